Context: an optimization exercise on an open-source flow, tuned for small area, a short achievable clock period and few clock cycles. The choices shown serve that exercise and are no tape-out recipe.
Where RTL was checked, it was by simulation tests only, not by an equivalence proof against the original.
Runs are listed by start time; runs that overlapped did not see each other's results, and the first one shown may already differ from the original design.
The series may have gaps, and a smaller design here may also do less where the tests do not look.
The RTL of runs 1, 5, 8 to 10, 12, 18 and 19 was laid out without a check of its function.

File: flow/config.mk
export PLATFORM = sky130hd
export DESIGN_NAME = dsb1_pid
export DESIGN_NICKNAME = dsb1_pid
export VERILOG_FILES = /design/flow/design.v
export SDC_FILE = /design/flow/constraint.sdc
export NUM_CORES = 4
export LEC_CHECK = 0
export CAP_MARGIN = 20
export CORE_MARGIN = 2
export CORE_UTILIZATION = 40
export SLEW_MARGIN = 20
File: flow/constraint.sdc
create_clock -name core_clock -period 36.0 [get_ports {clk}]
set_input_delay 7.2000 -clock core_clock [delete_from_list [all_inputs] [get_ports {clk}]]
set_output_delay 7.2000 -clock core_clock [all_outputs]
set_load 0.01 [all_outputs]
File: flow/design.v
module dsb1_axis (
    input  wire               clk,
    input  wire               init,        
    input  wire               enc_add,     
    input  wire        [15:0] cnt_w,       
    input  wire               tick,        
    input  wire               pos_clear,   
    input  wire        [7:0]  target,
    input  wire        [7:0]  bias,
    output reg         [15:0] cnt,
    output reg         [31:0] pos,
    output wire        [31:0] pos_now,
    output reg         [15:0] last_delta,
    output reg         [7:0]  t_s,
    output reg         [7:0]  b_s
);
    reg pend_v;    
    reg pend_c;    
    wire [15:0] d     = cnt;
    wire        d_rnd = d[15] & (d[1] | d[0]);
    wire [7:0]  a1    = pos[7:0];
    wire [7:0]  b1    = d[9:2];
    wire [8:0]  c1;
    wire [7:0]  lo_n;
    assign c1[0] = d_rnd;
    wire [15:0] ld    = last_delta;
    wire [7:0]  a2    = pos[15:8];
    wire [7:0]  b2    = {ld[15], ld[15], ld[15:10]};
    wire [8:0]  c2;
    wire [7:0]  mid_n;
    assign c2[0] = pend_c;
    genvar gi;
    generate
        for (gi = 0; gi < 8; gi = gi + 1) begin : g_rc
            assign lo_n[gi]    = a1[gi] ^ b1[gi] ^ c1[gi];
            assign c1[gi + 1]  = (a1[gi] & b1[gi]) | (c1[gi] & (a1[gi] ^ b1[gi]));
            assign mid_n[gi]   = a2[gi] ^ b2[gi] ^ c2[gi];
            assign c2[gi + 1]  = (a2[gi] & b2[gi]) | (c2[gi] & (a2[gi] ^ b2[gi]));
        end
    endgenerate
    wire        inc = pend_v & c2[8] & ~ld[15];
    wire        dec = pend_v & ~c2[8] & ld[15];
    wire [15:0] hi  = pos[31:16];
    wire [16:0] run;              
    wire [15:0] hi_n;
    assign run[0] = inc | dec;
    generate
        for (gi = 0; gi < 16; gi = gi + 1) begin : g_hi
            assign run[gi + 1] = run[gi] & (hi[gi] ^ dec);
            assign hi_n[gi]    = hi[gi] ^ run[gi];
        end
    endgenerate
    wire [7:0] mid_now = pend_v ? mid_n : pos[15:8];
    assign pos_now = {hi_n, mid_now, pos[7:0]};
    always @(posedge clk) begin
        if (init) begin
            cnt        <= 16'd0;
            pos        <= 32'd0;
            pend_v     <= 1'b0;
            last_delta <= 16'd0;
        end else if (pos_clear) begin
            pos    <= 32'd0;
            pend_v <= 1'b0;
        end else begin
            pos[31:8] <= {hi_n, mid_now};
            pend_v    <= tick;
            if (tick) begin
                cnt        <= 16'd0;
                last_delta <= d;
                pos[7:0]   <= lo_n;
            end else if (enc_add) begin
                cnt <= cnt_w;
            end
        end
    end
    always @(posedge clk) begin
        if (tick) begin
            t_s    <= target;
            b_s    <= bias;
            pend_c <= c1[8];
        end
    end
endmodule
module dsb1_pid (
    input  wire         clk,
    input  wire         rst,         
    input  wire         ev_valid,
    input  wire [31:0]  ev_word,
    output wire         ev_ready,
    output reg          act_valid,
    output wire [10:0]  act_a,
    output wire [10:0]  act_b,
    output wire [10:0]  act_c,
    output wire [10:0]  act_d,
    output reg          tx_valid,
    output wire [335:0] tx_frame,    
    output reg          pos_valid,
    output reg  [1:0]   pos_axis,
    output reg  [31:0]  pos_value
);
    localparam [3:0] EV_INIT   = 4'h1;
    localparam [3:0] EV_TICK   = 4'h2;
    localparam [3:0] EV_TEL    = 4'h3;
    localparam [3:0] EV_RX     = 4'h4;
    localparam [3:0] EV_COMMIT = 4'h5;
    localparam [3:0] EV_TXDONE = 4'h6;
    localparam [3:0] EV_TXERR  = 4'h7;
    localparam [3:0] EV_POS    = 4'h8;
    localparam [3:0] EV_ENC    = 4'h9;
    localparam [4:0] S_HDR  = 5'd0;
    localparam [4:0] S_TAIL = 5'd10;
    localparam [4:0] S_C0   = 5'd16;
    localparam [4:0] S_C8   = 5'd24;
    localparam [7:0] HEADER = 8'h23;
    localparam [7:0] TAIL   = 8'h21;
    reg       sr_v, sa_v, sb_v, sc_v;
    reg [1:0] sr_k, sc_k;
    reg        rst_q;
    reg        ev_v;
    reg [3:0]  ev_q;
    reg [1:0]  ax_q;
    reg [15:0] data_q;
    reg        hold;      
    assign ev_ready = !hold;
    wire       go      = ev_v && !hold;
    wire       do_tick = go && ev_q == EV_TICK;
    wire       sr_v_n  = do_tick | (sr_v && sr_k != 2'd3);
    wire [1:0] sr_k_n  = do_tick ? 2'd0 : sr_k + 2'd1;
    wire       ev_v_n  = hold ? ev_v : ev_valid;
    wire [3:0] ev_q_n  = hold ? ev_q : ev_word[31:28];
    wire       hold_n  = ev_v_n &&
                         ((ev_q_n == EV_TICK && sr_v_n && sr_k_n != 2'd3) ||
                          (ev_q_n == EV_INIT && (sr_v_n || sr_v)));
    always @(posedge clk) begin
        rst_q <= rst;
        if (rst) begin
            ev_v <= 1'b0;
            hold <= 1'b0;
        end else begin
            ev_v <= ev_v_n;
            hold <= hold_n;
        end
        if (!hold) begin
            ev_q   <= ev_word[31:28];
            ax_q   <= ev_word[27:26];
            data_q <= ev_word[15:0];
        end
    end
    wire [7:0] b = data_q[7:0];
    wire init      = rst_q | (go && ev_q == EV_INIT);
    wire do_tel    = go && ev_q == EV_TEL;
    wire do_rx     = go && ev_q == EV_RX;
    wire do_commit = go && ev_q == EV_COMMIT;
    wire do_txclr  = go && (ev_q == EV_TXDONE || ev_q == EV_TXERR);
    wire do_pos    = go && ev_q == EV_POS;
    wire do_enc    = go && ev_q == EV_ENC;
    reg [7:0] target [0:3];
    reg [7:0] bias   [0:3];
    reg       ramp_en;
    reg       en_s;       
    reg  w21, w2140;
    wire trigger = do_rx && w2140 && b == 8'h21;
    wire [15:0] cnt        [0:3];
    wire [31:0] pos        [0:3];
    wire [31:0] pos_now    [0:3];
    wire [15:0] last_delta [0:3];
    wire [7:0]  t_s        [0:3];
    wire [7:0]  b_s        [0:3];
    wire [15:0] cnt_w = cnt[ax_q] + data_q;
    genvar gi;
    generate
        for (gi = 0; gi < 4; gi = gi + 1) begin : g_axis
            dsb1_axis u_axis (
                .clk        (clk),
                .init       (init),
                .enc_add    (do_enc && ax_q == gi),
                .cnt_w      (cnt_w),
                .tick       (do_tick),
                .pos_clear  (trigger),
                .target     (target[gi]),
                .bias       (bias[gi]),
                .cnt        (cnt[gi]),
                .pos        (pos[gi]),
                .pos_now    (pos_now[gi]),
                .last_delta (last_delta[gi]),
                .t_s        (t_s[gi]),
                .b_s        (b_s[gi])
            );
        end
    endgenerate
    reg signed [8:0]  ramp     [0:3];    
    reg signed [9:0]  integ    [0:3];
    reg signed [16:0] prev_err [0:3];
    reg signed [10:0] out      [0:3];
    assign act_a = out[0];
    assign act_b = out[1];
    assign act_c = out[2];
    assign act_d = out[3];
    wire signed [7:0]  t_r     = t_s[sr_k];
    wire signed [7:0]  b_r     = b_s[sr_k];
    wire signed [8:0]  r_r     = ramp[0];
    wire signed [8:0]  goal    = {t_r, 1'b0};
    wire signed [9:0]  rdiff   = goal - r_r;
    wire               near    = (rdiff > -10'sd55) && (rdiff < 10'sd55);
    wire signed [9:0]  r_up    = r_r + 10'sd55;
    wire signed [9:0]  r_dn    = r_r - 10'sd55;
    wire signed [9:0]  r_mv    = rdiff[9] ? r_dn : r_up;
    wire               to_goal = !en_s || near;
    wire signed [8:0]  ramp_n  = to_goal ? goal : r_mv[8:0];
    wire signed [7:0]  r_half  = (r_mv[8:0] + {8'd0, r_mv[8]}) >>> 1;
    wire signed [7:0]  sp_base = to_goal ? t_r : r_half;
    wire signed [8:0]  sp      = sp_base + b_r;
    reg signed [8:0]  sp_r;
    reg signed [15:0] d_r;
    wire signed [16:0] e       = sp_r - d_r;
    wire               e_hi    = !e[16] && e[15:0] > 16'd1000;
    wire               e_lo    = e[16] && e[15:0] < 16'hFC18;    
    wire signed [11:0] isum    = integ[0] + $signed(e[11:0]);
    wire signed [9:0]  integ_n = (e_hi || (!e_lo && isum > 12'sd500))  ? 10'sd500 :
                                 (e_lo || isum < -12'sd500)            ? -10'sd500 :
                                 isum[9:0];
    wire signed [17:0] base    = (e <<< 1) - (prev_err[0] >>> 1);
    reg signed [17:0] base_q;
    reg               p0_q;
    wire signed [9:0]  i_b  = integ[3];
    wire signed [27:0] y    = $signed({base_q, 10'd0}) + 28'sd205 * i_b + 28'sd100;
    wire        [9:0]  frac = y[9:0];
    reg signed [17:0] fl0_q;      
    reg               dec_q;      
    reg               rem_q;      
    wire signed [17:0] fl    = fl0_q - {17'd0, dec_q};
    wire signed [17:0] t     = fl + {17'd0, fl[17] & rem_q};
    wire signed [10:0] out_n = t > 18'sd1000 ? 11'sd1000 :
                               (t < -18'sd1000 ? -11'sd1000 : t[10:0]);
    integer j;
    always @(posedge clk) begin
        if (rst) begin
            sr_v      <= 1'b0;
            sa_v      <= 1'b0;
            sb_v      <= 1'b0;
            sc_v      <= 1'b0;
            act_valid <= 1'b0;
        end else begin
            sr_v      <= sr_v_n;
            sa_v      <= sr_v;
            sb_v      <= sa_v;
            sc_v      <= sb_v;
            act_valid <= sc_v && sc_k == 2'd3;
        end
        sr_k <= sr_k_n;
        if (sc_v)
            sc_k <= sc_k + 2'd1;
        else
            sc_k <= 2'd0;
        if (do_tick)
            en_s <= ramp_en;
        if (sr_v) begin
            sp_r <= sp;
            d_r  <= last_delta[sr_k];
        end
        if (sa_v) begin
            base_q <= base;
            p0_q   <= prev_err[0][0];
        end
        if (sb_v) begin
            fl0_q <= y[27:10];
            dec_q <= p0_q & (frac <= 10'd610);
            rem_q <= p0_q | (frac > 10'd200);
        end
        if (init) begin
            for (j = 0; j < 4; j = j + 1) begin
                ramp[j]     <= 9'sd0;
                integ[j]    <= 10'sd0;
                prev_err[j] <= 17'sd0;
            end
        end else begin
            if (sr_v) begin
                for (j = 0; j < 3; j = j + 1)
                    ramp[j] <= ramp[j + 1];
                ramp[3] <= ramp_n;
            end
            if (sa_v) begin
                for (j = 0; j < 3; j = j + 1) begin
                    integ[j]    <= integ[j + 1];
                    prev_err[j] <= prev_err[j + 1];
                end
                integ[3]    <= integ_n;
                prev_err[3] <= e;
            end
        end
        if (sc_v)
            out[sc_k] <= out_n;
    end
    reg  [4:0] dst;
    reg  [7:0] pl [0:8];
    wire [3:0] cidx = dst[3:0];    
    wire       rx_store = do_rx && dst >= 5'd1 && dst <= 5'd9;
    always @(posedge clk) begin
        if (rx_store || do_commit) begin
            for (j = 0; j < 8; j = j + 1)
                pl[j] <= pl[j + 1];
            pl[8] <= b;
        end
    end
    always @(posedge clk) begin
        if (init) begin
            dst     <= S_HDR;
            w21     <= 1'b0;
            w2140   <= 1'b0;
            ramp_en <= 1'b0;
            for (j = 0; j < 4; j = j + 1) begin
                target[j] <= 8'd0;
                bias[j]   <= 8'd0;
            end
        end else begin
            if (do_rx) begin
                w21   <= !trigger && b == 8'h21;
                w2140 <= !trigger && w21 && b == 8'h40;
                if (dst == S_HDR) begin
                    if (b == HEADER)
                        dst <= 5'd1;
                end else if (dst == S_TAIL) begin
                    dst <= (b == TAIL) ? S_C0 : S_HDR;
                end else begin
                    dst <= dst + 5'd1;
                end
            end
            if (do_commit) begin
                if (cidx <= 4'd3)
                    target[cidx[1:0]] <= pl[0];
                else if (cidx == 4'd4)
                    ramp_en <= pl[0][0];
                else
                    bias[cidx[1:0] - 2'd1] <= pl[0];
                dst <= (dst == S_C8) ? S_HDR : dst + 5'd1;
            end
        end
    end
    reg busy;
    always @(posedge clk) begin
        if (init)
            busy <= 1'b0;
        else if (do_tel && !busy && data_q[0])
            busy <= 1'b1;
        else if (do_txclr)
            busy <= 1'b0;
    end
    assign tx_frame[7:0]     = HEADER;
    assign tx_frame[335:328] = TAIL;
    generate
        for (gi = 0; gi < 4; gi = gi + 1) begin : g_frame
            assign tx_frame[8 + 16*gi +: 16]   = {{8{target[gi][7]}}, target[gi]};
            assign tx_frame[72 + 32*gi +: 32]  = pos[gi];
            assign tx_frame[200 + 32*gi +: 32] = {{16{last_delta[gi][15]}}, last_delta[gi]};
        end
    endgenerate
    always @(posedge clk) begin
        if (rst) begin
            tx_valid  <= 1'b0;
            pos_valid <= 1'b0;
        end else begin
            tx_valid  <= do_tel && !busy && data_q[0];
            pos_valid <= do_pos;
        end
        if (do_pos)
            pos_axis <= ax_q;
        pos_value <= pos_now[ax_q];
    end
endmodule
File: flow/run.sh
#!/bin/bash
# synth_recipe.tcl (not shown) runs the flow's synth.tcl, then flattens the netlist and writes it again
# the make line also repeats each setting of config.mk as NAME=value (left out here)
make -C /OpenROAD-flow-scripts/flow DESIGN_CONFIG=/design/flow/config.mk WORK_HOME=/design/flow/orfs CLKGATE_MAP_FILE= SYNTH_SCRIPT=/design/flow/synth_recipe.tcl finish
==> results of run 1 <==
==> state kept, by name, summed over array words and instances, names as in the netlist, 4 cells and up <==
register,cells
out,44
pos_value,32
g_axis.u_axis.last_delta,64
g_axis.u_axis.pend_c,4
pl,72
bias,32
g_axis.u_axis.pos,128
g_axis.u_axis.cnt,64
integ,40
prev_err,68
g_axis.u_axis.t_s,32
target,32
dst,5
g_axis.u_axis.b_s,32
base_q,18
d_r,16
fl0_q,18
sp_r,9
ev_q,4
ramp,36
data_q,16
==> stage by stage <==
stage | util, % | setup slack (ps) | hold WS, ps | instances
after floorplan | - | 26300 | 400 | 3827
after global placement | 45.0 | 26900 | 400 | 5313
after detailed placement | 45.0 | 26900 | 405 | 5313
after CTS | 47.9 | 26820 | 413 | 5480
after global routing | 47.9 | 26780 | 415 | 5480
final | 47.9 | 26870 | 411 | 5480
==> metal layers <==
| layer | track usage (%) | wire length [um] |
|---|---|---|
| met1 | 26.9 | 46100 |
| met4 | 7.94 | 3800 |
| met3 | 5.23 | 8200 |
| met5 | 0 | 0 |
| met2 | 32.8 | 49300 |
==> layout make-up <==
cell class / instances / area [um^2]
fill: 9119 / 51900
sequential: 793 / 19200
multi-input combinational: 2551 / 18700
timing repair buffer: 458 / 4500
clock buffer: 121 / 2460
tap: 1298 / 1620
inverter: 213 / 805
clock inverter: 46 / 469
==> cells by family (layout without fill, tap and decap cells) <==
family	after synthesis	count (layout)	share of synthesized area [%]
simple gates	1188	1188	13.7
flops	793	793	47.9
compound gates	621	621	9.87
buf+inv	483	838	5.68
fa+ha+maj	269	269	10.2
mux	239	239	7.59
xor+xnor	218	218	4.93
other cells	2	16	0.0187
==> cell usage after synthesis, drive strengths merged (19+ instances only) <==
master	n
dfxtp	460
nand2	395
nor2	387
edfxtp	333
a21oi	254
inv	210
ha	171
mux2i	169
buf	142
xnor2	131
clkbuf	128
o21ai	110
fa	98
nor2b	90
xor2	85
nor3	62
nand3	54
and2	50
mux4	50
a21o	43
a222oi	31
a211oi	27
or3	25
mux2	20
and3	19
nor4	19
==> worst paths after layout <==
check | from | cells after the start | slack (ps) | to
max reg2reg | sr_k[0] | 35 | 28070 | sp_r[8]
min | pl[6][3] | 0 | 410 | pl[5][3]
min reg2reg | pl[6][3] | 0 | 410 | pl[5][3]
max | g_axis[2].u_axis.last_delta[15] | 2 | 26870 | tx_frame[284]
==> flow_metrics.tcl, run 1 <==
set metrics [dict create \
    outcome "no timing/DRC/antenna violations" \
    synth_edf_count 333 \
    rsz0062_at_grt "no" \
    critPathBufInv 2 \
    synth_area_leaders "edfxtp_1 25%, dfxtp_1 23%, ha_1 5.3%, fa_1 4.9%, mux2i_1 4.2%" \
    worstSetupEndpointType "output port" \
    grt_pass1_vias 27542 \
    syn_inst 3813 \
    fin_crit_ps 9130 \
    dr.pass1.iters 8 \
    initial_core_util_pct 40.2 \
    max_stage_delay_ps 610 \
    globalplace.congestion 0.917 \
    drv_cap 0 \
    avgRoutedWirePerCell_um 19.6 \
    cts-root-buf "clkbuf_16" \
    clk_pin_slew_ps 60 \
    cp-start-kind "register" \
    setup_tns_ps 0 \
    critPathMaxFanout 27 \
    vias 28508 \
    synth-async-reset-ratio_pct 0 \
    crit_slowest_cell "clkdlybuf4s50_1" \
    synth_top_flop_cell "dfxtp_1" \
    ys_seq_area_share_pct 47.9 \
    clk_latency_ps 670 \
    cts_setup_buffers 0 \
    die_h_um 321 \
    drt_drc_violations_left 0 \
    drive_gt1_share_pct 6.93 \
    crit_type "reg2out" \
    wl_mm 107 \
    mostFrequentLayoutCell "dfxtp_1" \
    final_cell_mix "457 x dfxtp_1, 426 x clkdlybuf4s50_1, 395 x nand2_1" \
    final_antenna_net_count 0 \
    core_area_mm2 0.0997 \
    hold_class "reg2reg" \
    synth_top_area_cell "edfxtp_1" \
    fin_crit_sh_pct 25.4 \
    postCtsResizedCells 0 \
    antenna_found_initial 1 \
    cts_tree "built" \
    die_area_mm2 0.103 \
    areaGrowthSynthToFinish_pct 19.2 \
    worst_pin_slew_ps 1090 \
    cts_made_buffers 89 \
    post_dp_cell_area_mm2 0.0448 \
    ctsHoldBuffers 0 \
    num_antenna_cells 0 \
    setup_viol 0 \
    synthesis.area_mm2 0.0401 \
    clock_skew_ps 30.8 \
    synth.distinct_cells 92 \
    grt_util_all_layers_pct 20.6 \
    cp.arrival_ps 1930 \
    hpwl_mm 77.3 \
    die_w_um 321 \
    core.rowCount 116 \
    grt_max_degree 102 \
    cts_max_level 3 \
    worstPathRequired_ps 28800 \
    ys_warn_count 10 \
    synth_top_area_share_pct 25.0 \
    port-buffer-count 426 \
    gr-total-overflow 0 \
    postSynthAreaPerCell_um2 10.5 \
    maxSlewHeadroom_pct 26.8 \
    fin_nets 4410 \
    synth_seq_cells 793 \
    viasPerCell 5.20 \
    clock-sinks 793 \
    drv_slew 0 \
    max_freq_mhz 110 \
    cpLargestDelayFamily "buffers and inverters" \
    grt_pass1_wl_mm 164 \
    final-hold-violation-count 0 \
    io_pins 453 \
    first_iter_violations 1998 \
    crit_chain "buf_4, clkdlybuf4s50_1" \
    finalInstanceArea_mm2 0.0478 \
    cts_buffer_depth 3 \
]
Power of run 1 is not shown: the default activity estimate is doubtful for this run.
==> run 2, diff against run 1 <==
--- a/flow/design.v
+++ b/flow/design.v
@@ -217,3 +217,4 @@
     wire               e_lo    = e[16] && e[15:0] < 16'hFC18;    
-    wire signed [11:0] isum    = integ[0] + $signed(e[11:0]);
+    wire signed [11:0] e12     = e[11:0];
+    wire signed [11:0] isum    = integ[0] + e12;
     wire signed [9:0]  integ_n = (e_hi || (!e_lo && isum > 12'sd500))  ? 10'sd500 :
@@ -225,3 +226,4 @@
     wire signed [9:0]  i_b  = integ[3];
-    wire signed [27:0] y    = $signed({base_q, 10'd0}) + 28'sd205 * i_b + 28'sd100;
+    wire signed [27:0] bq10 = {base_q, 10'd0};
+    wire signed [27:0] y    = bq10 + 28'sd205 * i_b + 28'sd100;
     wire        [9:0]  frac = y[9:0];
@@ -256,15 +258,9 @@
             en_s <= ramp_en;
-        if (sr_v) begin
-            sp_r <= sp;
-            d_r  <= last_delta[sr_k];
-        end
-        if (sa_v) begin
-            base_q <= base;
-            p0_q   <= prev_err[0][0];
-        end
-        if (sb_v) begin
-            fl0_q <= y[27:10];
-            dec_q <= p0_q & (frac <= 10'd610);
-            rem_q <= p0_q | (frac > 10'd200);
-        end
+        sp_r   <= sp;
+        d_r    <= last_delta[sr_k];
+        base_q <= base;
+        p0_q   <= prev_err[0][0];
+        fl0_q  <= y[27:10];
+        dec_q  <= p0_q & (frac <= 10'd610);
+        rem_q  <= p0_q | (frac > 10'd200);
         if (init) begin
==> run 2 against run 1 <==
Effect of this change: sequential cell count unchanged; synthesized cell count is 0.29% lower; clock skew is 23 ps higher; non-clock buffer count up 7; clock-buffer cell count down 6; highest routed layer unchanged; critical path depth rose by 1; die area fell by 0.88%; design area shrank 0.27%; critical endpoint is now ev_ready.
==> flow_metrics.tcl, run 2 <==
set metrics [dict create \
    outcome "no timing/DRC/antenna violations" \
    worst_pin_slew_ps 1000 \
    syn_inst 3802 \
    fin_crit_sh_pct 25.8 \
    cts_made_buffers 88 \
    num_antenna_cells 0 \
    mostFrequentLayoutCell "dfxtp_1" \
    clk_pin_slew_ps 70 \
    largest_reg_flops 128 \
    ys_seq_area_share_pct 46.8 \
    final-hold-violation-count 0 \
    hold_class "reg2reg" \
    synth_seq_cells 793 \
    synth_area_leaders "dfxtp_1 26%, edfxtp_1 20%, ha_1 5.4%, fa_1 5.0%, mux2i_1 4.8%" \
    synth_xor_area_share_pct 4.98 \
    gr-total-overflow 0 \
    globalplace.congestion 0.866 \
    core_area_mm2 0.0984 \
    synth.distinct_cells 91 \
    fillers 9062 \
    vias 28448 \
    synth_top_area_share_pct 26.4 \
    die_area_mm2 0.102 \
    yosys.area_share.simple_pct 13.4 \
    reg.largest.list "g_axis.u_axis.pos (128), pl (72), prev_err (68)" \
    post-synth-top-count-cell "dfxtp_1" \
    io_pins 453 \
    clock-sinks 793 \
    post_dp_cell_area_mm2 0.0445 \
    viasPerCell 5.21 \
    synth_top_area_cell "dfxtp_1" \
    final_antenna_net_count 0 \
    postSynthAreaPerCell_um2 10.4 \
    die_w_um 319 \
    cts_max_level 3 \
    avgRoutedWirePerCell_um 19.2 \
    wl_mm 105 \
    synth_comb_area_leader "simple AND/OR/NAND/NOR gates" \
    dr.pass1.iters 5 \
    drv_cap 0 \
    cts-root-buf "clkbuf_16" \
    cp.arrival_ps 2090 \
    ys_warn_count 10 \
    synthesis.area_mm2 0.0397 \
    regMostFlops "g_axis.u_axis.pos" \
    grt_pass1_wl_mm 162 \
    port-buffer-count 426 \
    cts_buffer_depth 3 \
    ys_top_cells_by_count "524 x dfxtp_1, 369 x nand2_1, 316 x nor2_1" \
    max_freq_mhz 108 \
    cts_tree "built" \
    grt_pass1_vias 27407 \
    grt_max_degree 110 \
    initial_core_util_pct 40.4 \
    synthMuxAreaShare_pct 8.75 \
    crit_type "reg2out" \
    finalInstanceArea_mm2 0.0476 \
    die_h_um 319 \
    worstPathRequired_ps 28800 \
    postCtsResizedCells 0 \
    synth-async-reset-ratio_pct 0 \
    critPathMaxFanout 19 \
    cts_setup_buffers 0 \
    first_iter_violations 2363 \
    synth_compound_area_share_pct 9.72 \
    fin_nets 4399 \
    ctsHoldBuffers 0 \
    final_cell_mix "521 x dfxtp_1, 426 x clkdlybuf4s50_1, 367 x nand2_1" \
    setup_viol 0 \
    fin_crit_ps 9290 \
    grt_util_all_layers_pct 20.2 \
    rsz0062_at_grt "no" \
    clk_latency_ps 690 \
    synth_edf_count 269 \
    cp-start-kind "register" \
    maxSlewHeadroom_pct 33.1 \
    setup_tns_ps 0 \
    hpwl_mm 74.7 \
    drv_slew 0 \
    worstSetupEndpointType "output port" \
    antenna_found_initial 1 \
    drive_gt1_share_pct 7.34 \
    areaGrowthSynthToFinish_pct 20.0 \
    synthAdderAreaFrac_pct 10.4 \
    clock_skew_ps 53.5 \
    synth_top_flop_cell "dfxtp_1" \
    core.rowCount 115 \
    drt_drc_violations_left 0 \
]
## run 2: cell count changes in the layout (fill, tap and decap cells not counted), moves of 13 or more
cell      change
nor2b_1      -33
and3_1       +25
nand2_1      -28
a21oi_1      -22
inv_1        +32
mux2i_1      +22
nand3_1      +18
nor3_1       -13
dfxtp_1      +64
edfxtp_1     -64
nor2_1       -71
## run 2: layer usage
metal  track usage (%)  up-vias  wire length (um)
met2              33.1      705             49300
li1                  -    13747                 -
met4              6.54        0              3330
met1              27.2    13825             46600
met5                 0        -                 0
met3              3.26      171              5330
## run 2: final timing paths
kind / end / depth (start not counted) / from / slack (ps)
worst min-delay path: p0_q / 0 / prev_err[0][0] / 340
worst max-delay path: ev_ready / 3 / hold / 26710
worst max register to register: sp_r[8] / 32 / sr_k[0] / 27700
worst min register to register: p0_q / 0 / prev_err[0][0] / 340
## run 2: kinds of logic after synthesis
logic type                 count (synthesis)
buffers and inverters                    522
xor gates and xnor gates                 225
other                                      2
DFF                                      793
adders and majority gates                271
muxes                                    272
AOI/OAI and AO/OA                        600
and+or+nand+nor                         1117
## run 2: layout make-up
cell class	count	area, um^2	area share [%]
Clock buffer	115	2390	5.03
Clock inverter	51	721	1.51
Inverter	244	921	1.93
Multi-Input combinational cell	2501	18900	39.6
Sequential cell	793	18600	39.0
Tap cell	1287	1610	3.38
Timing Repair Buffer	465	4560	9.56
## run 2: critical path, cell delays in order, from the launching register on
cell             delay, ps
dfxtp_1                410
inv_1                   90
buf_4                  290
clkdlybuf4s50_1        610
## run 2: stage by stage
step / hold slack [ps] / utilization (%) / setup slack (ps) / cells
finish: 344 / 48.4 / 26710 / 5456
global route: 367 / 48.4 / 26610 / 5456
CTS: 339 / 48.4 / 26640 / 5456
detailed placement: 340 / 45.2 / 27380 / 5290
global placement: 345 / 45.2 / 27390 / 5290
floorplan: 330 / - / 27840 / 3816
Testbench counts for the RTL of run 2, summed over its fixed seeds: cycles 16,065.
Power of run 2 is not shown: the default activity estimate is doubtful for this run.
==> run 3, diff against run 2 <==
==> flow/flow/run.sh (new file) <==
#!/bin/bash
set -euo pipefail
bash standard.sh BUFFER_PORTS_ARGS="-buffer_cell sky130_fd_sc_hd__buf_4" finish > standard.log 2>&1
==> flow/standard.sh (new file) <==
#!/bin/bash
# synth_recipe.tcl (not shown) runs the flow's synth.tcl, then flattens the netlist and writes it again
# the make line also repeats each setting of config.mk as NAME=value (left out here)
make -C /OpenROAD-flow-scripts/flow DESIGN_CONFIG=/design/flow/config.mk WORK_HOME=/design/flow/orfs CLKGATE_MAP_FILE= SYNTH_SCRIPT=/design/flow/synth_recipe.tcl "${@:-finish}"
removed: flow/run.sh
==> run 3 against run 2 <==
Effect of this change: hold slack improved by 26 ps; cell count hardly changed; routed wire length fell by 1.3%; fmax increased by 4.5%; core utilization fell by 1.2 points; critical path depth unchanged; sequential share of layout area rose by 1.0 points; global-route usage shrank 0.43 points.
==> flow_metrics.tcl, run 3 <==
set metrics [dict create \
    outcome "no timing/DRC/antenna violations" \
    grt_pass1_vias 27181 \
    synth.distinct_cells 91 \
    hold_class "reg2reg" \
    max_freq_mhz 112 \
    postCtsResizedCells 0 \
    first_iter_violations 2025 \
    clock-sinks 793 \
    synth_seq_cells 793 \
    clk_pin_slew_ps 60 \
    reg.largest.list "g_axis.u_axis.pos (128), pl (72), prev_err (68)" \
    fin_crit_ps 8900 \
    synth_top_area_cell "dfxtp_1" \
    ys_warn_count 10 \
    cp-start-kind "register" \
    synth-async-reset-ratio_pct 0 \
    final-hold-violation-count 0 \
    setup_tns_ps 0 \
    synth_top_flop_cell "dfxtp_1" \
    avgRoutedWirePerCell_um 18.9 \
    areaGrowthSynthToFinish_pct 16.9 \
    num_antenna_cells 0 \
    fin_crit_sh_pct 24.7 \
    post-synth-top-count-cell "dfxtp_1" \
    regMostFlops "g_axis.u_axis.pos" \
    largest_reg_flops 128 \
    ys_top_cells_by_count "524 x dfxtp_1, 369 x nand2_1, 316 x nor2_1" \
    final_cell_mix "521 x dfxtp_1, 458 x buf_4, 367 x nand2_1" \
    regArea_mm2 0.0186 \
    grt_pass1_wl_mm 159 \
    initial_core_util_pct 40.4 \
    vias 28227 \
    drt_drc_violations_left 0 \
    worst_pin_slew_ps 1070 \
    grt_max_degree 175 \
    clk_latency_ps 680 \
    port-buffer-count 426 \
    gr-total-overflow 0 \
    synth_edf_count 269 \
    synthesis.area_mm2 0.0397 \
    mostFrequentLayoutCell "dfxtp_1" \
    worstPathRequired_ps 28800 \
    final_antenna_net_count 0 \
    cts_made_buffers 90 \
    antenna_found_initial 1 \
    fillers 9237 \
    maxSlewHeadroom_pct 28.7 \
    drv_slew 0 \
    synth_area_leaders "dfxtp_1 26%, edfxtp_1 20%, ha_1 5.4%, fa_1 5.0%, mux2i_1 4.8%" \
    viasPerCell 5.18 \
    wl_mm 103 \
    die_h_um 319 \
    cp.arrival_ps 1700 \
    rsz0062_at_grt "no" \
    globalplace.congestion 0.847 \
    cts_setup_buffers 0 \
    core.rowCount 115 \
    io_pins 453 \
    worstSetupEndpointType "output port" \
    core_area_mm2 0.0984 \
    cts-root-buf "clkbuf_16" \
    cts_buffer_depth 3 \
    ys_seq_area_share_pct 46.8 \
    grt_util_all_layers_pct 19.8 \
    cts_max_level 3 \
    die_area_mm2 0.102 \
    ctsHoldBuffers 0 \
    clock_skew_ps 58.9 \
    dr.pass1.iters 5 \
    die_w_um 319 \
    multi_input_area_mm2 0.0189 \
    fin_nets 4395 \
    drive_gt1_share_pct 17.4 \
    synth_top_area_share_pct 26.4 \
    setup_viol 0 \
    cts_tree "built" \
    crit_type "reg2out" \
    drv_cap 0 \
    critPathMaxFanout 19 \
    syn_inst 3802 \
    postSynthAreaPerCell_um2 10.4 \
    hpwl_mm 73.6 \
]
run 3: kinds of logic (layout without fill, tap and decap cells):
| kind of cell | Yosys count | after routing | share of synthesized area, % |
|---|---|---|---|
| mux | 272 | 272 | 8.75 |
| buf+inv | 522 | 870 | 6.02 |
| other cells | 2 | 16 | 0.0189 |
| fa+ha+maj | 271 | 271 | 10.4 |
| xor+xnor | 225 | 225 | 4.98 |
| simple gates | 1117 | 1117 | 13.4 |
| flops | 793 | 793 | 46.8 |
| compound gates | 600 | 600 | 9.72 |
run 3: critical path, cell delays in order, from the launching register on:
cell and delay [ps]:
dfxtp_1 520, inv_1 90, buf_4 230, buf_4 180
run 3: final cells by class:
| cell class | instances | share of cell area (%) |
|---|---|---|
| multi-input cells | 2501 | 40.6 |
| repair buffers | 459 | 7.45 |
| clock inverters | 45 | 1.14 |
| well taps | 1287 | 3.47 |
| flip-flops and latches | 793 | 40.0 |
| inverters | 244 | 1.98 |
| clock buffers | 122 | 5.33 |
run 3: per-stage QoR:
stage	instance area, um^2	setup slack, ps	cells	hold slack (ps)	util [%]
after detailed placement	43400	27800	5284	358	44.1
after floorplan	39800	27840	3816	330	-
after CTS	46400	27050	5451	368	47.2
after global placement	43400	27810	5284	347	44.1
final	46400	27100	5451	370	47.2
after global routing	46400	27000	5451	382	47.2
run 3: path summary, 6_finish.rpt:
path / from / slack (ps) / end / cells past startpoint
hold / removal: prev_err[0][0] / 370 / p0_q / 0
setup / recovery: hold / 27100 / ev_ready / 3
setup reg to reg: sr_k[0] / 28140 / sp_r[8] / 32
hold reg to reg: prev_err[0][0] / 370 / p0_q / 0
run 3: routing by layer:
layer  up-vias  GRT usage [%]  wire length [um]
met4         0           7.05              3600
met2       689           31.9             48000
met5         -              0                 0
li1      13736              -                 -
met3       180           4.05              5930
met1     13622           26.2             45700
Power of run 3 is not shown: the default activity estimate is doubtful for this run.
==> run 4, diff against run 3 <==
==> flow/flow/run.sh (replaced) <==
#!/bin/bash
set -euo pipefail
bash standard.sh BUFFER_PORTS_ARGS="-buffer_cell sky130_fd_sc_hd__buf_4" SETUP_SLACK_MARGIN=28 finish > standard.log 2>&1
==> run 4 against run 3 <==
Effect of this change: non-clock buffer count grew 220; first-iteration DRC count grew 12%; clock-buffer cell count grew 11; routed wire length grew 8.2%; setup slack gained 300 ps; core utilization grew 3.8 points; via count grew 5.2%; critical path type unchanged; highest routed layer unchanged.
==> flow_metrics.tcl, run 4 <==
set metrics [dict create \
    synth_top_area_cell "dfxtp_1" \
    ys_warn_count 10 \
    synth_seq_cells 793 \
    synthesis.area_mm2 0.0397 \
    vias 29703 \
    initial_core_util_pct 40.4 \
    clock_skew_ps 69.5 \
    die_w_um 319 \
    setup_viol 0 \
    hpwl_mm 74.7 \
    reg.largest.list "g_axis.u_axis.pos (128), pl (72), prev_err (68)" \
    grt_max_degree 87 \
    synth.distinct_cells 91 \
    outcome "no timing/DRC/antenna violations" \
    antenna_found_initial 2 \
    cts_buffer_depth 3 \
    core.rowCount 115 \
    top_usage_layer "met2" \
    regMostFlops "g_axis.u_axis.pos" \
    clk_latency_ps 690 \
    final_antenna_net_count 0 \
    largest_reg_flops 128 \
    post-synth-top-count-cell "dfxtp_1" \
    cp-start-kind "register" \
    avgRoutedWirePerCell_um 19.7 \
    use_met2_pct 35.4 \
    final_cell_mix "367 x nand2_1, 336 x buf_6, 334 x buf_4" \
    drive_gt1_share_pct 26.9 \
    ctsHoldBuffers 0 \
    use_met3_pct 3.69 \
    synth-async-reset-ratio_pct 0 \
    crit_type "reg2out" \
    min_from "prev_err[0][0]" \
    cts_made_buffers 89 \
    grt_pass1_vias 28756 \
    fin_crit_sh_pct 23.9 \
    maxSlewHeadroom_pct 23.6 \
    clk_pin_slew_ps 60 \
    worst_pin_slew_ps 1140 \
    cts-root-buf "clkbuf_16" \
    first_iter_violations 2278 \
    drt_drc_violations_left 0 \
    globalplace.congestion 0.851 \
    wl_mm 112 \
    ys_top_cells_by_count "524 x dfxtp_1, 369 x nand2_1, 316 x nor2_1" \
    worstSetupEndpointType "output port" \
    core_area_mm2 0.0984 \
    die_area_mm2 0.102 \
    syn_inst 3802 \
    final-hold-violation-count 0 \
    grt_use_met1_pct 28.1 \
    fin_crit_ps 8600 \
    synth_top_flop_cell "dfxtp_1" \
    reg2reg_from "g_axis[1].u_axis.last_delta[10]" \
    grt_pass1_wl_mm 171 \
    cp-startpoint "target[2][7]" \
    setup_tns_ps 0 \
    cts_tree "built" \
    num_antenna_cells 0 \
    die_h_um 319 \
    critPathMaxFanout 5 \
    synth_edf_count 269 \
    grt_util_all_layers_pct 21.5 \
    clock-sinks 793 \
    port-buffer-count 426 \
    cp.arrival_ps 1400 \
    synth_area_leaders "dfxtp_1 26%, edfxtp_1 20%, ha_1 5.4%, fa_1 5.0%, mux2i_1 4.8%" \
    postSynthAreaPerCell_um2 10.4 \
    gr-total-overflow 0 \
    drv_cap 0 \
    rsz0062_at_grt "yes" \
    dr.pass1.iters 6 \
    ys_seq_area_share_pct 46.8 \
    fin_nets 4614 \
    viasPerCell 5.24 \
    mostFrequentLayoutCell "nand2_1" \
    synth_top_area_share_pct 26.4 \
    areaGrowthSynthToFinish_pct 26.4 \
    drv_slew 0 \
    hold_class "reg2reg" \
    max_freq_mhz 116 \
    cts_max_level 3 \
    worstPathRequired_ps 28800 \
    io_pins 453 \
]
-- run 4: final cells by class --
| cell class | count | area, um^2 |
|---|---|---|
| clock inverter | 35 | 537 |
| clock buffer | 133 | 2580 |
| multi-input combinational | 2501 | 18900 |
| sequential | 793 | 19200 |
| tap | 1287 | 1610 |
| timing repair buffer | 679 | 6470 |
| inverter | 244 | 925 |
| fill | 8815 | 48200 |
-- run 4: kinds of logic (layout without fill, tap and decap cells) --
family,count (synthesis),count (layout),synth area share (%)
simple gates,1117,1117,13.4
flops,793,793,46.8
compound gates,600,600,9.72
buf+inv,522,1091,6.02
mux,272,272,8.75
fa+ha+maj,271,271,10.4
xor+xnor,225,225,4.98
other cells,2,16,0.0189
-- run 4: critical path, stage by stage, from the launching register on --
cell and delay (ps):
edfxtp_1 420, buf_6 160, buf_6 120
-- run 4: stage by stage --
step	hold slack, ps	cells	utilization [%]	cell area, um^2	worst slack [ps]
after floorplan	330	3816	-	39800	28030
after global placement	347	5282	44.1	43400	27350
after detailed placement	349	5283	44.1	43400	27340
after CTS	370	5653	50.6	49800	27380
after global routing	386	5672	51.0	50200	27350
final	366	5672	51.0	50200	27400
-- run 4: final timing paths --
| path | slack, ps | endpoint | depth (start not counted) |
|---|---|---|---|
| setup / recovery | 27400 | tx_frame[51] | 2 |
| hold / removal | 370 | p0_q | 0 |
| setup reg to reg | 28400 | pos_value[31] | 17 |
| hold reg to reg | 370 | p0_q | 0 |
-- run 4: routing by layer --
metal / share of wire [%] / vias to the layer above
met5: 0 / -
met4: 4.0 / 0
met3: 5.5 / 210
met2: 47 / 838
met1: 43 / 14453
li1: - / 14202
-- run 4: what timing repair did --
item                       CTS  global route
setup buffers              202            19
pin swaps                    0             1
setup endpoints to repair  405           407
gates resized for setup    636            72
Power of run 4 is not shown: the default activity estimate is doubtful for this run.
==> run 5, diff against run 4 <==
--- a/flow/design.v
+++ b/flow/design.v
@@ -123,3 +123,4 @@
     reg        hold;      
-    assign ev_ready = !hold;
+    reg        rdy;       
+    assign ev_ready = rdy;
     wire       go      = ev_v && !hold;
@@ -138,2 +139,3 @@
             hold <= 1'b0;
+            rdy  <= 1'b1;
         end else begin
@@ -141,2 +143,3 @@
             hold <= hold_n;
+            rdy  <= !hold_n;
         end
@@ -238,15 +241,14 @@
     always @(posedge clk) begin
-        if (rst) begin
-            sr_v      <= 1'b0;
-            sa_v      <= 1'b0;
-            sb_v      <= 1'b0;
-            sc_v      <= 1'b0;
-            act_valid <= 1'b0;
+        if (rst_q) begin
+            sr_v <= 1'b0;
+            sa_v <= 1'b0;
+            sb_v <= 1'b0;
+            sc_v <= 1'b0;
         end else begin
-            sr_v      <= sr_v_n;
-            sa_v      <= sr_v;
-            sb_v      <= sa_v;
-            sc_v      <= sb_v;
-            act_valid <= sc_v && sc_k == 2'd3;
+            sr_v <= sr_v_n;
+            sa_v <= sr_v;
+            sb_v <= sa_v;
+            sc_v <= sb_v;
         end
+        act_valid <= !rst && !rst_q && sc_v && sc_k == 2'd3;
         sr_k <= sr_k_n;
==> flow/run.sh (new file) <==
#!/bin/bash
# synth_recipe.tcl (not shown) runs the flow's synth.tcl, then flattens the netlist and writes it again
# the make line also repeats each setting of config.mk as NAME=value (left out here)
make -C /OpenROAD-flow-scripts/flow DESIGN_CONFIG=/design/flow/config.mk WORK_HOME=/design/flow/orfs CLKGATE_MAP_FILE= SYNTH_SCRIPT=/design/flow/synth_recipe.tcl finish
removed: flow/flow/run.sh
removed: flow/standard.sh
==> run 5 against run 4 <==
Effect of this change: sequential cell count increased by 1; critical endpoint is now tx_frame[217]; critical path type unchanged; clock skew decreased by 12 ps; global-route usage decreased by 1.1 points; design area decreased by 5.3%; still clean.
==> flow_metrics.tcl, run 5 <==
set metrics [dict create \
    outcome "no timing/DRC/antenna violations" \
    grt_pass1_vias 27467 \
    multi_input_area_mm2 0.0188 \
    viasPerCell 5.20 \
    worst_pin_slew_ps 1090 \
    final_antenna_net_count 0 \
    cts_buffer_depth 3 \
    cts_setup_buffers 0 \
    worstPathRequired_ps 28800 \
    vias 28370 \
    die_area_mm2 0.102 \
    postSynthAreaPerCell_um2 10.5 \
    ys_warn_count 10 \
    synth.distinct_cells 97 \
    synth_xor_area_share_pct 4.94 \
    synth_compound_area_share_pct 10.2 \
    clock-sinks 794 \
    regArea_mm2 0.0186 \
    drv_cap 0 \
    rsz0062_at_grt "no" \
    synth_top_area_share_pct 26.4 \
    synth_top_flop_cell "dfxtp_1" \
    use_met3_pct 3.92 \
    cp-start-kind "register" \
    final-hold-violation-count 0 \
    io_pins 453 \
    drive_gt1_share_pct 7.30 \
    die_w_um 319 \
    top_usage_layer "met2" \
    yosys.area_share.simple_pct 13.3 \
    mostFrequentLayoutCell "dfxtp_1" \
    antenna_found_initial 3 \
    cts_tree "built" \
    ctsHoldBuffers 0 \
    use_met2_pct 33.3 \
    grt_util_all_layers_pct 20.4 \
    postCtsResizedCells 0 \
    cts-root-buf "clkbuf_16" \
    synth_comb_area_leader "simple AND/OR/NAND/NOR gates" \
    post-synth-top-count-cell "dfxtp_1" \
    synth-async-reset-ratio_pct 0 \
    areaGrowthSynthToFinish_pct 19.6 \
    core_area_mm2 0.0984 \
    worstSetupEndpointType "output port" \
    ys_top_cells_by_count "525 x dfxtp_1, 366 x nand2_1, 313 x nor2_1" \
    fin_nets 4400 \
    crit_type "reg2out" \
    largest_reg_flops 128 \
    fin_crit_ps 9450 \
    initial_core_util_pct 40.4 \
    cts_made_buffers 88 \
    avgRoutedWirePerCell_um 19.3 \
    maxSlewHeadroom_pct 27.6 \
    fillers 9117 \
    dr.pass1.iters 8 \
    synthAdderAreaFrac_pct 10.4 \
    cp.arrival_ps 2250 \
    first_iter_violations 2192 \
    setup_viol 0 \
    clock_skew_ps 57.3 \
    clk_pin_slew_ps 60 \
    synth_top_area_cell "dfxtp_1" \
    regMostFlops "g_axis.u_axis.pos" \
    port-buffer-count 426 \
    clk_latency_ps 690 \
    grt_max_degree 107 \
    grt_use_met1_pct 26.4 \
    cts_max_level 3 \
    max_freq_mhz 106 \
    critPathMaxFanout 24 \
    gr-total-overflow 0 \
    fin_crit_sh_pct 26.3 \
    core.rowCount 115 \
    syn_inst 3796 \
    num_antenna_cells 0 \
    reg.largest.list "g_axis.u_axis.pos (128), pl (72), prev_err (68)" \
    synthMuxAreaShare_pct 8.25 \
    drt_drc_violations_left 0 \
    setup_tns_ps 0 \
    final_cell_mix "522 x dfxtp_1, 426 x clkdlybuf4s50_1, 365 x nand2_1" \
    synth_seq_cells 794 \
    globalplace.congestion 0.844 \
    synth_edf_count 269 \
    die_h_um 319 \
    synthesis.area_mm2 0.0398 \
    ys_seq_area_share_pct 46.8 \
    hpwl_mm 75.3 \
    hold_class "reg2reg" \
    synth_area_leaders "dfxtp_1 26%, edfxtp_1 20%, ha_1 5.4%, fa_1 5.0%, mux2i_1 4.7%" \
    wl_mm 105 \
    grt_pass1_wl_mm 162 \
    drv_slew 0 \
]
==> run 5: changes by cell type in the layout (fill, tap and decap cells not counted), sizes merged, moves of 9 or more <==
cell,delta
a211oi,+9
a21oi,-17
and3,-22
buf,-637
clkbuf,-9
clkdlybuf4s50,+426
nor2b,+21
nor3,+15
o21a,+13
xor2,-10
==> run 5: cells by family after synthesis <==
kind of cell,Yosys count
XOR/XNOR,221
AO/OA/AOI/OAI,611
buffers and inverters,522
other,2
adder cells (fa/ha/maj),271
AND/OR/NAND/NOR,1117
flip-flops,794
multiplexers,258
==> run 5: critical path, stage by stage, from the launching register on <==
cell             delay (ps)
dfxtp_1                 590
buf_4                   380
clkdlybuf4s50_1         600
==> run 5: through the flow <==
stage | util (%) | std cells | setup slack [ps] | hold slack [ps] | cell area, um^2
after floorplan | - | 3810 | 27840 | 330 | 39800
after global routing | 48.3 | 5452 | 26470 | 372 | 47600
after detailed placement | 45.3 | 5291 | 27250 | 350 | 44500
final | 48.3 | 5452 | 26550 | 356 | 47600
after CTS | 48.3 | 5452 | 26530 | 357 | 47600
after global placement | 45.3 | 5291 | 27230 | 347 | 44500
==> run 5: metal layers <==
metal  up-vias  part of all wire [%]
met4         0                   4.1
li1      13747                     -
met2       779                    47
met5         -                     0
met3       209                   6.1
met1     13635                    43
==> run 5: final timing paths <==
check | start | slack (ps) | end | cells past startpoint
worst max-delay path | g_axis[0].u_axis.last_delta[15] | 26550 | tx_frame[217] | 2
worst min-delay path | prev_err[0][0] | 360 | p0_q | 0
worst max register to register | sr_k[0] | 27950 | sp_r[8] | 32
worst min register to register | prev_err[0][0] | 360 | p0_q | 0
==> run 5: area by class of cell <==
type / instances / area share [%]
clock inverters: 37 / 1.06
flip-flops and latches: 794 / 39.1
inverters: 248 / 1.97
clock buffers: 124 / 5.25
well taps: 1287 / 3.39
repair buffers: 468 / 9.63
multi-input cells: 2494 / 39.6
Power of run 5 is not shown: the default activity estimate is doubtful for this run.
==> run 6, diff against run 5 <==
--- a/flow/design.v
+++ b/flow/design.v
@@ -13,2 +13,3 @@
     output reg         [15:0] last_delta,
+    output reg                ld_neg_n,    
     output reg         [7:0]  t_s,
@@ -60,2 +61,3 @@
             last_delta <= 16'd0;
+            ld_neg_n   <= 1'b1;
         end else if (pos_clear) begin
@@ -69,2 +71,3 @@
                 last_delta <= d;
+                ld_neg_n   <= ~d[15];
                 pos[7:0]   <= lo_n;
@@ -161,2 +164,3 @@
     reg [7:0] bias   [0:3];
+    reg [3:0] tgt_neg_n;    
     reg       ramp_en;
@@ -169,2 +173,3 @@
     wire [15:0] last_delta [0:3];
+    wire [3:0]  ld_neg_n;
     wire [7:0]  t_s        [0:3];
@@ -188,2 +193,3 @@
                 .last_delta (last_delta[gi]),
+                .ld_neg_n   (ld_neg_n[gi]),
                 .t_s        (t_s[gi]),
@@ -308,2 +314,3 @@
             ramp_en <= 1'b0;
+            tgt_neg_n <= 4'hF;
             for (j = 0; j < 4; j = j + 1) begin
@@ -326,4 +333,6 @@
             if (do_commit) begin
-                if (cidx <= 4'd3)
-                    target[cidx[1:0]] <= pl[0];
+                if (cidx <= 4'd3) begin
+                    target[cidx[1:0]]    <= pl[0];
+                    tgt_neg_n[cidx[1:0]] <= ~pl[0][7];
+                end
                 else if (cidx == 4'd4)
@@ -349,5 +358,5 @@
         for (gi = 0; gi < 4; gi = gi + 1) begin : g_frame
-            assign tx_frame[8 + 16*gi +: 16]   = {{8{target[gi][7]}}, target[gi]};
+            assign tx_frame[8 + 16*gi +: 16]   = {{8{~tgt_neg_n[gi]}}, target[gi]};
             assign tx_frame[72 + 32*gi +: 32]  = pos[gi];
-            assign tx_frame[200 + 32*gi +: 32] = {{16{last_delta[gi][15]}}, last_delta[gi]};
+            assign tx_frame[200 + 32*gi +: 32] = {{16{~ld_neg_n[gi]}}, last_delta[gi]};
         end
==> flow/flow/run.sh (new file) <==
#!/bin/bash
set -euo pipefail
bash standard.sh BUFFER_PORTS_ARGS="-buffer_cell sky130_fd_sc_hd__buf_4" finish > standard.log 2>&1
==> flow/standard.sh (new file) <==
#!/bin/bash
# synth_recipe.tcl (not shown) runs the flow's synth.tcl, then flattens the netlist and writes it again
# the make line also repeats each setting of config.mk as NAME=value (left out here)
make -C /OpenROAD-flow-scripts/flow DESIGN_CONFIG=/design/flow/config.mk WORK_HOME=/design/flow/orfs CLKGATE_MAP_FILE= SYNTH_SCRIPT=/design/flow/synth_recipe.tcl "${@:-finish}"
removed: flow/run.sh
==> run 6 against run 5 <==
Effect of this change: design area fell by 1.4%; synthesized area increased by 0.48%; non-clock buffer count is 13 lower; clock skew fell by 17 ps; die area up 0.47%; highest routed layer unchanged.
==> flow_metrics.tcl, run 6 <==
set metrics [dict create \
    crit_type "reg2out" \
    synth_seq_cells 802 \
    final-hold-violation-count 0 \
    grt_util_all_layers_pct 19.8 \
    critPathBufInv 2 \
    grt_pass1_wl_mm 160 \
    grt_max_degree 191 \
    worst_pin_slew_ps 1130 \
    synth-async-reset-ratio_pct 0 \
    cts_max_level 3 \
    die_area_mm2 0.102 \
    cts_setup_buffers 0 \
    max_freq_mhz 113 \
    final_core_util_pct 47.5 \
    viasPerCell 5.19 \
    synth_comb_area_leader "simple AND/OR/NAND/NOR gates" \
    synth_compound_area_share_pct 9.98 \
    outcome "no timing/DRC/antenna violations" \
    fillers 9195 \
    cts_made_buffers 90 \
    synth_edf_count 269 \
    synthesis.area_mm2 0.0399 \
    postCtsResizedCells 0 \
    dr.pass1.iters 9 \
    worstSetupEndpointType "output port" \
    clock-sinks 802 \
    post-synth-top-count-cell "dfxtp_1" \
    setup_tns_ps 0 \
    fin_nets 4444 \
    num_antenna_cells 0 \
    initial_core_util_pct 40.5 \
    hold_class "reg2reg" \
    crit_slowest_cell "inv_1" \
    syn_inst 3840 \
    areaGrowthSynthToFinish_pct 17.4 \
    die_w_um 320 \
    ys_warn_count 10 \
    port-buffer-count 426 \
    crit_chain "inv_1, buf_4" \
    drt_drc_violations_left 0 \
    regArea_mm2 0.0188 \
    largest_reg_flops 128 \
    grt_pass1_vias 27616 \
    avgRoutedWirePerCell_um 18.8 \
    synth_area_leaders "dfxtp_1 27%, edfxtp_1 20%, ha_1 5.5%, fa_1 4.9%, mux2i_1 4.7%" \
    cts_buffer_depth 3 \
    drv_cap 0 \
    reg.largest.list "g_axis.u_axis.pos (128), pl (72), prev_err (68)" \
    rsz0062_at_grt "no" \
    core.rowCount 115 \
    regMostFlops "g_axis.u_axis.pos" \
    final_antenna_net_count 0 \
    globalplace.congestion 0.839 \
    fin_crit_sh_pct 24.5 \
    cp.arrival_ps 1620 \
    finalInstanceArea_mm2 0.0469 \
    synth_xor_area_share_pct 4.76 \
    cpLargestDelayFamily "buffers and inverters" \
    synth_top_flop_cell "dfxtp_1" \
    synthMuxAreaShare_pct 8.54 \
    antenna_found_initial 2 \
    ctsHoldBuffers 0 \
    cts-root-buf "clkbuf_16" \
    final_cell_mix "530 x dfxtp_1, 454 x buf_4, 378 x nand2_1" \
    postSynthAreaPerCell_um2 10.4 \
    first_iter_violations 1810 \
    drv_slew 0 \
    synth_top_area_cell "dfxtp_1" \
    mostFrequentLayoutCell "dfxtp_1" \
    max_stage_delay_ps 390 \
    cp-start-kind "register" \
    ys_top_cells_by_count "533 x dfxtp_1, 380 x nand2_1, 334 x nor2_1" \
    ys_seq_area_share_pct 46.9 \
    setup_viol 0 \
    gr-total-overflow 0 \
    multi_input_area_mm2 0.0190 \
    synth.distinct_cells 81 \
    hpwl_mm 74.3 \
    synth_top_area_share_pct 26.7 \
    drive_gt1_share_pct 17.0 \
    clk_latency_ps 680 \
    clock_skew_ps 40.1 \
    yosys.area_share.simple_pct 13.7 \
    maxSlewHeadroom_pct 24.3 \
    fin_crit_ps 8820 \
    die_h_um 320 \
    vias 28543 \
    core_area_mm2 0.0987 \
    critPathMaxFanout 16 \
    io_pins 453 \
    synthAdderAreaFrac_pct 10.4 \
    cts_tree "built" \
    worstPathRequired_ps 28800 \
    clk_pin_slew_ps 60 \
    wl_mm 103 \
    post_dp_cell_area_mm2 0.0437 \
]
==> run 6: layer usage <==
metal / up-vias / global-route usage (%) / wire (um)
met5: - / 0 / 0
met4: 0 / 6.43 / 3180
met3: 173 / 3.22 / 5020
met2: 680 / 33.2 / 49400
met1: 13769 / 25.9 / 45500
li1: 13921 / - / -
==> run 6: layout make-up <==
class	instances	area share, %
Timing Repair Buffer	455	7.31
Multi-Input combinational cell	2549	40.6
Inverter	238	1.92
Tap cell	1287	3.43
Sequential cell	802	40.0
Clock buffer	123	5.31
Clock inverter	44	1.41
==> run 6: path summary, 6_finish.rpt <==
path | depth (start not counted) | from | slack, ps | end
max | 2 | g_axis[3].u_axis.ld_neg_n | 27180 | tx_frame[313]
min | 0 | prev_err[0][0] | 370 | p0_q
max reg2reg | 33 | sr_k[0] | 28400 | sp_r[8]
min reg2reg | 0 | prev_err[0][0] | 370 | p0_q
==> run 6: stage by stage <==
step,std cells,worst slack [ps],hold WS [ps]
after floorplan,3854,28030,330
after global placement,5331,27770,368
after detailed placement,5331,27740,368
after CTS,5498,27150,378
after global routing,5498,27110,386
final,5498,27180,371
==> run 6: kinds of logic (layout without fill, tap and decap cells) <==
| kind of cell | count (synthesis) | in the layout |
|---|---|---|
| AO/OA/AOI/OAI | 622 | 622 |
| buffers and inverters | 503 | 860 |
| multiplexers | 268 | 268 |
| XOR/XNOR | 213 | 213 |
| adder cells (fa/ha/maj) | 273 | 273 |
| AND/OR/NAND/NOR | 1157 | 1157 |
| flip-flops | 802 | 802 |
| other | 2 | 16 |
Testbench counts for the RTL of run 6, summed over its fixed seeds: cycles 16,065.
Power of run 6 is not shown: the default activity estimate is doubtful for this run.
==> run 7, diff against run 6 <==
==> flow/flow/run.sh (replaced) <==
#!/bin/bash
set -euo pipefail
bash standard.sh BUFFER_PORTS_ARGS="-buffer_cell sky130_fd_sc_hd__buf_2" finish > standard.log 2>&1
==> run 7 against run 6 <==
Effect of this change: critical path depth stayed put; critical path type unchanged; hold slack about the same; core utilization is 1.2 points lower; setup slack improved by 64 ps; die area unchanged; clock skew increased by 9.1 ps; routed wire length down 0.35%; first-iteration DRC count grew 3.7%; fmax is 0.73% higher; cell count hardly changed; design area shrank 2.4%; synthesized cell count unchanged.
==> flow_metrics.tcl, run 7 <==
set metrics [dict create \
    worstSetupEndpointType "output port" \
    synth_top_area_share_pct 26.7 \
    synthesis.area_mm2 0.0399 \
    cts_max_level 3 \
    drive_gt1_share_pct 17.2 \
    synth_top_area_cell "dfxtp_1" \
    fin_crit_sh_pct 24.3 \
    clock-sinks 802 \
    max_stage_delay_ps 350 \
    cp.arrival_ps 1550 \
    synthAdderAreaFrac_pct 10.4 \
    cts_setup_buffers 0 \
    drv_cap 0 \
    holdPathEnd "p0_q" \
    grt_pass1_vias 27269 \
    synth.distinct_cells 81 \
    vias 28669 \
    die_area_mm2 0.102 \
    synth_compound_area_share_pct 9.98 \
    hpwl_mm 73.7 \
    final_cell_mix "530 x dfxtp_1, 426 x buf_2, 378 x nand2_1" \
    post-synth-top-count-cell "dfxtp_1" \
    outcome "no timing/DRC/antenna violations" \
    postSynthAreaPerCell_um2 10.4 \
    regMostFlops "g_axis.u_axis.pos" \
    postCtsResizedCells 0 \
    synth_edf_count 269 \
    finalInstanceArea_mm2 0.0457 \
    post_dp_cell_area_mm2 0.0427 \
    final_antenna_net_count 0 \
    ys_warn_count 10 \
    setup_viol 0 \
    fin_nets 4446 \
    synthMuxAreaShare_pct 8.54 \
    regArea_mm2 0.0188 \
    fillers 9376 \
    crit_type "reg2out" \
    crit_slowest_cell "dfxtp_1" \
    die_w_um 320 \
    final-hold-violation-count 0 \
    synth_comb_area_leader "simple AND/OR/NAND/NOR gates" \
    grt_max_degree 114 \
    port-buffer-count 426 \
    critPathMaxFanout 16 \
    synth_xor_area_share_pct 4.76 \
    synth-async-reset-ratio_pct 0 \
    ys_seq_area_share_pct 46.9 \
    cts_made_buffers 89 \
    initial_core_util_pct 40.5 \
    syn_inst 3840 \
    dr.pass1.iters 8 \
    gr-total-overflow 0 \
    die_h_um 320 \
    grt_util_all_layers_pct 19.5 \
    ys_top_cells_by_count "533 x dfxtp_1, 380 x nand2_1, 334 x nor2_1" \
    r2r_end "sp_r[8]" \
    num_antenna_cells 0 \
    clk_latency_ps 660 \
    min_path_cells 0 \
    min_from "prev_err[0][0]" \
    viasPerCell 5.21 \
    fin_crit_ps 8750 \
    wl_mm 103 \
    max_freq_mhz 114 \
    globalplace.congestion 0.861 \
    r2r_cells 33 \
    multi_input_area_mm2 0.0190 \
    reg2reg_from "sr_k[0]" \
    grt_pass1_wl_mm 157 \
    drt_drc_violations_left 0 \
    mostFrequentLayoutCell "dfxtp_1" \
    cp-start-kind "register" \
    setup_tns_ps 0 \
    areaGrowthSynthToFinish_pct 14.5 \
    io_pins 453 \
    clk_pin_slew_ps 60 \
    ctsHoldBuffers 0 \
    avgRoutedWirePerCell_um 18.7 \
    hold_class "reg2reg" \
    cts_tree "built" \
    yosys.area_share.simple_pct 13.7 \
    core_area_mm2 0.0987 \
    first_iter_violations 1877 \
    drv_slew 0 \
    cts_buffer_depth 3 \
    rsz0062_at_grt "no" \
    crit_chain "inv_1, buf_2" \
    worstPathRequired_ps 28800 \
    cts-root-buf "clkbuf_16" \
    synth_area_leaders "dfxtp_1 27%, edfxtp_1 20%, ha_1 5.5%, fa_1 4.9%, mux2i_1 4.7%" \
    core.rowCount 115 \
    maxSlewHeadroom_pct 31.6 \
    clock_skew_ps 49.2 \
    synth_top_flop_cell "dfxtp_1" \
    r2r_slack_ps 28230 \
    largest_reg_flops 128 \
    worst_pin_slew_ps 1030 \
    reg.largest.list "g_axis.u_axis.pos (128), pl (72), prev_err (68)" \
    synth_seq_cells 802 \
    antenna_found_initial 3 \
]
-- run 7: changes by cell type in the layout (fill, tap and decap cells not counted), moves of 2 or more --
cell	before	now
clkbuf_1	23	18
buf_2	0	426
clkinv_2	13	16
bufinv_16	13	7
clkinvlp_4	2	4
clkbuf_8	9	14
buf_4	454	32
-- run 7: cell families (layout without fill, tap and decap cells) --
family / count (synthesis) / in the layout
AOI/OAI and AO/OA: 622 / 622
adders and majority gates: 273 / 273
DFF: 802 / 802
buffers and inverters: 503 / 864
xor gates and xnor gates: 213 / 213
other: 2 / 16
muxes: 268 / 268
and+or+nand+nor: 1157 / 1157
-- run 7: area by class of cell --
class | instances | share of cell area [%]
tap | 1287 | 3.52
multi-input combinational | 2549 | 41.6
clock inverter | 44 | 1.13
timing repair buffer | 458 | 5.19
inverter | 238 | 1.96
sequential | 802 | 41.0
clock buffer | 124 | 5.56
-- run 7: worst max path at each step --
stage                               from       endpoint  slack, ps  cells past startpoint
2_1_floorplan  g_axis[0].u_axis.ld_neg_n  tx_frame[217]      28030                      2
3_3_place_gp                 ev_word[28]            rdy      27750                      6
3_5_place_dp                 ev_word[28]            rdy      27750                      6
4_1_cts        g_axis[3].u_axis.ld_neg_n  tx_frame[313]      27210                      2
5_1_grt        g_axis[1].u_axis.ld_neg_n  tx_frame[256]      27180                      2
6_report       g_axis[1].u_axis.ld_neg_n  tx_frame[256]      27250                      2
-- run 7: worst max-delay path, delay by kind of cell (launching register included) --
kind / cells / cell delay [ps]
flip-flops: 1 / 350
buffers and inverters: 2 / 530
-- run 7: routing by layer --
metal  up-vias  global-route usage, %  wire length [um]
met4         0                   7.03              3520
met5         -                      0                 0
li1      13930                      -                 -
met1     13822                   25.8             45300
met3       169                   3.27              5340
met2       748                   32.3             48600
-- run 7: per-stage QoR --
stage | setup WS [ps] | cells | hold WS (ps) | utilization (%)
after floorplan | 28030 | 3854 | 330 | -
after global placement | 27750 | 5333 | 375 | 43.2
after detailed placement | 27750 | 5333 | 361 | 43.2
after CTS | 27210 | 5501 | 367 | 46.3
after global routing | 27180 | 5502 | 370 | 46.3
final | 27250 | 5502 | 371 | 46.3
Power of run 7 is not shown: the default activity estimate is doubtful for this run.
==> run 8, diff against run 7 <==
--- a/flow/design.v
+++ b/flow/design.v
@@ -358,5 +358,5 @@
         for (gi = 0; gi < 4; gi = gi + 1) begin : g_frame
-            assign tx_frame[8 + 16*gi +: 16]   = {{8{~tgt_neg_n[gi]}}, target[gi]};
+            assign tx_frame[8 + 16*gi +: 16]   = {{4{~tgt_neg_n[gi]}}, {4{target[gi][7]}}, target[gi]};
             assign tx_frame[72 + 32*gi +: 32]  = pos[gi];
-            assign tx_frame[200 + 32*gi +: 32] = {{16{~ld_neg_n[gi]}}, last_delta[gi]};
+            assign tx_frame[200 + 32*gi +: 32] = {{8{~ld_neg_n[gi]}}, {8{last_delta[gi][15]}}, last_delta[gi]};
         end
==> flow/flow/run.sh (replaced) <==
#!/bin/bash
set -euo pipefail
bash standard.sh BUFFER_PORTS_ARGS="-buffer_cell sky130_fd_sc_hd__buf_1" finish > standard.log 2>&1
--- a/flow/config.mk
+++ b/flow/config.mk
@@ -10,2 +10,3 @@
 export CORE_UTILIZATION = 40
+export CTS_BUF_LIST = sky130_fd_sc_hd__clkbuf_8
 export SLEW_MARGIN = 20
==> run 8 against run 7 <==
Effect of this change: core utilization decreased by 1.0 points; design area fell by 1.0%; sequential share of layout area up 0.43 points; critical path type unchanged; non-clock buffer count did not move; largest cell class unchanged.
==> flow_metrics.tcl, run 8 <==
set metrics [dict create \
    setup_tns_ps 0 \
    hpwl_mm 74.8 \
    final_cell_mix "530 x dfxtp_1, 426 x buf_1, 360 x nand2_1" \
    ys_top_cells_by_count "533 x dfxtp_1, 360 x nand2_1, 344 x nor2_1" \
    postSynthAreaPerCell_um2 10.4 \
    largest_reg_flops 128 \
    cts-root-buf "clkbuf_8" \
    avgRoutedWirePerCell_um 18.4 \
    top_layer "met5" \
    maxSlewHeadroom_pct 31.3 \
    max_freq_mhz 108 \
    wl_mm 104 \
    worstSetupEndpointType "output port" \
    outcome "no timing/DRC/antenna violations" \
    grt_pass1_vias 27641 \
    synth.distinct_cells 91 \
    core.rowCount 116 \
    dr.pass1.iters 8 \
    post-synth-top-count-cell "dfxtp_1" \
    synth_top_area_cell "dfxtp_1" \
    ys_warn_count 10 \
    setup_viol 0 \
    final_antenna_net_count 0 \
    drive_gt1_share_pct 8.43 \
    cts_max_level 4 \
    cts_buffer_depth 3 \
    fin_crit_sh_pct 25.7 \
    max_stage_delay_ps 980 \
    cts_made_buffers 141 \
    wl_met3_mm 6.16 \
    gr-total-overflow 0 \
    synth-async-reset-ratio_pct 0 \
    cp.arrival_ps 2040 \
    clk_latency_ps 830 \
    cp-start-kind "register" \
    die_h_um 321 \
    regMostFlops "g_axis.u_axis.pos" \
    areaGrowthSynthToFinish_pct 12.6 \
    cpLargestDelayFamily "flip-flops" \
    fin_nets 4523 \
    clock-sinks 802 \
    crit_chain "buf_1" \
    synthesis.area_mm2 0.0402 \
    vias 28997 \
    globalplace.congestion 0.910 \
    crit_type "reg2out" \
    synth_top_area_share_pct 26.6 \
    cts_tree "built" \
    viasPerCell 5.15 \
    grt_util_all_layers_pct 19.9 \
    syn_inst 3871 \
    die_w_um 321 \
    antenna_found_initial 3 \
    io_pins 453 \
    critPathBufInv 1 \
    fin_crit_ps 9240 \
    crit_slowest_cell "dfxtp_1" \
    fillers 9504 \
    grt_max_degree 115 \
    drt_drc_violations_left 0 \
    critPathMaxFanout 18 \
    ys_seq_area_share_pct 46.7 \
    reg.largest.list "g_axis.u_axis.pos (128), pl (72), prev_err (68)" \
    rsz0062_at_grt "no" \
    drv_slew 0 \
    clock_skew_ps 62.6 \
    synth_edf_count 269 \
    worst_pin_slew_ps 1020 \
    synth_seq_cells 802 \
    die_area_mm2 0.103 \
    first_iter_violations 2241 \
    mostFrequentLayoutCell "dfxtp_1" \
    core_area_mm2 0.0999 \
    hold_class "reg2reg" \
    wl_met1_mm 44.5 \
    final-hold-violation-count 0 \
    multi_input_area_mm2 0.0192 \
    port-buffer-count 426 \
    grt_pass1_wl_mm 160 \
    synth_area_leaders "dfxtp_1 27%, edfxtp_1 20%, ha_1 5.4%, fa_1 4.9%, mux2i_1 4.9%" \
    clk_pin_slew_ps 60 \
    postCtsResizedCells 0 \
    wl_met2_mm 49.7 \
    ctsHoldBuffers 0 \
    initial_core_util_pct 40.2 \
    drv_cap 0 \
    synth_top_flop_cell "dfxtp_1" \
    worstPathRequired_ps 28800 \
    cts_setup_buffers 0 \
    regArea_mm2 0.0188 \
]
==> run 8: cell count changes after synthesis, sizes merged, moves of 10 or more <==
cell and delta:
inv +11, a21o -12, nor2 +10, o21ai -14
nand2 -20
==> run 8: path summary, 6_finish.rpt <==
kind,start,to,slack (ps),cells past startpoint
setup reg to reg,sr_k[0],sp_r[7],27900,30
setup / recovery,g_axis[0].u_axis.last_delta[15],tx_frame[219],26760,1
hold / removal,prev_err[0][0],p0_q,380,0
hold reg to reg,prev_err[0][0],p0_q,380,0
==> run 8: per-stage QoR <==
stage | area, um^2 | setup WS [ps] | hold slack [ps] | util (%) | std cells
floorplan | 40200 | 27890 | 330 | - | 3885
global placement | 42300 | 27530 | 371 | 42.4 | 5370
detailed placement | 42300 | 27490 | 372 | 42.4 | 5370
CTS | 45300 | 26580 | 383 | 45.3 | 5629
global route | 45300 | 26670 | 391 | 45.3 | 5631
finish | 45300 | 26760 | 383 | 45.3 | 5632
==> run 8: area by class of cell <==
cell class	count	share of cell area, %
antenna	3	0.0166
inverter	249	2.08
multi-input combinational	2563	42.4
clock buffer	164	4.99
sequential	802	41.4
tap	1298	3.59
timing repair buffer	458	4.06
clock inverter	95	1.43
==> run 8: routing by layer <==
metal  global-route usage, %  vias up
li1                        -    14143
met4                    7.58        2
met2                    32.9      857
met3                    3.99      203
met1                    25.6    13792
met5                       0        -
==> run 8: cell families after synthesis <==
family	synth area share [%]
and+or+nand+nor	13.7
DFF	46.7
AOI/OAI and AO/OA	10.1
buffers and inverters	5.87
muxes	8.78
adders and majority gates	10.4
xor gates and xnor gates	4.51
other	0.0187
Power of run 8 is not shown: the default activity estimate is doubtful for this run.
==> run 9, diff against run 8 <==
--- a/flow/config.mk
+++ b/flow/config.mk
@@ -10,3 +10,2 @@
 export CORE_UTILIZATION = 40
-export CTS_BUF_LIST = sky130_fd_sc_hd__clkbuf_8
 export SLEW_MARGIN = 20
==> run 9 against run 8 <==
Effect of this change: global-route usage is 0.23 points lower; die area stayed put; still clean; sequential cell count stayed put; clock-buffer cell count is 38 lower; via count is 1.1% lower; sequential share of layout area is 0.16 points lower; hold slack worse by 2.2 ps; critical path type unchanged; setup slack better by 150 ps; non-clock buffer count stayed put; critical path depth stayed put; clock skew is 7.5 ps lower; design area is 0.38% higher.
==> flow_metrics.tcl, run 9 <==
set metrics [dict create \
    grt_util_all_layers_pct 19.6 \
    dr.pass1.iters 7 \
    final-hold-violation-count 0 \
    synthesis.area_mm2 0.0402 \
    viasPerCell 5.18 \
    crit_slowest_cell "dfxtp_1" \
    antenna_found_initial 1 \
    reg2reg_from "sr_k[0]" \
    post-synth-top-count-cell "dfxtp_1" \
    fin_nets 4471 \
    setup_viol 0 \
    holdPathEnd "p0_q" \
    rsz0062_at_grt "no" \
    initial_core_util_pct 40.2 \
    gr-total-overflow 0 \
    globalplace.congestion 0.910 \
    worst_pin_slew_ps 1040 \
    final_core_util_pct 45.5 \
    post_dp_cell_area_mm2 0.0423 \
    die_h_um 321 \
    core.rowCount 116 \
    synth_xor_area_share_pct 4.51 \
    cts_tree "built" \
    fin_crit_ps 9100 \
    r2r_cells 30 \
    critPathBufInv 1 \
    clock_skew_ps 55.1 \
    cts_made_buffers 89 \
    core_area_mm2 0.0999 \
    vias 28673 \
    drv_slew 0 \
    ys_warn_count 10 \
    mostFrequentLayoutCell "dfxtp_1" \
    cts-root-buf "clkbuf_16" \
    r2r_end "sp_r[7]" \
    synthMuxAreaShare_pct 8.78 \
    cp-start-kind "register" \
    postCtsResizedCells 0 \
    synth-async-reset-ratio_pct 0 \
    final_antenna_net_count 0 \
    postSynthAreaPerCell_um2 10.4 \
    grt_pass1_vias 27213 \
    areaGrowthSynthToFinish_pct 13.1 \
    min_from "prev_err[0][0]" \
    ys_top_cells_by_count "533 x dfxtp_1, 360 x nand2_1, 344 x nor2_1" \
    avgRoutedWirePerCell_um 18.6 \
    cpLargestDelayFamily "flip-flops" \
    hold_ws_ps 381 \
    drt_drc_violations_left 0 \
    yosys.area_share.simple_pct 13.7 \
    max_stage_delay_ps 980 \
    wl_mm 103 \
    synthAdderAreaFrac_pct 10.4 \
    max_freq_mhz 110 \
    die_w_um 321 \
    reg.largest.list "g_axis.u_axis.pos (128), pl (72), prev_err (68)" \
    clk_latency_ps 670 \
    io_pins 453 \
    drv_cap 0 \
    maxSlewHeadroom_pct 30.5 \
    first_iter_violations 2327 \
    largest_reg_flops 128 \
    cp.arrival_ps 1900 \
    cts_buffer_depth 3 \
    regMostFlops "g_axis.u_axis.pos" \
    fin_crit_sh_pct 25.3 \
    grt_max_degree 115 \
    finalInstanceArea_mm2 0.0454 \
    setup_tns_ps 0 \
    ctsHoldBuffers 0 \
    synth_seq_cells 802 \
    fillers 9377 \
    synth_area_leaders "dfxtp_1 27%, edfxtp_1 20%, ha_1 5.4%, fa_1 4.9%, mux2i_1 4.9%" \
    synth_compound_area_share_pct 10.1 \
    crit_chain "buf_1" \
    ys_seq_area_share_pct 46.7 \
    final_cell_mix "530 x dfxtp_1, 426 x buf_1, 360 x nand2_1" \
    outcome "no timing/DRC/antenna violations" \
    synth_edf_count 269 \
    synth_top_flop_cell "dfxtp_1" \
    syn_inst 3871 \
    hold_class "reg2reg" \
    worstPathRequired_ps 28800 \
    r2r_slack_ps 27870 \
    clock-sinks 802 \
    synth_top_area_share_pct 26.6 \
    die_area_mm2 0.103 \
    min_path_cells 0 \
    clk_pin_slew_ps 60 \
    synth_comb_area_leader "simple AND/OR/NAND/NOR gates" \
    cts_max_level 3 \
    worstSetupEndpointType "output port" \
    crit_type "reg2out" \
    hpwl_mm 74.8 \
    cp.depth 1 \
    port-buffer-count 426 \
    grt_pass1_wl_mm 159 \
    drive_gt1_share_pct 7.23 \
    cts_setup_buffers 0 \
    critPathMaxFanout 18 \
    synth.distinct_cells 91 \
    synth_top_area_cell "dfxtp_1" \
]
run 9: cell type report:
class                      count  area (um^2)  share of cell area, %
multi-input combinational   2563        19200                   42.2
sequential                   802        18800                   41.3
clock buffer                 126         2580                   5.68
timing repair buffer         458         1840                   4.05
tap                         1298         1620                   3.57
inverter                     249          940                   2.07
clock inverter                37          498                   1.10
antenna                        2         5.00                 0.0110
run 9: how the worst max path moves through the flow:
stage               endpoint  slack (ps)                       startpoint
3_5_place_dp   tx_frame[220]       27490  g_axis[0].u_axis.last_delta[15]
6_report       tx_frame[220]       26900  g_axis[0].u_axis.last_delta[15]
3_3_place_gp   tx_frame[215]       27530  g_axis[0].u_axis.last_delta[15]
5_1_grt        tx_frame[216]       26820  g_axis[0].u_axis.last_delta[15]
2_1_floorplan  tx_frame[216]       27890  g_axis[0].u_axis.last_delta[15]
4_1_cts        tx_frame[220]       26760  g_axis[0].u_axis.last_delta[15]
run 9: logic make-up after synthesis:
logic type | Yosys count
AO/OA/AOI/OAI | 627
XOR/XNOR | 207
adder cells (fa/ha/maj) | 273
buffers and inverters | 520
flip-flops | 802
multiplexers | 279
other | 2
AND/OR/NAND/NOR | 1161
run 9: per-stage QoR:
step,std cells,setup slack (ps)
global placement,5370,27530
detailed placement,5370,27490
floorplan,3885,27890
CTS,5533,26760
finish,5535,26900
global route,5533,26820
run 9: routing by layer:
| layer | vias up | global-route usage (%) | part of all wire (%) |
|---|---|---|---|
| met3 | 184 | 3.78 | 5.9 |
| met5 | - | 0 | 0 |
| met2 | 773 | 32.5 | 47 |
| met1 | 13728 | 25.7 | 43 |
| li1 | 13988 | - | - |
| met4 | 0 | 6.71 | 3.4 |
Power of run 9 is not shown: the default activity estimate is doubtful for this run.
==> run 10, diff against run 9 <==
==> flow/flow/run.sh (replaced) <==
#!/bin/bash
set -euo pipefail
bash standard.sh BUFFER_PORTS_ARGS="-buffer_cell sky130_fd_sc_hd__buf_1" SETUP_SLACK_MARGIN=27.6 finish > standard.log 2>&1
==> run 10 against run 9 <==
Effect of this change: cell count up 2.8%; global-route usage is 1.1 points higher; synthesized cell count did not move; largest cell class is now registers.
==> flow_metrics.tcl, run 10 <==
set metrics [dict create \
    outcome "no timing/DRC/antenna violations" \
    cp-start-kind "register" \
    fin_nets 4627 \
    postSynthAreaPerCell_um2 10.4 \
    drv_cap 0 \
    maxSlewHeadroom_pct 31.7 \
    critPathBufInv 1 \
    r2r_slack_ps 28410 \
    die_w_um 321 \
    cp.depth 1 \
    synth_top_area_cell "dfxtp_1" \
    finalInstanceArea_mm2 0.0488 \
    reg2reg_from "sr_k[0]" \
    setup_viol 0 \
    final-hold-violation-count 0 \
    worstPathRequired_ps 28800 \
    post-synth-top-count-cell "dfxtp_1" \
    fin_crit_sh_pct 23.7 \
    max_stage_delay_ps 490 \
    max_freq_mhz 117 \
    cts_max_level 3 \
    crit_type "reg2out" \
    core.rowCount 116 \
    grt_pass1_vias 28646 \
    first_iter_violations 2356 \
    clock_skew_ps 54.1 \
    crit_chain "clkbuf_2" \
    post_dp_cell_area_mm2 0.0423 \
    synthesis.area_mm2 0.0402 \
    antenna_found_initial 2 \
    critPathMaxFanout 6 \
    core_area_mm2 0.0999 \
    dp_slack_ps 27490 \
    drv_slew 0 \
    clock-sinks 802 \
    placed_cells 5370 \
    synth-async-reset-ratio_pct 0 \
    grt_max_degree 115 \
    cts_tree "built" \
    regMostFlops "g_axis.u_axis.pos" \
    final_antenna_net_count 0 \
    hold_class "reg2reg" \
    ys_warn_count 10 \
    largest_reg_flops 128 \
    cpLargestDelayFamily "flip-flops" \
    avgRoutedWirePerCell_um 19.2 \
    initial_core_util_pct 40.2 \
    areaGrowthSynthToFinish_pct 21.5 \
    syn_inst 3871 \
    reg.largest.list "g_axis.u_axis.pos (128), pl (72), prev_err (68)" \
    mostFrequentLayoutCell "nand2_1" \
    vias 29684 \
    wl_mm 109 \
    synth_top_area_share_pct 26.6 \
    ys_seq_area_share_pct 46.7 \
    die_area_mm2 0.103 \
    worst_pin_slew_ps 1020 \
    crit_slowest_cell "edfxtp_1" \
    worstSetupEndpointType "output port" \
    setup_tns_ps 0 \
    cts_buffer_depth 3 \
    ys_top_cells_by_count "533 x dfxtp_1, 360 x nand2_1, 344 x nor2_1" \
    fin_crit_ps 8540 \
    clk_latency_ps 670 \
    viasPerCell 5.22 \
    synth_edf_count 269 \
    drive_gt1_share_pct 23.6 \
    instances_no_fill 5689 \
    drt_drc_violations_left 0 \
    cts_made_buffers 89 \
    grt_pass1_wl_mm 167 \
    fin_ws_ps 27460 \
    synth.distinct_cells 91 \
    synth_area_leaders "dfxtp_1 27%, edfxtp_1 20%, ha_1 5.4%, fa_1 4.9%, mux2i_1 4.9%" \
    cp-startpoint "target[0][7]" \
    clk_pin_slew_ps 70 \
    final_cell_mix "360 x nand2_1, 344 x nor2_1, 324 x dfxtp_1" \
    synth_top_flop_cell "dfxtp_1" \
    globalplace.congestion 0.910 \
    crit_path_end "tx_frame[17]" \
    cts-root-buf "clkbuf_16" \
    num_antenna_cells 0 \
    r2r_cells 30 \
    r2r_end "sp_r[7]" \
    grt_util_all_layers_pct 20.8 \
    hpwl_mm 74.8 \
    synth_seq_cells 802 \
    rsz0062_at_grt "yes" \
    port-buffer-count 426 \
    io_pins 453 \
    die_h_um 321 \
    dr.pass1.iters 5 \
    gr-total-overflow 0 \
    cp.arrival_ps 1340 \
]
[run 10: changes by cell type in the layout (fill, tap and decap cells not counted), sizes merged]
cell,delta
diode,-2
buf,+85
clkbuf,+71
[run 10: layer usage]
metal	global-route usage (%)	routed length (um)	vias up
li1	-	-	14318
met1	26.1	45500	14222
met2	34.2	51600	892
met3	4.48	6820	252
met4	9.56	5470	0
met5	0	0	-
[run 10: worst min path at each step]
stage	slack, ps	to	depth (start not counted)	from
floorplan	330	p0_q	0	prev_err[0][0]
global placement	370	p0_q	0	prev_err[0][0]
detailed placement	370	p0_q	0	prev_err[0][0]
CTS	380	p0_q	0	prev_err[0][0]
global route	390	p0_q	0	prev_err[0][0]
finish	380	p0_q	0	prev_err[0][0]
[run 10: what timing repair did]
item                       4_1_cts  5_1_grt
setup buffers                  127       29
hold endpoints to repair         0        0
resized for setup              828      136
hold buffers                     0        0
setup endpoints to repair      362      263
[run 10: cell type report]
type	count	area, um^2
fillers	8991	51000
well taps	1298	1620
multi-input cells	2563	19200
clock buffers	126	2580
repair buffers	614	4660
inverters	249	975
flip-flops and latches	802	19300
clock inverters	37	498
[run 10: kinds of logic (layout without fill, tap and decap cells)]
family | after synthesis | after routing | synth area share, %
mux | 279 | 279 | 8.78
fa+ha+maj | 273 | 273 | 10.4
simple gates | 1161 | 1161 | 13.7
compound gates | 627 | 627 | 10.1
other cells | 2 | 16 | 0.0187
buf+inv | 520 | 1026 | 5.87
flops | 802 | 802 | 46.7
xor+xnor | 207 | 207 | 4.51
[run 10: metrics by stage]
stage               util [%]  hold WS [ps]
finish                  48.9           381
global route            48.9           392
CTS                     48.4           384
detailed placement      42.4           372
global placement        42.4           371
floorplan                  -           330
Power of run 10 is not shown: the default activity estimate is doubtful for this run.
==> run 11, diff against run 10 <==
--- a/flow/design.v
+++ b/flow/design.v
@@ -358,5 +358,5 @@
         for (gi = 0; gi < 4; gi = gi + 1) begin : g_frame
-            assign tx_frame[8 + 16*gi +: 16]   = {{4{~tgt_neg_n[gi]}}, {4{target[gi][7]}}, target[gi]};
+            assign tx_frame[8 + 16*gi +: 16]   = {{8{~tgt_neg_n[gi]}}, target[gi]};
             assign tx_frame[72 + 32*gi +: 32]  = pos[gi];
-            assign tx_frame[200 + 32*gi +: 32] = {{8{~ld_neg_n[gi]}}, {8{last_delta[gi][15]}}, last_delta[gi]};
+            assign tx_frame[200 + 32*gi +: 32] = {{16{~ld_neg_n[gi]}}, last_delta[gi]};
         end
==> flow/flow/run.sh (replaced) <==
#!/bin/bash
set -euo pipefail
bash standard.sh BUFFER_PORTS_ARGS="-buffer_cell sky130_fd_sc_hd__buf_1" finish > standard.log 2>&1
==> run 11 against run 10 <==
Effect of this change: routed wire length fell by 7.2%; first-iteration DRC count shrank 7.4%; global-route usage decreased by 1.4 points; core utilization decreased by 3.3 points; sequential share of layout area rose by 2.2 points.
==> flow_metrics.tcl, run 11 <==
set metrics [dict create \
    die_h_um 320 \
    cp.arrival_ps 1620 \
    gr-total-overflow 0 \
    core_area_mm2 0.0987 \
    rsz0062_at_grt "no" \
    initial_core_util_pct 40.5 \
    hold_ws_ps 385 \
    fin_crit_sh_pct 24.5 \
    post_dp_cell_area_mm2 0.0421 \
    grt_max_degree 95 \
    r2r_cells 33 \
    num_antenna_cells 0 \
    final-hold-violation-count 0 \
    core.rowCount 115 \
    multi_input_area_mm2 0.0190 \
    ys_warn_count 10 \
    synth_top_flop_cell "dfxtp_1" \
    syn_inst 3840 \
    mostFrequentLayoutCell "dfxtp_1" \
    max_stage_delay_ps 340 \
    final_antenna_net_count 0 \
    finalInstanceArea_mm2 0.0450 \
    synth_top_area_cell "dfxtp_1" \
    hold_class "reg2reg" \
    globalplace.congestion 0.869 \
    fillers 9300 \
    final_cell_mix "530 x dfxtp_1, 426 x buf_1, 378 x nand2_1" \
    cp-start-kind "register" \
    synthesis.area_mm2 0.0399 \
    viasPerCell 5.19 \
    min_from "prev_err[0][0]" \
    vias 28530 \
    drive_gt1_share_pct 6.66 \
    r2r_end "sp_r[8]" \
    critPathBufInv 2 \
    largest_reg_flops 128 \
    worst_pin_slew_ps 1030 \
    holdPathEnd "p0_q" \
    fin_crit_ps 8820 \
    setup_viol 0 \
    cpLargestDelayFamily "buffers and inverters" \
    postCtsResizedCells 0 \
    drt_drc_violations_left 0 \
    regArea_mm2 0.0188 \
    max_freq_mhz 113 \
    crit_slowest_cell "dfxtp_1" \
    synth_seq_cells 802 \
    worstPathRequired_ps 28800 \
    wl_mm 101 \
    synth_edf_count 269 \
    ys_top_cells_by_count "533 x dfxtp_1, 380 x nand2_1, 334 x nor2_1" \
    cts_setup_buffers 0 \
    reg.largest.list "g_axis.u_axis.pos (128), pl (72), prev_err (68)" \
    drv_slew 0 \
    synth_area_leaders "dfxtp_1 27%, edfxtp_1 20%, ha_1 5.5%, fa_1 4.9%, mux2i_1 4.7%" \
    hpwl_mm 73.1 \
    outcome "no timing/DRC/antenna violations" \
    cts_made_buffers 87 \
    cts_max_level 3 \
    fin_ws_ps 27180 \
    ctsHoldBuffers 0 \
    areaGrowthSynthToFinish_pct 12.7 \
    grt_pass1_wl_mm 156 \
    setup_tns_ps 0 \
    first_iter_violations 2181 \
    post-synth-top-count-cell "dfxtp_1" \
    die_w_um 320 \
    crit_type "reg2out" \
    synth.distinct_cells 81 \
    dp_slack_ps 27730 \
    synth-async-reset-ratio_pct 0 \
    avgRoutedWirePerCell_um 18.5 \
    clk_pin_slew_ps 60 \
    antenna_found_initial 2 \
    ys_seq_area_share_pct 46.9 \
    dr.pass1.iters 7 \
    min_path_cells 0 \
    reg2reg_from "sr_k[0]" \
    crit_chain "inv_1, buf_1" \
    port-buffer-count 426 \
    die_area_mm2 0.102 \
    cts_buffer_depth 3 \
    synth_top_area_share_pct 26.7 \
    io_pins 453 \
    drv_cap 0 \
    maxSlewHeadroom_pct 31.5 \
    worstSetupEndpointType "output port" \
    r2r_slack_ps 28240 \
    postSynthAreaPerCell_um2 10.4 \
    cts-root-buf "clkbuf_16" \
    grt_util_all_layers_pct 19.3 \
    clock-sinks 802 \
    grt_pass1_vias 27186 \
    critPathMaxFanout 16 \
    clk_latency_ps 680 \
    regMostFlops "g_axis.u_axis.pos" \
    fin_nets 4443 \
    clock_skew_ps 51.5 \
    cts_tree "built" \
]
run 11: cells by family (layout without fill, tap and decap cells):
| group | count (synthesis) | count (layout) | share of synthesized area [%] |
|---|---|---|---|
| adder cells (fa/ha/maj) | 273 | 273 | 10.4 |
| other | 2 | 16 | 0.0188 |
| multiplexers | 268 | 268 | 8.54 |
| XOR/XNOR | 213 | 213 | 4.76 |
| AO/OA/AOI/OAI | 622 | 622 | 9.98 |
| AND/OR/NAND/NOR | 1157 | 1157 | 13.7 |
| buffers and inverters | 503 | 856 | 5.73 |
| flip-flops | 802 | 802 | 46.9 |
run 11: layout make-up:
cell class	instances	share of cell area [%]
clock buffers	121	5.44
clock inverters	40	0.929
inverters	238	2.00
multi-input cells	2549	42.3
flip-flops and latches	802	41.7
well taps	1287	3.58
repair buffers	457	4.07
run 11: worst max-delay path by stage:
stage                               from             to  slack, ps  depth (start not counted)
2_1_floorplan  g_axis[0].u_axis.ld_neg_n  tx_frame[217]      28030                          2
3_3_place_gp                 ev_word[29]            rdy      27730                          6
3_5_place_dp                 ev_word[29]            rdy      27730                          6
4_1_cts        g_axis[1].u_axis.ld_neg_n  tx_frame[256]      27160                          2
5_1_grt        g_axis[1].u_axis.ld_neg_n  tx_frame[256]      27130                          2
6_report       g_axis[1].u_axis.ld_neg_n  tx_frame[256]      27180                          2
run 11: layer usage:
metal / global-route usage [%] / up-vias / part of all wire (%)
li1: - / 13890 / -
met1: 25.5 / 13668 / 44
met2: 31.4 / 780 / 46
met3: 3.59 / 192 / 6.1
met4: 7.56 / 0 / 3.9
met5: 0 / - / 0
run 11: per-stage QoR:
stage	utilization (%)	cells
4_1_cts	45.6	5494
6_report	45.6	5494
2_1_floorplan	-	3854
3_3_place_gp	42.7	5333
5_1_grt	45.6	5494
3_5_place_dp	42.7	5333
Testbench counts for the RTL of run 11, summed over its fixed seeds: cycles 16,065.
Power of run 11 is not shown: the default activity estimate is doubtful for this run.
==> run 12, diff against run 11 <==
--- a/flow/design.v
+++ b/flow/design.v
@@ -7,4 +7,2 @@
     input  wire               pos_clear,   
-    input  wire        [7:0]  target,
-    input  wire        [7:0]  bias,
     output reg         [15:0] cnt,
@@ -14,4 +12,4 @@
     output reg                ld_neg_n,    
-    output reg         [7:0]  t_s,
-    output reg         [7:0]  b_s
+    output reg                ld_sx,       
+    output reg                ld_sy        
 );
@@ -28,3 +26,4 @@
     wire [7:0]  a2    = pos[15:8];
-    wire [7:0]  b2    = {ld[15], ld[15], ld[15:10]};
+    wire        ld_s  = ~ld_neg_n;
+    wire [7:0]  b2    = {ld_s, ld_s, ld[15:10]};
     wire [8:0]  c2;
@@ -41,4 +40,4 @@
     endgenerate
-    wire        inc = pend_v & c2[8] & ~ld[15];
-    wire        dec = pend_v & ~c2[8] & ld[15];
+    wire        inc = pend_v & c2[8] & ld_neg_n;
+    wire        dec = pend_v & ~c2[8] & ~ld_neg_n;
     wire [15:0] hi  = pos[31:16];
@@ -79,7 +78,8 @@
     always @(posedge clk) begin
-        if (tick) begin
-            t_s    <= target;
-            b_s    <= bias;
+        if (tick)
             pend_c <= c1[8];
-        end
+    end
+    always @(posedge clk) begin
+        ld_sx <= last_delta[15];
+        ld_sy <= ~ld_neg_n;
     end
@@ -165,2 +165,4 @@
     reg [3:0] tgt_neg_n;    
+    reg [3:0] tgt_sx;       
+    reg [3:0] tgt_sy;       
     reg       ramp_en;
@@ -174,4 +176,5 @@
     wire [3:0]  ld_neg_n;
-    wire [7:0]  t_s        [0:3];
-    wire [7:0]  b_s        [0:3];
+    wire [3:0]  ld_sx, ld_sy;
+    reg  [7:0]  t_s        [0:3];    
+    reg  [7:0]  b_s        [0:3];    
     wire [15:0] cnt_w = cnt[ax_q] + data_q;
@@ -187,4 +190,2 @@
                 .pos_clear  (trigger),
-                .target     (target[gi]),
-                .bias       (bias[gi]),
                 .cnt        (cnt[gi]),
@@ -194,4 +195,4 @@
                 .ld_neg_n   (ld_neg_n[gi]),
-                .t_s        (t_s[gi]),
-                .b_s        (b_s[gi])
+                .ld_sx      (ld_sx[gi]),
+                .ld_sy      (ld_sy[gi])
             );
@@ -207,4 +208,4 @@
     assign act_d = out[3];
-    wire signed [7:0]  t_r     = t_s[sr_k];
-    wire signed [7:0]  b_r     = b_s[sr_k];
+    wire signed [7:0]  t_r     = t_s[0];
+    wire signed [7:0]  b_r     = b_s[0];
     wire signed [8:0]  r_r     = ramp[0];
@@ -264,4 +265,14 @@
             sc_k <= 2'd0;
-        if (do_tick)
+        if (do_tick) begin
             en_s <= ramp_en;
+            for (j = 0; j < 4; j = j + 1) begin
+                t_s[j] <= target[j];
+                b_s[j] <= bias[j];
+            end
+        end else if (sr_v) begin
+            for (j = 0; j < 3; j = j + 1) begin
+                t_s[j] <= t_s[j + 1];
+                b_s[j] <= b_s[j + 1];
+            end
+        end
         sp_r   <= sp;
@@ -358,5 +369,5 @@
         for (gi = 0; gi < 4; gi = gi + 1) begin : g_frame
-            assign tx_frame[8 + 16*gi +: 16]   = {{8{~tgt_neg_n[gi]}}, target[gi]};
+            assign tx_frame[8 + 16*gi +: 16]   = {{3{tgt_sy[gi]}}, {3{tgt_sx[gi]}}, {2{target[gi][7]}}, target[gi]};
             assign tx_frame[72 + 32*gi +: 32]  = pos[gi];
-            assign tx_frame[200 + 32*gi +: 32] = {{16{~ld_neg_n[gi]}}, last_delta[gi]};
+            assign tx_frame[200 + 32*gi +: 32] = {{6{ld_sy[gi]}}, {5{ld_sx[gi]}}, {5{last_delta[gi][15]}}, last_delta[gi]};
         end
@@ -364,2 +375,6 @@
     always @(posedge clk) begin
+        for (j = 0; j < 4; j = j + 1) begin
+            tgt_sx[j] <= target[j][7];
+            tgt_sy[j] <= ~tgt_neg_n[j];
+        end
         if (rst) begin
==> run 12 against run 11 <==
Effect of this change: clock skew decreased by 23 ps; clock-buffer cell count grew 9; hold slack got worse by 22 ps; die area increased by 0.65%; register-to-register slack better by 740 ps; core utilization barely moved; global-route usage is 0.51 points higher; sequential share of layout area grew 0.24 points; synthesized cell count rose by 2.1%; critical path type unchanged; largest cell class is now registers.
==> flow_metrics.tcl, run 12 <==
set metrics [dict create \
    outcome "no timing/DRC/antenna violations" \
    grt_use_met1_pct 25.4 \
    hpwl_mm 75.6 \
    ys_warn_count 14 \
    cts_max_level 3 \
    synth_area_leaders "dfxtp_1 27%, edfxtp_1 20%, ha_1 5.4%, fa_1 4.9%, nand2_1 4.7%" \
    clk_latency_ps 660 \
    synth_seq_cells 818 \
    final-hold-violation-count 0 \
    synth_top_area_share_pct 27.3 \
    die_area_mm2 0.103 \
    rsz0062_at_grt "no" \
    vias 28471 \
    min_from "prev_err[0][0]" \
    clk_pin_slew_ps 60 \
    largest_reg_flops 128 \
    drive_gt1_share_pct 6.97 \
    drv_cap 0 \
    core.rowCount 116 \
    grt_util_all_layers_pct 19.8 \
    clock_skew_ps 28.9 \
    core_area_mm2 0.0999 \
    setup_viol 0 \
    worst_pin_slew_ps 1040 \
    cts_buffer_depth 3 \
    syn_inst 3921 \
    io_pins 453 \
    ys_top_cells_by_count "549 x dfxtp_1, 500 x nand2_1, 351 x nor2_1" \
    globalplace.congestion 0.850 \
    drv_slew 0 \
    cts_tree "built" \
    cts-root-buf "clkbuf_16" \
    reg2reg_from "g_axis[1].u_axis.last_delta[10]" \
    gr-total-overflow 0 \
    die_h_um 321 \
    crit_chain "buf_1" \
    maxSlewHeadroom_pct 30.3 \
    dr.pass1.iters 6 \
    initial_core_util_pct 40.3 \
    critPathMaxFanout 10 \
    port-buffer-count 426 \
    final_core_util_pct 45.6 \
    reg.largest.list "g_axis.u_axis.pos (128), pl (72), prev_err (68)" \
    worstPathRequired_ps 28800 \
    postCtsResizedCells 0 \
    grt_max_degree 73 \
    clock-sinks 818 \
    fin_nets 4534 \
    postSynthAreaPerCell_um2 10.3 \
    hold_class "reg2reg" \
    mostFrequentLayoutCell "dfxtp_1" \
    synth_top_area_cell "dfxtp_1" \
    first_iter_violations 1845 \
    setup_tns_ps 0 \
    cpLargestDelayFamily "flip-flops" \
    ys_seq_area_share_pct 47.4 \
    critPathBufInv 1 \
    final_antenna_net_count 0 \
    max_freq_mhz 110 \
    worstSetupEndpointType "output port" \
    cp-startpoint "g_axis[1].u_axis.last_delta[15]" \
    grt_pass1_wl_mm 159 \
    cts_setup_buffers 0 \
    synth_top_flop_cell "dfxtp_1" \
    grt_pass1_vias 27183 \
    avgRoutedWirePerCell_um 18.5 \
    fin_crit_sh_pct 25.2 \
    drt_drc_violations_left 0 \
    synth-async-reset-ratio_pct 0 \
    max_stage_delay_ps 1000 \
    synth_edf_count 269 \
    regMostFlops "g_axis.u_axis.pos" \
    synthesis.area_mm2 0.0402 \
    top_usage_layer "met2" \
    die_w_um 321 \
    areaGrowthSynthToFinish_pct 13.2 \
    cts_made_buffers 92 \
    synth.distinct_cells 83 \
    fin_ws_ps 26910 \
    crit_type "reg2out" \
    cp.arrival_ps 1890 \
    use_met2_pct 33.0 \
    cp-start-kind "register" \
    use_met3_pct 4.17 \
    final_cell_mix "546 x dfxtp_1, 499 x nand2_1, 426 x buf_1" \
    dp_slack_ps 27420 \
    crit_slowest_cell "dfxtp_1" \
    antenna_found_initial 11 \
    ctsHoldBuffers 0 \
    fin_crit_ps 9090 \
    post-synth-top-count-cell "dfxtp_1" \
    wl_mm 104 \
    viasPerCell 5.08 \
]
## run 12: changes by cell type in the layout (fill, tap and decap cells not counted), moves of 15 or more
cell	change
nand2_1	+121
nor2b_1	-23
o21ai_0	-21
a21oi_1	+18
a222oi_1	-16
dfxtp_1	+16
nor2_1	+16
xnor2_1	+15
## run 12: worst paths after layout
path | cells after the start | to | slack (ps)
worst max register to register | 18 | pos_value[31] | 28980
worst min register to register | 0 | p0_q | 360
worst min-delay path | 0 | p0_q | 360
worst max-delay path | 1 | tx_frame[248] | 26910
## run 12: cell type report
class	instances	area [um^2]
multi-input cells	2611	18900
repair buffers	465	1890
fillers	9522	54300
diodes	3	7.51
inverters	239	902
clock inverters	39	439
well taps	1298	1620
clock buffers	130	2620
flip-flops and latches	818	19100
## run 12: cell families (layout without fill, tap and decap cells)
| kind of cell | after synthesis | after routing | synth area share (%) |
|---|---|---|---|
| AOI/OAI and AO/OA | 574 | 574 | 9.01 |
| buffers and inverters | 506 | 873 | 5.72 |
| DFF | 818 | 818 | 47.4 |
| xor gates and xnor gates | 224 | 224 | 4.91 |
| muxes | 255 | 255 | 8.14 |
| and+or+nand+nor | 1270 | 1270 | 14.5 |
| other | 2 | 19 | 0.0187 |
| adders and majority gates | 272 | 272 | 10.3 |
## run 12: per-layer routing
layer / part of all wire, % / wire [um] / vias up
met1: 43 / 44600 / 13548
li1: - / - / 14026
met2: 48 / 49400 / 740
met4: 3.3 / 3410 / 0
met3: 6.0 / 6270 / 157
met5: 0 / 0 / -
## run 12: through the flow
| stage | instance area, um^2 | hold slack (ps) | cells |
|---|---|---|---|
| final | 45500 | 363 | 5603 |
| after global routing | 45500 | 364 | 5602 |
| after CTS | 45500 | 358 | 5600 |
| after detailed placement | 42400 | 344 | 5431 |
| after global placement | 42400 | 351 | 5431 |
| after floorplan | 40300 | 330 | 3935 |
Power of run 12 is not shown: the default activity estimate is doubtful for this run.
==> run 13, diff against run 12 <==
--- a/flow/design.v
+++ b/flow/design.v
@@ -369,5 +369,5 @@
         for (gi = 0; gi < 4; gi = gi + 1) begin : g_frame
-            assign tx_frame[8 + 16*gi +: 16]   = {{3{tgt_sy[gi]}}, {3{tgt_sx[gi]}}, {2{target[gi][7]}}, target[gi]};
+            assign tx_frame[8 + 16*gi +: 16]   = {{4{tgt_sy[gi]}}, {5{tgt_sx[gi]}}, target[gi][6:0]};
             assign tx_frame[72 + 32*gi +: 32]  = pos[gi];
-            assign tx_frame[200 + 32*gi +: 32] = {{6{ld_sy[gi]}}, {5{ld_sx[gi]}}, {5{last_delta[gi][15]}}, last_delta[gi]};
+            assign tx_frame[200 + 32*gi +: 32] = {{8{ld_sy[gi]}}, {9{ld_sx[gi]}}, last_delta[gi][14:0]};
         end
==> run 13 against run 12 <==
Effect of this change: die area up 1.3%; hold slack worse by 5.8 ps; clock skew up 9.4 ps; sequential share of layout area down 0.24 points; register-to-register slack better by 240 ps; design area up 0.58%; critical path depth unchanged; via count up 0.31%; non-clock buffer count down 13; core utilization down 0.39 points; fmax up 3.6%.
==> flow_metrics.tcl, run 13 <==
set metrics [dict create \
    port-buffer-count 426 \
    clock_skew_ps 38.3 \
    cts_made_buffers 89 \
    mostFrequentLayoutCell "dfxtp_1" \
    cts_max_level 3 \
    min_path_cells 0 \
    max_stage_delay_ps 690 \
    synth_top_flop_cell "dfxtp_1" \
    drv_slew 0 \
    synth_top_area_cell "dfxtp_1" \
    first_iter_violations 1786 \
    max_freq_mhz 114 \
    num_antenna_cells 0 \
    grt_max_degree 93 \
    synth_top_area_share_pct 27.0 \
    fin_crit_sh_pct 24.4 \
    clk_pin_slew_ps 60 \
    worstSetupEndpointType "output port" \
    synth_xor_area_share_pct 5.02 \
    critPathBufInv 1 \
    clk_latency_ps 670 \
    antenna_found_initial 2 \
    synthAdderAreaFrac_pct 10.2 \
    crit_slowest_cell "dfxtp_1" \
    synthMuxAreaShare_pct 7.82 \
    grt_pass1_vias 27520 \
    yosys.area_share.simple_pct 14.7 \
    fin_nets 4552 \
    hold_class "reg2reg" \
    syn_inst 4010 \
    die_h_um 323 \
    gr-total-overflow 0 \
    final-hold-violation-count 0 \
    synth_area_leaders "dfxtp_1 27%, edfxtp_1 20%, ha_1 5.3%, nand2_1 4.9%, fa_1 4.9%" \
    cts_buffer_depth 3 \
    ys_seq_area_share_pct 46.8 \
    cts-root-buf "clkbuf_16" \
    clock-sinks 818 \
    ctsHoldBuffers 0 \
    areaGrowthSynthToFinish_pct 12.4 \
    reg2reg_from "g_axis[2].u_axis.last_delta[10]" \
    core_area_mm2 0.101 \
    synth_comb_area_leader "simple AND/OR/NAND/NOR gates" \
    cp.arrival_ps 1570 \
    initial_core_util_pct 40.2 \
    cpLargestDelayFamily "flip-flops" \
    outcome "no timing/DRC/antenna violations" \
    synth_edf_count 269 \
    crit_chain "buf_1" \
    ys_warn_count 14 \
    synth.distinct_cells 87 \
    regMostFlops "g_axis.u_axis.pos" \
    postCtsResizedCells 0 \
    io_pins 453 \
    holdPathEnd "p0_q" \
    vias 28558 \
    cts_tree "built" \
    worstPathRequired_ps 28800 \
    synth_compound_area_share_pct 8.67 \
    wl_mm 101 \
    grt_pass1_wl_mm 156 \
    die_area_mm2 0.104 \
    drv_cap 0 \
    ys_top_cells_by_count "549 x dfxtp_1, 533 x nand2_1, 332 x nor2_1" \
    synthesis.area_mm2 0.0407 \
    drt_drc_violations_left 0 \
    setup_tns_ps 0 \
    largest_reg_flops 128 \
    postSynthAreaPerCell_um2 10.2 \
    r2r_cells 17 \
    r2r_slack_ps 29220 \
    final_cell_mix "546 x dfxtp_1, 533 x nand2_1, 426 x buf_1" \
    viasPerCell 5.02 \
    globalplace.congestion 0.851 \
    r2r_end "pos_value[31]" \
    reg.largest.list "g_axis.u_axis.pos (128), pl (72), prev_err (68)" \
    dr.pass1.iters 5 \
    grt_util_all_layers_pct 19.1 \
    maxSlewHeadroom_pct 21.4 \
    synth-async-reset-ratio_pct 0 \
    die_w_um 323 \
    min_from "prev_err[0][0]" \
    synth_seq_cells 818 \
    drive_gt1_share_pct 6.66 \
    setup_viol 0 \
    rsz0062_at_grt "no" \
    crit_type "reg2out" \
    hpwl_mm 72.0 \
    fin_crit_ps 8770 \
    critPathMaxFanout 4 \
    worst_pin_slew_ps 1180 \
    avgRoutedWirePerCell_um 17.7 \
    cts_setup_buffers 0 \
    post-synth-top-count-cell "dfxtp_1" \
    cp-start-kind "register" \
    core.rowCount 117 \
    final_antenna_net_count 0 \
]
run 13: cell types whose count changed after synthesis, sizes merged, moves of 9 or more:
cell and change:
nor2b +29, and3 -15, buf +55, nor2 -19
a21o -12, nand3 +15, a211oi -16, and2 -16
nor3 +15, nand2 +33, mux2i +9
run 13: worst reg2reg max path, stage by stage, from the launching register on:
cell and delay, ps:
dfxtp_1 380, fa_1 420, fa_1 400, fa_1 440, fa_1 410, fa_1 450
fa_1 380, inv_1 90, fa_1 190, fa_1 300, nand3_1 540, or4_1 670
mux2_2 320, a211oi_1 360, o21ai_0 370, a211o_1 360, xnor2_1 140, mux4_2 440
run 13: layout make-up:
type / instances / area, um^2
flip-flops and latches: 818 / 19100
clock buffers: 101 / 2320
well taps: 1368 / 1710
multi-input cells: 2637 / 19000
fillers: 9689 / 55500
clock inverters: 67 / 922
inverters: 247 / 932
repair buffers: 452 / 1790
run 13: how the worst max path moves through the flow:
stage,startpoint,end,slack [ps],cells after the start
global route,g_axis[2].u_axis.ld_sx,tx_frame[287],27130,1
global placement,ev_word[30],rdy,27460,4
CTS,g_axis[0].u_axis.last_delta[14],tx_frame[214],27150,1
finish,g_axis[2].u_axis.last_delta[12],tx_frame[276],27230,1
detailed placement,ev_word[30],rdy,27450,4
floorplan,ev_word[30],rdy,27660,3
run 13: cells by family (layout without fill, tap and decap cells):
family                     count (synthesis)  after routing
and+or+nand+nor                         1305           1305
DFF                                      818            818
buffers and inverters                    569            867
AOI/OAI and AO/OA                        562            562
adders and majority gates                272            272
muxes                                    252            252
xor gates and xnor gates                 230            230
other                                      2             16
run 13: layer usage:
layer	routed length, um	track usage (%)
met5	0	0
met4	3870	7.35
met3	5210	3.68
met2	47800	32.0
met1	44000	24.5
run 13: per-stage QoR:
step	cell area, um^2	std cells	hold slack [ps]	setup slack, ps	utilization, %
finish	45800	5690	357	27230	45.2
global route	45800	5690	375	27130	45.2
CTS	45800	5690	361	27150	45.2
detailed placement	42500	5522	348	27450	42.0
global placement	42500	5522	354	27460	42.0
floorplan	40800	4024	330	27660	-
Testbench counts for the RTL of run 13, summed over its fixed seeds: cycles 16,065.
Power of run 13 is not shown: the default activity estimate is doubtful for this run.
==> run 14, diff against run 13 <==
--- a/flow/config.mk
+++ b/flow/config.mk
@@ -9,3 +9,4 @@
 export CORE_MARGIN = 2
-export CORE_UTILIZATION = 40
+export CORE_UTILIZATION = 75
+export PLACE_DENSITY = 0.85
 export SLEW_MARGIN = 20
==> run 14 against run 13 <==
Effect of this change: still clean; clock skew is 19 ps lower; design area down 3.3%; die area fell by 46%; first-iteration DRC count up 39%; core utilization grew 37 points; critical path depth unchanged; highest routed layer is now met5; sequential share of layout area up 1.4 points.
==> flow_metrics.tcl, run 14 <==
set metrics [dict create \
    outcome "no timing/DRC/antenna violations" \
    top_usage_layer "met2" \
    areaGrowthSynthToFinish_pct 8.69 \
    grt_use_met1_pct 43.0 \
    cts_tree "built" \
    worstPathRequired_ps 28800 \
    postCtsResizedCells 0 \
    die_h_um 237 \
    fillers 3149 \
    synth.distinct_cells 87 \
    io_pins 453 \
    setup_tns_ps 0 \
    use_met3_pct 6.84 \
    crit_chain "buf_1" \
    synth_seq_cells 818 \
    fin_nets 4545 \
    synth_top_flop_cell "dfxtp_1" \
    first_iter_violations 2488 \
    drt_drc_violations_left 0 \
    ys_warn_count 14 \
    synth_edf_count 269 \
    crit_type "reg2out" \
    use_met2_pct 57.2 \
    initial_core_util_pct 75.8 \
    setup_viol 0 \
    cp-start-kind "register" \
    synthesis.area_mm2 0.0407 \
    core_area_mm2 0.0537 \
    cts_setup_buffers 0 \
    post_dp_cell_area_mm2 0.0417 \
    max_stage_delay_ps 530 \
    viasPerCell 5.96 \
    clock_skew_ps 19.8 \
    synth_top_area_cell "dfxtp_1" \
    cts-root-buf "clkbuf_16" \
    rsz0062_at_grt "no" \
    avgRoutedWirePerCell_um 19.3 \
    grt_max_degree 103 \
    hpwl_mm 67.2 \
    port-buffer-count 426 \
    vias 29805 \
    drive_gt1_share_pct 6.00 \
    maxSlewHeadroom_pct 24.7 \
    dr.pass1.iters 7 \
    worstSetupEndpointType "output port" \
    antenna_found_initial 5 \
    reg.largest.list "g_axis.u_axis.pos (128), pl (72), prev_err (68)" \
    syn_inst 4010 \
    drv_slew 0 \
    gr-total-overflow 0 \
    grt_pass1_vias 29122 \
    hold_class "reg2reg" \
    clk_latency_ps 640 \
    final_antenna_net_count 0 \
    cp.arrival_ps 1430 \
    finalInstanceArea_mm2 0.0443 \
    postSynthAreaPerCell_um2 10.2 \
    globalplace.congestion 0.921 \
    ys_seq_area_share_pct 46.8 \
    mostFrequentLayoutCell "dfxtp_1" \
    critPathBufInv 1 \
    regMostFlops "g_axis.u_axis.pos" \
    synth_top_area_share_pct 27.0 \
    crit_slowest_cell "dfxtp_1" \
    fin_crit_ps 8630 \
    final-hold-violation-count 0 \
    synth-async-reset-ratio_pct 0 \
    ctsHoldBuffers 0 \
    ys_top_cells_by_count "549 x dfxtp_1, 533 x nand2_1, 332 x nor2_1" \
    largest_reg_flops 128 \
    clk_pin_slew_ps 60 \
    final_cell_mix "546 x dfxtp_1, 533 x nand2_1, 426 x buf_1" \
    cpLargestDelayFamily "flip-flops" \
    cts_made_buffers 81 \
    wl_mm 96.5 \
    drv_cap 0 \
    critPathMaxFanout 8 \
    post-synth-top-count-cell "dfxtp_1" \
    fin_crit_sh_pct 24.0 \
    grt_pass1_wl_mm 152 \
    worst_pin_slew_ps 1130 \
    grt_util_all_layers_pct 34.3 \
    cts_buffer_depth 3 \
    synth_area_leaders "dfxtp_1 27%, edfxtp_1 20%, ha_1 5.3%, nand2_1 4.9%, fa_1 4.9%" \
    die_w_um 237 \
    clock-sinks 818 \
    core.rowCount 85 \
    cts_max_level 3 \
    die_area_mm2 0.0562 \
    max_freq_mhz 116 \
]
==> run 14: changes by cell type in the layout (fill, tap and decap cells not counted), moves of 2 or more <==
cell and delta:
bufinv_16 -15, clkbuf_1 +15, clkbuf_16 -7, clkbuf_2 +2, clkbuf_8 +9, clkinv_1 -7, clkinv_16 -3, clkinv_2 -11
clkinv_4 -2, clkinvlp_4 -2, inv_16 -3
==> run 14: kinds of logic (layout without fill, tap and decap cells) <==
| logic type | Yosys count | after routing | share of synthesized area (%) |
|---|---|---|---|
| AND/OR/NAND/NOR | 1305 | 1305 | 14.7 |
| other | 2 | 17 | 0.0184 |
| XOR/XNOR | 230 | 230 | 5.02 |
| adder cells (fa/ha/maj) | 272 | 272 | 10.2 |
| multiplexers | 252 | 252 | 7.82 |
| buffers and inverters | 569 | 846 | 6.77 |
| AO/OA/AOI/OAI | 562 | 562 | 8.67 |
| flip-flops | 818 | 818 | 46.8 |
==> run 14: final timing paths <==
kind | startpoint | to | slack, ps | cells after the start
setup / recovery | g_axis[2].u_axis.ld_sy | tx_frame[294] | 27370 | 1
hold / removal | target[3][7] | tgt_sx[3] | 370 | 0
setup reg to reg | g_axis[2].u_axis.last_delta[10] | pos_value[31] | 29410 | 17
hold reg to reg | target[3][7] | tgt_sx[3] | 370 | 0
==> run 14: metal layers <==
| metal | share of wire [%] | vias to the layer above |
|---|---|---|
| met3 | 7.6 | 280 |
| met1 | 39 | 14223 |
| met2 | 48 | 1262 |
| li1 | - | 14032 |
| met5 | 0.062 | - |
| met4 | 4.8 | 8 |
==> run 14: per-stage QoR <==
step                      util, %  std cells  hold WS [ps]  worst slack (ps)
final                        82.4       4998           366             27370
after global routing         82.4       4997           375             27340
after CTS                    82.4       4997           368             27360
after detailed placement     77.6       4851           359             27430
after global placement       77.6       4851           356             27460
after floorplan                 -       4024           330             27660
==> run 14: final cells by class <==
cell class	instances	area, um^2	area share (%)
Sequential cell	818	19100	43.1
Multi-Input combinational cell	2637	19000	42.9
Clock buffer	120	2340	5.28
Timing Repair Buffer	453	1800	4.07
Inverter	247	932	2.11
Tap cell	696	871	1.97
Clock inverter	26	233	0.526
Antenna cell	1	2.50	0.00565
Power of run 14 is not shown: the default activity estimate is doubtful for this run.
==> run 15, diff against run 14 <==
--- a/flow/config.mk
+++ b/flow/config.mk
@@ -9,4 +9,4 @@
 export CORE_MARGIN = 2
-export CORE_UTILIZATION = 75
-export PLACE_DENSITY = 0.85
+export CORE_UTILIZATION = 60
+export PLACE_DENSITY = 0.7
 export SLEW_MARGIN = 20
==> run 15 against run 14 <==
Effect of this change: setup slack gained 71 ps; still clean; hold slack lost 9.7 ps; critical path depth is the same; design area up 1.2%; global-route usage is 7.7 points lower; clock skew grew 4.6 ps; synthesized cell count unchanged; synthesized area did not move; first-iteration DRC count shrank 19%.
==> flow_metrics.tcl, run 15 <==
set metrics [dict create \
    setup_tns_ps 0 \
    max_stage_delay_ps 470 \
    yosys.area_share.simple_pct 14.7 \
    final-hold-violation-count 0 \
    syn_inst 4010 \
    synth-async-reset-ratio_pct 0 \
    hold_class "reg2reg" \
    fin_crit_ps 8560 \
    areaGrowthSynthToFinish_pct 10.0 \
    core_area_mm2 0.0672 \
    cp-startpoint "g_axis[2].u_axis.pos[19]" \
    regMostFlops "g_axis.u_axis.pos" \
    cts_max_level 3 \
    synth_xor_area_share_pct 5.02 \
    drv_slew 0 \
    ys_seq_area_share_pct 46.8 \
    fin_nets 4551 \
    die_w_um 265 \
    critPathMaxFanout 7 \
    synth_compound_area_share_pct 8.67 \
    post-synth-top-count-cell "dfxtp_1" \
    cp-start-kind "register" \
    cts_made_buffers 85 \
    viasPerCell 5.50 \
    synth_edf_count 269 \
    max_freq_mhz 117 \
    min_path_cells 0 \
    die_area_mm2 0.0700 \
    antenna_found_initial 3 \
    clk_latency_ps 640 \
    clock_skew_ps 24.4 \
    cts_buffer_depth 3 \
    gr-total-overflow 0 \
    vias 28516 \
    setup_viol 0 \
    critPathBufInv 1 \
    r2r_end "pos_value[31]" \
    cp.depth 1 \
    ys_top_cells_by_count "549 x dfxtp_1, 533 x nand2_1, 332 x nor2_1" \
    drv_cap 0 \
    globalplace.congestion 0.902 \
    port-buffer-count 426 \
    rsz0062_at_grt "no" \
    worst_pin_slew_ps 1120 \
    fin_crit_sh_pct 23.8 \
    reg.largest.list "g_axis.u_axis.pos (128), pl (72), prev_err (68)" \
    synthAdderAreaFrac_pct 10.2 \
    hpwl_mm 66.3 \
    grt_pass1_wl_mm 148 \
    synthMuxAreaShare_pct 7.82 \
    crit_chain "buf_1" \
    cts-root-buf "clkbuf_16" \
    outcome "no timing/DRC/antenna violations" \
    synth_top_area_share_pct 27.0 \
    synth_top_area_cell "dfxtp_1" \
    clk_pin_slew_ps 60 \
    final_cell_mix "546 x dfxtp_1, 533 x nand2_1, 426 x buf_1" \
    io_pins 453 \
    die_h_um 265 \
    ys_warn_count 14 \
    cp.arrival_ps 1360 \
    dr.pass1.iters 7 \
    grt_pass1_vias 27241 \
    crit_type "reg2out" \
    synth_top_flop_cell "dfxtp_1" \
    crit_path_end "tx_frame[155]" \
    synth.distinct_cells 87 \
    wl_mm 93.7 \
    grt_max_degree 114 \
    r2r_slack_ps 29390 \
    cpLargestDelayFamily "flip-flops" \
    crit_slowest_cell "dfxtp_1" \
    synthesis.area_mm2 0.0407 \
    maxSlewHeadroom_pct 24.9 \
    synth_seq_cells 818 \
    final_antenna_net_count 0 \
    postCtsResizedCells 0 \
    drive_gt1_share_pct 6.40 \
    worstSetupEndpointType "output port" \
    cts_tree "built" \
    ctsHoldBuffers 0 \
    cts_setup_buffers 0 \
    mostFrequentLayoutCell "dfxtp_1" \
    first_iter_violations 2006 \
    reg2reg_from "g_axis[2].u_axis.pend_c" \
    core.rowCount 95 \
    avgRoutedWirePerCell_um 18.1 \
    r2r_cells 17 \
    postSynthAreaPerCell_um2 10.2 \
    grt_util_all_layers_pct 26.5 \
    initial_core_util_pct 60.6 \
    drt_drc_violations_left 0 \
    largest_reg_flops 128 \
    clock-sinks 818 \
    worstPathRequired_ps 28800 \
    synth_area_leaders "dfxtp_1 27%, edfxtp_1 20%, ha_1 5.3%, nand2_1 4.9%, fa_1 4.9%" \
    synth_comb_area_leader "simple AND/OR/NAND/NOR gates" \
]
## run 15: cell count changes in the layout (fill, tap and decap cells not counted), sizes merged
cell	delta
clkinvlp	+2
clkinv	+4
bufinv	+5
buf	+2
clkbuf	-1
diode	+1
inv	+1
## run 15: how the worst min path moves through the flow
| stage | from | endpoint | slack [ps] |
|---|---|---|---|
| floorplan | prev_err[0][0] | p0_q | 330 |
| global placement | prev_err[0][0] | p0_q | 340 |
| detailed placement | prev_err[0][0] | p0_q | 350 |
| CTS | prev_err[0][0] | p0_q | 360 |
| global route | prev_err[0][0] | p0_q | 370 |
| finish | prev_err[0][0] | p0_q | 360 |
## run 15: area by class of cell
cell class,count,area [um^2]
flip-flops and latches,818,19100
inverters,247,932
clock buffers,119,2430
multi-input cells,2637,19000
diodes,2,5.00
repair buffers,455,1820
fillers,5325,22400
well taps,873,1090
clock inverters,38,434
## run 15: metrics by stage
stage | instances | hold WS [ps] | worst slack, ps | utilization (%) | cell area [um^2]
floorplan | 4024 | 330 | 27660 | - | 40800
global placement | 5030 | 341 | 27440 | 62.4 | 41900
detailed placement | 5030 | 348 | 27450 | 62.4 | 41900
CTS | 5187 | 357 | 27410 | 66.7 | 44800
global route | 5188 | 370 | 27400 | 66.7 | 44800
finish | 5189 | 357 | 27440 | 66.7 | 44800
## run 15: logic make-up (layout without fill, tap and decap cells)
kind of cell | count (synthesis) | count (layout)
xor+xnor | 230 | 230
flops | 818 | 818
compound gates | 562 | 562
other cells | 2 | 18
mux | 252 | 252
buf+inv | 569 | 859
fa+ha+maj | 272 | 272
simple gates | 1305 | 1305
## run 15: layer usage
layer  GRT usage (%)  routed length (um)  part of all wire (%)
met1            35.3               40700                    43
met2            43.5               44400                    47
met3            5.00                5570                   5.9
met4            9.43                2950                   3.1
met5               0                  30                 0.032
Power of run 15 is not shown: the default activity estimate is doubtful for this run.
==> run 16, diff against run 15 <==
--- a/flow/config.mk
+++ b/flow/config.mk
@@ -10,2 +10,4 @@
 export CORE_UTILIZATION = 60
+export CTS_CLUSTER_DIAMETER = 60
+export CTS_CLUSTER_SIZE = 30
 export PLACE_DENSITY = 0.7
==> run 16 against run 15 <==
Effect of this change: register-to-register slack worse by 80 ps; fmax is 0.30% lower; critical path type unchanged; routed wire length fell by 0.85%; non-clock buffer count unchanged; die area stayed put; hold slack better by 9.2 ps; clock-buffer cell count is 57 lower; via count shrank 0.82%; sequential share of layout area increased by 0.79 points.
==> flow_metrics.tcl, run 16 <==
set metrics [dict create \
    areaGrowthSynthToFinish_pct 8.00 \
    final_antenna_net_count 0 \
    viasPerCell 5.51 \
    regMostFlops "g_axis.u_axis.pos" \
    fin_nets 4522 \
    hold_class "reg2reg" \
    clock_skew_ps 42.3 \
    crit_type "reg2out" \
    synth_xor_area_share_pct 5.02 \
    grt_pass1_vias 26813 \
    worstPathRequired_ps 28800 \
    cpLargestDelayFamily "flip-flops" \
    maxSlewHeadroom_pct 23.1 \
    dp_slack_ps 27450 \
    max_freq_mhz 117 \
    drive_gt1_share_pct 5.68 \
    cts_max_level 2 \
    fin_ws_ps 27420 \
    synth_edf_count 269 \
    clk_latency_ps 660 \
    drv_slew 0 \
    initial_core_util_pct 60.6 \
    critPathBufInv 1 \
    synth_top_area_share_pct 27.0 \
    crit_chain "buf_1" \
    grt_max_degree 114 \
    postCtsResizedCells 0 \
    cts_tree "built" \
    synth-async-reset-ratio_pct 0 \
    gr-total-overflow 0 \
    fin_crit_sh_pct 23.8 \
    fin_crit_ps 8580 \
    drt_drc_violations_left 0 \
    synth.distinct_cells 87 \
    ctsHoldBuffers 0 \
    dr.pass1.iters 9 \
    critPathMaxFanout 4 \
    cts_buffer_depth 3 \
    instances_no_fill 5137 \
    clock-sinks 818 \
    final-hold-violation-count 0 \
    mostFrequentLayoutCell "dfxtp_1" \
    fillers 5437 \
    synthesis.area_mm2 0.0407 \
    worst_pin_slew_ps 1150 \
    postSynthAreaPerCell_um2 10.2 \
    setup_tns_ps 0 \
    die_area_mm2 0.0700 \
    post-synth-top-count-cell "dfxtp_1" \
    synth_compound_area_share_pct 8.67 \
    worstSetupEndpointType "output port" \
    placed_cells 5030 \
    setup_viol 0 \
    wl_mm 92.9 \
    synth_seq_cells 818 \
    io_pins 453 \
    cp.arrival_ps 1380 \
    outcome "no timing/DRC/antenna violations" \
    regArea_mm2 0.0191 \
    vias 28281 \
    first_iter_violations 1960 \
    grt_util_all_layers_pct 26.2 \
    ys_warn_count 14 \
    ys_seq_area_share_pct 46.8 \
    clk_pin_slew_ps 90 \
    reg.largest.list "g_axis.u_axis.pos (128), pl (72), prev_err (68)" \
    crit_slowest_cell "dfxtp_1" \
    port-buffer-count 426 \
    synthAdderAreaFrac_pct 10.2 \
    globalplace.congestion 0.902 \
    synth_comb_area_leader "simple AND/OR/NAND/NOR gates" \
    largest_reg_flops 128 \
    die_w_um 265 \
    antenna_found_initial 3 \
    synth_top_flop_cell "dfxtp_1" \
    multi_input_area_mm2 0.0190 \
    final_cell_mix "546 x dfxtp_1, 533 x nand2_1, 426 x buf_1" \
    avgRoutedWirePerCell_um 18.1 \
    hpwl_mm 66.3 \
    synthMuxAreaShare_pct 7.82 \
    max_stage_delay_ps 530 \
    die_h_um 265 \
    cts_setup_buffers 0 \
    ys_top_cells_by_count "549 x dfxtp_1, 533 x nand2_1, 332 x nor2_1" \
    grt_pass1_wl_mm 146 \
    rsz0062_at_grt "no" \
    syn_inst 4010 \
    cp-start-kind "register" \
    core.rowCount 95 \
    synth_top_area_cell "dfxtp_1" \
    yosys.area_share.simple_pct 14.7 \
    drv_cap 0 \
    synth_area_leaders "dfxtp_1 27%, edfxtp_1 20%, ha_1 5.3%, nand2_1 4.9%, fa_1 4.9%" \
    final_core_util_pct 65.5 \
    core_area_mm2 0.0672 \
    cts-root-buf "clkbuf_16" \
    cts_made_buffers 56 \
]
[run 16: cell types whose count changed in the layout (fill, tap and decap cells not counted), moves of 7 or more]
cell	before	now
clkbuf_16	87	58
clkbuf_8	13	0
clkbuf_1	16	4
clkinv_8	2	14
clkinv_2	13	3
bufinv_16	8	1
inv_8	0	7
[run 16: final cells by class]
| class | instances | share of cell area, % |
|---|---|---|
| Sequential cell | 818 | 43.4 |
| Clock buffer | 62 | 3.33 |
| Timing Repair Buffer | 455 | 4.13 |
| Tap cell | 873 | 2.48 |
| Multi-Input combinational cell | 2637 | 43.2 |
| Inverter | 247 | 2.12 |
| Antenna cell | 1 | 0.00569 |
| Clock inverter | 44 | 1.32 |
[run 16: logic make-up after synthesis]
family / count (synthesis)
fa+ha+maj: 272
other cells: 2
buf+inv: 569
mux: 252
simple gates: 1305
compound gates: 562
flops: 818
xor+xnor: 230
[run 16: worst paths after layout]
check | start | endpoint | slack (ps) | cells after the start
worst min register to register | prev_err[0][0] | p0_q | 370 | 0
worst max-delay path | g_axis[2].u_axis.last_delta[14] | tx_frame[278] | 27420 | 1
worst min-delay path | prev_err[0][0] | p0_q | 370 | 0
worst max register to register | g_axis[2].u_axis.pend_c | pos_value[31] | 29310 | 17
[run 16: through the flow]
| step | hold WS (ps) | cell area, um^2 |
|---|---|---|
| 2_1_floorplan | 330 | 40800 |
| 3_3_place_gp | 341 | 41900 |
| 3_5_place_dp | 348 | 41900 |
| 4_1_cts | 364 | 44000 |
| 5_1_grt | 378 | 44000 |
| 6_report | 366 | 44000 |
[run 16: routing by layer]
metal	share of wire [%]	GRT usage (%)
met4	2.9	8.11
met5	0.028	0
met3	5.8	4.55
met1	44	35.2
met2	48	43.4
Power of run 16 is not shown: the default activity estimate is doubtful for this run.
==> run 17, diff against run 16 <==
--- a/flow/config.mk
+++ b/flow/config.mk
@@ -11,3 +11,3 @@
 export CTS_CLUSTER_DIAMETER = 60
-export CTS_CLUSTER_SIZE = 30
+export CTS_CLUSTER_SIZE = 40
 export PLACE_DENSITY = 0.7
==> run 17 against run 16 <==
Effect of this change: still clean on timing, DRC and antenna; routed wire length barely moved; cell count did not move; synthesized cell count did not move; critical path depth did not move; via count barely moved; setup slack got worse by 7.9 ps; non-clock buffer count did not move; sequential share of layout area did not move; synthesized area did not move; global-route usage did not move; first-iteration DRC count rose by 0.56%; clock-buffer cell count did not move; largest cell class unchanged; highest routed layer unchanged.
==> flow_metrics.tcl, run 17 <==
set metrics [dict create \
    synth_top_flop_cell "dfxtp_1" \
    reg.largest.list "g_axis.u_axis.pos (128), pl (72), prev_err (68)" \
    final_core_util_pct 65.5 \
    r2r_end "pos_value[31]" \
    grt_pass1_wl_mm 146 \
    die_h_um 265 \
    clock-sinks 818 \
    port-buffer-count 426 \
    cpLargestDelayFamily "flip-flops" \
    cp-start-kind "register" \
    cts-root-buf "clkbuf_16" \
    worst_pin_slew_ps 1190 \
    cts_max_level 2 \
    clk_pin_slew_ps 90 \
    fin_nets 4522 \
    ys_warn_count 14 \
    wl_met3_mm 5.38 \
    fillers 5437 \
    cp-startpoint "g_axis[2].u_axis.last_delta[14]" \
    final_cell_mix "546 x dfxtp_1, 533 x nand2_1, 426 x buf_1" \
    regArea_mm2 0.0191 \
    final_antenna_net_count 0 \
    cts_buffer_depth 3 \
    fin_crit_ps 8590 \
    setup_tns_ps 0 \
    largest_reg_flops 128 \
    final-hold-violation-count 0 \
    r2r_cells 17 \
    initial_core_util_pct 60.6 \
    core.rowCount 95 \
    drive_gt1_share_pct 5.68 \
    synth_top_area_share_pct 27.0 \
    dr.pass1.iters 10 \
    critPathBufInv 1 \
    wl_mm 92.9 \
    drv_cap 0 \
    areaGrowthSynthToFinish_pct 8.00 \
    die_area_mm2 0.0700 \
    setup_viol 0 \
    cts_made_buffers 56 \
    reg2reg_from "g_axis[2].u_axis.pend_c" \
    hpwl_mm 66.3 \
    avgRoutedWirePerCell_um 18.1 \
    gr-total-overflow 0 \
    clock_skew_ps 41.8 \
    first_iter_violations 1971 \
    worstSetupEndpointType "output port" \
    holdPathEnd "p0_q" \
    multi_input_area_mm2 0.0190 \
    crit_chain "buf_1" \
    ys_seq_area_share_pct 46.8 \
    grt_util_all_layers_pct 26.2 \
    maxSlewHeadroom_pct 20.5 \
    top_layer "met5" \
    hold_ws_ps 367 \
    drt_drc_violations_left 0 \
    critPathMaxFanout 4 \
    vias 28286 \
    drv_slew 0 \
    crit_slowest_cell "dfxtp_1" \
    cts_tree "built" \
    viasPerCell 5.51 \
    core_area_mm2 0.0672 \
    post-synth-top-count-cell "dfxtp_1" \
    rsz0062_at_grt "no" \
    min_path_cells 0 \
    synth_seq_cells 818 \
    postSynthAreaPerCell_um2 10.2 \
    post_dp_cell_area_mm2 0.0419 \
    clk_latency_ps 660 \
    mostFrequentLayoutCell "dfxtp_1" \
    die_w_um 265 \
    wl_met2_mm 44.2 \
    synth_top_area_cell "dfxtp_1" \
    r2r_slack_ps 29290 \
    antenna_found_initial 3 \
    crit_type "reg2out" \
    synth-async-reset-ratio_pct 0 \
    grt_pass1_vias 26810 \
    ctsHoldBuffers 0 \
    finalInstanceArea_mm2 0.0440 \
    cp.arrival_ps 1390 \
    synth_area_leaders "dfxtp_1 27%, edfxtp_1 20%, ha_1 5.3%, nand2_1 4.9%, fa_1 4.9%" \
    synthesis.area_mm2 0.0407 \
    outcome "no timing/DRC/antenna violations" \
    hold_class "reg2reg" \
    synth_edf_count 269 \
    synth.distinct_cells 87 \
    syn_inst 4010 \
    regMostFlops "g_axis.u_axis.pos" \
    io_pins 453 \
    globalplace.congestion 0.902 \
    fin_crit_sh_pct 23.9 \
    cts_setup_buffers 0 \
    grt_max_degree 114 \
    min_from "prev_err[0][0]" \
    max_stage_delay_ps 540 \
    ys_top_cells_by_count "549 x dfxtp_1, 533 x nand2_1, 332 x nor2_1" \
    wl_met1_mm 40.6 \
    max_freq_mhz 116 \
    postCtsResizedCells 0 \
    worstPathRequired_ps 28800 \
]
run 17: stage by stage:
step / setup slack [ps] / instances
after detailed placement: 27450 / 5030
final: 27410 / 5137
after global routing: 27350 / 5137
after global placement: 27440 / 5030
after floorplan: 27660 / 4024
after CTS: 27360 / 5136
run 17: area by class of cell:
cell class,count,share of cell area (%)
inverter,247,2.12
tap,873,2.48
clock inverter,44,1.32
timing repair buffer,455,4.13
clock buffer,62,3.33
antenna,1,0.00569
sequential,818,43.4
multi-input combinational,2637,43.2
run 17: cells by family (layout without fill, tap and decap cells):
family	after synthesis	count (layout)	synth area share [%]
adder cells (fa/ha/maj)	272	272	10.2
other	2	17	0.0184
multiplexers	252	252	7.82
AND/OR/NAND/NOR	1305	1305	14.7
flip-flops	818	818	46.8
buffers and inverters	569	808	6.77
XOR/XNOR	230	230	5.02
AO/OA/AOI/OAI	562	562	8.67
run 17: how the worst max path moves through the flow:
stage | endpoint | slack (ps) | cells past startpoint
2_1_floorplan | rdy | 27660 | 3
3_3_place_gp | rdy | 27440 | 4
3_5_place_dp | rdy | 27450 | 4
4_1_cts | tx_frame[278] | 27360 | 1
5_1_grt | tx_frame[294] | 27350 | 1
6_report | tx_frame[278] | 27410 | 1
run 17: metal layers:
metal	GRT usage [%]	vias up
met5	0	-
met4	8.11	4
met3	4.55	153
met2	43.4	645
met1	35.2	13517
li1	-	13967
Power of run 17 is not shown: the default activity estimate is doubtful for this run.
==> run 18, diff against run 17 <==
--- a/flow/design.v
+++ b/flow/design.v
@@ -239,9 +239,14 @@
     wire        [9:0]  frac = y[9:0];
-    reg signed [17:0] fl0_q;      
+    wire signed [17:0] fl0  = y[27:10];
+    reg signed [11:0] f12_q;
+    reg               big_q;      
+    reg               small_q;    
     reg               dec_q;      
     reg               rem_q;      
-    wire signed [17:0] fl    = fl0_q - {17'd0, dec_q};
-    wire signed [17:0] t     = fl + {17'd0, fl[17] & rem_q};
-    wire signed [10:0] out_n = t > 18'sd1000 ? 11'sd1000 :
-                               (t < -18'sd1000 ? -11'sd1000 : t[10:0]);
+    wire signed [11:0] fl    = f12_q - {11'd0, dec_q};
+    wire signed [11:0] t     = fl + {11'd0, fl[11] & rem_q};
+    wire signed [10:0] out_n = big_q             ? 11'sd1000 :
+                               small_q           ? -11'sd1000 :
+                               t > 12'sd1000     ? 11'sd1000 :
+                               t < -12'sd1000    ? -11'sd1000 : t[10:0];
     integer j;
@@ -281,3 +286,5 @@
         p0_q   <= prev_err[0][0];
-        fl0_q  <= y[27:10];
+        f12_q   <= fl0[11:0];
+        big_q   <= fl0 >= 18'sd1002;
+        small_q <= fl0 <= -18'sd1002;
         dec_q  <= p0_q & (frac <= 10'd610);
==> run 18 against run 17 <==
Effect of this change: still clean on timing, DRC and antenna; setup slack worse by 210 ps; critical path depth unchanged; clock skew up 30 ps; clock-buffer cell count down 6; cell count down 1.8%; design area down 1.5%; critical endpoint is now tx_frame[244]; largest cell class unchanged.
==> flow_metrics.tcl, run 18 <==
set metrics [dict create \
    critPathMaxFanout 5 \
    fin_crit_ps 8800 \
    clk_pin_slew_ps 120 \
    synth_edf_count 269 \
    postSynthAreaPerCell_um2 10.2 \
    gr-total-overflow 0 \
    postCtsResizedCells 0 \
    grt_util_all_layers_pct 26.8 \
    worstSetupEndpointType "output port" \
    maxSlewHeadroom_pct 24.8 \
    fin_ws_ps 27200 \
    fin_nets 4447 \
    mostFrequentLayoutCell "dfxtp_1" \
    ctsHoldBuffers 0 \
    wl_mm 93.5 \
    final-hold-violation-count 0 \
    clock_skew_ps 71.6 \
    grt_pass1_wl_mm 148 \
    fillers 5356 \
    outcome "no timing/DRC/antenna violations" \
    areaGrowthSynthToFinish_pct 7.96 \
    crit_slowest_cell "dfxtp_1" \
    finalInstanceArea_mm2 0.0433 \
    viasPerCell 5.57 \
    clk_latency_ps 670 \
    synthesis.area_mm2 0.0401 \
    regMostFlops "g_axis.u_axis.pos" \
    clock-sinks 814 \
    hold_class "reg2reg" \
    port-buffer-count 426 \
    core.rowCount 94 \
    final_antenna_net_count 0 \
    synth_seq_cells 814 \
    post_dp_cell_area_mm2 0.0413 \
    multi_input_area_mm2 0.0186 \
    vias 28097 \
    die_w_um 263 \
    synth_top_area_cell "dfxtp_1" \
    synth.distinct_cells 82 \
    grt_max_degree 190 \
    initial_core_util_pct 60.8 \
    dr.pass1.iters 7 \
    ys_seq_area_share_pct 47.3 \
    setup_viol 0 \
    drv_cap 0 \
    critPathBufInv 1 \
    final_cell_mix "542 x dfxtp_1, 516 x nand2_1, 426 x buf_1" \
    grt_pass1_vias 26756 \
    crit_chain "buf_1" \
    synth_area_leaders "dfxtp_1 27%, edfxtp_1 20%, ha_1 5.4%, fa_1 4.9%, nand2_1 4.8%" \
    drv_slew 0 \
    antenna_found_initial 3 \
    synth_top_area_share_pct 27.2 \
    cts_buffer_depth 3 \
    die_area_mm2 0.0690 \
    setup_tns_ps 0 \
    io_pins 453 \
    worst_pin_slew_ps 1130 \
    post-synth-top-count-cell "dfxtp_1" \
    largest_reg_flops 128 \
    max_freq_mhz 114 \
    regArea_mm2 0.0190 \
    hpwl_mm 67.4 \
    ys_top_cells_by_count "545 x dfxtp_1, 516 x nand2_1, 321 x nor2_1" \
    die_h_um 263 \
    cpLargestDelayFamily "flip-flops" \
    drive_gt1_share_pct 5.26 \
    worstPathRequired_ps 28800 \
    cp-start-kind "register" \
    avgRoutedWirePerCell_um 18.5 \
    synth_top_flop_cell "dfxtp_1" \
    max_stage_delay_ps 720 \
    reg.largest.list "g_axis.u_axis.pos (128), pl (72), prev_err (68)" \
    globalplace.congestion 0.894 \
    core_area_mm2 0.0660 \
    dp_slack_ps 27480 \
    cts_setup_buffers 0 \
    cts_made_buffers 52 \
    cts-root-buf "clkbuf_16" \
    ys_warn_count 14 \
    fin_crit_sh_pct 24.5 \
    crit_type "reg2out" \
    rsz0062_at_grt "no" \
    cts_tree "built" \
    cp.arrival_ps 1600 \
    first_iter_violations 2227 \
    synth-async-reset-ratio_pct 0 \
    cts_max_level 2 \
    syn_inst 3931 \
    drt_drc_violations_left 0 \
]
-- run 18: changes by cell type after synthesis, moves of 8 or more --
cell,delta
nand2_1,-17
nor4_1,-10
a211oi_1,+9
nor2_1,-11
o21ai_0,+8
xnor2_1,-19
o21a_1,+8
clkbuf_1,-8
nand3_1,-12
mux2i_1,-14
-- run 18: layer usage --
metal | track usage, % | routed length (um)
met3 | 4.55 | 5840
met4 | 7.75 | 2440
met5 | 0 | 0
met2 | 45.4 | 45600
met1 | 35.7 | 39700
-- run 18: area by class of cell --
class	count	share of cell area [%]
timing repair buffer	452	4.17
multi-input combinational	2577	42.8
antenna	1	0.00578
clock inverter	41	1.42
sequential	814	43.8
clock buffer	56	3.11
tap	864	2.50
inverter	242	2.11
-- run 18: final timing paths --
check,cells past startpoint,to,slack (ps),start
hold reg to reg,0,tgt_sx[3],370,target[3][7]
setup / recovery,1,tx_frame[244],27200,g_axis[1].u_axis.last_delta[12]
setup reg to reg,17,pos_value[31],29160,g_axis[2].u_axis.last_delta[10]
hold / removal,0,tgt_sx[3],370,target[3][7]
-- run 18: stage by stage --
stage	utilization (%)	hold slack, ps	instances
2_1_floorplan	-	330	3945
3_3_place_gp	62.7	350	4948
3_5_place_dp	62.7	353	4948
4_1_cts	65.6	374	5045
5_1_grt	65.7	383	5046
6_report	65.7	372	5047
-- run 18: cells by family (layout without fill, tap and decap cells) --
group | Yosys count | count (layout) | share of synthesized area, %
and+or+nand+nor | 1255 | 1255 | 14.3
DFF | 814 | 814 | 47.3
AOI/OAI and AO/OA | 581 | 581 | 9.10
buffers and inverters | 554 | 791 | 6.68
adders and majority gates | 273 | 273 | 10.4
muxes | 238 | 238 | 7.50
xor gates and xnor gates | 214 | 214 | 4.71
other | 2 | 17 | 0.0187
Power of run 18 is not shown: the default activity estimate is doubtful for this run.
==> run 19, diff against run 18 <==
--- a/flow/config.mk
+++ b/flow/config.mk
@@ -10,3 +10,3 @@
 export CORE_UTILIZATION = 60
-export CTS_CLUSTER_DIAMETER = 60
+export CTS_CLUSTER_DIAMETER = 72
 export CTS_CLUSTER_SIZE = 40
==> run 19 against run 18 <==
Effect of this change: critical endpoint unchanged; via count fell by 0.37%; die area did not move; first-iteration DRC count fell by 5.3%; setup slack better by 69 ps; still clean; critical path depth unchanged; cell count is 0.28% lower; register-to-register slack got worse by 40 ps; fmax is 0.79% higher; largest cell class unchanged; critical path type unchanged.
==> flow_metrics.tcl, run 19 <==
set metrics [dict create \
    initial_core_util_pct 60.8 \
    synth_top_area_share_pct 27.2 \
    die_area_mm2 0.0690 \
    vias 27994 \
    cts_tree "built" \
    final_core_util_pct 65.1 \
    cts-root-buf "clkbuf_16" \
    synthesis.area_mm2 0.0401 \
    post_dp_cell_area_mm2 0.0413 \
    fin_crit_ps 8730 \
    antenna_found_initial 3 \
    areaGrowthSynthToFinish_pct 7.13 \
    synth_top_area_cell "dfxtp_1" \
    grt_pass1_wl_mm 148 \
    clk_pin_slew_ps 110 \
    ys_warn_count 14 \
    fin_crit_sh_pct 24.3 \
    grt_pass1_vias 26639 \
    drv_slew 0 \
    worstSetupEndpointType "output port" \
    maxSlewHeadroom_pct 26.5 \
    gr-total-overflow 0 \
    largest_reg_flops 128 \
    cp-start-kind "register" \
    worst_pin_slew_ps 1100 \
    drv_cap 0 \
    clock-sinks 814 \
    die_h_um 263 \
    drive_gt1_share_pct 4.97 \
    postCtsResizedCells 0 \
    syn_inst 3931 \
    grt_max_degree 190 \
    synth.distinct_cells 82 \
    critPathMaxFanout 5 \
    wl_mm 93.2 \
    rsz0062_at_grt "no" \
    globalplace.congestion 0.894 \
    first_iter_violations 2109 \
    crit_type "reg2out" \
    crit_slowest_cell "dfxtp_1" \
    max_freq_mhz 114 \
    final_antenna_net_count 0 \
    die_w_um 263 \
    mostFrequentLayoutCell "dfxtp_1" \
    setup_tns_ps 0 \
    core.rowCount 94 \
    io_pins 453 \
    worstPathRequired_ps 28800 \
    cts_setup_buffers 0 \
    post-synth-top-count-cell "dfxtp_1" \
    cts_made_buffers 44 \
    viasPerCell 5.56 \
    dr.pass1.iters 7 \
    regMostFlops "g_axis.u_axis.pos" \
    ctsHoldBuffers 0 \
    synth_area_leaders "dfxtp_1 27%, edfxtp_1 20%, ha_1 5.4%, fa_1 4.9%, nand2_1 4.8%" \
    cts_buffer_depth 3 \
    r2r_slack_ps 29120 \
    hold_class "reg2reg" \
    min_path_cells 0 \
    r2r_cells 17 \
    cp.arrival_ps 1530 \
    reg.largest.list "g_axis.u_axis.pos (128), pl (72), prev_err (68)" \
    synth_seq_cells 814 \
    clk_latency_ps 640 \
    finalInstanceArea_mm2 0.0430 \
    fin_nets 4439 \
    avgRoutedWirePerCell_um 18.5 \
    critPathBufInv 1 \
    final_cell_mix "542 x dfxtp_1, 516 x nand2_1, 426 x buf_1" \
    port-buffer-count 426 \
    ys_top_cells_by_count "545 x dfxtp_1, 516 x nand2_1, 321 x nor2_1" \
    cpLargestDelayFamily "flip-flops" \
    synth_edf_count 269 \
    setup_viol 0 \
    core_area_mm2 0.0660 \
    final-hold-violation-count 0 \
    clock_skew_ps 44.0 \
    max_stage_delay_ps 690 \
    synth_top_flop_cell "dfxtp_1" \
    cp.depth 1 \
    synth-async-reset-ratio_pct 0 \
    outcome "no timing/DRC/antenna violations" \
    drt_drc_violations_left 0 \
    cts_max_level 2 \
    ys_seq_area_share_pct 47.3 \
    grt_util_all_layers_pct 26.7 \
    crit_chain "buf_1" \
    postSynthAreaPerCell_um2 10.2 \
    hpwl_mm 67.4 \
]
-- run 19: cell counts after synthesis --
No cell type changed its count.
-- run 19: layer usage --
metal	global-route usage (%)	part of all wire [%]	vias up
met3	4.31	6.2	121
met5	0	0	-
met2	45.4	49	772
met1	35.6	43	13375
met4	7.38	2.5	0
li1	-	-	13726
-- run 19: path summary, 6_finish.rpt --
kind / start / end
max: g_axis[1].u_axis.last_delta[12] / tx_frame[244]
min reg2reg: target[1][7] / tgt_sx[1]
min: target[1][7] / tgt_sx[1]
max reg2reg: g_axis[3].u_axis.last_delta[10] / pos_value[31]
-- run 19: layout make-up --
| class | instances | area, um^2 |
|---|---|---|
| well taps | 864 | 1080 |
| repair buffers | 452 | 1810 |
| inverters | 242 | 913 |
| clock inverters | 36 | 498 |
| clock buffers | 46 | 1130 |
| multi-input cells | 2577 | 18600 |
| flip-flops and latches | 814 | 19000 |
| diodes | 2 | 5.00 |
| fillers | 5373 | 23000 |
-- run 19: cells by family (layout without fill, tap and decap cells) --
group	after synthesis	in the layout	synth area share [%]
buffers and inverters	554	776	6.68
adders and majority gates	273	273	10.4
xor gates and xnor gates	214	214	4.71
and+or+nand+nor	1255	1255	14.3
DFF	814	814	47.3
AOI/OAI and AO/OA	581	581	9.10
other	2	18	0.0187
muxes	238	238	7.50
-- run 19: through the flow --
| step | worst slack, ps | cells | hold slack (ps) |
|---|---|---|---|
| 6_report | 27270 | 5033 | 370 |
| 5_1_grt | 27220 | 5031 | 385 |
| 3_5_place_dp | 27480 | 4948 | 353 |
| 2_1_floorplan | 27660 | 3945 | 330 |
| 4_1_cts | 27250 | 5030 | 375 |
| 3_3_place_gp | 27490 | 4948 | 350 |
Power of run 19 is not shown: the default activity estimate is doubtful for this run.

## afterwards: timing with drivers on the ports
How much do the figures lean on ideal ports? The routed layouts below were timed once more, with nothing changed but the port constraints.
Step 1, drivers: a clkbuf_16 drives clk and a buf_2 each remaining input, both assumed.
Step 2 adds t to the input delays and takes it off the output delays; t is the mean of the earliest and latest rising clock arrival at the registers after step 1. Input paths then give back, and output paths get back, about the clock's delay inside the block.
Three values: no drivers, after step 1, after step 2; two values: the first two.
run | shift t [ns] | setup WS [ns] | hold WS [ns] | worst setup path at the end | worst data-port slew with drivers (ns)
run 1 | 0.724 | 26.873 / 26.805 / 27.027 | 0.411 / 0.411 / 0.411 | input to register | 0.03
run 2 | 0.726 | 26.705 / 26.640 / 27.367 | 0.344 / 0.344 / 0.344 | register to output | 0.05
run 3 | 0.713 | 27.103 / 27.038 / 27.751 | 0.370 / 0.370 / 0.370 | register to output | 0.05
run 4 | 0.728 | 27.403 / 27.330 / 27.848 | 0.366 / 0.366 / 0.366 | input to register | 0.05
run 5 | 0.730 | 26.546 / 26.475 / 27.205 | 0.356 / 0.356 / 0.356 | register to output | 0.04
run 6 | 0.724 | 27.184 / 27.119 / 27.713 | 0.371 / 0.371 / 0.371 | input to register | 0.06
run 7 | 0.713 | 27.248 / 27.181 / 27.771 | 0.371 / 0.371 / 0.371 | input to register | 0.05
run 8 | 0.870 | 26.755 / 26.685 / 27.555 | 0.383 / 0.383 / 0.383 | register to output | 0.05
run 9 | 0.710 | 26.901 / 26.837 / 27.546 | 0.381 / 0.381 / 0.381 | register to output | 0.05
run 10 | 0.718 | 27.459 / 27.388 / 27.816 | 0.381 / 0.381 / 0.381 | input to register | 0.05
run 11 | 0.715 | 27.177 / 27.112 / 27.729 | 0.385 / 0.385 / 0.385 | input to register | 0.05
run 12 | 0.722 | 26.913 / 26.841 / 27.375 | 0.363 / 0.363 / 0.363 | input to register | 0.09
run 13 | 0.728 | 27.232 / 27.158 / 27.477 | 0.357 / 0.357 / 0.357 | input to register | 0.05
run 14 | 0.689 | 27.371 / 27.308 / 27.417 | 0.366 / 0.366 / 0.366 | input to register | 0.14
run 15 | 0.695 | 27.442 / 27.374 / 27.437 | 0.357 / 0.357 / 0.357 | input to register | 0.13
run 16 | 0.706 | 27.416 / 27.348 / 27.440 | 0.366 / 0.366 / 0.366 | input to register | 0.13
run 17 | 0.708 | 27.408 / 27.340 / 27.454 | 0.367 / 0.367 / 0.367 | input to register | 0.13
run 18 | 0.705 | 27.197 / 27.127 / 27.495 | 0.372 / 0.372 / 0.372 | input to register | 0.04
run 19 | 0.687 | 27.266 / 27.196 / 27.489 | 0.370 / 0.370 / 0.370 | input to register | 0.04
After both steps every run listed still meets setup and hold. For run 15, which loses most, drivers alone change the setup slack by -0.068 ns; drivers and shift together by -0.005 ns.
